This design comes from an exercise in tuning for small area on the open sky130 flow, not from production work.
At most, simulation tests tie the RTL to the original design; equivalence was not proved.
Runs are listed by start time; runs that overlapped did not see each other's results, and the first one shown may already differ from the original design.
Some runs may be left out. An edit can pass the tests and still lose a function that they never use.
For runs 10 and 13, only the layout was checked, not whether the RTL still works.
No driver is modelled on the clock port, so clocking that relies on it looks cheaper here than on a real chip.

==> design.v <==
module rdt3_frame_decoder (
    input  wire        clk,
    input  wire        rst,
    input  wire        in_valid,
    output wire        in_ready,
    input  wire [31:0] in_data,
    input  wire [2:0]  in_nbytes,    
    input  wire        in_last,
    output reg         out_valid,
    input  wire        out_ready,
    output reg  [31:0] out_seq,
    output reg  [31:0] out_ack,
    output reg         out_is_ack,
    output reg  [31:0] out_digest,
    output reg  [31:0] out_crc,
    output reg         out_corrupt,
    output reg         out_malformed,
    output reg  [15:0] out_len,
    output reg  [15:0] out_poff,
    output reg  [15:0] out_plen
);
    localparam [7:0] CH_PIPE  = 8'h7C;
    localparam [7:0] CH_MINUS = 8'h2D;
    reg [31:0] buf_data;
    reg [2:0]  buf_n;
    reg        buf_last;
    reg        buf_valid;
    reg [1:0]  idx;           
    reg        fin;           
    wire       have_byte  = buf_valid && (idx < buf_n);
    wire       last_byte  = have_byte && ({1'b0, idx} == buf_n - 3'd1);
    wire       empty_beat = buf_valid && (buf_n == 3'd0);
    wire [7:0] cur        = buf_data[8*idx +: 8];
    assign in_ready = !fin && (!buf_valid || (last_byte && !buf_last));
    reg [2:0]  npipes;        
    reg [15:0] pos;           
    reg [15:0] poff;          
    reg [31:0] crc;           
    reg        hdr_bad;       
    reg [31:0] seq_v, ack_v, dig_v;
    reg        flag_v;
    reg [33:0] acc;           
    reg [3:0]  ndig;          
    reg        neg;           
    reg        fbad;          
    reg        fstart;        
    wire is_digit = (cur >= 8'h30) && (cur <= 8'h39);
    wire [3:0] dval = cur[3:0];
    wire        int_ok  = !fbad && (ndig >= 4'd1) && (ndig <= 4'd10) &&
                          (neg ? (acc <= 34'd2147483648) : (acc <= 34'd2147483647));
    wire [31:0] int_val = neg ? (32'd0 - acc[31:0]) : acc[31:0];
    wire        flag_ok = !fbad && !neg && (ndig == 4'd1) && (acc <= 34'd1);
    wire        dig_ok  = !fbad && !neg && (ndig >= 4'd1) && (ndig <= 4'd10) &&
                          (acc <= 34'd4294967295);
    function [31:0] crc_byte;
        input [31:0] c;
        input [7:0]  b;
        integer k;
        reg [31:0] t;
        begin
            t = c ^ {24'd0, b};
            for (k = 0; k < 8; k = k + 1)
                t = t[0] ? ((t >> 1) ^ 32'hEDB88320) : (t >> 1);
            crc_byte = t;
        end
    endfunction
    wire [31:0] crc_fin = ~crc;
    wire        malformed = (npipes != 3'd4) || hdr_bad;
    always @(posedge clk) begin
        if (rst) begin
            buf_valid <= 1'b0;
            buf_data  <= 32'd0;
            buf_n     <= 3'd0;
            buf_last  <= 1'b0;
            idx       <= 2'd0;
            fin       <= 1'b0;
            npipes    <= 3'd0;
            pos       <= 16'd0;
            poff      <= 16'd0;
            crc       <= 32'hFFFFFFFF;
            hdr_bad   <= 1'b0;
            seq_v     <= 32'd0;
            ack_v     <= 32'd0;
            dig_v     <= 32'd0;
            flag_v    <= 1'b0;
            acc       <= 34'd0;
            ndig      <= 4'd0;
            neg       <= 1'b0;
            fbad      <= 1'b0;
            fstart    <= 1'b1;
            out_valid <= 1'b0;
            out_seq       <= 32'd0;
            out_ack       <= 32'd0;
            out_is_ack    <= 1'b0;
            out_digest    <= 32'd0;
            out_crc       <= 32'd0;
            out_corrupt   <= 1'b0;
            out_malformed <= 1'b0;
            out_len       <= 16'd0;
            out_poff      <= 16'd0;
            out_plen      <= 16'd0;
        end else begin
            if (out_valid && out_ready)
                out_valid <= 1'b0;
            if (in_valid && in_ready) begin
                buf_valid <= 1'b1;
                buf_data  <= in_data;
                buf_n     <= in_nbytes;
                buf_last  <= in_last;
                idx       <= 2'd0;
            end else if (empty_beat) begin
                buf_valid <= 1'b0;
                fin       <= 1'b1;
            end else if (have_byte) begin
                idx <= idx + 2'd1;
                if (last_byte) begin
                    buf_valid <= 1'b0;
                    if (buf_last)
                        fin <= 1'b1;
                end
            end
            if (have_byte) begin
                pos <= pos + 16'd1;
                if (npipes == 3'd4) begin
                    crc <= crc_byte(crc, cur);
                end else if (cur == CH_PIPE) begin
                    case (npipes)
                        3'd0: begin seq_v  <= int_val;  if (!int_ok)  hdr_bad <= 1'b1; end
                        3'd1: begin ack_v  <= int_val;  if (!int_ok)  hdr_bad <= 1'b1; end
                        3'd2: begin flag_v <= acc[0];   if (!flag_ok) hdr_bad <= 1'b1; end
                        default: begin dig_v <= acc[31:0]; if (!dig_ok) hdr_bad <= 1'b1; end
                    endcase
                    npipes <= npipes + 3'd1;
                    if (npipes == 3'd3)
                        poff <= pos + 16'd1;
                    acc    <= 34'd0;
                    ndig   <= 4'd0;
                    neg    <= 1'b0;
                    fbad   <= 1'b0;
                    fstart <= 1'b1;
                end else begin
                    fstart <= 1'b0;
                    if (is_digit) begin
                        if (ndig <= 4'd9) begin
                            acc  <= acc * 34'd10 + {30'd0, dval};
                            ndig <= ndig + 4'd1;
                        end else begin
                            ndig <= 4'd11;
                        end
                    end else if (cur == CH_MINUS && fstart) begin
                        neg <= 1'b1;
                    end else begin
                        fbad <= 1'b1;
                    end
                end
            end
            if (fin && (!out_valid || out_ready)) begin
                fin           <= 1'b0;
                out_valid     <= 1'b1;
                out_len       <= pos;
                out_malformed <= malformed;
                if (malformed) begin
                    out_seq     <= 32'hFFFFFFFF;
                    out_ack     <= 32'hFFFFFFFF;
                    out_is_ack  <= 1'b0;
                    out_digest  <= 32'd0;
                    out_crc     <= 32'd0;
                    out_corrupt <= 1'b1;
                    out_poff    <= 16'd0;
                    out_plen    <= 16'd0;
                end else begin
                    out_seq     <= seq_v;
                    out_ack     <= ack_v;
                    out_is_ack  <= flag_v;
                    out_digest  <= dig_v;
                    out_crc     <= crc_fin;
                    out_corrupt <= (crc_fin != dig_v);
                    out_poff    <= poff;
                    out_plen    <= pos - poff;
                end
                npipes  <= 3'd0;
                pos     <= 16'd0;
                poff    <= 16'd0;
                crc     <= 32'hFFFFFFFF;
                hdr_bad <= 1'b0;
                acc     <= 34'd0;
                ndig    <= 4'd0;
                neg     <= 1'b0;
                fbad    <= 1'b0;
                fstart  <= 1'b1;
            end
        end
    end
endmodule
==> run.sh <==
#!/bin/bash
# synth_recipe.tcl (not shown) runs the flow's synth.tcl, then flattens the netlist and writes it again
# the make line also repeats each setting of config.mk as NAME=value (left out here)
make -C /OpenROAD-flow-scripts/flow DESIGN_CONFIG=/design/flow/config.mk WORK_HOME=/design/flow/orfs CLKGATE_MAP_FILE= SYNTH_SCRIPT=/design/flow/synth_recipe.tcl finish
==> config.mk <==
export PLATFORM = sky130hd
export DESIGN_NAME = rdt3_frame_decoder
export DESIGN_NICKNAME = rdt3_frame_decoder
export VERILOG_FILES = /design/flow/design.v
export SDC_FILE = /design/flow/constraint.sdc
export NUM_CORES = 4
export LEC_CHECK = 0
export CAP_MARGIN = 20
export CORE_MARGIN = 2
export CORE_UTILIZATION = 40
export SLEW_MARGIN = 20
==> constraint.sdc <==
create_clock -name core_clock -period 10.0 [get_ports {clk}]
set_input_delay 2.0000 -clock core_clock [delete_from_list [all_inputs] [get_ports {clk}]]
set_output_delay 2.0000 -clock core_clock [all_outputs]
set_load 0.01 [all_outputs]
==> summary.md, run 1 <==
| Metric | Value |
|---|---|
| Status | finished clean |
| Endpoints failing hold | 0 |
| Vias | around 17000 |
| Critical Path Max Stage Delay | roughly 0.67 ns |
| ANT cells | 0 |
| Post-synth EDFFs | 0 |
| Crit path DAT | approximately 3.7 ns |
| CP max FO | 11 |
| Achievable clock frequency | ~180 MHz |
| CTS sink cnt | ~430 |
| CTS tree | done |
| Die width | around 230 um |
| Slowest CP cell | dfxtp_1 |
| YS warnings | 1 |
| Initial Utilization | 0.407 |
| I/O Buffers | 220 |
| Iter 0 DRT Violations | 1372 |
| R2R cell count | 15 |
| Min-delay worst type | flop to flop |
| Mean post-synth cell area | around 8.5 um2 |
| Area grow syn2layout | 21.0% |
| Nets@finish | 2624 |
| Storage element area | 8530 um2 |
| Max Root-Sink Buffers | 3 |
| MaxCap Viol Count | 0 |
| Top-count cell post-synth | dfxtp_1 |
| Grt ovf | 0 |
| Fraction of registers with async set/reset | 0 |
| Vias per inst | 5.27 |
| DP HPWL | around 40000 um |
| Die Height | about 230 um |
| Post-route ant nets | 0 |
| RD Place Congestion | around 0.89 |
| CTS HTree Levels | 2 |
| Resized Gates After CTS | 0 |
| Worst R2R Start | acc[0] |
| R2r setup slk | 5.64 ns |
| Total CTS buffers | 45 |
| Worst path bufs/invs | 1 |
| Multi-input gate area | 10700 um2 |
| Nature of the critical path startpoint | flop |
| Yosys top cell area share | 0.428 |
| TritonRoute pass-1 iters | 5 |
| CTS root buffer | clkbuf_16 |
| Cells after Synth | ~2300 |
| Crit. End Element | output pin |
| Worst setup path startpoint | idx[1] |
| Top cell family by delay on the critical path | simple AND/OR/NAND/NOR gates |
| Ranking of synthesized cells by area | dfxtp_1, nand2_1, ha_1 |
| Pin count of the biggest net entering global routing | roughly 100 |
| Aggregate global-route resource usage | 0.215 |
| R2r endpoint | acc[32] |
| CTS Hold Bufs | 0 |
| Drt drc | 0 |
| Req. time, crit path | 8.00 ns |
| Critical-path cell list | ha_1 > a21oi_1 > o21ai_1 > or4_1 > o21a_1 > nor2_1 > clkdlybuf4s50_1 |
| Tcrit/Tclk final | 0.569 |
| Final Critical Period | roughly 5.7 ns |
| Crit Path Class | flop to output pin |
| Yosys cell types | 80 |
| Synth Flop Type | dfxtp_1 |
| Levels on crit path | 7 |
| Io pins | 221 |
| Clock transition at the registers of the reported paths | around 0.06 ns |
| Rel. slew slack | 0.285 |
| Sequential share of the synthesized area | 0.428 |
| Synth cell count leaders | dfxtp_1, nand2_1, nor2_1 |
| Share of layout cells above drive strength 1 | 0.0583 |
| Routed WL per cell | roughly 18 um |
| Die area | between 50000 and 60000 um2 |
| Worst slew pin tran | about 1.1 ns |
| First-pass GRT wire length | 88700 um |
| Fin. max-slew vios | 0 |
| Std cell rows | approximately 80 |
| RSZ-0062 raised after global routing | no |
| Initial antenna violation count | 0 |
| Post-CTS setup buffers | 0 |
| CP endpoint | in_ready |
| TNS Setup | 0 ns |
| Filler cell count | 4702 |
| Final setup viols | 0 |
| Core area | 49100 um2 |
| #FFs+latches synth | 426 |
| Vias in the first global route | 16000 |
| Post-synthesis instance area | ~20000 um2 |
| Post-Route WL | approximately 57000 um |
| Fin Clk Skew | 0.0178 ns |
| Clk latency of the worst-skew pair | roughly 0.59 ns |
| Biggest area consumer among synthesized cells | dfxtp_1 |
-- cells in the final DEF (no fill, tap or decap), types with 9 or more instances in the layout --
cell type	n
dfxtp_1	426
nor3_1	84
or2_2	12
clkbuf_1	10
clkbuf_16	46
nand2_1	348
o21bai_1	10
o21a_1	9
buf_4	15
xnor2_1	129
a22oi_1	16
inv_1	51
nand4_1	12
a22o_1	36
o31ai_1	9
and3_1	13
xor2_1	99
clkdlybuf4s50_1	219
nor4_1	15
o21ai_0	99
ha_1	93
clkbuf_8	10
a211oi_1	81
a21o_1	10
nand3_1	31
o211ai_1	34
nor2_1	298
a21oi_1	146
-- through the flow --
stage	cells	hold WS, ns	setup WS (ns)	instance area [um2]	utilization
after floorplan	2349	0.426	5.98	19900	-
after global placement	3105	0.435	4.79	22600	0.460
after detailed placement	3105	0.443	4.70	22600	0.460
after CTS	3187	0.455	4.26	24100	0.492
after global routing	3187	0.473	4.11	24100	0.492
final	3187	0.454	4.31	24100	0.492
-- routing by layer --
layer  track usage  vias up  share of wire
li1              -     8371              -
met3        0.0310       69          0.045
met5             0        -              0
met4        0.0542        0          0.019
met1         0.303     7948           0.48
met2         0.346      398           0.46
-- worst min-delay path, cell delays in order (launching register included) --
cell and delay (ns):
dfxtp_1 0.31, nand2_1 0.05, a21oi_1 0.05
-- sequential cells by signal, summed over array words and instances, names as in the netlist, 4 cells and up --
name / cells
dig_v: 32
crc: 32
out_seq: 32
out_len: 16
buf_data: 32
ack_v: 32
out_ack: 32
out_plen: 16
poff: 16
out_crc: 32
ndig: 4
seq_v: 32
pos: 16
acc: 34
out_poff: 16
out_digest: 32
-- kinds of logic (layout without fill, tap and decap cells) --
logic type      after synthesis  after routing  share of synthesized area
mux                          13             13                     0.0115
compound gates              505            505                      0.165
simple gates                883            883                      0.193
buf+inv                     194            368                     0.0375
xor+xnor                    232            232                      0.104
fa+ha+maj                    96             96                     0.0613
flops                       426            426                      0.428
-- worst min-delay path by stage --
stage / end / cells after the start / start / slack, ns
floorplan: fstart / 1 / fstart / 0.43
global placement: out_plen[5] / 2 / out_plen[5] / 0.44
detailed placement: out_poff[4] / 2 / out_poff[4] / 0.44
CTS: buf_data[23] / 2 / buf_data[23] / 0.46
global route: buf_data[19] / 2 / buf_data[19] / 0.47
finish: buf_data[21] / 2 / buf_data[21] / 0.45
-- cell type report --
class                           instances  share of cell area
Timing Repair Buffer                  235              0.0960
Clock buffer                           66              0.0549
Inverter                               51             0.00793
Tap cell                              664              0.0344
Clock inverter                         16             0.00995
Multi-Input combinational cell       1729               0.443
Sequential cell                       426               0.353
Power of run 1 is not shown: the default activity estimate is doubtful for this run.
==> inputs of run 2 (changes only) <==
==> design.v (replaced) <==
module rdt3_frame_decoder (
    input  wire        clk,
    input  wire        rst,
    input  wire        in_valid,
    output wire        in_ready,
    input  wire [31:0] in_data,
    input  wire [2:0]  in_nbytes,    
    input  wire        in_last,
    output wire        out_valid,
    input  wire        out_ready,
    output wire [31:0] out_seq,
    output wire [31:0] out_ack,
    output wire        out_is_ack,
    output wire [31:0] out_digest,
    output wire [31:0] out_crc,
    output wire        out_corrupt,
    output wire        out_malformed,
    output wire [15:0] out_len,
    output wire [15:0] out_poff,
    output wire [15:0] out_plen
);
    localparam [1:0] PH_CLR = 2'd0, PH_RX = 2'd1, PH_FIN = 2'd2, PH_OUT = 2'd3;
    reg  [1:0]  ph;
    reg  [4:0]  t;           
    reg  [1:0]  bi;          
    reg         rdy;         
    reg  [2:0]  np;          
    reg  [3:0]  nd;          
    reg         neg;         
    reg         bad;         
    reg         d1, d2, d3;  
    reg  [1:0]  cy;          
    reg         ic;          
    reg         diff;        
    reg         isack;
    reg  [31:0] S, A, D, C;  
    reg  [10:0] L, P, Q;     
    wire t31 = (t == 5'd31);
    wire [7:0] cur   = in_data[8*bi +: 8];
    wire       slot  = (ph == PH_RX) && in_valid && !rdy && ({1'b0, bi} < in_nbytes);
    wire       lastb = ({1'b0, bi} + 3'd1 == in_nbytes);
    wire       is_pipe  = (cur == 8'h7C);
    wire       is_minus = (cur == 8'h2D);
    wire       is_digit = (cur[7:4] == 4'h3) && (cur[3:0] <= 4'd9);
    wire       hdr   = !np[2];
    wire       bit_t = cur[t[2:0]];
    wire       fin = (ph == PH_FIN);
    wire       clr = (ph == PH_CLR);
    wire       mal = bad || !np[2];
    wire       xr   = (np[1:0] == 2'd0) ? S[0] : (np[1:0] == 2'd1) ? A[0] : D[0];
    wire       x    = (nd == 4'd0) ? 1'b0 : xr;     
    wire       dbit = (t[4:2] == 3'd0) && bit_t;
    wire [2:0] tot  = {2'b0, d1} + {2'b0, d3} + {2'b0, dbit} + {1'b0, cy};
    wire       nbit = xr ^ d1;                        
    wire       nseen = xr | d1;
    wire       acc_step = slot && hdr && is_digit && (np[1:0] != 2'd2);
    wire       neg_step = slot && hdr && is_pipe && neg;
    wire       fbit = is_pipe ? nbit : tot[0];
    wire       xi   = t[4] ? Q[0] : L[0];
    wire       isum = xi ^ ic;
    wire       t_lo = (t < 5'd11);
    wire       t_hi = t[4] && (t[3:0] < 4'd11);
    wire        crc_step = slot && np[2] && !bad && (t[4:3] == 2'd0);
    wire        cin  = C[0] ^ bit_t;
    wire        fb   = crc_step && !cin;
    wire [31:0] C_sh = {clr ? 1'b0 : fin ? C[0] : cin, C[31:1]} ^ ({32{fb}} & 32'h6DB88320);
    wire S_A_msb = np[0] ? A[31] : S[31];
    wire S_en = (acc_step || neg_step) && (np[1:0] == 2'd0) || fin && mal;
    wire A_en = (acc_step || neg_step) && (np[1:0] == 2'd1) || fin && mal;
    wire D_en = acc_step && (np[1:0] == 2'd3) || fin;
    wire C_en = crc_step || fin && !mal || clr;
    wire L_en = slot && t_lo || clr;
    wire P_en = slot && t_lo && is_pipe && (np == 3'd3) || clr || fin && mal;
    wire Q_en = slot && t_hi && np[2] || clr || fin && mal;
    always @(posedge clk) begin
        if (S_en) S <= {fin ? 1'b1 : fbit, S[31:1]};
        if (A_en) A <= {fin ? 1'b1 : fbit, A[31:1]};
        if (D_en) D <= {fin ? (D[0] && !mal) : tot[0], D[31:1]};
        if (C_en) C <= C_sh;
        if (L_en) L <= {!clr && isum, L[10:1]};
        if (P_en) P <= {!clr && !fin && isum, P[10:1]};
        if (Q_en) Q <= {!clr && !fin && isum, Q[10:1]};
    end
    always @(posedge clk) begin
        if (rst) begin
            ph  <= PH_CLR;
            t   <= 5'd0;
            rdy <= 1'b0;
            bi  <= 2'd0;
        end else begin
            case (ph)
                PH_CLR: begin
                    t <= t + 5'd1;
                    if (t31) ph <= PH_RX;
                end
                PH_RX: begin
                    if (rdy) begin
                        if (in_valid) begin
                            rdy <= 1'b0;
                            if (in_last) ph <= PH_FIN;
                        end
                    end else if (slot) begin
                        t <= t + 5'd1;
                        if (t31) begin
                            bi <= bi + 2'd1;
                            if (lastb) begin
                                bi  <= 2'd0;
                                rdy <= 1'b1;
                            end
                        end
                    end else if (in_valid) begin
                        rdy <= 1'b1;
                    end
                end
                PH_FIN: begin
                    t <= t + 5'd1;
                    if (t31) ph <= PH_OUT;
                end
                default: begin
                    if (out_ready) ph <= PH_CLR;
                end
            endcase
        end
    end
    always @(posedge clk) begin
        if (clr || fin || slot) begin
            if (t31) begin
                d1 <= 1'b0; d2 <= 1'b0; d3 <= 1'b0; cy <= 2'd0;
            end else if (neg_step) begin
                d1 <= nseen;
            end else begin
                d1 <= x; d2 <= d1; d3 <= d2; cy <= tot[2:1];
            end
            ic <= (t[3:0] == 4'd15) ? 1'b1 : (xi && ic);
        end
        if (clr) begin
            np    <= 3'd0;
            nd    <= 4'd0;
            neg   <= 1'b0;
            bad   <= 1'b0;
            diff  <= 1'b0;
        end else if (fin) begin
            if (!mal) diff <= diff || (C[0] ^ D[0]);
            if (mal) isack <= 1'b0;
        end else if (slot && hdr) begin
            if (acc_step && t31 &&
                (x || d1 || d2 || tot[2] || tot[1]))
                bad <= 1'b1;                        
            if (t31) begin
                if (is_pipe) begin
                    if (nd == 4'd0) bad <= 1'b1;
                    if (np[1] == 1'b0 && (neg ? (nseen && !nbit) : S_A_msb))
                        bad <= 1'b1;                
                    np  <= np + 3'd1;
                    nd  <= 4'd0;
                    neg <= 1'b0;
                end else if (is_digit) begin
                    nd <= nd + 4'd1;
                    if (nd == 4'd10) bad <= 1'b1;
                    if (np[1:0] == 2'd2) begin
                        isack <= cur[0];
                        if (nd != 4'd0 || cur[3:1] != 3'd0) bad <= 1'b1;
                    end
                end else if (is_minus && nd == 4'd0 && !neg && np[1] == 1'b0) begin
                    neg <= 1'b1;
                end else begin
                    bad <= 1'b1;
                end
            end
        end
    end
    assign in_ready      = rdy;
    assign out_valid     = (ph == PH_OUT);
    assign out_seq       = S;
    assign out_ack       = A;
    assign out_is_ack    = isack;
    assign out_digest    = D;
    assign out_crc       = C;
    assign out_corrupt   = mal || diff;
    assign out_malformed = mal;
    assign out_len       = {5'd0, L};
    assign out_poff      = {5'd0, P};
    assign out_plen      = {5'd0, Q};
endmodule
==> run 2 against run 1 <==
Synthesized area decreased by 62%. Flip-flop and latch count decreased by 238. Die area decreased by 61%. Critical path type is now input port to flop.
==> summary.md, run 2 <==
| Metric | Value |
|---|---|
| Status | finished clean |
| Yosys top cell area share | 0.663 |
| Crit Path Class | input port to flop |
| Final hold slack | between 0.4 and 0.5 ns |
| Multi-input gate area | 1810 um2 |
| CTS sink cnt | 188 |
| RSZ-0062 raised after global routing | no |
| Critical-path cell list | clkdlybuf4s50_1 > mux4_2 > a22oi_2 > o21ai_1 > and2_1 > fa_1 > ha_1 > fa_1 > nor4_1 > a21oi_1 > a2bb2oi_1 > o22ai_1 |
| R2R cell count | 11 |
| Storage element area | ~5400 um2 |
| Drt drc | 0 |
| Post-CTS setup buffers | 0 |
| CTS root buffer | clkbuf_16 |
| Endpoints failing hold | 0 |
| Core area | between 15000 and 20000 um2 |
| Die width | ~140 um |
| Vias in the first global route | between 4000 and 5000 |
| Std cell rows | 50 |
| Achievable clock frequency | between 200 and 250 MHz |
| Worst R2R Start | bi[0] |
| Sequential share of the synthesized area | 0.716 |
| Initial antenna violation count | 0 |
| WHS Path Cells | 0 |
| Resized Gates After CTS | 0 |
| First-pass GRT wire length | 24100 um |
| Max Root-Sink Buffers | 2 |
| Clk latency of the worst-skew pair | around 0.43 ns |
| Fin. max-slew vios | 0 |
| Grt ovf | 0 |
| Post-synthesis instance area | around 7600 um2 |
| CTS Hold Bufs | 0 |
| Total CTS buffers | 17 |
| Biggest area consumer among synthesized cells | edfxtp_1 |
| Pin count of the biggest net entering global routing | 33 |
| YS warnings | 1 |
| Critical Path Max Stage Delay | roughly 0.55 ns |
| Die area | roughly 20000 um2 |
| CTS tree | done |
| Worst Hold End | P[9] |
| CP max FO | 5 |
| TritonRoute pass-1 iters | 4 |
| Crit path DAT | between 5 and 6 ns |
| Most frequent cells in the layout | clkdlybuf4s50_1, edfxtp_1, nor2_1, ha_1, inv_1 |
| I/O Buffers | between 200 and 250 |
| Worst slew pin tran | slightly below 1 ns |
| TNS Setup | 0 ns |
| Io pins | 221 |
| Rel. slew slack | 0.339 |
| DP HPWL | around 12000 um |
| ANT cells | 0 |
| CTS HTree Levels | 4 |
| Post-Route WL | roughly 16000 um |
| Synth cell count leaders | edfxtp_1, buf_4, nor2_1 |
| Nature of the critical path startpoint | input port |
| Die Height | 142 um |
| Final setup viols | 0 |
| Fin Clk Skew | between 0.009 and 0.01 ns |
| Hold path start | P[10] |
| Aggregate global-route resource usage | 0.157 |
| Routed WL per cell | 17.1 um |
| Tcrit/Tclk final | 0.478 |
| Slowest CP cell | mux4_2 |
| Post-synth EDFFs | between 150 and 200 |
| Ranking of synthesized cells by area | edfxtp_1, dfxtp_1, ha_1 |
| Mean post-synth cell area | 16.0 um2 |
| Cells after Synth | approximately 480 |
| Vias | 4458 |
| Clock transition at the registers of the reported paths | roughly 0.070 ns |
| Min-delay worst type | flop to flop |
| Req. time, crit path | 10.29 ns |
| MaxCap Viol Count | 0 |
| Nets@finish | about 730 |
| Fraction of registers with async set/reset | 0 |
| Most common cell after layout, fill and taps aside | clkdlybuf4s50_1 |
| R2r endpoint | bad |
| Yosys cell types | 57 |
| Initial Utilization | 0.406 |
| Most common cell on crit path | fa_1 |
| Area grow syn2layout | 34.9% |
| Synth Flop Type | edfxtp_1 |
| Final Critical Period | between 4 and 5 ns |
| Post-route ant nets | 0 |
| Share of layout cells above drive strength 1 | 0.0880 |
| R2r setup slk | 6.25 ns |
| Vias per inst | between 4 and 5 |
| RD Place Congestion | around 0.84 |
| #FFs+latches synth | 188 |
| Crit. End Element | flop |
| Iter 0 DRT Violations | ~280 |
| Filler cell count | roughly 1500 |
| Top-count cell post-synth | edfxtp_1 |
==> run 2: final cells by class <==
| class | instances | share of cell area |
|---|---|---|
| Timing Repair Buffer | 209 | 0.203 |
| Clock buffer | 19 | 0.0422 |
| Tap cell | 234 | 0.0286 |
| Clock inverter | 12 | 0.0112 |
| Multi-Input combinational cell | 233 | 0.176 |
| Sequential cell | 188 | 0.531 |
| Inverter | 21 | 0.00769 |
==> run 2: routing by layer <==
layer  vias up  track usage  part of all wire
met4         0       0.0605             0.016
li1       2107            -                 -
met3        19       0.0361             0.059
met5         -            0                 0
met2       153        0.250              0.47
met1      2179        0.211              0.45
==> run 2: worst max-delay path by stage <==
stage | to | cells after the start | slack [ns] | startpoint
CTS | bad | 12 | 5.22 | in_data[25]
global placement | bad | 12 | 4.85 | in_data[25]
finish | bad | 12 | 5.22 | in_data[25]
detailed placement | bad | 12 | 4.77 | in_data[25]
floorplan | A[0] | 6 | 4.57 | in_data[15]
global route | bad | 12 | 5.01 | in_data[16]
==> run 2: metrics by stage <==
stage	instances	setup slack [ns]	area [um2]	utilization
6_report	916	5.22	10300	0.548
5_1_grt	916	5.01	10300	0.548
4_1_cts	916	5.22	10300	0.548
3_5_place_dp	885	4.77	9710	0.519
3_3_place_gp	885	4.85	9710	0.519
2_1_floorplan	490	4.57	7660	-
==> run 2: critical path: cells and delay by family <==
family | cells | cell delay, ns
AOI/OAI and AO/OA | 5 | 0.66
and+or+nand+nor | 2 | 0.37
adders and majority gates | 3 | 1.09
muxes | 1 | 0.55
buffers and inverters | 1 | 0.39
==> run 2: kinds of logic after synthesis <==
| kind of cell | after synthesis | share of synthesized area |
|---|---|---|
| adders and majority gates | 24 | 0.0415 |
| and+or+nand+nor | 97 | 0.0726 |
| other | 1 | 0.000493 |
| xor gates and xnor gates | 23 | 0.0265 |
| DFF | 188 | 0.716 |
| buffers and inverters | 69 | 0.0546 |
| AOI/OAI and AO/OA | 54 | 0.0456 |
| muxes | 20 | 0.0426 |
Power of run 2 is not shown: the default activity estimate is doubtful for this run.
==> inputs of run 3 (changes only) <==
==> flow/run.sh (new file) <==
#!/bin/bash
# Standard ORFS layout, with every port buffered by the smallest buffer (buf_1)
# instead of the one buffer_ports picks by default. Make's output goes to flow_make.log.
set -euo pipefail
bash standard.sh BUFFER_PORTS_ARGS="-buffer_cell sky130_fd_sc_hd__buf_1" finish > flow_make.log 2>&1
==> standard.sh (new file) <==
#!/bin/bash
# synth_recipe.tcl (not shown) runs the flow's synth.tcl, then flattens the netlist and writes it again
# the make line also repeats each setting of config.mk as NAME=value (left out here)
make -C /OpenROAD-flow-scripts/flow DESIGN_CONFIG=/design/flow/config.mk WORK_HOME=/design/flow/orfs CLKGATE_MAP_FILE= SYNTH_SCRIPT=/design/flow/synth_recipe.tcl "${@:-finish}"
removed: run.sh
==> run 3 against run 2 <==
Count of clock-buffer cells in the layout is 2 lower. Non-clock buffer count stayed put. Worst setup slack better by 0.36 ns. Critical endpoint unchanged. First-iteration DRC count is 10% lower.
==> summary.md, run 3 <==
| Metric | Value |
|---|---|
| R2R cell count | 11 |
| Biggest area consumer among synthesized cells | edfxtp_1 |
| Std cell rows | 50 |
| CTS root buffer | clkbuf_16 |
| Grt ovf | 0 |
| Worst path bufs/invs | 1 |
| Drt drc | 0 |
| Most common cell on crit path | fa_1 |
| Top cell family by delay on the critical path | adder cells |
| MaxCap Viol Count | 0 |
| Rel. slew slack | 0.351 |
| Initial antenna violation count | 0 |
| Clk latency of the worst-skew pair | between 0.4 and 0.5 ns |
| Cells after Synth | between 400 and 500 |
| Fin. max-slew vios | 0 |
| Aggregate global-route resource usage | 0.151 |
| Worst Hold End | D[24] |
| Yosys cell types | between 50 and 60 |
| Crit path DAT | ~4.7 ns |
| Die Height | 142 um |
| Routed WL per cell | 16.6 um |
| Vias | approximately 4500 |
| Nature of the critical path startpoint | input port |
| Die area | between 20000 and 25000 um2 |
| Tcrit/Tclk final | 0.442 |
| Final setup viols | 0 |
| Synth cell count leaders | edfxtp_1, buf_4, nor2_1 |
| Req. time, crit path | slightly above 10 ns |
| YS warnings | 1 |
| Most common cell after layout, fill and taps aside | buf_1 |
| I/O Buffers | slightly above 200 |
| RD Place Congestion | between 0.8 and 0.9 |
| Core area | roughly 19000 um2 |
| WHS Path Cells | 0 |
| Achievable clock frequency | between 200 and 250 MHz |
| CTS sink cnt | ~190 |
| Fin Clk Skew | roughly 0.012 ns |
| Critical Path Max Stage Delay | roughly 0.54 ns |
| Resized Gates After CTS | 0 |
| Nets@finish | 734 |
| Top-count cell post-synth | edfxtp_1 |
| Slowest CP cell | mux4_2 |
| Critical-path cell list | buf_1 > mux4_2 > a22oi_2 > o21ai_1 > and2_1 > fa_1 > ha_1 > fa_1 > nor4_1 > a21oi_1 > a2bb2oi_1 > o22ai_1 |
| CP max FO | 5 |
| Post-CTS setup buffers | 0 |
| Io pins | roughly 220 |
| Post-synth EDFFs | around 170 |
| Post-Route WL | ~15000 um |
| Fraction of registers with async set/reset | 0 |
| R2r setup slk | roughly 6.3 ns |
| Yosys top cell area share | 0.663 |
| CTS HTree Levels | 4 |
| R2r endpoint | bad |
| Vias in the first global route | between 4000 and 5000 |
| Min-delay worst type | flop to flop |
| RSZ-0062 raised after global routing | no |
| Synth Flop Type | edfxtp_1 |
| Worst R2R Start | bi[0] |
| Mean post-synth cell area | around 16 um2 |
| CTS Hold Bufs | 0 |
| Crit. End Element | flop |
| DP HPWL | 11200 um |
| TritonRoute pass-1 iters | 4 |
| Sequential share of the synthesized area | 0.716 |
| Status | finished clean |
| Most frequent cells in the layout | buf_1, edfxtp_1, nor2_1, ha_1, inv_1 |
| Post-synthesis instance area | ~7600 um2 |
| Area grow syn2layout | 18.5% |
| Iter 0 DRT Violations | between 200 and 300 |
| Share of layout cells above drive strength 1 | 0.0922 |
| First-pass GRT wire length | 23400 um |
| Die width | between 100 and 150 um |
| Clock transition at the registers of the reported paths | around 0.07 ns |
| Vias per inst | around 4.9 |
| Post-route ant nets | 0 |
| Max Root-Sink Buffers | 2 |
| Ranking of synthesized cells by area | edfxtp_1, dfxtp_1, ha_1 |
| Hold path start | D[25] |
| TNS Setup | 0 ns |
| Worst slew pin tran | a little under 1 ns |
| Endpoints failing hold | 0 |
| Initial Utilization | 0.406 |
| Crit Path Class | input port to flop |
| Final Critical Period | roughly 4.4 ns |
| CTS tree | done |
| ANT cells | 0 |
| Pin count of the biggest net entering global routing | 33 |
| #FFs+latches synth | ~190 |
| Total CTS buffers | 17 |
run 3: final cells by class:
cell class	count	area (um2)
fillers	1641	9690
clock buffers	17	425
well taps	234	293
flip-flops and latches	188	5450
inverters	21	78.8
multi-input cells	233	1810
clock inverters	15	159
repair buffers	209	800
run 3: worst max-delay path by stage:
stage | start | depth (start not counted) | end
after floorplan | in_data[15] | 6 | A[0]
after global placement | in_data[25] | 12 | bad
after detailed placement | in_data[25] | 12 | bad
after CTS | in_data[25] | 12 | bad
after global routing | in_data[25] | 12 | bad
final | in_data[25] | 12 | bad
run 3: layer usage:
layer	global-route usage	share of wire	routed length [um]	vias to the layer above
met2	0.242	0.47	7170	154
met4	0.0574	0.014	216	0
met3	0.0378	0.054	824	14
met1	0.198	0.46	7010	2209
met5	0	0	0	-
li1	-	-	-	2106
run 3: kinds of logic (layout without fill, tap and decap cells):
logic type                 Yosys count  after routing  share of synthesized area
buffers and inverters               69            262                     0.0546
DFF                                188            188                      0.716
AOI/OAI and AO/OA                   54             54                     0.0456
other                                1             15                   0.000493
and+or+nand+nor                     97             97                     0.0726
xor gates and xnor gates            23             23                     0.0265
muxes                               20             20                     0.0426
adders and majority gates           24             24                     0.0415
run 3: metrics by stage:
step           hold slack [ns]  cells  setup slack, ns   util  area [um2]
2_1_floorplan            0.428    490             4.57      -        7660
3_3_place_gp             0.432    885             5.18  0.450        8420
3_5_place_dp             0.430    885             5.13  0.450        8420
4_1_cts                  0.446    917             5.60  0.482        9010
5_1_grt                  0.458    917             5.48  0.482        9010
6_report                 0.447    917             5.58  0.482        9010
Power of run 3 is not shown: the default activity estimate is doubtful for this run.
==> inputs of run 4 (changes only) <==
==> flow/run.sh (replaced) <==
#!/bin/bash
# Standard ORFS layout (standard.sh) with two changes:
#  - every port is buffered by the smallest buffer (buf_1);
#  - the clock tree uses small clock buffers and no dummy loads.
# Make's full output goes to flow_make.log.
set -euo pipefail
bash standard.sh \
  BUFFER_PORTS_ARGS="-buffer_cell sky130_fd_sc_hd__buf_1" \
  CTS_ARGS="-sink_clustering_enable -repair_clock_nets -buf_list {sky130_fd_sc_hd__clkbuf_2 sky130_fd_sc_hd__clkbuf_4 sky130_fd_sc_hd__clkbuf_8} -root_buf sky130_fd_sc_hd__clkbuf_16 -sink_clustering_size 10 -dont_use_dummy_load" \
  finish > flow_make.log 2>&1
--- a/config.mk
+++ b/config.mk
@@ -8,4 +8,4 @@
 export CAP_MARGIN = 20
 export CORE_MARGIN = 2
-export CORE_UTILIZATION = 40
+export CORE_UTILIZATION = 60
 export SLEW_MARGIN = 20
==> run 4 against run 3 <==
First-iteration DRC count rose by 62%. Critical path type unchanged. Still clean on timing, DRC and antenna. Die area fell by 32%. Critical endpoint is now A[10]. Cell count down 8.5%. Cell area fell by 4.6%. Flip-flop and latch count did not move. Clock skew is 0.040 ns higher. Global-route usage rose by 5.8 points. Maximum frequency down 4.2%.
==> summary.md, run 4 <==
| Metric | Value |
|---|---|
| Status | finished clean |
| ANT cells | 0 |
| Post-CTS setup buffers | 0 |
| Ranking of synthesized cells by area | edfxtp_1, dfxtp_1, ha_1 |
| Crit Path Class | input port to flop |
| Metal-1 WL | ~6300 um |
| Top-count cell post-synth | edfxtp_1 |
| Initial Utilization | 0.607 |
| Met3 wire length | ~1100 um |
| TNS Setup | 0 ns |
| Mean post-synth cell area | between 15 and 20 um2 |
| RSZ-0062 raised after global routing | no |
| Die width | 117 um |
| Drt drc | 0 |
| Yosys top cell area share | 0.663 |
| Clk latency of the worst-skew pair | ~0.39 ns |
| Post-synthesis simple-gate area fraction | 0.0726 |
| Nets@finish | roughly 730 |
| Post-synth EDFFs | ~170 |
| #FFs+latches synth | 188 |
| CTS sink cnt | between 150 and 200 |
| Core area | about 13000 um2 |
| Total CTS buffers | 17 |
| Vias in the first global route | 4055 |
| Rel. slew slack | 0.342 |
| Post-synthesis xor/xnor area fraction | 0.0265 |
| Endpoints failing hold | 0 |
| Final setup viols | 0 |
| CTS Hold Bufs | 0 |
| Mux share of post-synthesis cell area | 0.0426 |
| Post-route ant nets | 0 |
| Max Root-Sink Buffers | 2 |
| YS warnings | 1 |
| Iter 0 DRT Violations | about 400 |
| Nature of the critical path startpoint | input port |
| Filler cell count | between 900 and 1000 |
| Sequential share of the synthesized area | 0.716 |
| Vias | roughly 4400 |
| TritonRoute pass-1 iters | 4 |
| Final Critical Period | 4.61 ns |
| Post-Route WL | ~14000 um |
| Yosys cell types | between 50 and 60 |
| Cells after Synth | around 480 |
| CTS root buffer | clkbuf_16 |
| Fraction of registers with async set/reset | 0 |
| Top Layer Used | met4 |
| Most common cell after layout, fill and taps aside | buf_1 |
| Std cell rows | 41 |
| Fin. max-slew vios | 0 |
| Share of layout cells above drive strength 1 | 0.0720 |
| Die Height | 117 um |
| CTS HTree Levels | 4 |
| Met2 wire len | ~6600 um |
| Adder-cell share of the synthesized area | 0.0415 |
| Die area | 13600 um2 |
| Tcrit/Tclk final | 0.461 |
| CP max FO | 32 |
| Resized Gates After CTS | 0 |
| Io pins | 221 |
| Largest family of logic cells by synthesized area | simple AND/OR/NAND/NOR gates |
| CTS tree | done |
| I/O Buffers | 205 |
| Routed WL per cell | about 17 um |
| Crit path DAT | 4.60 ns |
| Post-synthesis instance area | between 7000 and 8000 um2 |
| Initial antenna violation count | 0 |
| Clock transition at the registers of the reported paths | about 0.11 ns |
| Synth cell count leaders | edfxtp_1, buf_4, nor2_1 |
| Biggest area consumer among synthesized cells | edfxtp_1 |
| Achievable clock frequency | between 200 and 250 MHz |
| Most frequent cells in the layout | buf_1, edfxtp_1, nor2_1, ha_1, inv_1 |
| Req. time, crit path | ~10 ns |
| Worst slew pin tran | slightly below 1 ns |
| Aggregate global-route resource usage | 0.208 |
| MaxCap Viol Count | 0 |
| Compound-Gate Fraction of Synth Area | 0.0456 |
| Fin util | 0.687 |
| DP HPWL | a little over 10000 um |
| Area grow syn2layout | 13.0% |
| First-pass GRT wire length | roughly 21000 um |
| Storage element area | about 5400 um2 |
| Pin count of the biggest net entering global routing | 33 |
| RD Place Congestion | 0.784 |
| Grt ovf | 0 |
| Fin Clk Skew | between 0.05 and 0.06 ns |
| Crit. End Element | flop |
| Synth Flop Type | edfxtp_1 |
| Vias per inst | roughly 5.2 |
| Min-delay worst type | flop to flop |
| Multi-input gate area | around 1800 um2 |
run 4: path summary, 6_finish.rpt:
check,cells after the start,from,slack (ns),to
worst max-delay path,7,in_data[15],5.39,A[10]
worst min-delay path,0,Q[7],0.42,Q[6]
worst max register to register,11,bi[0],6.22,bad
worst min register to register,0,Q[7],0.42,Q[6]
run 4: cell families (layout without fill, tap and decap cells):
family,after synthesis,after routing
DFF,188,188
and+or+nand+nor,97,97
buffers and inverters,69,246
AOI/OAI and AO/OA,54,54
adders and majority gates,24,24
xor gates and xnor gates,23,23
muxes,20,20
other,1,15
run 4: layout make-up:
cell class / count / area share
flip-flops and latches: 188 / 0.634
well taps: 172 / 0.0250
clock buffers: 17 / 0.0285
multi-input cells: 233 / 0.211
inverters: 21 / 0.00917
repair buffers: 208 / 0.0922
run 4: worst max-delay path, stage by stage:
cell and delay [ns]:
buf_1 0.08, nand2b_1 0.14, mux4_1 0.60, or4b_4 0.57, nor4_4 0.22, a41oi_1 0.15
o21ai_4 0.82
run 4: metrics by stage:
step                      area [um2]  cells  hold slack (ns)  setup slack (ns)
final                           8590    839            0.416              5.39
after floorplan                 7660    490            0.428              4.57
after detailed placement        8350    822            0.430              4.99
after global routing            8590    839            0.425              5.24
after global placement          8350    822            0.428              5.04
after CTS                       8590    839            0.416              5.42
run 4: routing by layer:
| layer | vias to the layer above | GRT usage |
|---|---|---|
| met3 | 7 | 0.0690 |
| met2 | 171 | 0.320 |
| met4 | 0 | 0.0518 |
| li1 | 2075 | - |
| met5 | - | 0 |
| met1 | 2142 | 0.292 |
Power of run 4 is not shown: the default activity estimate is doubtful for this run.
==> inputs of run 5 (changes only) <==
==> flow/run.sh (replaced) <==
#!/bin/bash
# Layout flow: the standard ORFS layout (standard.sh) with these changes:
#  - synthesis: the standard synthesis script, except that the final ABC
#    mapping uses an area script (flow/synth_area.tcl, flow/abc_area.script) and
#    Yosys's full-adder extraction is skipped (ADDER_MAP_FILE empty); the
#    registers are the same as the standard synthesis's;
#  - every port is buffered by the smallest buffer (buf_1);
#  - the clock tree is built from clkbuf_8 leaves under a clkbuf_16 root, with
#    no dummy loads.
# Make's full output goes to flow_make.log; ORFS's per-step logs are under orfs/logs.
set -euo pipefail
here=$(pwd)
bash standard.sh \
  SYNTH_SCRIPT="$here/flow/synth_area.tcl" \
  ADDER_MAP_FILE= \
  BUFFER_PORTS_ARGS="-buffer_cell sky130_fd_sc_hd__buf_1" \
  CTS_ARGS="-sink_clustering_enable -repair_clock_nets -buf_list sky130_fd_sc_hd__clkbuf_8 -root_buf sky130_fd_sc_hd__clkbuf_16 -sink_clustering_size 10 -dont_use_dummy_load" \
  finish > flow_make.log 2>&1
==> flow/abc_area.script (new file) <==
strash
dch
map -a
mfs2
strash
dch
map -a
topo
stime -c
==> flow/synth_area.tcl (new file) <==
# The standard synthesis (synth_recipe.tcl), with one change: the final ABC
# technology mapping uses an area-oriented script (abc_area.script beside this
# file) instead of ORFS's delay-oriented one. Registers and names are unchanged.
proc synth {args} { yosys synth -nofsm -noshare {*}$args }
set ::area_abc_script [file join [file dirname [file normalize [info script]]] abc_area.script]
proc abc {args} {
  set i [lsearch -exact $args -script]
  if { $i >= 0 } {
    lset args [expr { $i + 1 }] $::area_abc_script
  }
  puts "abc (area script): $args"
  yosys abc {*}$args
}
source $::env(SCRIPTS_DIR)/synth.tcl
# left out here: clear keep_hierarchy, flatten, clean up, hide names made inside functions, write 1_2_yosys.v
--- a/config.mk
+++ b/config.mk
@@ -8,4 +8,4 @@
 export CAP_MARGIN = 20
 export CORE_MARGIN = 2
-export CORE_UTILIZATION = 60
+export CORE_UTILIZATION = 45
 export SLEW_MARGIN = 20
==> run 5 against run 4 <==
Highest routed layer unchanged. Cell count rose by 13%. Cell area fell by 3.4%. Critical path depth rose by 9. Utilization fell by 16 points. Count of clock-buffer cells in the layout did not move. Sequential share of layout area rose by 2.2 points. Still clean. Hold slack improved by 0.010 ns. Non-clock buffer count rose by 4. Via count rose by 4.1%. Register-to-register slack improved by 0.09 ns. Maximum frequency rose by 13%.
==> summary.md, run 5 <==
| Metric | Value |
|---|---|
| Status | finished clean |
| Routed WL per cell | approximately 15 um |
| Cells after Synth | about 520 |
| YS warnings | 1 |
| Die width | 130 um |
| MaxCap Viol Count | 0 |
| TritonRoute pass-1 iters | 4 |
| Synth cell count leaders | edfxtp_1, nor2_1, clkinv_1 |
| First-pass GRT wire length | between 20000 and 25000 um |
| Achievable clock frequency | roughly 240 MHz |
| Crit. End Element | flop |
| Post-route ant nets | 0 |
| Io pins | 221 |
| Vias in the first global route | around 4300 |
| Area grow syn2layout | 16.5% |
| CTS Hold Bufs | 0 |
| Sequential share of the synthesized area | 0.764 |
| Std cell rows | 46 |
| CTS HTree Levels | 4 |
| Yosys top cell area share | 0.708 |
| Min-delay worst type | flop to flop |
| Worst slew pin tran | roughly 0.66 ns |
| WHS Path Cells | 0 |
| Die Height | approximately 130 um |
| Max Root-Sink Buffers | 2 |
| Share of layout cells above drive strength 1 | 0.0463 |
| Post-synth EDFFs | 168 |
| Top-count cell post-synth | edfxtp_1 |
| Iter 0 DRT Violations | between 200 and 300 |
| Post-Route WL | roughly 14000 um |
| Synth Flop Type | edfxtp_1 |
| Nature of the critical path startpoint | input port |
| TNS Setup | 0 ns |
| Endpoints failing hold | 0 |
| Post-synthesis instance area | ~7100 um2 |
| R2R cell count | 13 |
| CP max FO | 4 |
| Rel. slew slack | 0.559 |
| Total CTS buffers | 17 |
| Crit path DAT | 4.33 ns |
| Initial antenna violation count | 0 |
| Final Critical Period | a little over 4 ns |
| RSZ-0062 raised after global routing | no |
| Die area | around 17000 um2 |
| RD Place Congestion | about 0.90 |
| Most common cell after layout, fill and taps aside | buf_1 |
| Clk latency of the worst-skew pair | 0.37 ns |
| Fin. max-slew vios | 0 |
| Final setup viols | 0 |
| Vias per inst | approximately 4.8 |
| DP HPWL | ~11000 um |
| CTS tree | done |
| Mean post-synth cell area | between 10 and 15 um2 |
| Fraction of registers with async set/reset | 0 |
| Nets@finish | between 700 and 800 |
| Core area | roughly 16000 um2 |
| Crit Path Class | input port to flop |
| Req. time, crit path | 10.24 ns |
| Fin Clk Skew | around 0.030 ns |
| Biggest area consumer among synthesized cells | edfxtp_1 |
| Yosys cell types | 31 |
| Vias | between 4000 and 5000 |
| Post-CTS setup buffers | 0 |
| Grt ovf | 0 |
| Ranking of synthesized cells by area | edfxtp_1, dfxtp_1, buf_4 |
| Clock transition at the registers of the reported paths | approximately 0.09 ns |
| Aggregate global-route resource usage | 0.171 |
| ANT cells | 0 |
| Most frequent cells in the layout | buf_1, edfxtp_1, nor2_1, clkinv_1, nand2_1 |
| Drt drc | 0 |
| Tcrit/Tclk final | 0.409 |
| Pin count of the biggest net entering global routing | 33 |
| I/O Buffers | between 200 and 250 |
| CTS sink cnt | approximately 190 |
| Initial Utilization | 0.455 |
| #FFs+latches synth | ~190 |
| Resized Gates After CTS | 0 |
| CTS root buffer | clkbuf_16 |
-- run 5: cell type report --
type                    count  area (um2)
clock buffers              17         245
multi-input cells         261        1310
well taps                 216         270
flip-flops and latches    188        5450
fillers                  1412        7350
repair buffers            212         822
inverters                  56         210
-- run 5: logic make-up (layout without fill, tap and decap cells) --
logic type,Yosys count,in the layout,share of synthesized area
DFF,188,188,0.764
xor gates and xnor gates,17,17,0.0209
AOI/OAI and AO/OA,76,76,0.0609
and+or+nand+nor,153,153,0.0894
buffers and inverters,89,285,0.0643
other,1,15,0.000526
-- run 5: metrics by stage --
stage | cell area (um2) | hold slack, ns | cells | utilization | setup WS, ns
6_report | 8300 | 0.426 | 950 | 0.530 | 5.91
5_1_grt | 8300 | 0.433 | 950 | 0.530 | 5.47
4_1_cts | 8300 | 0.427 | 949 | 0.530 | 5.74
3_5_place_dp | 8050 | 0.431 | 932 | 0.514 | 5.37
3_3_place_gp | 8050 | 0.429 | 932 | 0.514 | 5.55
2_1_floorplan | 7180 | 0.425 | 538 | - | 3.96
-- run 5: routing by layer --
metal  GRT usage  vias to the layer above  share of wire
met5           0                        -              0
met3      0.0513                        6          0.063
met4      0.0550                        0         0.0066
met2       0.271                      170           0.48
li1            -                     2216              -
met1       0.227                     2183           0.45
-- run 5: path summary, 6_finish.rpt --
path	startpoint	endpoint	slack [ns]
worst min register to register	Q[8]	Q[7]	0.43
worst max-delay path	in_valid	nd[3]	5.91
worst min-delay path	Q[8]	Q[7]	0.43
worst max register to register	bi[0]	nd[3]	6.31
-- run 5: worst max-delay path, cell delays in order --
cell,delay [ns]
buf_1,0.07
nand3_1,0.11
nor2_1,0.16
clkinv_1,0.08
nor2_1,0.21
clkinv_1,0.17
nor2_1,0.13
clkinv_1,0.13
nor2_1,0.18
clkinv_1,0.13
nor2_1,0.23
clkinv_1,0.15
nand2_1,0.14
nand4_1,0.14
o21ai_0,0.22
a21oi_1,0.06
Power of run 5 is not shown: the default activity estimate is doubtful for this run.
==> inputs of run 6 (changes only) <==
--- a/design.v
+++ b/design.v
@@ -35,8 +35,9 @@
     reg         isack;
     reg  [31:0] S, A, D, C;  
-    reg  [10:0] L, P, Q;     
+    reg  [10:0] L, P;        
+    reg  [9:0]  Q;           
     wire t31 = (t == 5'd31);
     wire [7:0] cur   = in_data[8*bi +: 8];
-    wire       slot  = (ph == PH_RX) && in_valid && !rdy && ({1'b0, bi} < in_nbytes);
+    wire       slot  = (ph == PH_RX) && in_valid && !rdy && (in_nbytes != 3'd0);
     wire       lastb = ({1'b0, bi} + 3'd1 == in_nbytes);
     wire       is_pipe  = (cur == 8'h7C);
@@ -60,5 +61,5 @@
     wire       isum = xi ^ ic;
     wire       t_lo = (t < 5'd11);
-    wire       t_hi = t[4] && (t[3:0] < 4'd11);
+    wire       t_hi = t[4] && (t[3:0] < 4'd10);
     wire        crc_step = slot && np[2] && !bad && (t[4:3] == 2'd0);
     wire        cin  = C[0] ^ bit_t;
@@ -80,5 +81,5 @@
         if (L_en) L <= {!clr && isum, L[10:1]};
         if (P_en) P <= {!clr && !fin && isum, P[10:1]};
-        if (Q_en) Q <= {!clr && !fin && isum, Q[10:1]};
+        if (Q_en) Q <= {!clr && !fin && isum, Q[9:1]};
     end
     always @(posedge clk) begin
@@ -181,4 +182,4 @@
     assign out_len       = {5'd0, L};
     assign out_poff      = {5'd0, P};
-    assign out_plen      = {5'd0, Q};
+    assign out_plen      = {6'd0, Q};
 endmodule
--- a/config.mk
+++ b/config.mk
@@ -8,4 +8,4 @@
 export CAP_MARGIN = 20
 export CORE_MARGIN = 2
-export CORE_UTILIZATION = 45
+export CORE_UTILIZATION = 35
 export SLEW_MARGIN = 20
==> run 6 against run 5 <==
Count of clock-buffer cells in the layout unchanged. Critical endpoint is now S[27]. Register-to-register slack worse by 0.80 ns. Die area increased by 27%. Via count grew 0.26%. First-iteration DRC count is 3.8% higher. Cell area down 0.23%. Wire length increased by 7.5%. Synthesized cell count is 0.76% lower. Flip-flop and latch count is 1 lower. Maximum frequency shrank 11%. Hold slack improved by 0.0060 ns. Cell count increased by 4.8%.
==> summary.md, run 6 <==
| Metric | Value |
|---|---|
| Status | finished clean |
| Rel. slew slack | 0.320 |
| Post-route ant nets | 0 |
| YS warnings | 1 |
| ANT cells | 0 |
| Top cell family by delay on the critical path | compound AO/OA/AOI/OAI gates |
| Final setup viols | 0 |
| CTS HTree Levels | 4 |
| Critical-path cell list | buf_1 > nand2_1 > nand3_1 > nand2_1 > a2111oi_0 > nand3_1 > nor2_1 > clkinv_1 > o22ai_1 > a31o_2 |
| Max Root-Sink Buffers | 2 |
| Worst path bufs/invs | 2 |
| Initial antenna violation count | 0 |
| Yosys cell types | 32 |
| Routed WL per cell | 15.5 um |
| Drt drc | 0 |
| Mean post-synth cell area | 13.7 um2 |
| Iter 0 DRT Violations | about 270 |
| Io pins | about 220 |
| Die width | 146 um |
| Area grow syn2layout | 16.6% |
| CTS Hold Bufs | 0 |
| First-pass GRT wire length | between 20000 and 25000 um |
| TNS Setup | 0 ns |
| Synth cell count leaders | edfxtp_1, nor2_1, nand2_1 |
| Grt ovf | 0 |
| Clock transition at the registers of the reported paths | 0.09 ns |
| Synth Flop Type | edfxtp_1 |
| DP HPWL | between 10000 and 15000 um |
| Crit. End Element | flop |
| Vias per inst | 4.61 |
| Final hold slack | 0.432 ns |
| Die Height | around 150 um |
| Worst slew pin tran | just over 1 ns |
| #FFs+latches synth | between 150 and 200 |
| Most frequent cells in the layout | buf_1, edfxtp_1, nor2_1, nand2_1, clkinv_1 |
| Vias in the first global route | about 4300 |
| Core area | roughly 20000 um2 |
| CP max FO | 32 |
| Yosys top cell area share | 0.706 |
| Initial Utilization | 0.353 |
| RD Place Congestion | about 0.82 |
| Total CTS buffers | 17 |
| TritonRoute pass-1 iters | 4 |
| Die area | around 21000 um2 |
| Nets@finish | roughly 770 |
| CTS tree | done |
| RSZ-0062 raised after global routing | no |
| Most common cell after layout, fill and taps aside | buf_1 |
| Fraction of registers with async set/reset | 0 |
| Nature of the critical path startpoint | input port |
| Post-synth EDFFs | between 150 and 200 |
| Fin util | 0.412 |
| Final Critical Period | 4.62 ns |
| MaxCap Viol Count | 0 |
| Vias | between 4000 and 5000 |
| Critical Path Max Stage Delay | ~0.72 ns |
| Std cell rows | 52 |
| Share of layout cells above drive strength 1 | 0.0331 |
| Sequential share of the synthesized area | 0.762 |
| CTS root buffer | clkbuf_16 |
| Pin count of the biggest net entering global routing | 33 |
| Tcrit/Tclk final | 0.462 |
| Slowest CP cell | a31o_2 |
| Post-CTS setup buffers | 0 |
| Post-synthesis instance area | ~7100 um2 |
| Placed instance area | 8040 um2 |
| Fin Clk Skew | 0.0215 ns |
| Endpoints failing hold | 0 |
| Top-count cell post-synth | edfxtp_1 |
| Crit Path Class | input port to flop |
| Crit path DAT | approximately 4.6 ns |
| Fin area | about 8300 um2 |
| Clk latency of the worst-skew pair | approximately 0.38 ns |
| I/O Buffers | a little over 200 |
| Cells after Synth | 520 |
| Resized Gates After CTS | 0 |
| Achievable clock frequency | 216 MHz |
| Post-Route WL | roughly 15000 um |
| Min-delay worst type | flop to flop |
| CTS sink cnt | between 150 and 200 |
| Fin. max-slew vios | 0 |
| Biggest area consumer among synthesized cells | edfxtp_1 |
| Ranking of synthesized cells by area | edfxtp_1, dfxtp_1, nor2_1 |
| Req. time, crit path | ~10 ns |
| Aggregate global-route resource usage | 0.143 |
[run 6: final cells by class]
type / instances / area (um2)
clock buffers: 17 / 245
fillers: 1980 / 11800
inverters: 49 / 184
multi-input cells: 265 / 1310
flip-flops and latches: 187 / 5420
well taps: 270 / 338
repair buffers: 208 / 796
[run 6: metal layers]
layer	up-vias	global-route usage	routed length, um	part of all wire
li1	2202	-	-	-
met1	2179	0.197	7230	0.47
met2	195	0.215	6780	0.44
met3	11	0.0572	1300	0.084
met4	0	0.0354	160	0.010
met5	-	0	0	0
[run 6: logic make-up after synthesis]
logic type,after synthesis,synth area share
buffers and inverters,83,0.0618
other,1,0.000528
XOR/XNOR,19,0.0234
AND/OR/NAND/NOR,164,0.0933
adder cells (fa/ha/maj),1,0.00141
AO/OA/AOI/OAI,65,0.0572
flip-flops,187,0.762
[run 6: path summary, 6_finish.rpt]
check	startpoint	end	slack, ns	depth (start not counted)
max	in_data[28]	S[27]	5.38	10
min	L[2]	L[1]	0.43	0
min reg2reg	L[2]	L[1]	0.43	0
max reg2reg	bi[0]	S[27]	5.51	9
[run 6: per-stage QoR]
| step | std cells | worst slack [ns] |
|---|---|---|
| floorplan | 535 | 5.77 |
| global placement | 979 | 5.02 |
| detailed placement | 979 | 5.04 |
| CTS | 996 | 5.44 |
| global route | 996 | 5.17 |
| finish | 996 | 5.38 |
[run 6: worst reg2reg max path: stages (launching register included)]
cell	delay, ns
dfxtp_1	0.84
clkinv_1	0.67
nand2_1	0.23
nand3_1	0.11
a2111oi_0	0.64
nand3_1	0.29
nor2_1	0.23
clkinv_1	0.15
o22ai_1	0.22
a31o_2	0.72
Power of run 6 is not shown: the default activity estimate is doubtful for this run.
==> inputs of run 7 (changes only) <==
--- a/flow/run.sh
+++ b/flow/run.sh
@@ -15,4 +15,4 @@
   ADDER_MAP_FILE= \
   BUFFER_PORTS_ARGS="-buffer_cell sky130_fd_sc_hd__buf_1" \
-  CTS_ARGS="-sink_clustering_enable -repair_clock_nets -buf_list sky130_fd_sc_hd__clkbuf_8 -root_buf sky130_fd_sc_hd__clkbuf_16 -sink_clustering_size 10 -dont_use_dummy_load" \
-  finish > flow_make.log 2>&1
+  CTS_ARGS="-sink_clustering_enable -repair_clock_nets -buf_list sky130_fd_sc_hd__clkbuf_8 -root_buf sky130_fd_sc_hd__clkbuf_16 -sink_clustering_size 20 -dont_use_dummy_load" \
+  SKIP_REPAIR_TIE_FANOUT=1 finish > flow_make.log 2>&1
==> run 7 against run 6 <==
Still clean on timing, DRC and antenna. Sequential share of layout area up 0.42 points. Hold slack worse by 0.0038 ns. Via count fell by 1.1%. Cell count fell by 1.5%. Critical path depth is 1 lower. Synthesized area unchanged. Critical endpoint is now S[28]. Largest cell class unchanged.
==> summary.md, run 7 <==
| Metric | Value |
|---|---|
| Status | finished clean |
| Post-synth EDFFs | about 170 |
| Yosys cell types | 32 |
| Max Root-Sink Buffers | 2 |
| Critical Path Max Stage Delay | 0.71 ns |
| Die area | 21500 um2 |
| Post-route ant nets | 0 |
| Biggest area consumer among synthesized cells | edfxtp_1 |
| Slowest CP cell | a31o_2 |
| Final setup viols | 0 |
| #FFs+latches synth | about 190 |
| Crit path DAT | roughly 4.6 ns |
| Achievable clock frequency | between 200 and 250 MHz |
| Hold path start | S[26] |
| I/O Buffers | 204 |
| Cells after Synth | 520 |
| Nets@finish | ~750 |
| RD Place Congestion | a little over 0.8 |
| Crit Path Class | input port to flop |
| Worst R2R Start | bi[0] |
| Sequential share of the synthesized area | 0.762 |
| Rel. slew slack | 0.337 |
| Req. time, crit path | approximately 10 ns |
| Drt drc | 0 |
| First-pass GRT wire length | approximately 23000 um |
| Filler cell count | just under 2000 |
| ANT cells | 0 |
| Io pins | ~220 |
| Most frequent cells in the layout | buf_1, edfxtp_1, nor2_1, nand2_1, clkinv_1 |
| Pin count of the biggest net entering global routing | 33 |
| Tcrit/Tclk final | 0.461 |
| Crit. End Element | flop |
| MaxCap Viol Count | 0 |
| Vias | 4535 |
| Worst setup path startpoint | in_data[30] |
| YS warnings | 1 |
| CTS Hold Bufs | 0 |
| Std cell rows | 52 |
| Placed instance count | between 900 and 1000 |
| Resized Gates After CTS | 0 |
| Critical-path cell list | buf_1 > nand2_1 > a32o_1 > a2111oi_0 > nand3_1 > nor2_1 > clkinv_1 > o22ai_1 > a31o_2 |
| Top cell family by delay on the critical path | compound AO/OA/AOI/OAI gates |
| Top-count cell post-synth | edfxtp_1 |
| Share of layout cells above drive strength 1 | 0.0352 |
| TNS Setup | 0 ns |
| Vias per inst | ~4.6 |
| CTS root buffer | clkbuf_16 |
| Initial Utilization | 0.353 |
| CP max FO | 32 |
| Post-Route WL | 15400 um |
| Iter 0 DRT Violations | roughly 260 |
| Worst path bufs/invs | 2 |
| Fin. max-slew vios | 0 |
| Area grow syn2layout | 15.9% |
| Fraction of registers with async set/reset | 0 |
| Clock transition at the registers of the reported paths | roughly 0.10 ns |
| Clk latency of the worst-skew pair | ~0.38 ns |
| DP HPWL | roughly 11000 um |
| Core area | around 20000 um2 |
| Nature of the critical path startpoint | input port |
| Grt ovf | 0 |
| Final Critical Period | 4.61 ns |
| Endpoints failing hold | 0 |
| Synth cell count leaders | edfxtp_1, nor2_1, nand2_1 |
| Min-delay worst type | flop to flop |
| Vias in the first global route | around 4300 |
| Die Height | 146 um |
| TritonRoute pass-1 iters | 4 |
| CTS sink cnt | roughly 190 |
| Yosys top cell area share | 0.706 |
| Aggregate global-route resource usage | 0.143 |
| Post-synthesis instance area | around 7100 um2 |
| Most common cell after layout, fill and taps aside | buf_1 |
| Routed WL per cell | 15.6 um |
| RSZ-0062 raised after global routing | no |
| Initial antenna violation count | 0 |
| Mean post-synth cell area | around 14 um2 |
| CTS tree | done |
| Ranking of synthesized cells by area | edfxtp_1, dfxtp_1, nor2_1 |
| Die width | about 150 um |
| Post-CTS setup buffers | 0 |
| CTS HTree Levels | 4 |
| Non-Filler Instances | between 900 and 1000 |
| Worst slew pin tran | just under 1 ns |
| Fin Clk Skew | between 0.03 and 0.04 ns |
| Total CTS buffers | 17 |
| Synth Flop Type | edfxtp_1 |
-- run 7: area by class of cell --
| class | count | area (um2) | area share |
|---|---|---|---|
| Tap cell | 270 | 338 | 0.0410 |
| Clock buffer | 17 | 245 | 0.0298 |
| Timing Repair Buffer | 208 | 796 | 0.0967 |
| Inverter | 49 | 184 | 0.0223 |
| Sequential cell | 187 | 5420 | 0.658 |
| Multi-Input combinational cell | 250 | 1250 | 0.152 |
-- run 7: worst register-to-register path: stages (launching register included) --
cell and delay (ns):
dfxtp_1 0.84, clkinv_1 0.68, nand2_1 0.22, nand3_1 0.10
a2111oi_0 0.64, nand3_1 0.29, nor2_1 0.23, clkinv_1 0.15
o22ai_1 0.23, a31o_2 0.71
-- run 7: kinds of logic (layout without fill, tap and decap cells) --
family,after synthesis,after routing,synth area share
simple gates,164,164,0.0933
fa+ha+maj,1,1,0.00141
compound gates,65,65,0.0572
buf+inv,83,274,0.0618
flops,187,187,0.762
xor+xnor,19,19,0.0234
other cells,1,1,0.000528
-- run 7: metrics by stage --
| step | instance area [um2] | worst slack (ns) | hold WS [ns] | util |
|---|---|---|---|---|
| 2_1_floorplan | 7100 | 5.77 | 0.425 | - |
| 3_3_place_gp | 7980 | 5.03 | 0.429 | 0.397 |
| 3_5_place_dp | 7980 | 5.04 | 0.432 | 0.397 |
| 4_1_cts | 8230 | 5.45 | 0.425 | 0.409 |
| 5_1_grt | 8230 | 5.17 | 0.441 | 0.409 |
| 6_report | 8230 | 5.39 | 0.429 | 0.409 |
-- run 7: final timing paths --
check           to  slack, ns  cells past startpoint
min          S[25]       0.43                      0
max reg2reg  S[28]       5.51                      9
max          S[28]       5.39                      9
min reg2reg  S[25]       0.43                      0
-- run 7: per-layer routing --
| metal | track usage | up-vias | routed length, um |
|---|---|---|---|
| li1 | - | 2183 | - |
| met1 | 0.202 | 2143 | 7320 |
| met2 | 0.207 | 198 | 6550 |
| met3 | 0.0531 | 11 | 1320 |
| met4 | 0.0388 | 0 | 161 |
| met5 | 0 | - | 0 |
Power of run 7 is not shown: the default activity estimate is doubtful for this run.
==> inputs of run 8 (changes only) <==
--- a/flow/run.sh
+++ b/flow/run.sh
@@ -15,4 +15,4 @@
   ADDER_MAP_FILE= \
   BUFFER_PORTS_ARGS="-buffer_cell sky130_fd_sc_hd__buf_1" \
-  CTS_ARGS="-sink_clustering_enable -repair_clock_nets -buf_list sky130_fd_sc_hd__clkbuf_8 -root_buf sky130_fd_sc_hd__clkbuf_16 -sink_clustering_size 20 -dont_use_dummy_load" \
-  SKIP_REPAIR_TIE_FANOUT=1 finish > flow_make.log 2>&1
+  CTS_ARGS="-sink_clustering_enable -repair_clock_nets -buf_list sky130_fd_sc_hd__clkbuf_8 -root_buf sky130_fd_sc_hd__clkbuf_16 -sink_clustering_size 30 -sink_clustering_max_diameter 60 -dont_use_dummy_load" \
+   finish > flow_make.log 2>&1
==> run 8 against run 7 <==
Hold slack better by 0.0038 ns. Still clean on timing, DRC and antenna. Clock skew down 0.013 ns. Die area unchanged. Critical endpoint is now S[27].
==> summary.md, run 8 <==
| Metric | Value |
|---|---|
| Status | finished clean |
| CTS Hold Bufs | 0 |
| CTS HTree Levels | 4 |
| Die Height | approximately 150 um |
| Storage element area | between 5000 and 6000 um2 |
| Vias per inst | 4.61 |
| Drt drc | 0 |
| Sequential share of the synthesized area | 0.762 |
| Yosys top cell area share | 0.706 |
| Post-Route WL | roughly 15000 um |
| Final setup viols | 0 |
| CTS root buffer | clkbuf_16 |
| Achievable clock frequency | between 200 and 250 MHz |
| Post-synthesis instance area | just over 7000 um2 |
| Adder-cell share of the synthesized area | 0.00141 |
| Multi-input gate area | 1310 um2 |
| Synth Flop Type | edfxtp_1 |
| Compound-Gate Fraction of Synth Area | 0.0572 |
| Vias in the first global route | 4323 |
| RSZ-0062 raised after global routing | no |
| Area grow syn2layout | 16.6% |
| Vias | between 4000 and 5000 |
| Nature of the critical path startpoint | input port |
| Largest family of logic cells by synthesized area | simple AND/OR/NAND/NOR gates |
| Synth cell count leaders | edfxtp_1, nor2_1, nand2_1 |
| Die width | roughly 150 um |
| TritonRoute pass-1 iters | 4 |
| Worst slew pin tran | 1.01 ns |
| Fraction of registers with async set/reset | 0 |
| Crit. End Element | flop |
| Top-count cell post-synth | edfxtp_1 |
| Slowest CP cell | a31o_2 |
| Post-synthesis xor/xnor area fraction | 0.0234 |
| Routed WL per cell | around 16 um |
| Cells after Synth | 520 |
| #FFs+latches synth | 187 |
| Core area | about 20000 um2 |
| Final Critical Period | 4.62 ns |
| ANT cells | 0 |
| Mux share of post-synthesis cell area | 0 |
| Io pins | between 200 and 250 |
| Post-synthesis simple-gate area fraction | 0.0933 |
| CP max FO | 32 |
| Total CTS buffers | 17 |
| Fin Clk Skew | 0.0215 ns |
| Min-delay worst type | flop to flop |
| Aggregate global-route resource usage | 0.143 |
| Most common cell after layout, fill and taps aside | buf_1 |
| Crit path DAT | about 4.6 ns |
| Grt ovf | 0 |
| CTS tree | done |
| Yosys cell types | 32 |
| Mean post-synth cell area | 13.7 um2 |
| Crit Path Class | input port to flop |
| Share of layout cells above drive strength 1 | 0.0331 |
| Max Root-Sink Buffers | 2 |
| Clk latency of the worst-skew pair | roughly 0.38 ns |
| Ranking of synthesized cells by area | edfxtp_1, dfxtp_1, nor2_1 |
| Biggest area consumer among synthesized cells | edfxtp_1 |
| Post-synth EDFFs | approximately 170 |
| Pin count of the biggest net entering global routing | 33 |
| Post-route ant nets | 0 |
| Initial antenna violation count | 0 |
| DP HPWL | about 11000 um |
| Std cell rows | 52 |
| Endpoints failing hold | 0 |
| Filler cell count | just under 2000 |
| Rel. slew slack | 0.320 |
| Most frequent cells in the layout | buf_1, edfxtp_1, nor2_1, nand2_1, clkinv_1 |
| CTS sink cnt | 187 |
| Nets@finish | around 770 |
| Iter 0 DRT Violations | 272 |
| Post-CTS setup buffers | 0 |
| Clock transition at the registers of the reported paths | around 0.090 ns |
| TNS Setup | 0 ns |
| Req. time, crit path | 9.98 ns |
| Critical-path cell list | buf_1 > nand2_1 > nand3_1 > nand2_1 > a2111oi_0 > nand3_1 > nor2_1 > clkinv_1 > o22ai_1 > a31o_2 |
| MaxCap Viol Count | 0 |
| Tcrit/Tclk final | 0.462 |
| Critical Path Max Stage Delay | a little over 0.7 ns |
| Resized Gates After CTS | 0 |
| First-pass GRT wire length | ~24000 um |
| Initial Utilization | 0.353 |
| YS warnings | 1 |
| I/O Buffers | 204 |
| RD Place Congestion | about 0.82 |
| Fin. max-slew vios | 0 |
| Die area | 21500 um2 |
[run 8: cell types whose count changed in the layout (fill, tap and decap cells not counted), sizes merged]
| cell | previous run | this run |
|---|---|---|
| conb | 1 | 16 |
[run 8: per-stage QoR]
stage	setup slack (ns)	std cells	cell area [um2]	utilization	hold slack, ns
3_3_place_gp	5.02	979	8040	0.400	0.428
3_5_place_dp	5.04	979	8040	0.400	0.431
2_1_floorplan	5.77	535	7160	-	0.425
5_1_grt	5.17	996	8280	0.412	0.446
4_1_cts	5.44	996	8280	0.412	0.441
6_report	5.38	996	8280	0.412	0.432
[run 8: cell type report]
type                            count  area share
Sequential cell                   187       0.654
Clock buffer                       17      0.0296
Tap cell                          270      0.0408
Timing Repair Buffer              208      0.0961
Multi-Input combinational cell    265       0.158
Inverter                           49      0.0222
[run 8: metal layers]
layer  global-route usage  wire (um)  vias up
li1                     -          -     2202
met1                0.197       7230     2179
met2                0.215       6780      195
met3               0.0572       1300       11
met4               0.0354        160        0
met5                    0          0        -
[run 8: cells by family (layout without fill, tap and decap cells)]
family	after synthesis	in the layout
compound gates	65	65
xor+xnor	19	19
fa+ha+maj	1	1
buf+inv	83	274
flops	187	187
other cells	1	16
simple gates	164	164
[run 8: worst paths after layout]
path | startpoint | endpoint | slack, ns | cells past startpoint
min | L[2] | L[1] | 0.43 | 0
max reg2reg | bi[0] | S[27] | 5.51 | 9
max | in_data[28] | S[27] | 5.38 | 10
min reg2reg | L[2] | L[1] | 0.43 | 0
[run 8: worst max-delay path, delay by kind of cell]
kind	cells	cell delay, ns
compound gates	3	1.53
simple gates	5	0.84
buf+inv	2	0.22
Power of run 8 is not shown: the default activity estimate is doubtful for this run.
==> inputs of run 9 (changes only) <==
--- a/flow/run.sh
+++ b/flow/run.sh
@@ -6,6 +6,8 @@
 #    registers are the same as the standard synthesis's;
 #  - every port is buffered by the smallest buffer (buf_1);
+#  - constant outputs share one tie cell (SKIP_REPAIR_TIE_FANOUT);
 #  - the clock tree is built from clkbuf_8 leaves under a clkbuf_16 root, with
-#    no dummy loads.
+#    no dummy loads, and then each clock buffer is shrunk to the smallest one
+#    that keeps clock-pin slews under 110 ps (flow/downsize.tcl, a POST_CTS hook).
 # Make's full output goes to flow_make.log; ORFS's per-step logs are under orfs/logs.
 set -euo pipefail
@@ -15,4 +17,6 @@
   ADDER_MAP_FILE= \
   BUFFER_PORTS_ARGS="-buffer_cell sky130_fd_sc_hd__buf_1" \
-  CTS_ARGS="-sink_clustering_enable -repair_clock_nets -buf_list sky130_fd_sc_hd__clkbuf_8 -root_buf sky130_fd_sc_hd__clkbuf_16 -sink_clustering_size 30 -sink_clustering_max_diameter 60 -dont_use_dummy_load" \
-   finish > flow_make.log 2>&1
+  SKIP_REPAIR_TIE_FANOUT=1 \
+  CTS_ARGS="-sink_clustering_enable -repair_clock_nets -buf_list sky130_fd_sc_hd__clkbuf_8 -root_buf sky130_fd_sc_hd__clkbuf_16 -dont_use_dummy_load" \
+  POST_CTS_TCL="$here/flow/downsize.tcl" \
+  finish > flow_make.log 2>&1
==> flow/downsize.tcl (new file) <==
set ds_limit 0.110
set ds_sizes {sky130_fd_sc_hd__clkbuf_1 sky130_fd_sc_hd__clkbuf_2 sky130_fd_sc_hd__clkbuf_4 sky130_fd_sc_hd__clkbuf_8 sky130_fd_sc_hd__clkbuf_16}
proc ds_worst_clk_slew {} {
  set worst 0
  foreach p [get_pins -hierarchical */CLK] {
    set s [get_property $p slew_max]
    if { $s > $worst } { set worst $s }
  }
  return $worst
}
proc ds_area {m} { return [get_property [lindex [get_lib_cells */$m] 0] area] }
estimate_parasitics -placement
set base [ds_worst_clk_slew]
puts "downsize: worst clock-pin slew before [format %.4f $base]"
set lim [expr { max($ds_limit, $base) }]
set changed 0
foreach inst [get_cells *] {
  set m [get_property $inst ref_name]
  set i [lsearch -exact $ds_sizes $m]
  if { $i <= 0 } { continue }
  for { set j 0 } { $j < $i } { incr j } {
    set cand [lindex $ds_sizes $j]
    replace_cell $inst $cand
    estimate_parasitics -placement
    set w [ds_worst_clk_slew]
    if { $w <= $lim } {
      puts "downsize: [get_property $inst name] $m -> $cand (worst [format %.4f $w])"
      incr changed
      break
    }
    replace_cell $inst $m
  }
}
estimate_parasitics -placement
puts "downsize: $changed buffers changed, worst clock-pin slew now [format %.4f [ds_worst_clk_slew]]"
--- a/config.mk
+++ b/config.mk
@@ -8,4 +8,5 @@
 export CAP_MARGIN = 20
 export CORE_MARGIN = 2
-export CORE_UTILIZATION = 35
+export CORE_UTILIZATION = 45
+export PLACE_DENSITY = 0.85
 export SLEW_MARGIN = 20
==> run 9 against run 8 <==
Still clean on timing, DRC and antenna. Count of clock-buffer cells in the layout stayed put. Clock skew is 0.010 ns higher. Wire length is 2.9% lower. Utilization is 12 points higher. Synthesized area stayed put. Cell area is 2.1% lower. Via count is 0.78% higher. Hold slack better by 0.0099 ns. Flip-flop and latch count stayed put. Die area is 22% lower. Sequential share of layout area is 1.4 points higher. Worst setup slack better by 0.19 ns.
==> summary.md, run 9 <==
| Metric | Value |
|---|---|
| Status | finished clean |
| TNS Setup | 0 ns |
| CTS sink cnt | about 190 |
| Clk latency of the worst-skew pair | approximately 0.78 ns |
| Vias in the first global route | approximately 4200 |
| Rel. slew slack | 0.307 |
| Slowest CP cell | dfxtp_1 |
| Sequential share of the synthesized area | 0.762 |
| I/O Buffers | between 200 and 250 |
| Synth cell count leaders | edfxtp_1, nor2_1, nand2_1 |
| Worst R2R Start | bi[0] |
| Pin count of the biggest net entering global routing | 33 |
| Yosys top cell area share | 0.706 |
| RSZ-0062 raised after global routing | no |
| Dpl ws | around 4.9 ns |
| Crit Path Class | flop to flop |
| Critical Path Max Stage Delay | ~0.85 ns |
| Crit path DAT | just under 5 ns |
| Post-synth EDFFs | 167 |
| Top-count cell post-synth | edfxtp_1 |
| Fin Clk Skew | 0.0315 ns |
| YS warnings | 1 |
| Ranking of synthesized cells by area | edfxtp_1, dfxtp_1, nor2_1 |
| Worst setup slack after layout | between 5 and 6 ns |
| Nature of the critical path startpoint | flop |
| Std cell rows | between 40 and 50 |
| Share of layout cells above drive strength 1 | 0.0324 |
| Fin. max-slew vios | 0 |
| Filler cell count | 1292 |
| MaxCap Viol Count | 0 |
| Yosys cell types | 32 |
| Final setup viols | 0 |
| Aggregate global-route resource usage | 0.175 |
| Die width | between 100 and 150 um |
| Cells after Synth | 520 |
| Endpoints failing hold | 0 |
| Initial antenna violation count | 0 |
| Req. time, crit path | ~10 ns |
| Min-delay worst type | flop to flop |
| DP HPWL | ~11000 um |
| Worst slew pin tran | between 1 and 1.5 ns |
| Worst setup path startpoint | bi[0] |
| #FFs+latches synth | 187 |
| Biggest area consumer among synthesized cells | edfxtp_1 |
| Mean post-synth cell area | 13.7 um2 |
| Post-Route WL | around 15000 um |
| Routed WL per cell | between 15 and 20 um |
| Synth Flop Type | edfxtp_1 |
| Post-route ant nets | 0 |
| Drt drc | 0 |
| Hold path start | L[2] |
| Nets@finish | around 750 |
| ANT cells | 0 |
| Fraction of registers with async set/reset | 0 |
| Achievable clock frequency | around 230 MHz |
| Grt ovf | 0 |
| First-pass GRT wire length | about 22000 um |
| Most frequent cells in the layout | buf_1, edfxtp_1, nor2_1, nand2_1, clkinv_1 |
| Core area | roughly 15000 um2 |
| Initial Utilization | 0.464 |
| CP max FO | 32 |
| Vias per inst | about 5.0 |
| Iter 0 DRT Violations | between 200 and 250 |
| Clock transition at the registers of the reported paths | around 0.10 ns |
| Post-synthesis instance area | ~7100 um2 |
| Most common cell after layout, fill and taps aside | buf_1 |
| Io pins | roughly 220 |
| CTS tree | done |
| Critical-path cell list | clkinv_1 > nand2_1 > nand3_1 > a2111oi_0 > nand3_1 > nor2_1 > clkinv_1 > o22ai_1 > a31o_2 |
| Crit. End Element | flop |
| Final Critical Period | roughly 4.4 ns |
| Die Height | between 100 and 150 um |
| Tcrit/Tclk final | 0.444 |
| RD Place Congestion | 0.899 |
| TritonRoute pass-1 iters | 5 |
| Vias | roughly 4600 |
| Area grow syn2layout | 14.2% |
| Die area | approximately 17000 um2 |
## run 9: logic make-up after synthesis
| kind of cell | Yosys count | synth area share |
|---|---|---|
| flip-flops | 187 | 0.762 |
| AND/OR/NAND/NOR | 164 | 0.0933 |
| buffers and inverters | 83 | 0.0618 |
| AO/OA/AOI/OAI | 65 | 0.0572 |
| XOR/XNOR | 19 | 0.0234 |
| adder cells (fa/ha/maj) | 1 | 0.00141 |
| other | 1 | 0.000528 |
## run 9: cell type report
class / instances / area (um2) / share of cell area
Sequential cell: 187 / 5420 / 0.668
Tap cell: 211 / 264 / 0.0326
Clock buffer: 17 / 213 / 0.0262
Timing Repair Buffer: 206 / 781 / 0.0963
Inverter: 49 / 184 / 0.0227
Multi-Input combinational cell: 250 / 1250 / 0.155
## run 9: path summary, 6_finish.rpt
kind | to | slack [ns] | cells after the start
max | A[30] | 5.56 | 9
min | L[1] | 0.44 | 0
max reg2reg | A[30] | 5.56 | 9
min reg2reg | L[1] | 0.44 | 0
## run 9: worst max-delay path: cells and delay by family, from the launching register on
family	cells	cell delay (ns)
AO/OA/AOI/OAI	3	1.60
flip-flops	1	0.85
buffers and inverters	2	0.79
AND/OR/NAND/NOR	4	0.79
## run 9: stage by stage
step                      area (um2)  utilization  hold slack, ns  instances
after floorplan                 7100            -           0.425        520
after detailed placement        7890        0.515           0.430        903
final                           8110        0.530           0.442        920
after global placement          7890        0.515           0.430        903
after global routing            8110        0.530           0.452        920
## run 9: metal layers
layer  vias to the layer above  part of all wire  GRT usage
met5                         -                 0          0
met4                         0             0.011     0.0417
met3                        14             0.093     0.0611
met2                       235              0.47      0.289
met1                      2194              0.42      0.222
li1                       2180                 -          -
Power of run 9 is not shown: the default activity estimate is doubtful for this run.
==> inputs of run 10 (changes only) <==
--- a/design.v
+++ b/design.v
@@ -35,5 +35,6 @@
     reg         isack;
     reg  [31:0] S, A, D, C;  
-    reg  [10:0] L, P;        
+    reg  [10:0] L;           
+    reg  [5:0]  P;           
     reg  [9:0]  Q;           
     wire t31 = (t == 5'd31);
@@ -72,5 +73,5 @@
     wire C_en = crc_step || fin && !mal || clr;
     wire L_en = slot && t_lo || clr;
-    wire P_en = slot && t_lo && is_pipe && (np == 3'd3) || clr || fin && mal;
+    wire P_en = slot && (t[4:3] == 2'd0) && (t[2:1] != 2'd3) && is_pipe && (np == 3'd3) || clr || fin && mal;
     wire Q_en = slot && t_hi && np[2] || clr || fin && mal;
     always @(posedge clk) begin
@@ -80,5 +81,5 @@
         if (C_en) C <= C_sh;
         if (L_en) L <= {!clr && isum, L[10:1]};
-        if (P_en) P <= {!clr && !fin && isum, P[10:1]};
+        if (P_en) P <= {!clr && !fin && isum, P[5:1]};
         if (Q_en) Q <= {!clr && !fin && isum, Q[9:1]};
     end
@@ -181,5 +182,5 @@
     assign out_malformed = mal;
     assign out_len       = {5'd0, L};
-    assign out_poff      = {5'd0, P};
+    assign out_poff      = {10'd0, P};
     assign out_plen      = {6'd0, Q};
 endmodule
--- a/flow/run.sh
+++ b/flow/run.sh
@@ -9,5 +9,5 @@
 #  - the clock tree is built from clkbuf_8 leaves under a clkbuf_16 root, with
 #    no dummy loads, and then each clock buffer is shrunk to the smallest one
-#    that keeps clock-pin slews under 110 ps (flow/downsize.tcl, a POST_CTS hook).
+#    that keeps clock-pin slews under 118 ps (estimated), leaf buffers first (flow/downsize.tcl, a POST_CTS hook).
 # Make's full output goes to flow_make.log; ORFS's per-step logs are under orfs/logs.
 set -euo pipefail
--- a/flow/downsize.tcl
+++ b/flow/downsize.tcl
@@ -1,3 +1,3 @@
-set ds_limit 0.110
+set ds_limit 0.118
 set ds_sizes {sky130_fd_sc_hd__clkbuf_1 sky130_fd_sc_hd__clkbuf_2 sky130_fd_sc_hd__clkbuf_4 sky130_fd_sc_hd__clkbuf_8 sky130_fd_sc_hd__clkbuf_16}
 proc ds_worst_clk_slew {} {
@@ -15,5 +15,17 @@
 set lim [expr { max($ds_limit, $base) }]
 set changed 0
+# leaf buffers (those driving register clock pins) first, then the rest
+set ds_leaf {}
+set ds_other {}
 foreach inst [get_cells *] {
+  set m [get_property $inst ref_name]
+  if { [lsearch -exact $ds_sizes $m] < 0 } { continue }
+  set leaf 0
+  foreach p [get_pins -of_objects [get_nets -of_objects [get_pins -of_objects $inst -filter "direction==output"]]] {
+    if { [get_property $p name] == "CLK" } { set leaf 1; break }
+  }
+  if { $leaf } { lappend ds_leaf $inst } else { lappend ds_other $inst }
+}
+foreach inst [concat $ds_leaf $ds_other] {
   set m [get_property $inst ref_name]
   set i [lsearch -exact $ds_sizes $m]
==> run 10 against run 9 <==
Global-route usage down 0.30 points. Critical path depth up 6. Flip-flop and latch count is 5 lower. Clock skew rose by 0.011 ns. Wire length decreased by 3.5%. Cell count down 2.0%. Maximum frequency increased by 8.3%. Register-to-register slack better by 0.60 ns. Synthesized cell count is 2.1% higher. Critical endpoint is now nd[3]. Largest cell class unchanged.
==> summary.md, run 10 <==
| Metric | Value |
|---|---|
| Status | finished clean |
| Grt ovf | 0 |
| Drt drc | 0 |
| Worst R2R Start | bi[0] |
| Fin Clk Skew | 0.0427 ns |
| Multi-input gate area | roughly 1300 um2 |
| Clock transition at the registers of the reported paths | roughly 0.11 ns |
| R2R cell count | 9 |
| Crit. End Element | flop |
| Most frequent cells in the layout | buf_1, edfxtp_1, nor2_1, nand2_1, clkinv_1 |
| Slowest CP cell | nor3_1 |
| Routed WL per cell | around 16 um |
| Rel. slew slack | 0.286 |
| Die width | 129 um |
| Clk latency of the worst-skew pair | approximately 0.58 ns |
| TNS Setup | 0 ns |
| Synth Flop Type | edfxtp_1 |
| YS warnings | 1 |
| Die area | roughly 17000 um2 |
| Crit path DAT | roughly 4.5 ns |
| Core area | 15200 um2 |
| Area grow syn2layout | 13.4% |
| Nets@finish | about 760 |
| Yosys cell types | 25 |
| Mean post-synth cell area | around 13 um2 |
| Initial Utilization | 0.461 |
| Filler cell count | approximately 1300 |
| Endpoints failing hold | 0 |
| Synth cell count leaders | edfxtp_1, nor2_1, nand2_1 |
| Post-synth EDFFs | between 150 and 200 |
| Crit Path Class | input port to flop |
| Most common cell after layout, fill and taps aside | buf_1 |
| TritonRoute pass-1 iters | 5 |
| Biggest area consumer among synthesized cells | edfxtp_1 |
| I/O Buffers | 199 |
| Post-route ant nets | 0 |
| Die Height | around 130 um |
| Post-synthesis instance area | roughly 7000 um2 |
| R2r setup slk | 6.16 ns |
| Cells after Synth | roughly 530 |
| Fin. max-slew vios | 0 |
| Hold path start | P[5] |
| MaxCap Viol Count | 0 |
| Ranking of synthesized cells by area | edfxtp_1, dfxtp_1, buf_4 |
| #FFs+latches synth | between 150 and 200 |
| Critical Path Max Stage Delay | 0.40 ns |
| Aggregate global-route resource usage | 0.172 |
| Vias in the first global route | between 4000 and 5000 |
| Yosys top cell area share | 0.694 |
| CTS tree | done |
| Pin count of the biggest net entering global routing | 33 |
| Nature of the critical path startpoint | input port |
| Min-delay worst type | flop to flop |
| RSZ-0062 raised after global routing | no |
| Initial antenna violation count | 1 |
| Final Critical Period | 4.10 ns |
| Fraction of registers with async set/reset | 0 |
| WHS Path Cells | 0 |
| Iter 0 DRT Violations | between 300 and 400 |
| Io pins | ~220 |
| CTS sink cnt | between 150 and 200 |
| Tcrit/Tclk final | 0.410 |
| Storage element area | about 5300 um2 |
| Std cell rows | 45 |
| R2r endpoint | S[30] |
| Req. time, crit path | 10.45 ns |
| Post-Route WL | around 14000 um |
| Worst Hold End | P[4] |
| CP max FO | 6 |
| Achievable clock frequency | about 240 MHz |
| Share of layout cells above drive strength 1 | 0.0421 |
| Vias per inst | 5.14 |
| First-pass GRT wire length | approximately 21000 um |
| RD Place Congestion | 0.932 |
| Final setup viols | 0 |
| Sequential share of the synthesized area | 0.751 |
| Worst slew pin tran | 1.06 ns |
| DP HPWL | 10600 um |
| Critical-path cell list | buf_1 > nand2_1 > nor2_1 > clkinv_1 > nor2_1 > clkinv_1 > nor2_1 > clkinv_1 > nor3_1 > clkinv_1 > a21oi_1 > nand2_1 > nor2_1 > a21oi_1 > o21a_1 |
| Top-count cell post-synth | edfxtp_1 |
| Vias | 4639 |
==> run 10: stage by stage <==
stage               instance area, um2  hold slack, ns  instances   util  setup WS (ns)
floorplan                         7010           0.425        531      -           4.01
global placement                  7780           0.428        884  0.512           5.60
detailed placement                7780           0.431        884  0.512           5.40
global route                      7950           0.428        902  0.523           5.50
finish                            7950           0.423        902  0.523           5.90
==> run 10: worst max-delay path by stage <==
stage	start	endpoint	slack (ns)	cells after the start
6_report	in_valid	nd[3]	5.90	15
5_1_grt	in_valid	nd[3]	5.50	15
3_5_place_dp	in_valid	nd[3]	5.40	15
3_3_place_gp	in_data[3]	C[20]	5.60	9
2_1_floorplan	in_data[0]	S[0]	4.01	9
==> run 10: per-layer routing <==
layer	vias up	share of wire	GRT usage	routed length [um]
li1	2192	-	-	-
met1	2194	0.41	0.217	5980
met2	235	0.49	0.282	7110
met3	18	0.084	0.0561	1230
met4	0	0.013	0.0550	189
met5	-	0	0	0
==> run 10: final cells by class <==
class | count | area share
inverter | 52 | 0.0245
antenna | 1 | 0.000315
timing repair buffer | 204 | 0.0986
tap | 188 | 0.0296
sequential | 182 | 0.662
clock buffer | 17 | 0.0216
multi-input combinational | 258 | 0.163
==> run 10: logic make-up after synthesis <==
family / synth area share
other: 0.000535
xor gates and xnor gates: 0.0225
AOI/OAI and AO/OA: 0.0580
DFF: 0.751
and+or+nand+nor: 0.0985
buffers and inverters: 0.0696
==> run 10: worst max-delay path: cells and delay by family <==
| kind | cells | cell delay (ns) |
|---|---|---|
| AO/OA/AOI/OAI | 3 | 0.43 |
| buffers and inverters | 5 | 0.72 |
| AND/OR/NAND/NOR | 7 | 1.39 |
Power of run 10 is not shown: the default activity estimate is doubtful for this run.
==> inputs of run 11 (changes only) <==
--- a/design.v
+++ b/design.v
@@ -37,5 +37,4 @@
     reg  [10:0] L;           
     reg  [5:0]  P;           
-    reg  [9:0]  Q;           
     wire t31 = (t == 5'd31);
     wire [7:0] cur   = in_data[8*bi +: 8];
@@ -59,8 +58,6 @@
     wire       neg_step = slot && hdr && is_pipe && neg;
     wire       fbit = is_pipe ? nbit : tot[0];
-    wire       xi   = t[4] ? Q[0] : L[0];
-    wire       isum = xi ^ ic;
+    wire       isum = L[0] ^ ic;
     wire       t_lo = (t < 5'd11);
-    wire       t_hi = t[4] && (t[3:0] < 4'd10);
     wire        crc_step = slot && np[2] && !bad && (t[4:3] == 2'd0);
     wire        cin  = C[0] ^ bit_t;
@@ -74,5 +71,4 @@
     wire L_en = slot && t_lo || clr;
     wire P_en = slot && (t[4:3] == 2'd0) && (t[2:1] != 2'd3) && is_pipe && (np == 3'd3) || clr || fin && mal;
-    wire Q_en = slot && t_hi && np[2] || clr || fin && mal;
     always @(posedge clk) begin
         if (S_en) S <= {fin ? 1'b1 : fbit, S[31:1]};
@@ -82,5 +78,4 @@
         if (L_en) L <= {!clr && isum, L[10:1]};
         if (P_en) P <= {!clr && !fin && isum, P[5:1]};
-        if (Q_en) Q <= {!clr && !fin && isum, Q[9:1]};
     end
     always @(posedge clk) begin
@@ -134,5 +129,5 @@
                 d1 <= x; d2 <= d1; d3 <= d2; cy <= tot[2:1];
             end
-            ic <= (t[3:0] == 4'd15) ? 1'b1 : (xi && ic);
+            ic <= t31 || (L[0] && ic);
         end
         if (clr) begin
@@ -183,4 +178,15 @@
     assign out_len       = {5'd0, L};
     assign out_poff      = {10'd0, P};
-    assign out_plen      = {6'd0, Q};
+    wire [10:0] bw;
+    wire [9:0]  plen;
+    genvar gi;
+    generate
+        for (gi = 0; gi < 10; gi = gi + 1) begin : g_plen
+            wire pb = (gi < 6) ? P[gi] : 1'b0;
+            wire bin = (gi == 0) ? 1'b0 : bw[gi];
+            assign plen[gi]  = L[gi] ^ pb ^ bin;
+            assign bw[gi+1] = (!L[gi] && (pb || bin)) || (pb && bin);
+        end
+    endgenerate
+    assign out_plen      = {6'd0, plen & {10{!mal}}};
 endmodule
==> run 11 against run 10 <==
Still clean. First-iteration DRC count down 0.54%. Via count increased by 1.7%. Synthesized area fell by 0.36%. Utilization is 0.47 points lower. Synthesized cell count increased by 8.3%. Register-to-register slack about the same. Sequential share of layout area down 3.2 points. Critical path depth increased by 6. Critical path type is now flop to output pin. Count of clock-buffer cells in the layout stayed put. Critical endpoint is now out_plen[9]. Global-route usage is 0.076 points higher. Clock skew is 0.0088 ns lower.
==> summary.md, run 11 <==
| Metric | Value |
|---|---|
| Status | finished clean |
| Most common cell after layout, fill and taps aside | buf_1 |
| Yosys top cell area share | 0.653 |
| TritonRoute pass-1 iters | 5 |
| Post-Route WL | 14300 um |
| Iter 0 DRT Violations | between 300 and 400 |
| Rel. slew slack | 0.468 |
| Clock transition at the registers of the reported paths | 0.10 ns |
| Fin area | 7880 um2 |
| Vias per inst | between 5 and 6 |
| Dpl ws | a little under 5 ns |
| Aggregate global-route resource usage | 0.172 |
| Ranking of synthesized cells by area | edfxtp_1, dfxtp_1, buf_4 |
| Req. time, crit path | about 8.0 ns |
| Grt ovf | 0 |
| Routed WL per cell | roughly 15 um |
| Post-synthesis instance area | roughly 7000 um2 |
| #FFs+latches synth | approximately 170 |
| CTS tree | done |
| Min-delay worst type | flop to flop |
| Initial Utilization | 0.460 |
| Sequential share of the synthesized area | 0.711 |
| Initial antenna violation count | 1 |
| Critical-path cell list | clkinv_1 > or2_2 > nand2_1 > nand2_1 > maj3_1 > clkinv_1 > nand2_1 > nand2_1 > nand3_1 > nand2_1 > nand3_1 > a21oi_1 > clkinv_1 > nor2_1 > clkinv_1 > nor2_1 > clkinv_1 > nor2_1 > o21ai_0 > a21oi_1 > buf_1 |
| RSZ-0062 raised after global routing | no |
| Endpoints failing hold | 0 |
| Placed instance area | about 7700 um2 |
| Fin. max-slew vios | 0 |
| Cells after Synth | 575 |
| Crit Path Class | flop to output pin |
| DP HPWL | roughly 11000 um |
| TNS Setup | 0 ns |
| Vias | around 4700 |
| Nature of the critical path startpoint | flop |
| Share of layout cells above drive strength 1 | 0.0413 |
| Slowest CP cell | edfxtp_1 |
| CTS sink cnt | 172 |
| Synth Flop Type | edfxtp_1 |
| RD Place Congestion | 0.895 |
| CP max FO | 3 |
| Io pins | 221 |
| Post-route ant nets | 0 |
| Worst path bufs/invs | 6 |
| MaxCap Viol Count | 0 |
| Most frequent cells in the layout | buf_1, edfxtp_1, nand2_1, nor2_1, clkinv_1 |
| Filler cell count | ~1400 |
| Core area | about 15000 um2 |
| Top cell family by delay on the critical path | simple AND/OR/NAND/NOR gates |
| Synth cell count leaders | edfxtp_1, nand2_1, nor2_1 |
| Pin count of the biggest net entering global routing | 33 |
| Worst setup slack after layout | approximately 4.3 ns |
| Vias in the first global route | roughly 4300 |
| Std cell rows | 45 |
| Tcrit/Tclk final | 0.571 |
| Achievable clock frequency | approximately 180 MHz |
| Die width | between 100 and 150 um |
| Worst slew pin tran | 0.795 ns |
| First-pass GRT wire length | between 20000 and 25000 um |
| Drt drc | 0 |
| Biggest area consumer among synthesized cells | edfxtp_1 |
| Fin Clk Skew | 0.0339 ns |
| Area grow syn2layout | 12.8% |
| Mean post-synth cell area | 12.2 um2 |
| YS warnings | 1 |
| Post-synth EDFFs | roughly 150 |
| Critical Path Max Stage Delay | roughly 0.40 ns |
| Die Height | roughly 130 um |
| Fin util | 0.518 |
| I/O Buffers | slightly below 200 |
| Yosys cell types | 31 |
| Final setup viols | 0 |
| Top-count cell post-synth | edfxtp_1 |
| Crit. End Element | output pin |
| Clk latency of the worst-skew pair | 0.54 ns |
| Crit path DAT | 3.71 ns |
| Nets@finish | 793 |
| Final Critical Period | ~5.7 ns |
| Die area | approximately 17000 um2 |
| Fraction of registers with async set/reset | 0 |
run 11: cell types whose count changed in the layout (fill, tap and decap cells not counted), moves of 3 or more:
cell      change
a21oi_1       +8
nand3_1       +8
nand2_1      +18
edfxtp_1     -10
nor2_1        +3
clkinv_1      +4
a22oi_1       +3
run 11: cell families (layout without fill, tap and decap cells):
logic type      count (synthesis)  count (layout)  share of synthesized area
buf+inv                       101             277                     0.0784
fa+ha+maj                       1               1                    0.00143
compound gates                 85              85                     0.0695
flops                         172             172                      0.711
other cells                     1               2                   0.000537
simple gates                  196             196                      0.116
xor+xnor                       19              19                     0.0238
run 11: stage by stage:
stage | hold WS, ns | instances
after floorplan | 0.425 | 575
final | 0.429 | 940
after global placement | 0.427 | 922
after global routing | 0.451 | 940
after detailed placement | 0.429 | 922
run 11: worst paths after layout:
path               from  depth (start not counted)  slack, ns          end
setup reg to reg  bi[0]                         10       6.17        C[21]
hold / removal     D[8]                          0       0.43         D[7]
hold reg to reg    D[8]                          0       0.43         D[7]
setup / recovery   P[1]                         21       4.29  out_plen[9]
run 11: metal layers:
metal	track usage	wire, um	part of all wire	vias up
li1	-	-	-	2314
met1	0.231	6490	0.45	2212
met2	0.277	6910	0.48	184
met3	0.0457	829	0.058	10
met4	0.0550	109	0.0076	0
met5	0	0	0	-
run 11: layout make-up:
class                           instances  area [um2]  area share
Sequential cell                       172        4960       0.630
Multi-Input combinational cell        302        1520       0.193
Timing Repair Buffer                  204         785      0.0995
Tap cell                              188         235      0.0298
Inverter                               56         210      0.0267
Clock buffer                           17         165      0.0210
Antenna cell                            1        2.50    0.000318
Power of run 11 is not shown: the default activity estimate is doubtful for this run.
==> inputs of run 12 (changes only) <==
--- a/flow/run.sh
+++ b/flow/run.sh
@@ -9,5 +9,5 @@
 #  - the clock tree is built from clkbuf_8 leaves under a clkbuf_16 root, with
 #    no dummy loads, and then each clock buffer is shrunk to the smallest one
-#    that keeps clock-pin slews under 118 ps (estimated), leaf buffers first (flow/downsize.tcl, a POST_CTS hook).
+#    that keeps clock-pin slews under 105 ps (as estimated after placement), leaf buffers first (flow/downsize.tcl, a POST_CTS hook).
 # Make's full output goes to flow_make.log; ORFS's per-step logs are under orfs/logs.
 set -euo pipefail
--- a/flow/downsize.tcl
+++ b/flow/downsize.tcl
@@ -1,3 +1,3 @@
-set ds_limit 0.118
+set ds_limit 0.105
 set ds_sizes {sky130_fd_sc_hd__clkbuf_1 sky130_fd_sc_hd__clkbuf_2 sky130_fd_sc_hd__clkbuf_4 sky130_fd_sc_hd__clkbuf_8 sky130_fd_sc_hd__clkbuf_16}
 proc ds_worst_clk_slew {} {
==> run 12 against run 11 <==
Count of clock-buffer cells in the layout did not move. Cell count fell by 0.11%. Sequential share of layout area fell by 0.32 points. Cell area rose by 0.51%. Worst setup slack improved by 0.17 ns. Non-clock buffer count did not move. Global-route usage barely moved. Die area did not move. Register-to-register slack improved by 0.06 ns. Via count fell by 0.30%. Hold slack got worse by 0.011 ns. Critical path depth did not move. Largest cell class unchanged. Highest routed layer unchanged.
==> summary.md, run 12 <==
| Metric | Value |
|---|---|
| Crit path DAT | between 3 and 4 ns |
| Grt ovf | 0 |
| Mux share of post-synthesis cell area | 0 |
| Top-count cell post-synth | edfxtp_1 |
| MaxCap Viol Count | 0 |
| Min-delay worst type | flop to flop |
| Post-Route WL | between 10000 and 15000 um |
| R2r endpoint | C[21] |
| Yosys top cell area share | 0.653 |
| Fin util | 0.521 |
| Die width | ~130 um |
| Worst setup path startpoint | P[1] |
| Post-route ant nets | 0 |
| Req. time, crit path | ~8 ns |
| CTS tree | done |
| Synth Flop Type | edfxtp_1 |
| Cells after Synth | around 580 |
| Rel. slew slack | 0.473 |
| Drt drc | 0 |
| Die Height | between 100 and 150 um |
| Critical-path cell list | clkinv_1 > or2_2 > nand2_1 > nand2_1 > maj3_1 > clkinv_1 > nand2_1 > nand2_1 > nand3_1 > nand2_1 > nand3_1 > a21oi_1 > clkinv_1 > nor2_1 > clkinv_1 > nor2_1 > clkinv_1 > nor2_1 > o21ai_0 > a21oi_1 > buf_1 |
| Endpoints failing hold | 0 |
| Synth cell count leaders | edfxtp_1, nand2_1, nor2_1 |
| Final Critical Period | around 5.5 ns |
| Most common cell after layout, fill and taps aside | buf_1 |
| Fin. max-slew vios | 0 |
| Most frequent cells in the layout | buf_1, edfxtp_1, nand2_1, nor2_1, clkinv_1 |
| Clk latency of the worst-skew pair | 0.37 ns |
| Sequential share of the synthesized area | 0.711 |
| Initial Utilization | 0.460 |
| R2r setup slk | approximately 6.2 ns |
| Vias | ~4700 |
| Yosys cell types | 31 |
| RD Place Congestion | between 0.8 and 0.9 |
| Levels on crit path | 21 |
| Initial antenna violation count | 0 |
| CP endpoint | out_plen[9] |
| Routed WL per cell | ~15 um |
| Area grow syn2layout | 13.4% |
| Adder-cell share of the synthesized area | 0.00143 |
| Iter 0 DRT Violations | 339 |
| Post-synthesis xor/xnor area fraction | 0.0238 |
| Vias in the first global route | 4268 |
| Achievable clock frequency | ~180 MHz |
| Largest family of logic cells by synthesized area | simple AND/OR/NAND/NOR gates |
| Compound-Gate Fraction of Synth Area | 0.0695 |
| Nature of the critical path startpoint | flop |
| #FFs+latches synth | around 170 |
| Nets@finish | 793 |
| Ranking of synthesized cells by area | edfxtp_1, dfxtp_1, buf_4 |
| Die area | between 15000 and 20000 um2 |
| Post-synth EDFFs | approximately 150 |
| First-pass GRT wire length | approximately 22000 um |
| Fin Clk Skew | about 0.034 ns |
| DP HPWL | approximately 11000 um |
| Share of layout cells above drive strength 1 | 0.0413 |
| Biggest area consumer among synthesized cells | edfxtp_1 |
| Post-synthesis instance area | 6990 um2 |
| Std cell rows | between 40 and 50 |
| R2R cell count | 10 |
| Status | finished clean |
| Slowest CP cell | edfxtp_1 |
| Fraction of registers with async set/reset | 0 |
| Crit Path Class | flop to output pin |
| Core area | 15200 um2 |
| Tcrit/Tclk final | 0.555 |
| Worst slew pin tran | slightly below 0.8 ns |
| ANT cells | 0 |
| TNS Setup | 0 ns |
| YS warnings | 1 |
| Vias per inst | ~5.0 |
| Pin count of the biggest net entering global routing | 33 |
| I/O Buffers | slightly below 200 |
| Top cell family by delay on the critical path | simple AND/OR/NAND/NOR gates |
| Worst path bufs/invs | 6 |
| RSZ-0062 raised after global routing | no |
| Final setup viols | 0 |
| Worst R2R Start | bi[0] |
| Aggregate global-route resource usage | 0.173 |
| TritonRoute pass-1 iters | 5 |
| CTS sink cnt | 172 |
| Critical Path Max Stage Delay | 0.39 ns |
| Clock transition at the registers of the reported paths | around 0.1 ns |
| CP max FO | 3 |
| Post-synthesis simple-gate area fraction | 0.116 |
| Crit. End Element | output pin |
| Mean post-synth cell area | approximately 12 um2 |
| Io pins | 221 |
run 12: per-stage QoR:
stage	area, um2	hold WS, ns	std cells	setup slack (ns)
final	7920	0.418	939	4.45
after global routing	7920	0.429	939	3.99
after detailed placement	7700	0.429	922	4.85
after global placement	7700	0.427	922	5.03
after floorplan	6990	0.425	575	3.95
run 12: cells by family (layout without fill, tap and decap cells):
group	after synthesis	in the layout
simple gates	196	196
other cells	1	1
flops	172	172
xor+xnor	19	19
buf+inv	101	277
compound gates	85	85
fa+ha+maj	1	1
run 12: layout make-up:
class / count / area, um2
timing repair buffer: 204 / 785
tap: 188 / 235
fill: 1358 / 7280
inverter: 56 / 210
multi-input combinational: 302 / 1520
sequential: 172 / 4960
clock buffer: 17 / 208
run 12: how the worst min path moves through the flow:
stage | start | end | slack [ns] | cells after the start
5_1_grt | S[18] | S[17] | 0.43 | 0
3_5_place_dp | D[5] | D[4] | 0.43 | 0
6_report | S[18] | S[17] | 0.42 | 0
3_3_place_gp | A[16] | A[15] | 0.43 | 0
2_1_floorplan | diff | diff | 0.42 | 2
run 12: metal layers:
metal / part of all wire / vias up / wire length, um / track usage
met5: 0 / - / 0 / 0
met4: 0.0089 / 0 / 127 / 0.0473
met3: 0.059 / 8 / 837 / 0.0520
met2: 0.48 / 177 / 6910 / 0.277
met1: 0.45 / 2209 / 6400 / 0.231
li1: - / 2312 / - / -
Power of run 12 is not shown: the default activity estimate is doubtful for this run.
==> inputs of run 13 (changes only) <==
--- a/design.v
+++ b/design.v
@@ -49,13 +49,11 @@
     wire       clr = (ph == PH_CLR);
     wire       mal = bad || !np[2];
-    wire       xr   = (np[1:0] == 2'd0) ? S[0] : (np[1:0] == 2'd1) ? A[0] : D[0];
-    wire       x    = (nd == 4'd0) ? 1'b0 : xr;     
+    wire       x    = (nd == 4'd0) ? 1'b0 : D[0];   
     wire       dbit = (t[4:2] == 3'd0) && bit_t;
     wire [2:0] tot  = {2'b0, d1} + {2'b0, d3} + {2'b0, dbit} + {1'b0, cy};
-    wire       nbit = xr ^ d1;                        
-    wire       nseen = xr | d1;
+    wire       nbit = D[0] ^ (neg && d1);             
+    wire       nseen = D[0] | d1;
     wire       acc_step = slot && hdr && is_digit && (np[1:0] != 2'd2);
-    wire       neg_step = slot && hdr && is_pipe && neg;
-    wire       fbit = is_pipe ? nbit : tot[0];
+    wire       mov_step = slot && hdr && is_pipe && !np[1];
     wire       isum = L[0] ^ ic;
     wire       t_lo = (t < 5'd11);
@@ -64,15 +62,14 @@
     wire        fb   = crc_step && !cin;
     wire [31:0] C_sh = {clr ? 1'b0 : fin ? C[0] : cin, C[31:1]} ^ ({32{fb}} & 32'h6DB88320);
-    wire S_A_msb = np[0] ? A[31] : S[31];
-    wire S_en = (acc_step || neg_step) && (np[1:0] == 2'd0) || fin && mal;
-    wire A_en = (acc_step || neg_step) && (np[1:0] == 2'd1) || fin && mal;
-    wire D_en = acc_step && (np[1:0] == 2'd3) || fin;
+    wire S_en = mov_step && !np[0] || fin && mal;
+    wire A_en = mov_step && np[0] || fin && mal;
+    wire D_en = acc_step || mov_step || fin;
     wire C_en = crc_step || fin && !mal || clr;
     wire L_en = slot && t_lo || clr;
     wire P_en = slot && (t[4:3] == 2'd0) && (t[2:1] != 2'd3) && is_pipe && (np == 3'd3) || clr || fin && mal;
     always @(posedge clk) begin
-        if (S_en) S <= {fin ? 1'b1 : fbit, S[31:1]};
-        if (A_en) A <= {fin ? 1'b1 : fbit, A[31:1]};
-        if (D_en) D <= {fin ? (D[0] && !mal) : tot[0], D[31:1]};
+        if (S_en) S <= {fin || nbit, S[31:1]};
+        if (A_en) A <= {fin || nbit, A[31:1]};
+        if (D_en) D <= {(fin || mov_step) ? (D[0] && !(fin && mal)) : tot[0], D[31:1]};
         if (C_en) C <= C_sh;
         if (L_en) L <= {!clr && isum, L[10:1]};
@@ -124,5 +121,5 @@
             if (t31) begin
                 d1 <= 1'b0; d2 <= 1'b0; d3 <= 1'b0; cy <= 2'd0;
-            end else if (neg_step) begin
+            end else if (mov_step) begin
                 d1 <= nseen;
             end else begin
@@ -147,5 +144,5 @@
                 if (is_pipe) begin
                     if (nd == 4'd0) bad <= 1'b1;
-                    if (np[1] == 1'b0 && (neg ? (nseen && !nbit) : S_A_msb))
+                    if (np[1] == 1'b0 && (neg ? (nseen && !nbit) : nbit))
                         bad <= 1'b1;                
                     np  <= np + 3'd1;
==> run 13 against run 12 <==
Still clean. Die area fell by 0.59%. Sequential share of layout area increased by 0.65 points. First-iteration DRC count shrank 2.9%. Via count increased by 1.3%. Critical endpoint unchanged. Highest routed layer unchanged.
==> summary.md, run 13 <==
| Metric | Value |
|---|---|
| Biggest area consumer among synthesized cells | edfxtp_1 |
| Die Height | 128 um |
| CP max FO | 3 |
| Endpoints failing hold | 0 |
| First-pass GRT wire length | roughly 22000 um |
| Vias | ~4800 |
| Most common cell after layout, fill and taps aside | buf_1 |
| Clk latency of the worst-skew pair | around 0.56 ns |
| Placed instance count | 909 |
| Status | finished clean |
| Vias per inst | just over 5 |
| ANT cells | 0 |
| Post-route ant nets | 0 |
| Worst setup slack after layout | about 4.2 ns |
| Synth Flop Type | edfxtp_1 |
| Worst path bufs/invs | 7 |
| Aggregate global-route resource usage | 0.179 |
| Critical-path cell list | clkinv_1 > or2_2 > nand2_1 > nand2_1 > nand2_1 > clkinv_1 > nor2_1 > nand2_1 > nand2_1 > nand2_1 > nor2_1 > o21ai_0 > clkinv_1 > nand2_1 > a21oi_1 > clkinv_1 > nor2_1 > clkinv_1 > nor2_1 > clkinv_1 > nor2_1 > o21ai_0 > a21oi_1 > buf_1 |
| Met1 usage | 0.219 |
| Placed instance area | around 7600 um2 |
| Synth cell count leaders | edfxtp_1, nor2_1, clkinv_1 |
| Most frequent cells in the layout | buf_1, edfxtp_1, nor2_1, clkinv_1, nand2_1 |
| Crit Path Class | flop to output pin |
| Met2 usage | 0.308 |
| Area grow syn2layout | 12.9% |
| Post-synth EDFFs | about 150 |
| Most common cell on crit path | nand2_1 |
| Initial Utilization | 0.458 |
| Std cell rows | 45 |
| Nature of the critical path startpoint | flop |
| Fin. max-slew vios | 0 |
| Rel. slew slack | 0.330 |
| Cells after Synth | roughly 560 |
| Met3 Usage GRT | 0.0472 |
| Min-delay worst type | flop to flop |
| MaxCap Viol Count | 0 |
| Yosys cell types | 32 |
| Share of layout cells above drive strength 1 | 0.0488 |
| CTS tree | done |
| Grt ovf | 0 |
| Most Crowded Layer GR | met2 |
| Tcrit/Tclk final | 0.577 |
| TNS Setup | 0 ns |
| Die width | ~130 um |
| Nets@finish | 780 |
| Yosys top cell area share | 0.657 |
| Fin area | about 8000 um2 |
| Post-synthesis instance area | 6940 um2 |
| Fraction of registers with async set/reset | 0 |
| Achievable clock frequency | 173 MHz |
| Die area | 16400 um2 |
| DP HPWL | 11200 um |
| Post-Route WL | ~15000 um |
| Mean post-synth cell area | 12.4 um2 |
| Crit. End Element | output pin |
| Sequential share of the synthesized area | 0.715 |
| Drt drc | 0 |
| CTS sink cnt | roughly 170 |
| TritonRoute pass-1 iters | 7 |
| Slowest CP cell | edfxtp_1 |
| Iter 0 DRT Violations | between 300 and 400 |
| Fin Clk Skew | around 0.039 ns |
| Dpl ws | approximately 4.8 ns |
| Core area | 15100 um2 |
| Worst slew pin tran | around 1.0 ns |
| Ranking of synthesized cells by area | edfxtp_1, dfxtp_1, buf_4 |
| Routed WL per cell | 16.2 um |
| Final Critical Period | 5.77 ns |
| RD Place Congestion | between 0.8 and 0.9 |
| I/O Buffers | between 150 and 200 |
| Vias in the first global route | ~4400 |
| Clock transition at the registers of the reported paths | approximately 0.10 ns |
| Top-count cell post-synth | edfxtp_1 |
| Top cell family by delay on the critical path | simple AND/OR/NAND/NOR gates |
| Pin count of the biggest net entering global routing | 33 |
| Req. time, crit path | 8.00 ns |
| YS warnings | 1 |
| Initial antenna violation count | 0 |
| Io pins | about 220 |
| Critical Path Max Stage Delay | 0.39 ns |
| Crit path DAT | around 3.8 ns |
| Non-Filler Instances | just over 900 |
| #FFs+latches synth | roughly 170 |
| RSZ-0062 raised after global routing | no |
| Final setup viols | 0 |
## run 13: cell count changes in the layout (fill, tap and decap cells not counted), sizes merged, moves of 2 or more
cell    change
nand3       -8
a22o        +2
o221ai      +3
a21oi       -2
xor2        -2
clkinv     +13
o22ai       +3
nor2        +4
nand4       -2
o211ai      +3
or2         +3
nand2      -23
a31oi       -3
## run 13: final timing paths
check        start          end  slack (ns)  cells after the start
min reg2reg  S[29]        S[28]        0.43                      0
max reg2reg  bi[0]         C[9]        6.06                     12
min          S[29]        S[28]        0.43                      0
max           P[1]  out_plen[9]        4.23                     24
## run 13: metrics by stage
| step | util | hold WS [ns] |
|---|---|---|
| floorplan | - | 0.425 |
| global route | 0.518 | 0.439 |
| detailed placement | 0.505 | 0.429 |
| global placement | 0.505 | 0.428 |
| finish | 0.518 | 0.426 |
## run 13: logic make-up (layout without fill, tap and decap cells)
logic type | after synthesis | count (layout) | share of synthesized area
other | 1 | 1 | 0.000540
DFF | 172 | 172 | 0.715
buffers and inverters | 114 | 290 | 0.0859
and+or+nand+nor | 170 | 170 | 0.101
AOI/OAI and AO/OA | 88 | 88 | 0.0759
xor gates and xnor gates | 17 | 17 | 0.0214
## run 13: cell type report
type	instances	area (um2)
inverters	69	259
repair buffers	204	785
multi-input cells	276	1410
well taps	188	235
clock buffers	17	184
fillers	1320	7310
flip-flops and latches	172	4960
## run 13: metal layers
layer / share of wire / vias to the layer above
li1: - / 2257
met5: 0 / -
met3: 0.081 / 27
met1: 0.41 / 2270
met2: 0.49 / 215
met4: 0.017 / 0
## run 13: worst reg2reg max path, cell delays in order, from the launching register on
cell	delay (ns)
dfxtp_1	0.63
clkinv_1	0.36
nor2_1	0.33
clkinv_1	0.26
o221ai_1	0.41
clkinv_1	0.11
nor2_1	0.10
a211oi_1	0.05
nor2_1	0.15
o21ai_0	0.11
xor2_1	0.18
nand3_1	0.63
xnor2_1	0.33
Power of run 13 is not shown: the default activity estimate is doubtful for this run.
==> inputs of run 14 (changes only) <==
--- a/design.v
+++ b/design.v
@@ -32,5 +32,4 @@
     reg  [1:0]  cy;          
     reg         ic;          
-    reg         diff;        
     reg         isack;
     reg  [31:0] S, A, D, C;  
@@ -126,5 +125,8 @@
                 d1 <= x; d2 <= d1; d3 <= d2; cy <= tot[2:1];
             end
-            ic <= t31 || (L[0] && ic);
+            if (fin)
+                ic <= (ic && t != 5'd0) || (C[0] ^ D[0]);
+            else
+                ic <= t31 || (L[0] && ic);
         end
         if (clr) begin
@@ -133,7 +135,5 @@
             neg   <= 1'b0;
             bad   <= 1'b0;
-            diff  <= 1'b0;
         end else if (fin) begin
-            if (!mal) diff <= diff || (C[0] ^ D[0]);
             if (mal) isack <= 1'b0;
         end else if (slot && hdr) begin
@@ -171,5 +171,5 @@
     assign out_digest    = D;
     assign out_crc       = C;
-    assign out_corrupt   = mal || diff;
+    assign out_corrupt   = mal || ic;
     assign out_malformed = mal;
     assign out_len       = {5'd0, L};
==> run 14 against run 13 <==
Global-route usage decreased by 0.54 points. Maximum frequency increased by 11%. Largest cell class unchanged. Wire length decreased by 7.4%. Sequential share of layout area increased by 0.089 points. Hold slack improved by 0.017 ns. Utilization decreased by 0.089 points. Critical path depth decreased by 2. Non-clock buffer count unchanged. Cell area decreased by 0.54%. Clock skew decreased by 0.013 ns. Count of clock-buffer cells in the layout unchanged. Register-to-register slack about the same.
==> summary.md, run 14 <==
| Metric | Value |
|---|---|
| Vias in the first global route | between 4000 and 5000 |
| Met2 usage | 0.278 |
| Fraction of registers with async set/reset | 0 |
| Storage element area | 4940 um2 |
| Post-route ant nets | 0 |
| Most common cell after layout, fill and taps aside | buf_1 |
| Worst setup slack after layout | approximately 4.8 ns |
| R2R cell count | 11 |
| ANT cells | 0 |
| Post-synthesis instance area | about 6900 um2 |
| Worst path bufs/invs | 6 |
| DP HPWL | between 10000 and 15000 um |
| CTS sink cnt | roughly 170 |
| Most frequent cells in the layout | buf_1, edfxtp_1, nand2_1, nor2_1, clkinv_1 |
| Post-Route WL | about 14000 um |
| Share of layout cells above drive strength 1 | 0.0380 |
| Cells after Synth | 560 |
| Clock transition at the registers of the reported paths | 0.09 ns |
| Dpl ws | approximately 5.3 ns |
| Io pins | approximately 220 |
| Top cell family by delay on the critical path | simple AND/OR/NAND/NOR gates |
| MaxCap Viol Count | 0 |
| Most Crowded Layer GR | met2 |
| Die Height | roughly 130 um |
| Filler cell count | around 1300 |
| Multi-input gate area | about 1400 um2 |
| Met3 Usage GRT | 0.0568 |
| Yosys top cell area share | 0.661 |
| Mean post-synth cell area | approximately 12 um2 |
| First-pass GRT wire length | about 22000 um |
| Sequential share of the synthesized area | 0.716 |
| YS warnings | 1 |
| Vias | ~4700 |
| Post-synth EDFFs | between 150 and 200 |
| Die area | approximately 16000 um2 |
| Clk latency of the worst-skew pair | between 0.4 and 0.5 ns |
| Slowest CP cell | edfxtp_1 |
| Core area | roughly 15000 um2 |
| I/O Buffers | a little under 200 |
| Most common cell on crit path | nand2_1 |
| Endpoints failing hold | 0 |
| Fin. max-slew vios | 0 |
| Achievable clock frequency | about 190 MHz |
| Iter 0 DRT Violations | approximately 320 |
| Crit. End Element | output pin |
| Grt ovf | 0 |
| Biggest area consumer among synthesized cells | edfxtp_1 |
| Worst slew pin tran | 0.863 ns |
| Routed WL per cell | approximately 15 um |
| Synth Flop Type | edfxtp_1 |
| Ranking of synthesized cells by area | edfxtp_1, dfxtp_1, buf_4 |
| RSZ-0062 raised after global routing | no |
| Pin count of the biggest net entering global routing | 33 |
| Status | finished clean |
| Req. time, crit path | ~8.0 ns |
| CTS tree | done |
| Aggregate global-route resource usage | 0.174 |
| Area grow syn2layout | 12.9% |
| Crit Path Class | flop to output pin |
| RD Place Congestion | 0.876 |
| Std cell rows | 45 |
| Top-count cell post-synth | edfxtp_1 |
| Final setup viols | 0 |
| Rel. slew slack | 0.423 |
| Synth cell count leaders | edfxtp_1, nand2_1, nor2_1 |
| CP max FO | 5 |
| Levels on crit path | 22 |
| Critical Path Max Stage Delay | around 0.47 ns |
| Fin util | 0.517 |
| WHS Path Cells | 0 |
| Crit path DAT | about 3.2 ns |
| Vias per inst | around 5 |
| Fin Clk Skew | ~0.026 ns |
| Tcrit/Tclk final | 0.520 |
| Nets@finish | 778 |
| Critical-path cell list | nor2_1 > clkinv_1 > nand2_1 > nand3_1 > nand2_1 > nand2_1 > clkinv_1 > nand2_1 > nand2_1 > nand3_1 > nand2_1 > nand2_1 > nor2_1 > a21oi_1 > nor2_1 > clkinv_1 > nor2_1 > clkinv_1 > nor2_1 > clkinv_1 > a21oi_1 > buf_1 |
| TritonRoute pass-1 iters | 5 |
| Met1 usage | 0.227 |
| Initial antenna violation count | 0 |
| Initial Utilization | 0.458 |
| TNS Setup | 0 ns |
| Min-delay worst type | flop to flop |
| Final Critical Period | between 5 and 6 ns |
| Drt drc | 0 |
| Yosys cell types | 30 |
| #FFs+latches synth | roughly 170 |
| Nature of the critical path startpoint | flop |
| Die width | around 130 um |
==> run 14: changes by cell type after synthesis, moves of 3 or more <==
cell | previous run | this run
a211oi_1 | 2 | 5
a21oi_1 | 33 | 40
clkinv_1 | 69 | 58
nand2_1 | 57 | 79
nand3_1 | 14 | 20
nor2_1 | 75 | 64
o21ai_0 | 28 | 20
or2_2 | 6 | 1
xor2_1 | 2 | 7
==> run 14: final timing paths <==
| check | from | endpoint | slack [ns] |
|---|---|---|---|
| worst max-delay path | L[0] | out_plen[8] | 4.80 |
| worst min-delay path | D[23] | D[22] | 0.44 |
| worst max register to register | bi[0] | C[9] | 6.06 |
| worst min register to register | D[23] | D[22] | 0.44 |
==> run 14: worst reg2reg max path, stage by stage, from the launching register on <==
cell	delay, ns
dfxtp_1	0.75
clkinv_1	0.57
nand2_1	0.18
nand3_1	0.08
nand2_1	0.12
clkinv_1	0.10
nand3_1	0.09
o221ai_1	0.11
o32ai_1	0.46
xor2_1	0.21
nand3_1	0.64
xnor2_1	0.34
==> run 14: per-stage QoR <==
stage / area, um2 / cells / hold slack (ns)
5_1_grt: 7800 / 924 / 0.449
3_3_place_gp: 7600 / 907 / 0.429
3_5_place_dp: 7600 / 907 / 0.432
6_report: 7800 / 924 / 0.443
2_1_floorplan: 6910 / 560 / 0.428
==> run 14: layout make-up <==
| type | instances | share of cell area |
|---|---|---|
| Clock buffer | 17 | 0.0252 |
| Inverter | 58 | 0.0279 |
| Multi-Input combinational cell | 286 | 0.182 |
| Sequential cell | 171 | 0.634 |
| Tap cell | 188 | 0.0302 |
| Timing Repair Buffer | 204 | 0.101 |
==> run 14: cell families after synthesis <==
logic type | count (synthesis) | share of synthesized area
buffers and inverters | 103 | 0.0804
other | 1 | 0.000543
xor gates and xnor gates | 23 | 0.0292
and+or+nand+nor | 183 | 0.108
DFF | 171 | 0.716
adders and majority gates | 1 | 0.00145
AOI/OAI and AO/OA | 78 | 0.0641
==> run 14: per-layer routing <==
layer | wire length, um | part of all wire
met5 | 0 | 0
met4 | 178 | 0.013
met3 | 1180 | 0.085
met2 | 6440 | 0.46
met1 | 6060 | 0.44
Power of run 14 is not shown: the default activity estimate is doubtful for this run.
==> inputs of run 15 (changes only) <==
--- a/config.mk
+++ b/config.mk
@@ -9,4 +9,4 @@
 export CORE_MARGIN = 2
 export CORE_UTILIZATION = 45
-export PLACE_DENSITY = 0.85
+export PLACE_DENSITY = 0.95
 export SLEW_MARGIN = 20
==> run 15 against run 14 <==
Via count is 1.7% higher. Worst setup slack worse by 0.084 ns. Die area stayed put. Hold slack worse by 0.012 ns. Count of clock-buffer cells in the layout stayed put. Cell count is 0.11% lower. Sequential share of layout area is 0.051 points higher. Clock skew is 0.0079 ns higher. Register-to-register slack worse by 0.04 ns. Critical path depth is 1 lower. Critical path type unchanged.
==> summary.md, run 15 <==
| Metric | Value |
|---|---|
| R2R cell count | 11 |
| R2r endpoint | C[24] |
| Routed WL per cell | 15.6 um |
| Worst R2R Start | bi[0] |
| Core area | ~15000 um2 |
| Yosys cell types | 30 |
| ANT cells | 0 |
| Cells after Synth | 560 |
| R2r setup slk | around 6.0 ns |
| Rel. slew slack | 0.343 |
| Die Height | about 130 um |
| #FFs+latches synth | 171 |
| Adder-cell share of the synthesized area | 0.00145 |
| Die area | between 15000 and 20000 um2 |
| Sequential share of the synthesized area | 0.716 |
| Std cell rows | 45 |
| Worst Hold End | A[4] |
| YS warnings | 1 |
| DP HPWL | ~11000 um |
| Worst setup slack after layout | 4.72 ns |
| Area grow syn2layout | 12.8% |
| Filler cell count | about 1300 |
| Io pins | between 200 and 250 |
| Biggest area consumer among synthesized cells | edfxtp_1 |
| Ranking of synthesized cells by area | edfxtp_1, dfxtp_1, buf_4 |
| CTS sink cnt | ~170 |
| Final setup viols | 0 |
| Most common cell after layout, fill and taps aside | buf_1 |
| Clk latency of the worst-skew pair | around 0.59 ns |
| RD Place Congestion | roughly 0.91 |
| Final Critical Period | between 5 and 6 ns |
| Clock transition at the registers of the reported paths | 0.10 ns |
| Yosys top cell area share | 0.661 |
| Crit path DAT | between 3 and 4 ns |
| Synth Flop Type | edfxtp_1 |
| Crit Path Class | flop to output pin |
| Status | finished clean |
| Endpoints failing hold | 0 |
| Achievable clock frequency | about 190 MHz |
| TNS Setup | 0 ns |
| Req. time, crit path | 8.00 ns |
| Top-count cell post-synth | edfxtp_1 |
| Iter 0 DRT Violations | 387 |
| Aggregate global-route resource usage | 0.178 |
| Fraction of registers with async set/reset | 0 |
| Vias | about 4700 |
| Mean post-synth cell area | roughly 12 um2 |
| Initial Utilization | 0.458 |
| CTS tree | done |
| Mux share of post-synthesis cell area | 0 |
| CP max FO | 4 |
| TritonRoute pass-1 iters | 5 |
| Die width | approximately 130 um |
| Dpl ws | 5.24 ns |
| MaxCap Viol Count | 0 |
| Share of layout cells above drive strength 1 | 0.0367 |
| Post-synthesis xor/xnor area fraction | 0.0292 |
| Largest family of logic cells by synthesized area | simple AND/OR/NAND/NOR gates |
| Grt ovf | 0 |
| Most frequent cells in the layout | buf_1, edfxtp_1, nand2_1, nor2_1, clkinv_1 |
| Compound-Gate Fraction of Synth Area | 0.0641 |
| Drt drc | 0 |
| Vias in the first global route | between 4000 and 5000 |
| Fin util | 0.516 |
| Synth cell count leaders | edfxtp_1, nand2_1, nor2_1 |
| RSZ-0062 raised after global routing | no |
| First-pass GRT wire length | 21900 um |
| Nature of the critical path startpoint | flop |
| Initial antenna violation count | 0 |
| Min-delay worst type | flop to flop |
| Vias per inst | slightly above 5 |
| Tcrit/Tclk final | 0.528 |
| Pin count of the biggest net entering global routing | 33 |
| I/O Buffers | about 200 |
| Post-synthesis instance area | roughly 6900 um2 |
| Post-synth EDFFs | between 150 and 200 |
| Fin Clk Skew | between 0.03 and 0.04 ns |
| Worst slew pin tran | around 1 ns |
| Nets@finish | a little under 800 |
| WHS Path Cells | 0 |
| Post-Route WL | 14400 um |
| Post-route ant nets | 0 |
| Hold path start | A[5] |
| Fin. max-slew vios | 0 |
| Post-synthesis simple-gate area fraction | 0.108 |
| Crit. End Element | output pin |
-- run 15: cell families (layout without fill, tap and decap cells) --
kind of cell	Yosys count	after routing
other cells	1	1
xor+xnor	23	23
fa+ha+maj	1	1
compound gates	78	78
simple gates	183	183
buf+inv	103	278
flops	171	171
-- run 15: worst max-delay path by stage --
stage | start | endpoint | slack, ns
finish | L[1] | out_plen[9] | 4.72
global route | L[1] | out_plen[9] | 4.27
detailed placement | in_data[13] | C[24] | 5.24
global placement | in_data[13] | C[30] | 5.37
floorplan | in_data[28] | S[0] | 4.23
-- run 15: layout make-up --
cell class	count	area, um2	share of cell area
sequential	171	4940	0.635
multi-input combinational	286	1430	0.183
timing repair buffer	203	777	0.0997
tap	188	235	0.0302
inverter	58	218	0.0279
clock buffer	17	190	0.0244
-- run 15: metrics by stage --
step / hold WS (ns) / area (um2) / std cells
2_1_floorplan: 0.428 / 6910 / 560
3_5_place_dp: 0.430 / 7600 / 906
3_3_place_gp: 0.428 / 7600 / 906
5_1_grt: 0.460 / 7790 / 923
6_report: 0.431 / 7790 / 923
-- run 15: per-layer routing --
metal  wire, um  vias to the layer above  track usage  share of wire
met5          0                        -            0              0
met2       6780                      287        0.284           0.47
li1           -                     2248            -              -
met3       1430                       30       0.0572          0.099
met1       5870                     2182        0.227           0.41
met4        289                        0       0.0698          0.020
-- run 15: critical path: stages, from the launching register on --
cell and delay, ns:
edfxtp_1 0.42, clkinv_1 0.08, nor2_1 0.13, clkinv_1 0.13, a21oi_1 0.20, clkinv_1 0.11
nand2_1 0.07, clkinv_1 0.07, nor2_1 0.13, clkinv_1 0.12, a21o_2 0.22, nand2_1 0.08
nand2_1 0.06, a21oi_1 0.21, nor2_1 0.07, clkinv_1 0.07, nor2_1 0.04, clkinv_1 0.07
nor2_1 0.06, a21oi_1 0.13, o21a_1 0.13, buf_1 0.14
Power of run 15 is not shown: the default activity estimate is doubtful for this run.
==> inputs of run 16 (changes only) <==
--- a/design.v
+++ b/design.v
@@ -20,10 +20,9 @@
     output wire [15:0] out_plen
 );
-    localparam [1:0] PH_CLR = 2'd0, PH_RX = 2'd1, PH_FIN = 2'd2, PH_OUT = 2'd3;
-    reg  [1:0]  ph;
+    localparam [2:0] ST_PAY = 3'd4, ST_FIN = 3'd5, ST_OUT = 3'd6, ST_CLR = 3'd7;
+    reg  [2:0]  st;
     reg  [4:0]  t;           
     reg  [1:0]  bi;          
     reg         rdy;         
-    reg  [2:0]  np;          
     reg  [3:0]  nd;          
     reg         neg;         
@@ -38,14 +37,17 @@
     wire t31 = (t == 5'd31);
     wire [7:0] cur   = in_data[8*bi +: 8];
-    wire       slot  = (ph == PH_RX) && in_valid && !rdy && (in_nbytes != 3'd0);
+    wire       rx    = !st[2] || (st[1:0] == 2'd0);
+    wire       slot  = rx && in_valid && !rdy && (in_nbytes != 3'd0);
     wire       lastb = ({1'b0, bi} + 3'd1 == in_nbytes);
     wire       is_pipe  = (cur == 8'h7C);
     wire       is_minus = (cur == 8'h2D);
     wire       is_digit = (cur[7:4] == 4'h3) && (cur[3:0] <= 4'd9);
-    wire       hdr   = !np[2];
+    wire       hdr   = !st[2];
+    wire       pay   = (st == ST_PAY);
+    wire [1:0] fld   = st[1:0];
     wire       bit_t = cur[t[2:0]];
-    wire       fin = (ph == PH_FIN);
-    wire       clr = (ph == PH_CLR);
-    wire       mal = bad || !np[2];
+    wire       fin = (st == ST_FIN);
+    wire       clr = (st == ST_CLR);
+    wire       mal = bad;
     wire       x    = (nd == 4'd0) ? 1'b0 : D[0];   
     wire       dbit = (t[4:2] == 3'd0) && bit_t;
@@ -53,18 +55,18 @@
     wire       nbit = D[0] ^ (neg && d1);             
     wire       nseen = D[0] | d1;
-    wire       acc_step = slot && hdr && is_digit && (np[1:0] != 2'd2);
-    wire       mov_step = slot && hdr && is_pipe && !np[1];
+    wire       acc_step = slot && hdr && is_digit && (fld != 2'd2);
+    wire       mov_step = slot && hdr && is_pipe && !fld[1];
     wire       isum = L[0] ^ ic;
     wire       t_lo = (t < 5'd11);
-    wire        crc_step = slot && np[2] && !bad && (t[4:3] == 2'd0);
+    wire        crc_step = slot && pay && !bad && (t[4:3] == 2'd0);
     wire        cin  = C[0] ^ bit_t;
     wire        fb   = crc_step && !cin;
     wire [31:0] C_sh = {clr ? 1'b0 : fin ? C[0] : cin, C[31:1]} ^ ({32{fb}} & 32'h6DB88320);
-    wire S_en = mov_step && !np[0] || fin && mal;
-    wire A_en = mov_step && np[0] || fin && mal;
+    wire S_en = mov_step && !fld[0] || fin && mal;
+    wire A_en = mov_step && fld[0] || fin && mal;
     wire D_en = acc_step || mov_step || fin;
     wire C_en = crc_step || fin && !mal || clr;
     wire L_en = slot && t_lo || clr;
-    wire P_en = slot && (t[4:3] == 2'd0) && (t[2:1] != 2'd3) && is_pipe && (np == 3'd3) || clr || fin && mal;
+    wire P_en = slot && (t[4:3] == 2'd0) && (t[2:1] != 2'd3) && is_pipe && (st == 3'd3) || clr || fin && mal;
     always @(posedge clk) begin
         if (S_en) S <= {fin || nbit, S[31:1]};
@@ -77,19 +79,26 @@
     always @(posedge clk) begin
         if (rst) begin
-            ph  <= PH_CLR;
+            st  <= ST_CLR;
             t   <= 5'd0;
             rdy <= 1'b0;
             bi  <= 2'd0;
         end else begin
-            case (ph)
-                PH_CLR: begin
+            case (st)
+                ST_CLR: begin
                     t <= t + 5'd1;
-                    if (t31) ph <= PH_RX;
+                    if (t31) st <= 3'd0;
                 end
-                PH_RX: begin
+                ST_FIN: begin
+                    t <= t + 5'd1;
+                    if (t31) st <= ST_OUT;
+                end
+                ST_OUT: begin
+                    if (out_ready) st <= ST_CLR;
+                end
+                default: begin
                     if (rdy) begin
                         if (in_valid) begin
                             rdy <= 1'b0;
-                            if (in_last) ph <= PH_FIN;
+                            if (in_last) st <= ST_FIN;
                         end
                     end else if (slot) begin
@@ -105,11 +114,5 @@
                         rdy <= 1'b1;
                     end
-                end
-                PH_FIN: begin
-                    t <= t + 5'd1;
-                    if (t31) ph <= PH_OUT;
-                end
-                default: begin
-                    if (out_ready) ph <= PH_CLR;
+                    if (slot && hdr && is_pipe && t31) st <= st + 3'd1;
                 end
             endcase
@@ -131,5 +134,4 @@
         end
         if (clr) begin
-            np    <= 3'd0;
             nd    <= 4'd0;
             neg   <= 1'b0;
@@ -137,4 +139,6 @@
         end else if (fin) begin
             if (mal) isack <= 1'b0;
+        end else if (rdy && in_valid && in_last && !pay) begin
+            bad <= 1'b1;                            
         end else if (slot && hdr) begin
             if (acc_step && t31 &&
@@ -144,7 +148,6 @@
                 if (is_pipe) begin
                     if (nd == 4'd0) bad <= 1'b1;
-                    if (np[1] == 1'b0 && (neg ? (nseen && !nbit) : nbit))
+                    if (fld[1] == 1'b0 && (neg ? (nseen && !nbit) : nbit))
                         bad <= 1'b1;                
-                    np  <= np + 3'd1;
                     nd  <= 4'd0;
                     neg <= 1'b0;
@@ -152,9 +155,9 @@
                     nd <= nd + 4'd1;
                     if (nd == 4'd10) bad <= 1'b1;
-                    if (np[1:0] == 2'd2) begin
+                    if (fld == 2'd2) begin
                         isack <= cur[0];
                         if (nd != 4'd0 || cur[3:1] != 3'd0) bad <= 1'b1;
                     end
-                end else if (is_minus && nd == 4'd0 && !neg && np[1] == 1'b0) begin
+                end else if (is_minus && nd == 4'd0 && !neg && fld[1] == 1'b0) begin
                     neg <= 1'b1;
                 end else begin
@@ -165,5 +168,5 @@
     end
     assign in_ready      = rdy;
-    assign out_valid     = (ph == PH_OUT);
+    assign out_valid     = (st == ST_OUT);
     assign out_seq       = S;
     assign out_ack       = A;
--- a/config.mk
+++ b/config.mk
@@ -9,4 +9,4 @@
 export CORE_MARGIN = 2
 export CORE_UTILIZATION = 45
-export PLACE_DENSITY = 0.95
+export PLACE_DENSITY = 0.85
 export SLEW_MARGIN = 20
==> run 16 against run 15 <==
Still clean. Cell count stayed put. Register-to-register slack better by 0.03 ns. Cell area is 0.26% lower. Sequential share of layout area shrank 0.35 points. Maximum frequency decreased by 6.2%. Critical path depth is 1 higher. First-iteration DRC count rose by 21%. Non-clock buffer count rose by 1. Clock skew rose by 0.010 ns. Critical path type unchanged.
==> summary.md, run 16 <==
| Metric | Value |
|---|---|
| Iter 0 DRT Violations | between 400 and 500 |
| YS warnings | 1 |
| Synth Flop Type | edfxtp_1 |
| Die Height | 128 um |
| RSZ-0062 raised after global routing | no |
| DP HPWL | around 11000 um |
| Area grow syn2layout | 12.9% |
| Sequential share of the synthesized area | 0.712 |
| Share of layout cells above drive strength 1 | 0.0409 |
| First-pass GRT wire length | ~22000 um |
| Io pins | roughly 220 |
| Critical-path cell list | clkinv_1 > or2_2 > nand2_1 > nand2_1 > nand2_1 > clkinv_1 > nor2_1 > nand2_1 > nand2_1 > nand3_1 > nand2_1 > nand3_1 > a21oi_1 > clkinv_1 > nor2_1 > clkinv_1 > nor2_1 > clkinv_1 > nor2_1 > clkinv_1 > a21oi_1 > buf_1 |
| Nature of the critical path startpoint | flop |
| Initial antenna violation count | 1 |
| Die width | ~130 um |
| Slowest CP cell | edfxtp_1 |
| Post-synth EDFFs | approximately 150 |
| Fraction of registers with async set/reset | 0 |
| Endpoints failing hold | 0 |
| Clock transition at the registers of the reported paths | roughly 0.10 ns |
| Top cell family by delay on the critical path | simple AND/OR/NAND/NOR gates |
| Drt drc | 0 |
| Filler cell count | 1286 |
| #FFs+latches synth | ~170 |
| Biggest area consumer among synthesized cells | edfxtp_1 |
| Yosys top cell area share | 0.663 |
| Critical Path Max Stage Delay | about 0.38 ns |
| Synth cell count leaders | edfxtp_1, nor2_1, nand2_1 |
| Fin Clk Skew | around 0.044 ns |
| Core area | around 15000 um2 |
| Multi-input gate area | 1420 um2 |
| Tcrit/Tclk final | 0.563 |
| Aggregate global-route resource usage | 0.178 |
| Req. time, crit path | ~8.0 ns |
| Rel. slew slack | 0.506 |
| Ranking of synthesized cells by area | edfxtp_1, dfxtp_1, buf_4 |
| Most frequent cells in the layout | buf_1, edfxtp_1, nor2_1, nand2_1, clkinv_1 |
| Clk latency of the worst-skew pair | 0.58 ns |
| Die area | between 15000 and 20000 um2 |
| CTS tree | done |
| Cells after Synth | between 500 and 600 |
| I/O Buffers | slightly below 200 |
| CTS sink cnt | 169 |
| Worst path bufs/invs | 7 |
| Vias | around 4800 |
| Status | finished clean |
| TNS Setup | 0 ns |
| RD Place Congestion | ~0.96 |
| Mean post-synth cell area | 12.3 um2 |
| Crit Path Class | flop to output pin |
| Grt ovf | 0 |
| Min-delay worst type | flop to flop |
| Worst slew pin tran | around 0.74 ns |
| TritonRoute pass-1 iters | 5 |
| Crit. End Element | output pin |
| Most common cell after layout, fill and taps aside | buf_1 |
| Post-route ant nets | 0 |
| Yosys cell types | 34 |
| Fin. max-slew vios | 0 |
| Pin count of the biggest net entering global routing | 33 |
| Initial Utilization | 0.456 |
| Nets@finish | roughly 780 |
| Storage element area | ~4900 um2 |
| Std cell rows | 45 |
| Crit path DAT | about 3.6 ns |
| Vias in the first global route | 4523 |
| Final Critical Period | 5.63 ns |
| Post-Route WL | ~15000 um |
| Achievable clock frequency | 177 MHz |
| Final setup viols | 0 |
| Routed WL per cell | 15.8 um |
| Vias per inst | 5.21 |
| CP max FO | 3 |
| MaxCap Viol Count | 0 |
| Top-count cell post-synth | edfxtp_1 |
| Post-synthesis instance area | about 6900 um2 |
## run 16: path summary, 6_finish.rpt
check                            from           to  slack, ns  cells after the start
worst max-delay path             P[1]  out_plen[8]       4.37                     22
worst min-delay path             S[5]         S[4]       0.44                      0
worst max register to register  bi[0]        C[21]       6.05                     11
worst min register to register   S[5]         S[4]       0.44                      0
## run 16: layout make-up
cell class                 count  share of cell area
multi-input combinational    282               0.183
clock buffer                  17              0.0242
inverter                      62              0.0299
timing repair buffer         204               0.101
antenna                        1            0.000322
tap                          188              0.0303
sequential                   169               0.631
## run 16: cell families after synthesis
logic type / share of synthesized area
DFF: 0.712
AOI/OAI and AO/OA: 0.0812
buffers and inverters: 0.0829
other: 0.000545
xor gates and xnor gates: 0.0229
and+or+nand+nor: 0.100
## run 16: through the flow
stage	setup slack, ns	std cells	hold WS (ns)	area, um2	util
6_report	4.37	923	0.439	7770	0.515
5_1_grt	3.94	923	0.443	7770	0.515
2_1_floorplan	4.05	558	0.428	6880	-
3_5_place_dp	5.03	905	0.429	7580	0.502
3_3_place_gp	5.21	905	0.427	7580	0.502
## run 16: layer usage
layer  track usage  part of all wire
met5             0                 0
met1         0.228              0.42
met2         0.283              0.47
met3        0.0501             0.089
met4        0.0847             0.021
Power of run 16 is not shown: the default activity estimate is doubtful for this run.
==> inputs of run 17 (changes only) <==
==> flow/abc_area.script (replaced) <==
strash
dch -f
&get -n
&nf -a
&put
==> run 17 against run 16 <==
Still clean on timing, DRC and antenna. Die area shrank 0.91%. Clock skew is 0.017 ns lower. First-iteration DRC count down 37%. Cell count is 12% lower. Synthesized area shrank 0.95%. Cell area decreased by 0.85%. Count of clock-buffer cells in the layout stayed put. Hold slack gained 0.0022 ns. Via count shrank 9.5%. Critical path depth shrank 12. Utilization is 1.1 points higher. Wire length decreased by 1.8%. Critical endpoint unchanged.
==> summary.md, run 17 <==
| Metric | Value |
|---|---|
| Nature of the critical path startpoint | flop |
| MaxCap Viol Count | 0 |
| CTS tree | done |
| Post-synthesis instance area | just under 7000 um2 |
| Tcrit/Tclk final | 0.572 |
| Achievable clock frequency | 175 MHz |
| CTS sink cnt | ~170 |
| Post-route ant nets | 0 |
| Synth cell count leaders | edfxtp_1, buf_4, nor2_1 |
| Fin util | 0.526 |
| Min-delay worst type | flop to flop |
| Crit Path Class | flop to output pin |
| Post-Route WL | ~14000 um |
| Vias | around 4300 |
| Vias in the first global route | approximately 4000 |
| Std cell rows | 44 |
| Req. time, crit path | 8.00 ns |
| Worst Hold End | D[22] |
| Initial Utilization | 0.466 |
| Yosys cell types | 47 |
| Clock transition at the registers of the reported paths | around 0.090 ns |
| Io pins | approximately 220 |
| Placed instance count | 797 |
| Initial antenna violation count | 0 |
| Hold path start | D[23] |
| Aggregate global-route resource usage | 0.175 |
| Fin area | about 7700 um2 |
| Non-Filler Instances | a little over 800 |
| Fraction of registers with async set/reset | 0 |
| Nets@finish | approximately 670 |
| Grt ovf | 0 |
| Synth Flop Type | edfxtp_1 |
| RD Place Congestion | roughly 0.87 |
| TritonRoute pass-1 iters | 5 |
| Post-synth EDFFs | roughly 150 |
| I/O Buffers | 199 |
| #FFs+latches synth | between 150 and 200 |
| Drt drc | 0 |
| Rel. slew slack | 0.332 |
| Crit path DAT | 3.72 ns |
| Final Critical Period | around 5.7 ns |
| Ranking of synthesized cells by area | edfxtp_1, dfxtp_1, buf_4 |
| Yosys top cell area share | 0.669 |
| Area grow syn2layout | 13.0% |
| ANT cells | 0 |
| Fin Clk Skew | roughly 0.028 ns |
| Worst setup path startpoint | L[0] |
| TNS Setup | 0 ns |
| Clk latency of the worst-skew pair | about 0.42 ns |
| First-pass GRT wire length | 21500 um |
| Iter 0 DRT Violations | 296 |
| Pin count of the biggest net entering global routing | 33 |
| Die area | 16200 um2 |
| Top-count cell post-synth | edfxtp_1 |
| Crit. End Element | output pin |
| Filler cell count | ~1300 |
| Endpoints failing hold | 0 |
| Most common cell after layout, fill and taps aside | buf_1 |
| Share of layout cells above drive strength 1 | 0.0508 |
| WHS Path Cells | 0 |
| R2r endpoint | D[21] |
| Fin. max-slew vios | 0 |
| Status | finished clean |
| Biggest area consumer among synthesized cells | edfxtp_1 |
| Worst R2R Start | bi[0] |
| Worst slew pin tran | roughly 1 ns |
| RSZ-0062 raised after global routing | no |
| DP HPWL | 10300 um |
| YS warnings | 1 |
| Final setup viols | 0 |
| Mean post-synth cell area | about 15 um2 |
| Die Height | 127 um |
| Die width | between 100 and 150 um |
| R2r setup slk | about 6.5 ns |
| R2R cell count | 7 |
| Routed WL per cell | roughly 18 um |
| Vias per inst | 5.34 |
| CP max FO | 5 |
| Placed instance area | about 7500 um2 |
| Core area | about 15000 um2 |
| Most frequent cells in the layout | buf_1, edfxtp_1, nor2_1, nand2_1, xor2_1 |
| Sequential share of the synthesized area | 0.719 |
| Cells after Synth | approximately 460 |
[run 17: changes by cell type after synthesis, moves of 11 or more]
cell	previous run	this run
clkinv_1	62	6
nand2b_1	0	11
nand2_1	64	23
o21ai_0	28	10
nor2_1	72	35
a21oi_1	37	21
xor2_1	5	21
[run 17: cell type report]
cell class	instances	area [um2]	share of cell area
clock buffers	17	190	0.0247
inverters	6	22.5	0.00292
multi-input cells	235	1580	0.205
flip-flops and latches	169	4900	0.637
well taps	184	230	0.0299
repair buffers	203	777	0.101
[run 17: per-layer routing]
metal,part of all wire,GRT usage,wire length (um)
met1,0.43,0.218,6120
met2,0.48,0.287,6820
met3,0.086,0.0666,1230
met4,0.0099,0.0485,142
met5,0,0,0
[run 17: worst max-delay path, stage by stage (launching register included)]
cell	delay [ns]
edfxtp_1	0.47
nand2b_1	0.24
a21bo_1	0.22
maj3_1	0.39
maj3_1	0.41
maj3_1	0.40
maj3_1	0.43
or3_1	0.36
xor2_1	0.16
nor2_1	0.08
buf_1	0.15
[run 17: stage by stage]
stage | worst slack, ns | hold slack [ns]
floorplan | 2.91 | 0.428
global placement | 4.80 | 0.429
detailed placement | 4.73 | 0.430
global route | 4.10 | 0.446
finish | 4.28 | 0.441
[run 17: cells by family after synthesis]
group,share of synthesized area
DFF,0.719
other,0.000550
adders and majority gates,0.00587
AOI/OAI and AO/OA,0.0582
xor gates and xnor gates,0.0385
and+or+nand+nor,0.0969
buffers and inverters,0.0528
muxes,0.0279
[run 17: worst max-delay path by stage]
| stage | endpoint | cells after the start |
|---|---|---|
| 6_report | out_plen[8] | 10 |
| 5_1_grt | out_plen[8] | 10 |
| 3_5_place_dp | out_plen[8] | 10 |
| 3_3_place_gp | out_plen[8] | 10 |
| 2_1_floorplan | S[0] | 4 |
Power of run 17 is not shown: the default activity estimate is doubtful for this run.
==> inputs of run 18 (changes only) <==
--- a/config.mk
+++ b/config.mk
@@ -6,7 +6,7 @@
 export NUM_CORES = 4
 export LEC_CHECK = 0
-export CAP_MARGIN = 20
+export CAP_MARGIN = 0
 export CORE_MARGIN = 2
 export CORE_UTILIZATION = 45
 export PLACE_DENSITY = 0.85
-export SLEW_MARGIN = 20
+export SLEW_MARGIN = 0
==> run 18 against run 17 <==
Non-clock buffer count did not move. Global-route usage did not move. Flip-flop and latch count did not move. Die area did not move. Register-to-register slack barely moved. Highest routed layer unchanged.
==> summary.md, run 18 <==
| Metric | Value |
|---|---|
| CP max FO | 5 |
| CTS tree | done |
| I/O Buffers | 199 |
| #FFs+latches synth | approximately 170 |
| Fin Clk Skew | between 0.02 and 0.03 ns |
| Clk latency of the worst-skew pair | between 0.4 and 0.5 ns |
| ANT cells | 0 |
| Met2 usage | 0.287 |
| WHS Path Cells | 0 |
| Die width | between 100 and 150 um |
| Worst path bufs/invs | 1 |
| Die Height | roughly 130 um |
| Crit Path Class | flop to output pin |
| Tcrit/Tclk final | 0.572 |
| Synth Flop Type | edfxtp_1 |
| Nature of the critical path startpoint | flop |
| TNS Setup | 0 ns |
| Endpoints failing hold | 0 |
| TritonRoute pass-1 iters | 5 |
| Critical Path Max Stage Delay | 0.47 ns |
| Fin util | 0.526 |
| Final Critical Period | 5.72 ns |
| Vias in the first global route | just over 4000 |
| Io pins | 221 |
| Yosys top cell area share | 0.669 |
| Share of layout cells above drive strength 1 | 0.0492 |
| Post-route ant nets | 0 |
| R2r endpoint | P[5] |
| Routed WL per cell | 17.6 um |
| Biggest area consumer among synthesized cells | edfxtp_1 |
| R2R cell count | 4 |
| Worst slew pin tran | 1.04 ns |
| Most Crowded Layer GR | met2 |
| Nets@finish | roughly 670 |
| Most common cell on crit path | maj3_1 |
| CTS sink cnt | 169 |
| Initial antenna violation count | 0 |
| DP HPWL | just over 10000 um |
| Vias | 4349 |
| Most frequent cells in the layout | buf_1, edfxtp_1, nor2_1, nand2_1, xor2_1 |
| RD Place Congestion | between 0.8 and 0.9 |
| Filler cell count | roughly 1300 |
| Initial Utilization | 0.466 |
| Post-synthesis instance area | between 6000 and 7000 um2 |
| Clock transition at the registers of the reported paths | ~0.090 ns |
| Fin area | approximately 7700 um2 |
| MaxCap Viol Count | 0 |
| R2r setup slk | 6.44 ns |
| Drt drc | 0 |
| Sequential share of the synthesized area | 0.719 |
| Fin. max-slew vios | 0 |
| Aggregate global-route resource usage | 0.175 |
| Iter 0 DRT Violations | between 300 and 400 |
| Status | finished clean |
| Final setup viols | 0 |
| Rel. slew slack | 0.293 |
| Yosys cell types | 47 |
| Slowest CP cell | edfxtp_1 |
| Final hold slack | approximately 0.44 ns |
| Ranking of synthesized cells by area | edfxtp_1, dfxtp_1, buf_4 |
| Fraction of registers with async set/reset | 0 |
| Post-Route WL | approximately 14000 um |
| Top cell family by delay on the critical path | adder cells |
| Crit. End Element | output pin |
| Crit path DAT | approximately 3.7 ns |
| Mean post-synth cell area | between 10 and 15 um2 |
| Post-synth EDFFs | roughly 150 |
| Cells after Synth | 455 |
| Req. time, crit path | 8.00 ns |
| Die area | roughly 16000 um2 |
| Worst Hold End | D[22] |
| Std cell rows | between 40 and 50 |
| Critical-path cell list | nand2b_1 > a21bo_1 > maj3_1 > maj3_1 > maj3_1 > maj3_1 > or3_1 > xor2_1 > nor2_1 > buf_1 |
| Met1 usage | 0.218 |
| Placed instance area | approximately 7500 um2 |
| Area grow syn2layout | 12.9% |
| Core area | ~15000 um2 |
| First-pass GRT wire length | 21500 um |
| Worst R2R Start | bi[0] |
| YS warnings | 1 |
| Min-delay worst type | flop to flop |
| Synth cell count leaders | edfxtp_1, buf_4, nor2_1 |
| Achievable clock frequency | 175 MHz |
| Vias per inst | 5.34 |
| RSZ-0062 raised after global routing | no |
| Most common cell after layout, fill and taps aside | buf_1 |
| Grt ovf | 0 |
| Pin count of the biggest net entering global routing | 33 |
| Met3 Usage GRT | 0.0666 |
| Hold path start | D[23] |
| Top-count cell post-synth | edfxtp_1 |
[run 18: area by class of cell]
class | count | area (um2) | share of cell area
multi-input cells | 235 | 1570 | 0.204
well taps | 184 | 230 | 0.0299
repair buffers | 203 | 777 | 0.101
inverters | 6 | 22.5 | 0.00293
flip-flops and latches | 169 | 4900 | 0.637
clock buffers | 17 | 190 | 0.0247
[run 18: worst max-delay path by stage]
stage | start | endpoint | cells past startpoint
2_1_floorplan | in_data[25] | S[0] | 4
3_3_place_gp | L[0] | out_plen[8] | 10
3_5_place_dp | L[0] | out_plen[8] | 10
5_1_grt | L[0] | out_plen[8] | 10
6_report | L[0] | out_plen[8] | 10
[run 18: kinds of logic (layout without fill, tap and decap cells)]
kind of cell    Yosys count  in the layout  share of synthesized area
fa+ha+maj                 4              4                    0.00587
compound gates           61             61                     0.0582
mux                       9              9                     0.0279
flops                   169            169                      0.719
other cells               1              1                   0.000550
simple gates            130            130                     0.0969
buf+inv                  51            226                     0.0528
xor+xnor                 30             30                     0.0385
[run 18: layer usage]
layer / up-vias / routed length [um]
li1: 2007 / -
met1: 2117 / 6120
met2: 208 / 6840
met3: 17 / 1250
met4: 0 / 131
met5: - / 0
[run 18: per-stage QoR]
step / setup WS [ns] / cells
2_1_floorplan: 2.91 / 455
3_3_place_gp: 4.80 / 797
3_5_place_dp: 4.73 / 797
5_1_grt: 4.10 / 814
6_report: 4.28 / 814
Power of run 18 is not shown: the default activity estimate is doubtful for this run.
==> inputs of run 19 (changes only) <==
--- a/flow/downsize.tcl
+++ b/flow/downsize.tcl
@@ -1,3 +1,3 @@
-set ds_limit 0.105
+set ds_limit 0.112
 set ds_sizes {sky130_fd_sc_hd__clkbuf_1 sky130_fd_sc_hd__clkbuf_2 sky130_fd_sc_hd__clkbuf_4 sky130_fd_sc_hd__clkbuf_8 sky130_fd_sc_hd__clkbuf_16}
 proc ds_worst_clk_slew {} {
--- a/config.mk
+++ b/config.mk
@@ -6,7 +6,7 @@
 export NUM_CORES = 4
 export LEC_CHECK = 0
-export CAP_MARGIN = 0
+export CAP_MARGIN = 20
 export CORE_MARGIN = 2
 export CORE_UTILIZATION = 45
 export PLACE_DENSITY = 0.85
-export SLEW_MARGIN = 0
+export SLEW_MARGIN = 20
==> run 19 against run 18 <==
Non-clock buffer count stayed put. Clock skew is 0.0069 ns higher. Maximum frequency is 2.0% lower. Critical path type unchanged. Highest routed layer unchanged.
==> summary.md, run 19 <==
| Metric | Value |
|---|---|
| Status | finished clean |
| TNS Setup | 0 ns |
| Pin count of the biggest net entering global routing | 33 |
| RSZ-0062 raised after global routing | no |
| Iter 0 DRT Violations | 292 |
| Biggest area consumer among synthesized cells | edfxtp_1 |
| Sequential share of the synthesized area | 0.719 |
| Synth cell count leaders | edfxtp_1, buf_4, nor2_1 |
| Min-delay worst type | flop to flop |
| Fraction of registers with async set/reset | 0 |
| WHS Path Cells | 0 |
| Initial Utilization | 0.466 |
| Fin area | roughly 7700 um2 |
| Fin. max-slew vios | 0 |
| Most frequent cells in the layout | buf_1, edfxtp_1, nor2_1, nand2_1, xor2_1 |
| Yosys top cell area share | 0.669 |
| R2r endpoint | D[21] |
| Worst slew pin tran | between 1 and 1.5 ns |
| CP max FO | 5 |
| Crit Path Class | flop to output pin |
| Most common cell after layout, fill and taps aside | buf_1 |
| Worst Hold End | D[22] |
| Rel. slew slack | 0.326 |
| Yosys cell types | 47 |
| Placed instance area | approximately 7500 um2 |
| Area grow syn2layout | 12.8% |
| Aggregate global-route resource usage | 0.175 |
| Core area | approximately 15000 um2 |
| TritonRoute pass-1 iters | 7 |
| Clk latency of the worst-skew pair | around 0.55 ns |
| Final Critical Period | 5.84 ns |
| Grt ovf | 0 |
| Achievable clock frequency | around 170 MHz |
| Endpoints failing hold | 0 |
| Std cell rows | 44 |
| Top Layer Used | met4 |
| Initial antenna violation count | 1 |
| Clock transition at the registers of the reported paths | about 0.09 ns |
| Crit. End Element | output pin |
| Critical-path cell list | nand2b_1 > a21bo_1 > maj3_1 > maj3_1 > maj3_1 > maj3_1 > or3_1 > xor2_1 > nor2_1 > buf_1 |
| Post-Route WL | approximately 14000 um |
| Crit path DAT | ~3.8 ns |
| Final hold slack | roughly 0.44 ns |
| Post-route ant nets | 0 |
| Synth Flop Type | edfxtp_1 |
| Fin util | 0.525 |
| Share of layout cells above drive strength 1 | 0.0508 |
| Final setup viols | 0 |
| Ranking of synthesized cells by area | edfxtp_1, dfxtp_1, buf_4 |
| YS warnings | 1 |
| Hold path start | D[23] |
| Slowest CP cell | edfxtp_1 |
| Met3 wire length | around 1300 um |
| I/O Buffers | 199 |
| RD Place Congestion | between 0.8 and 0.9 |
| MaxCap Viol Count | 0 |
| Top cell family by delay on the critical path | adder cells |
| Die Height | between 100 and 150 um |
| Met2 wire len | between 6000 and 7000 um |
| Drt drc | 0 |
| Vias per inst | ~5.4 |
| Metal-1 WL | approximately 6000 um |
| Nets@finish | approximately 670 |
| Nature of the critical path startpoint | flop |
| CTS sink cnt | roughly 170 |
| Die area | about 16000 um2 |
| Critical Path Max Stage Delay | around 0.47 ns |
| Most common cell on crit path | maj3_1 |
| Worst path bufs/invs | 1 |
| R2r setup slk | about 6.5 ns |
| Worst R2R Start | bi[0] |
| Post-synthesis instance area | between 6000 and 7000 um2 |
| Vias in the first global route | between 4000 and 5000 |
| Vias | 4365 |
| CTS tree | done |
| Tcrit/Tclk final | 0.584 |
| Fin Clk Skew | around 0.035 ns |
| Post-synth EDFFs | 152 |
| First-pass GRT wire length | ~22000 um |
| R2R cell count | 7 |
| #FFs+latches synth | about 170 |
| Die width | between 100 and 150 um |
| Mean post-synth cell area | 15.0 um2 |
| Routed WL per cell | 17.6 um |
| Top-count cell post-synth | edfxtp_1 |
| Worst setup path startpoint | L[0] |
| Req. time, crit path | approximately 8.0 ns |
| Cells after Synth | between 400 and 500 |
| DP HPWL | 10300 um |
| Io pins | 221 |
## run 19: cell counts after synthesis
Identical to the previous run, type by type.
## run 19: layout make-up
cell class | count | area [um2]
flip-flops and latches | 169 | 4900
repair buffers | 203 | 777
well taps | 184 | 230
clock buffers | 17 | 178
fillers | 1269 | 6950
multi-input cells | 235 | 1580
diodes | 1 | 2.50
inverters | 6 | 22.5
## run 19: routing by layer
layer / track usage / up-vias
met5: 0 / -
met3: 0.0666 / 21
li1: - / 2009
met2: 0.287 / 219
met4: 0.0485 / 0
met1: 0.218 / 2116
## run 19: logic make-up (layout without fill, tap and decap cells)
kind of cell / after synthesis / after routing / synth area share
XOR/XNOR: 30 / 30 / 0.0385
buffers and inverters: 51 / 226 / 0.0528
AO/OA/AOI/OAI: 61 / 61 / 0.0582
AND/OR/NAND/NOR: 130 / 130 / 0.0969
other: 1 / 2 / 0.000550
multiplexers: 9 / 9 / 0.0279
adder cells (fa/ha/maj): 4 / 4 / 0.00587
flip-flops: 169 / 169 / 0.719
## run 19: through the flow
| stage | setup WS (ns) | std cells |
|---|---|---|
| 3_5_place_dp | 4.73 | 797 |
| 2_1_floorplan | 2.91 | 455 |
| 5_1_grt | 3.96 | 815 |
| 3_3_place_gp | 4.80 | 797 |
| 6_report | 4.16 | 815 |
## run 19: worst reg2reg max path, cell delays in order, from the launching register on
cell      delay (ns)
dfxtp_1         0.76
mux4_2          0.63
nand3b_1        0.20
or4_1           0.65
nor3_1          0.39
nor2_1          0.13
nand2_1         0.09
buf_4           0.36
## run 19: how the worst max path moves through the flow
stage	cells after the start	slack, ns	to
6_report	10	4.16	out_plen[8]
5_1_grt	10	3.96	out_plen[8]
3_5_place_dp	10	4.73	out_plen[8]
3_3_place_gp	10	4.80	out_plen[8]
2_1_floorplan	4	2.91	S[0]
Power of run 19 is not shown: the default activity estimate is doubtful for this run.

==> separate check: timing with driven ports <==
In the flow no input, the clock included, has a driving cell. The finished layouts below were timed again as built, in two steps. Step 1 sets driving cells, clkbuf_16 on the clock port and buf_2 on the other inputs (assumed; they add their load-dependent delay and slew). Step 2 adds t to the input delays and takes it off the output delays; t is the mean of the earliest and latest rising clock arrival at the registers after step 1. Input paths then give back, and output paths get back, about the clock's delay inside the block. Three values: ideal ports, drivers, drivers and shift; two values: the first two.
run | shift t [ns] | setup slack, ns | hold WS [ns] | slew at the worst register clock pin (ns) | worst data-port slew with drivers (ns)
run 1 | 0.638 | 4.313 / 4.252 / 4.688 | 0.454 / 0.454 / 0.454 | 0.06 / 0.06 | 0.04
run 2 | 0.466 | 5.224 / 5.242 / 4.776 | 0.447 / 0.447 / 0.447 | 0.07 / 0.07 | 0.04
run 3 | 0.464 | 5.583 / 5.607 / 5.143 | 0.447 / 0.447 / 0.447 | 0.07 / 0.07 | 0.04
run 4 | 0.410 | 5.389 / 5.410 / 5.000 | 0.416 / 0.416 / 0.416 | 0.11 / 0.11 | 0.03
run 5 | 0.404 | 5.907 / 5.921 / 5.517 | 0.426 / 0.426 / 0.426 | 0.09 / 0.09 | 0.04
run 6 | 0.402 | 5.376 / 5.391 / 4.989 | 0.432 / 0.432 / 0.432 | 0.09 / 0.09 | 0.04
run 7 | 0.402 | 5.394 / 5.408 / 5.005 | 0.429 / 0.429 / 0.429 | 0.10 / 0.10 | 0.05
run 8 | 0.402 | 5.376 / 5.391 / 4.989 | 0.432 / 0.432 / 0.432 | 0.09 / 0.09 | 0.04
run 9 | 0.790 | 5.563 / 5.563 / 4.921 | 0.442 / 0.442 / 0.442 | 0.10 / 0.10 | 0.07
run 10 | 0.593 | 5.904 / 5.903 / 5.309 | 0.423 / 0.423 / 0.423 | 0.12 / 0.12 | 0.04
run 11 | 0.559 | 4.286 / 4.249 / 4.808 | 0.429 / 0.429 / 0.429 | 0.11 / 0.11 | 0.05
run 12 | 0.397 | 4.454 / 4.414 / 4.811 | 0.418 / 0.418 / 0.418 | 0.11 / 0.11 | 0.05
run 13 | 0.577 | 4.229 / 4.196 / 4.772 | 0.426 / 0.426 / 0.426 | 0.10 / 0.10 | 0.04
run 14 | 0.453 | 4.799 / 4.765 / 5.217 | 0.443 / 0.443 / 0.443 | 0.09 / 0.09 | 0.04
run 15 | 0.605 | 4.715 / 4.688 / 5.292 | 0.431 / 0.431 / 0.431 | 0.10 / 0.10 | 0.04
run 16 | 0.596 | 4.365 / 4.330 / 4.926 | 0.439 / 0.439 / 0.439 | 0.10 / 0.10 | 0.05
run 17 | 0.447 | 4.278 / 4.237 / 4.684 | 0.441 / 0.441 / 0.441 | 0.10 / 0.10 | 0.05
run 18 | 0.446 | 4.279 / 4.237 / 4.683 | 0.441 / 0.441 / 0.441 | 0.10 / 0.10 | 0.05
run 19 | 0.566 | 4.164 / 4.127 / 4.692 | 0.440 / 0.440 / 0.440 | 0.11 / 0.11 | 0.05
After both steps every run listed still meets setup and hold. For run 9, which loses most, drivers alone change the setup slack by 0.000 ns; drivers and shift together by -0.642 ns.
